This is an optimization exercise on Yosys and OpenROAD, whose aim is small area, not a production implementation.
Where RTL was checked, it was by simulation tests only, not by an equivalence proof against the original.
Order is by start time. A run may have started before the one above it ended, and the first run may already hold edits.
Some runs may be left out. An edit can pass the tests and still lose a function that they never use.
No functional check of the RTL was part of runs 3 to 7 and 10.
The clock port is modelled as an ideal driver, which makes a skipped or thinned clock tree look cheaper than it is; a real chip needs a root buffer or a tree.
Power is estimated from default activity; no workload was simulated.

==> flow/design.v <==
module beebc_decoder (
    input  wire [2:0]  step,
    input  wire [3:0]  opcode,
    input  wire        cf,
    input  wire        zf,
    output reg  [15:0] cw
);
    localparam [15:0] CW_NONE    = 16'h0000;
    localparam [15:0] CW_FETCH0  = 16'h4004;  
    localparam [15:0] CW_FETCH1  = 16'h2408;  
    localparam [15:0] CW_ADDR    = 16'h6000;  
    localparam [15:0] CW_LDA_1   = 16'h2200;  
    localparam [15:0] CW_LDB     = 16'h2020;  
    localparam [15:0] CW_ADD_2   = 16'h0281;  
    localparam [15:0] CW_SUB_2   = 16'h02C1;  
    localparam [15:0] CW_STA_1   = 16'h1100;  
    localparam [15:0] CW_LDI_0   = 16'h0A00;  
    localparam [15:0] CW_JUMP    = 16'h0802;  
    localparam [15:0] CW_OUT_0   = 16'h0110;  
    localparam [15:0] CW_HLT_0   = 16'h8000;  
    function [15:0] ucode;
        input [3:0] op;
        input [1:0] slot;
        begin
            ucode = CW_NONE;
            case (op)
                4'd1: case (slot)           
                          2'd0: ucode = CW_ADDR;
                          2'd1: ucode = CW_LDA_1;
                          default: ucode = CW_NONE;
                      endcase
                4'd2: case (slot)           
                          2'd0: ucode = CW_ADDR;
                          2'd1: ucode = CW_LDB;
                          2'd2: ucode = CW_ADD_2;
                          default: ucode = CW_NONE;
                      endcase
                4'd3: case (slot)           
                          2'd0: ucode = CW_ADDR;
                          2'd1: ucode = CW_LDB;
                          2'd2: ucode = CW_SUB_2;
                          default: ucode = CW_NONE;
                      endcase
                4'd4: case (slot)           
                          2'd0: ucode = CW_ADDR;
                          2'd1: ucode = CW_STA_1;
                          default: ucode = CW_NONE;
                      endcase
                4'd5:  ucode = (slot == 2'd0) ? CW_LDI_0 : CW_NONE;  
                4'd6:  ucode = (slot == 2'd0) ? CW_JUMP  : CW_NONE;  
                4'd14: ucode = (slot == 2'd0) ? CW_OUT_0 : CW_NONE;  
                4'd15: ucode = (slot == 2'd0) ? CW_HLT_0 : CW_NONE;  
                default: ucode = CW_NONE;  
            endcase
        end
    endfunction
    always @(*) begin
        if (step == 3'd0)
            cw = CW_FETCH0;
        else if (step == 3'd1)
            cw = CW_FETCH1;
        else if (step == 3'd2 && opcode == 4'd7 && cf)
            cw = CW_JUMP;
        else if (step == 3'd2 && opcode == 4'd8 && zf)
            cw = CW_JUMP;
        else if (step <= 3'd5)
            cw = ucode(opcode, step[1:0] - 2'd2);
        else
            cw = CW_NONE;
    end
endmodule
module beebc_core (
    input  wire       clk,
    input  wire       rst,         
    output wire [3:0] mem_addr,
    input  wire [7:0] mem_rdata,
    output wire [7:0] mem_wdata,
    output wire       mem_we,
    output wire [7:0] out,
    output wire       out_strobe,
    output wire       halted
);
    reg  [3:0] pc;
    reg  [2:0] step;
    reg  [3:0] mar;
    reg  [7:0] ir;
    reg  [7:0] a;
    reg  [7:0] b;
    reg  [7:0] alu;
    reg  [7:0] out_r;
    reg        cf;
    reg        zf;
    reg        halted_r;
    reg        out_valid;   
    wire [15:0] cw;
    beebc_decoder u_dec (
        .step   (step),
        .opcode (ir[7:4]),
        .cf     (cf),
        .zf     (zf),
        .cw     (cw)
    );
    wire c_hlt = cw[15];
    wire c_mi  = cw[14];
    wire c_ro  = cw[13];
    wire c_ri  = cw[12];
    wire c_io  = cw[11];
    wire c_ii  = cw[10];
    wire c_ai  = cw[9];
    wire c_ao  = cw[8];
    wire c_eo  = cw[7];
    wire c_su  = cw[6];
    wire c_bi  = cw[5];
    wire c_oi  = cw[4];
    wire c_ce  = cw[3];
    wire c_co  = cw[2];
    wire c_j   = cw[1];
    wire c_fi  = cw[0];
    wire [8:0] sum  = {1'b0, a} + {1'b0, b};
    wire [7:0] diff = a - b;
    wire [7:0] alu_r   = c_su ? diff : sum[7:0];
    wire       alu_ovf = c_su ? (a < b) : sum[8];
    wire       alu_lat = (c_eo | c_fi) & ~alu_ovf;
    wire [7:0] alu_next = alu_lat ? alu_r : alu;
    reg [7:0] bus;
    always @(*) begin
        bus = 8'h00;
        if (c_ro) bus = mem_rdata;
        if (c_io) bus = {4'h0, ir[3:0]};
        if (c_ao) bus = a;
        if (c_co) bus = {4'h0, pc};
        if (c_eo) bus = alu_next;
    end
    wire run = ~halted_r;
    always @(posedge clk) begin
        if (rst) begin
            pc       <= 4'h0;
            step     <= 3'd0;
            mar      <= 4'h0;
            ir       <= 8'h00;
            a        <= 8'h00;
            b        <= 8'h00;
            alu      <= 8'h00;
            out_r    <= 8'h00;
            cf       <= 1'b0;
            zf       <= 1'b0;
            halted_r <= 1'b0;
        end else if (run) begin
            if (c_fi) begin
                cf <= alu_ovf;
                zf <= ~alu_ovf & (alu_r == 8'h00);
            end
            alu <= alu_next;
            if (c_mi) mar   <= bus[3:0];
            if (c_ii) ir    <= bus;
            if (c_ai) a     <= bus;
            if (c_bi) b     <= bus;
            if (c_oi) out_r <= bus;
            if (c_ce)
                pc <= (c_j ? bus[3:0] : pc) + 4'd1;
            else if (c_j)
                pc <= bus[3:0];
            step <= step + 3'd1;
            if (c_hlt) halted_r <= 1'b1;
        end
    end
    always @(posedge clk) begin
        if (rst)
            out_valid <= 1'b0;
        else
            out_valid <= c_oi & run;
    end
    assign mem_addr   = mar;
    assign mem_wdata  = bus;
    assign mem_we     = c_ri & run;
    assign out        = out_r;
    assign out_strobe = out_valid;
    assign halted     = halted_r;
endmodule
==> flow/run.sh <==
#!/bin/bash
# synth_recipe.tcl (not shown) runs the flow's synth.tcl, then flattens the netlist and writes it again
# the make line also repeats each setting of config.mk as NAME=value (left out here)
make -C /OpenROAD-flow-scripts/flow DESIGN_CONFIG=/design/flow/config.mk WORK_HOME=/design/flow/orfs CLKGATE_MAP_FILE= SYNTH_SCRIPT=/design/flow/synth_recipe.tcl finish
==> flow/config.mk <==
export PLATFORM = sky130hd
export DESIGN_NAME = beebc_core
export DESIGN_NICKNAME = beebc_core
export VERILOG_FILES = /design/flow/design.v
export SDC_FILE = /design/flow/constraint.sdc
export NUM_CORES = 4
export LEC_CHECK = 0
export CAP_MARGIN = 20
export CORE_MARGIN = 2
export CORE_UTILIZATION = 40
export SLEW_MARGIN = 20
==> flow/constraint.sdc <==
create_clock -name core_clock -period 8.0 [get_ports {clk}]
set_input_delay 1.6000 -clock core_clock [delete_from_list [all_inputs] [get_ports {clk}]]
set_output_delay 1.6000 -clock core_clock [all_outputs]
set_load 0.01 [all_outputs]
==> impl_metrics.env, run 1 <==
export IMPL_finalHoldViolations=0
export IMPL_cap_violations=0
export IMPL_grt_max_degree=33
export IMPL_setup_viol_count_final=0
export IMPL_leakage_nw=1.59
export IMPL_cts_resized=0
export IMPL_synth_cell_types=72
export IMPL_post_cts_buffers=0
export IMPL_maxSlewHeadroom=0.393
export IMPL_cp_max_fo=16
export IMPL_intPower_mw=0.388
export IMPL_drc=0
export IMPL_grt_pass1_vias=3259
export IMPL_post_dp_cell_area_mm2=0.00409
export IMPL_hpwl_um=7780
export IMPL_cts_buffers=5
export IMPL_worstPathCellList="inv_1, ha_1, nand2b_2, o2111ai_4, or2_0, nand2_1, o31ai_1, inv_1, clkdlybuf4s50_1"
export IMPL_rsz0062_at_grt="no"
export IMPL_synth_flop_cell="dfxtp_1"
export IMPL_dieHeight_um=100
export IMPL_seqPwrFrac=0.520
export IMPL_synth_seq_area_share=0.297
export IMPL_numClockSinks=55
export IMPL_use_met3=0.0258
export IMPL_status="finished clean"
export IMPL_period_share=0.667
export IMPL_fp_coreArea_mm2=0.00911
export IMPL_max_freq_ghz=0.187
export IMPL_multi_input_area_mm2=0.00236
export IMPL_synth_cells=457
export IMPL_antenna_found_initial=0
export IMPL_end_kind="primary output"
export IMPL_tns_ns=0
export IMPL_fin_area_mm2=0.00418
export IMPL_synthArstFlopShare=0
export IMPL_clk_pin_slew_ns=0.11
export IMPL_diodes=0
export IMPL_critPathTopFamily="compound AO/OA/AOI/OAI gates"
export IMPL_worstPathRequired_ns=6.40
export IMPL_ant_nets=0
export IMPL_cp_common_cell="inv_1"
export IMPL_grt_use_total=0.210
export IMPL_cpPeakStageDelay_ns=0.57
export IMPL_grt_pass1_wl_um=16900
export IMPL_rows=35
export IMPL_post_synth_main_area_contributors="dfxtp_1, ha_1, nor2_1"
export IMPL_hold_path_class="flip-flop to flip-flop"
export IMPL_clk_latency_ns=0.32
export IMPL_num_vias=3421
export IMPL_combinationalPowerShare=0.178
export IMPL_slew_violations=0
export IMPL_synth_area_mm2=0.00371
export IMPL_grt_met2_usage=0.346
export IMPL_busiest_layer="met2"
export IMPL_synth_enable_flop_cells=0
export IMPL_clock_path_buffers=2
export IMPL_start_util=0.407
export IMPL_synthToLayoutAreaGrowth_pct=12.8
export IMPL_io_pins=33
export IMPL_worstMarginPinSlew_ns=0.909
export IMPL_drt_iter0_drc=303
export IMPL_worst_setup_path_type="flip-flop to primary output"
export IMPL_fillers=928
export IMPL_grt_ovfl_total=0
export IMPL_crit_path_start_kind="flip-flop"
export IMPL_drt_total_wl_um=10300
export IMPL_grtUsageMet1=0.294
export IMPL_root_buffer="clkbuf_8"
export IMPL_synthDominantCellAreaShare=0.297
export IMPL_cts_hold_buf=0
export IMPL_period_needed_ns=5.34
export IMPL_die_w_um=100
export IMPL_first_pass_iters=5
export IMPL_swShare=0.313
export IMPL_p_clk_frac=0.302
export IMPL_h_tree_depth=2
export IMPL_yosys_warnings=2
export IMPL_die_area_mm2=0.0101
export IMPL_worstPathArrival_ns=3.74
export IMPL_power_density_mw_per_mm2=135
export IMPL_gp_congestion=0.877
export IMPL_regArea_mm2=0.00110
export IMPL_cts_tree="done"
export IMPL_wire_per_inst_um=17.5
export IMPL_switching_power_mw=0.176
export IMPL_vias_per_cell=5.81
export IMPL_drive_above_1_share=0.0753
export IMPL_yosys_area_top_type="dfxtp_1"
export IMPL_fin_skew_ns=0.0101
export IMPL_syn_nets=492
export IMPL_portBuffers=32
export IMPL_final_nets=512
export IMPL_crit_slowest_cell="o31ai_1"
export IMPL_path_buf_inv=3
export IMPL_synth_seq_cells=55
export IMPL_syn_area_per_cell_um2=8.12
export IMPL_ir_drop_v=0.0000777
-- cells in the final DEF, fill, tap and decap left out, types with 3 or more instances in the layout --
cell	synthesis	layout
a211oi_1	13	13
a211oi_2	3	3
a21o_1	4	4
a21oi_1	20	20
a221oi_1	6	6
a311oi_1	3	3
a31oi_1	13	13
and2_1	5	5
and3_1	3	3
buf_4	3	5
clkbuf_8	0	5
clkdlybuf4s50_1	0	32
dfxtp_1	55	55
ha_1	23	23
inv_1	36	36
mux2_2	3	3
mux2i_1	7	7
nand2_1	38	38
nand2b_1	5	5
nand3_1	13	13
nor2_1	54	54
nor2b_1	6	6
nor3_1	9	9
nor3b_1	5	5
nor4_1	5	5
o2111a_1	3	3
o211ai_1	3	3
o21a_1	3	3
o21ai_0	25	25
o21bai_1	4	4
o22ai_1	7	7
o31ai_1	4	4
o32ai_1	4	4
or3_1	5	5
xnor2_1	6	6
-- routing by layer --
metal | vias to the layer above | share of wire
met2 | 83 | 0.47
met3 | 11 | 0.046
met1 | 1635 | 0.47
met5 | - | 0
met4 | 0 | 0.013
li1 | 1692 | -
-- area by class of cell --
cell class              instances  share of cell area
multi-input cells             342               0.563
flip-flops and latches         55               0.263
repair buffers                 37              0.0855
well taps                     111              0.0332
inverters                      36              0.0323
clock buffers                   5              0.0164
clock inverters                 3             0.00628
-- worst register-to-register path, stage by stage, from the launching register on --
cell and delay, ns:
dfxtp_1 0.50, inv_1 0.10, ha_1 0.30, nor2b_1 0.26, o21bai_1 0.25, o41ai_4 0.52, a221oi_1 0.19, nor2_1 0.26
inv_1 0.18, o21ai_0 0.23, ha_1 0.26, nor2_1 0.10, nor2_1 0.04, a21oi_1 0.14, nor3_1 0.06
-- through the flow --
| stage | setup slack, ns | total power, mW | hold slack, ns | instances | util |
|---|---|---|---|---|---|
| 2_1_floorplan | 3.95 | 0.365 | 0.436 | 457 | - |
| 3_3_place_gp | 2.99 | 0.398 | 0.450 | 581 | 0.449 |
| 3_5_place_dp | 2.95 | 0.399 | 0.460 | 581 | 0.449 |
| 4_1_cts | 2.72 | 0.567 | 0.476 | 589 | 0.459 |
| 5_1_grt | 2.42 | 0.588 | 0.496 | 589 | 0.459 |
| 6_report | 2.66 | 0.564 | 0.480 | 589 | 0.459 |
-- worst paths after layout --
check | startpoint | endpoint | slack (ns) | cells after the start
worst max register to register | step[0]$_SDFFE_PP0N_ | pc[1]$_SDFFE_PP0N_ | 4.49 | 14
worst min register to register | alu[0]$_SDFFE_PP0N_ | alu[0]$_SDFFE_PP0N_ | 0.48 | 2
worst min-delay path | alu[0]$_SDFFE_PP0N_ | alu[0]$_SDFFE_PP0N_ | 0.48 | 2
worst max-delay path | step[1]$_SDFFE_PP0N_ | mem_wdata[7] | 2.66 | 9
-- power by group through the flow --
stage	combinational [mW]	clock, mW	sequential [mW]
after floorplan	0.0700	0	0.295
after global placement	0.0989	0	0.299
after detailed placement	0.0997	0	0.300
after CTS	0.100	0.173	0.293
after global routing	0.111	0.181	0.295
final	0.100	0.171	0.293
-- Yosys cell counts, drive strengths merged (2+ instances only) --
cell type	count
mux2i	7
or2	4
nand3	13
nor2	55
a211oi	16
nor4	5
nand2	38
o21a	3
o41ai	2
o31ai	5
fa	2
a21boi	2
xnor2	6
or3	6
o22ai	7
and2	5
clkbuf	13
nor3	9
and3	3
o21ai	28
o32ai	4
a21oi	20
a221oi	6
o311ai	3
a31oi	14
inv	36
a21o	4
dfxtp	55
o2111ai	3
nor3b	5
buf	11
nand2b	6
o2111a	3
nor2b	6
o21bai	4
a311oi	4
o211ai	3
ha	23
xor2	3
mux2	3
-- sequential cells by signal, indices dropped and copies added, names as in the netlist, 3 cells and up --
signal / flops
a: 8
alu: 8
b: 8
ir: 8
mar: 4
out_r: 8
pc: 4
step: 3
-- kinds of logic (layout without fill, tap and decap cells) --
logic type	count (synthesis)	count (layout)	synth area share
mux	10	10	0.0280
flops	55	55	0.297
compound gates	137	137	0.284
fa+ha+maj	25	25	0.0884
buf+inv	60	81	0.0681
xor+xnor	9	9	0.0233
simple gates	161	161	0.212
==> run 2, diff against run 1 <==
==> flow/design.v (replaced) <==
module beebc_decoder (
    input  wire [3:0] state,
    input  wire [3:0] opcode,    
    output reg  [3:0] next
);
    always @(*) begin
        if (state == 4'd2) begin
            case (opcode)
                4'd1:    next = 4'd8;     
                4'd2:    next = 4'd10;    
                4'd3:    next = 4'd11;    
                4'd4:    next = 4'd12;    
                4'd14:   next = 4'd13;    
                4'd15:   next = 4'd15;    
                default: next = 4'd3;     
            endcase
        end else if (state == 4'd15)
            next = 4'd15;                 
        else if (state[3])
            next = 4'd4;
        else
            next = {1'b0, state[2:0] + 3'd1};
    end
endmodule
module beebc_core (
    input  wire       clk,
    input  wire       rst,         
    output wire [3:0] mem_addr,
    input  wire [7:0] mem_rdata,
    output wire [7:0] mem_wdata,
    output wire       mem_we,
    output wire [7:0] out,
    output wire       out_strobe,
    output wire       halted
);
    reg  [3:0] state;
    reg  [3:0] pc;
    reg  [3:0] n;       
    reg  [7:0] a;
    reg  [7:0] alu;
    reg        cf;
    reg        zf;
    wire [3:0] next;
    beebc_decoder u_dec (
        .state  (state),
        .opcode (mem_rdata[7:4]),
        .next   (next)
    );
    wire fetch = (state == 4'd2);
    wire s_lda = (state == 4'd8);
    wire s_alu = (state[3:1] == 3'b101);    
    wire s_sub = state[0];
    wire [7:0] b    = mem_rdata ^ {8{s_sub}};
    wire [8:0] sum  = {1'b0, a} + {1'b0, b} + {8'h00, s_sub};
    wire [7:0] r    = sum[7:0];
    wire       ovf  = sum[8] ^ s_sub;
    wire [7:0] alu_next = ovf ? alu : r;
    wire [3:0] opc  = mem_rdata[7:4];
    wire is_ldi = fetch & (opc == 4'd5);
    wire jump   = fetch & ((opc == 4'd6) | (opc == 4'd7 & cf) | (opc == 4'd8 & zf));
    always @(posedge clk) begin
        n <= mem_rdata[3:0];
        if (rst) begin
            state <= 4'd0;
            pc    <= 4'd0;
            a     <= 8'h00;
            alu   <= 8'h00;
            cf    <= 1'b0;
            zf    <= 1'b0;
        end else begin
            state <= next;
            if (jump)
                pc <= mem_rdata[3:0];
            else if (fetch)
                pc <= pc + 4'd1;
            if (s_alu) begin
                alu <= alu_next;
                a   <= alu_next;
                cf  <= ovf;
                zf  <= ~ovf & (r == 8'h00);
            end else if (s_lda)
                a <= mem_rdata;
            else if (is_ldi)
                a <= {4'h0, mem_rdata[3:0]};
        end
    end
    assign mem_addr   = state[3] ? n : pc;
    assign mem_wdata  = a;
    assign mem_we     = (state == 4'd12);
    assign out        = a;
    assign out_strobe = (state == 4'd13);
    assign halted     = (state == 4'd15);
endmodule
==> run 2 against run 1 <==
Clock skew decreased by 0.0024 ns. Clock power down 7%. Wire length decreased by 47%. Highest routed layer unchanged. Design area is 37% lower. Via count down 40%. Synthesized area decreased by 40%. Sequential cell count is 25 lower. Largest cell class unchanged. Count of clock-buffer cells in the layout grew 1.
==> impl_metrics.env, run 2 <==
export IMPL_status="finished clean"
export IMPL_drive_above_1_share=0.0737
export IMPL_finalHoldViolations=0
export IMPL_power_density_mw_per_mm2=221
export IMPL_synth_cell_types=58
export IMPL_hold_path_class="flip-flop to flip-flop"
export IMPL_worstPathArrival_ns=4.46
export IMPL_fin_skew_ns=0.00771
export IMPL_drt_iter0_drc=115
export IMPL_root_buffer="clkbuf_8"
export IMPL_post_synth_main_area_contributors="dfxtp_1, ha_1, a21oi_1"
export IMPL_reg2reg_slack_ns=4.91
export IMPL_max_freq_ghz=0.233
export IMPL_clk_latency_ns=0.28
export IMPL_grt_use_total=0.187
export IMPL_io_pins=33
export IMPL_fp_coreArea_mm2=0.00544
export IMPL_top_regs="a (8), alu (8)"
export IMPL_tns_ns=0
export IMPL_synth_compound_area_share=0.265
export IMPL_crit_slowest_cell="clkdlybuf4s50_1"
export IMPL_setup_viol_count_final=0
export IMPL_syn_nets=293
export IMPL_die_w_um=78.5
export IMPL_synth_area_mm2=0.00222
export IMPL_synth_cells=269
export IMPL_cts_buffers=5
export IMPL_worstPathRequired_ns=8.17
export IMPL_cp_max_fo=15
export IMPL_yosys_area_top_type="dfxtp_1"
export IMPL_synthToLayoutAreaGrowth_pct=18.5
export IMPL_first_pass_iters=4
export IMPL_numClockSinks=30
export IMPL_drt_total_wl_um=5450
export IMPL_vias_per_cell=5.78
export IMPL_final_cell_mix="clkdlybuf4s50_1, dfxtp_1, a21oi_1, o21ai_0, nor3_1"
export IMPL_slew_violations=0
export IMPL_dieHeight_um=78.5
export IMPL_start_util=0.408
export IMPL_clk_pin_slew_ns=0.07
export IMPL_cpPeakStageDelay_ns=0.62
export IMPL_syn_area_per_cell_um2=8.24
export IMPL_rsz0062_at_grt="no"
export IMPL_die_area_mm2=0.00615
export IMPL_synthSimpleGateAreaFrac=0.213
export IMPL_hpwl_um=3840
export IMPL_synth_comb_area_leader="compound AO/OA/AOI/OAI gates"
export IMPL_grt_ovfl_total=0
export IMPL_synth_seq_area_share=0.271
export IMPL_synth_common_cells="dfxtp_1, a21oi_1, o21ai_0"
export IMPL_grt_pass1_vias=1921
export IMPL_busiest_layer="met2"
export IMPL_post_cts_buffers=0
export IMPL_crit_path_start_kind="input port"
export IMPL_period_needed_ns=4.29
export IMPL_synthDominantCellAreaShare=0.271
export IMPL_clock_path_buffers=2
export IMPL_worstMarginPinSlew_ns=1.13
export IMPL_worst_setup_path_type="input port to flip-flop"
export IMPL_leakage_nw=1.02
export IMPL_synth_mux_area_frac=0.0451
export IMPL_h_tree_depth=2
export IMPL_portBuffers=32
export IMPL_synth_seq_cells=30
export IMPL_antenna_found_initial=0
export IMPL_cts_resized=0
export IMPL_end_kind="flip-flop"
export IMPL_synthArstFlopShare=0
export IMPL_grt_pass1_wl_um=9150
export IMPL_maxSlewHeadroom=0.246
export IMPL_ir_drop_v=0.000128
export IMPL_synthAdderAreaFrac=0.0824
export IMPL_yosys_warnings=2
export IMPL_final_nets=309
export IMPL_cts_hold_buf=0
export IMPL_wire_per_inst_um=15.3
export IMPL_gp_congestion=0.790
export IMPL_num_vias=2065
export IMPL_synthXorXnorAreaFrac=0.0553
export IMPL_period_share=0.536
export IMPL_use_met3=0.0402
export IMPL_grt_max_degree=31
export IMPL_yosysMostFrequentCell="dfxtp_1"
export IMPL_synth_flop_cell="dfxtp_1"
export IMPL_cap_violations=0
export IMPL_cts_tree="done"
export IMPL_ant_nets=0
export IMPL_diodes=0
export IMPL_drc=0
export IMPL_grt_met2_usage=0.286
export IMPL_rows=27
export IMPL_mostFrequentLayoutCell="clkdlybuf4s50_1"
export IMPL_final_util=0.483
export IMPL_worstPathCellList="clkdlybuf4s50_1, xor2_1, ha_1, o211ai_1, o211a_1, o211ai_2, nand3_1, a311oi_1"
export IMPL_p_total_mw=0.580
export IMPL_grtUsageMet1=0.258
export IMPL_synth_enable_flop_cells=0
run 2: layout make-up:
cell class                 instances  area (µm²)
fill                             552        2810
clock buffer                       6        82.6
inverter                           8        30.0
timing repair buffer              32         320
sequential                        30         601
multi-input combinational        208        1470
clock inverter                     1        30.0
tap                               72        90.1
run 2: worst paths after layout:
path	start	endpoint	depth (start not counted)
min reg2reg	cf$_SDFFE_PP0P_	cf$_SDFFE_PP0P_	2
min	cf$_SDFFE_PP0P_	cf$_SDFFE_PP0P_	2
max reg2reg	state[0]$_SDFF_PP0_	a[2]$_SDFFE_PP0P_	7
max	mem_rdata[4]	a[2]$_SDFFE_PP0P_	8
run 2: layer usage:
layer	wire, µm	vias to the layer above
li1	-	1027
met1	2720	992
met2	2470	42
met3	200	4
met4	55	0
met5	0	-
run 2: cell families (layout without fill, tap and decap cells):
| logic type | after synthesis | after routing |
|---|---|---|
| AO/OA/AOI/OAI | 88 | 88 |
| AND/OR/NAND/NOR | 83 | 83 |
| buffers and inverters | 31 | 47 |
| flip-flops | 30 | 30 |
| adder cells (fa/ha/maj) | 14 | 14 |
| XOR/XNOR | 14 | 14 |
| multiplexers | 9 | 9 |
run 2: critical path, delay by kind of cell:
kind	cells	cell delay, ns
adder cells (fa/ha/maj)	1	0.45
AO/OA/AOI/OAI	4	1.31
buffers and inverters	1	0.62
AND/OR/NAND/NOR	1	0.21
XOR/XNOR	1	0.26
run 2: stage by stage:
stage	hold slack, ns	instance area [µm²]	setup slack [ns]	instances
final	0.475	2630	3.71	357
after global routing	0.495	2630	3.51	357
after CTS	0.477	2620	3.74	357
after detailed placement	0.467	2510	3.45	350
after global placement	0.461	2510	3.51	350
after floorplan	0.446	2220	4.30	269
run 2: power breakdown:
group | internal [mW] | switching (mW) | total (mW)
combinational | 0.102 | 0.133 | 0.236
clock | 0.0996 | 0.0592 | 0.159
sequential | 0.163 | 0.0234 | 0.186
==> run 3, diff against run 2 <==
--- a/flow/design.v
+++ b/flow/design.v
@@ -50,10 +50,18 @@
     wire s_lda = (state == 4'd8);
     wire s_alu = (state[3:1] == 3'b101);    
     wire s_sub = state[0];
-    wire [7:0] b    = mem_rdata ^ {8{s_sub}};
-    wire [8:0] sum  = {1'b0, a} + {1'b0, b} + {8'h00, s_sub};
-    wire [7:0] r    = sum[7:0];
-    wire       ovf  = sum[8] ^ s_sub;
+    wire [7:0] b = mem_rdata ^ {8{s_sub}};
+    wire [8:0] c;
+    wire [7:0] r;
+    assign c[0] = s_sub;
+    genvar i;
+    generate
+        for (i = 0; i < 8; i = i + 1) begin : g_add
+            assign r[i]   = a[i] ^ b[i] ^ c[i];
+            assign c[i+1] = (a[i] & b[i]) | (c[i] & (a[i] ^ b[i]));
+        end
+    endgenerate
+    wire       ovf  = c[8] ^ s_sub;
     wire [7:0] alu_next = ovf ? alu : r;
     wire [3:0] opc  = mem_rdata[7:4];
     wire is_ldi = fetch & (opc == 4'd5);
==> run 3 against run 2 <==
Non-clock buffer count did not move. Register-to-register slack got worse by 1.7 ns. Hold slack got worse by 0.0083 ns. Sequential share of layout area rose by 3.4 points. Global-route usage fell by 0.30 points. Critical endpoint is now a[4]$_SDFFE_PP0P_. Critical path type unchanged. Largest power group is now registers. Design area fell by 13%. Die area fell by 12%. Power fell by 10%. Count of clock-buffer cells in the layout fell by 1. Largest cell class unchanged.
==> impl_metrics.env, run 3 <==
export IMPL_yosys_area_top_type="dfxtp_1"
export IMPL_synthXorXnorAreaFrac=0.0543
export IMPL_cts_hold_buf=0
export IMPL_start_util=0.412
export IMPL_synthSimpleGateAreaFrac=0.215
export IMPL_post_dp_cell_area_mm2=0.00218
export IMPL_synth_seq_cells=30
export IMPL_worstMarginPinSlew_ns=1.04
export IMPL_hold_path_class="flip-flop to flip-flop"
export IMPL_tns_ns=0
export IMPL_maxSlewHeadroom=0.302
export IMPL_synth_cell_types=51
export IMPL_dp_slack_ns=1.75
export IMPL_yosysMostFrequentCell="dfxtp_1"
export IMPL_synthArstFlopShare=0
export IMPL_synth_enable_flop_cells=0
export IMPL_fin_ws_ns=2.08
export IMPL_worst_setup_path_type="input port to flip-flop"
export IMPL_grt_pass1_wl_um=7500
export IMPL_synth_compound_area_share=0.179
export IMPL_synth_mux_area_frac=0.0453
export IMPL_synth_cells=223
export IMPL_wire_per_inst_um=15.4
export IMPL_synth_area_mm2=0.00193
export IMPL_fin_area_mm2=0.00228
export IMPL_num_vias=1601
export IMPL_holdPathStages=2
export IMPL_reg2reg_depth=14
export IMPL_synthToLayoutAreaGrowth_pct=18.0
export IMPL_grt_use_total=0.184
export IMPL_top_regs="a (8), alu (8)"
export IMPL_min_delay_start="zf$_SDFFE_PP0P_"
export IMPL_worst_r2r_endpoint="a[4]$_SDFFE_PP0P_"
export IMPL_cts_tree="done"
export IMPL_synth_common_cells="dfxtp_1, nand2_1, nor2_1"
export IMPL_syn_nets=245
export IMPL_drc=0
export IMPL_grt_pass1_vias=1506
export IMPL_finalHoldViolations=0
export IMPL_ant_nets=0
export IMPL_worstPathRequired_ns=8.15
export IMPL_drive_above_1_share=0.0795
export IMPL_synthDominantCellAreaShare=0.310
export IMPL_syn_area_per_cell_um2=8.67
export IMPL_grt_ovfl_total=0
export IMPL_setup_viol_count_final=0
export IMPL_dieHeight_um=73.5
export IMPL_status="finished clean"
export IMPL_final_util=0.487
export IMPL_vias_per_cell=5.46
export IMPL_cap_violations=0
export IMPL_mostFrequentLayoutCell="clkdlybuf4s50_1"
export IMPL_leakage_nw=0.797
export IMPL_grt_max_degree=30
export IMPL_drt_iter0_drc=146
export IMPL_synth_seq_area_share=0.310
export IMPL_hpwl_um=3130
export IMPL_crit_path_start_kind="input port"
export IMPL_hold_end="zf$_SDFFE_PP0P_"
export IMPL_power_density_mw_per_mm2=228
export IMPL_rsz0062_at_grt="no"
export IMPL_yosys_warnings=2
export IMPL_fp_coreArea_mm2=0.00469
export IMPL_rows=25
export IMPL_fin_skew_ns=0.00541
export IMPL_period_needed_ns=5.92
export IMPL_r2r_start="state[0]$_SDFF_PP0_"
export IMPL_final_cell_mix="clkdlybuf4s50_1, dfxtp_1, nand2_1, nor2_1, a21oi_1"
export IMPL_drt_total_wl_um=4520
export IMPL_max_freq_ghz=0.169
export IMPL_post_cts_buffers=0
export IMPL_portBuffers=32
export IMPL_first_pass_iters=5
export IMPL_ir_drop_v=0.000109
export IMPL_clock_path_buffers=2
export IMPL_synthAdderAreaFrac=0.105
export IMPL_root_buffer="clkbuf_8"
export IMPL_synth_flop_cell="dfxtp_1"
export IMPL_cts_buffers=5
export IMPL_h_tree_depth=2
export IMPL_worstPathArrival_ns=6.07
export IMPL_final_nets=260
export IMPL_clk_pin_slew_ns=0.07
export IMPL_cp_max_fo=12
export IMPL_post_synth_main_area_contributors="dfxtp_1, fa_1, nand2_1"
export IMPL_die_w_um=73.5
export IMPL_cts_resized=0
export IMPL_synth_comb_area_leader="simple AND/OR/NAND/NOR gates"
export IMPL_io_pins=33
export IMPL_end_kind="flip-flop"
export IMPL_clk_latency_ns=0.28
export IMPL_numClockSinks=30
export IMPL_diodes=0
export IMPL_antenna_found_initial=0
export IMPL_gp_congestion=0.756
export IMPL_period_share=0.740
export IMPL_fillers=483
export IMPL_slew_violations=0
export IMPL_die_area_mm2=0.00541
export IMPL_reg2reg_slack_ns=3.17
## run 3: power breakdown
group	switching [mW]	total, mW	internal, mW
Clock	0.0607	0.152	0.0916
Sequential	0.0263	0.190	0.164
Combinational	0.0921	0.178	0.0855
Total	0.179	0.520	0.341
## run 3: layer usage
| metal | wire, µm | vias up | GRT usage | share of wire |
|---|---|---|---|---|
| met1 | 2230 | 739 | 0.263 | 0.49 |
| li1 | - | 800 | - | - |
| met2 | 1970 | 53 | 0.265 | 0.44 |
| met5 | 0 | - | 0 | 0 |
| met4 | 101 | 0 | 0.0869 | 0.022 |
| met3 | 215 | 9 | 0.0357 | 0.048 |
## run 3: final cells by class
class                           count  area [µm²]  share of cell area
Multi-Input combinational cell    160        1160               0.507
Tap cell                           54        67.6              0.0296
Clock buffer                        5        68.8              0.0301
Inverter                            9        33.8              0.0148
Clock inverter                      3        40.0              0.0175
Timing Repair Buffer               32         315               0.138
Sequential cell                    30         601               0.263
## run 3: critical path: stages
cell and delay [ns]:
clkdlybuf4s50_1 0.61, mux2i_1 0.14, fa_1 0.42, inv_1 0.08, fa_1 0.17, fa_1 0.18, fa_1 0.16, inv_1 0.05
fa_1 0.38, fa_1 0.40, fa_1 0.43, xor2_1 0.71, mux2_2 0.41, a222oi_1 0.27, nor2_1 0.06
## run 3: per-stage QoR
| step | std cells | hold WS, ns | power [mW] |
|---|---|---|---|
| after global routing | 293 | 0.489 | 0.557 |
| after global placement | 285 | 0.449 | 0.370 |
| after floorplan | 223 | 0.432 | 0.324 |
| after CTS | 293 | 0.470 | 0.526 |
| after detailed placement | 285 | 0.460 | 0.371 |
| final | 293 | 0.467 | 0.520 |
## run 3: worst max-delay path by stage
stage,from,slack [ns],endpoint,depth (start not counted)
after floorplan,mem_rdata[1],3.09,a[2]$_SDFFE_PP0P_,14
after CTS,mem_rdata[0],2.04,a[4]$_SDFFE_PP0P_,15
after detailed placement,mem_rdata[0],1.75,a[4]$_SDFFE_PP0P_,15
after global routing,mem_rdata[0],1.82,a[4]$_SDFFE_PP0P_,15
after global placement,mem_rdata[0],1.96,a[4]$_SDFFE_PP0P_,15
final,mem_rdata[0],2.08,a[4]$_SDFFE_PP0P_,15
## run 3: kinds of logic (layout without fill, tap and decap cells)
kind of cell               Yosys count  in the layout
adders and majority gates           12             12
xor gates and xnor gates            12             12
buffers and inverters               33             49
AOI/OAI and AO/OA                   51             51
DFF                                 30             30
and+or+nand+nor                     77             77
muxes                                8              8
==> run 4, diff against run 3 <==
--- a/flow/config.mk
+++ b/flow/config.mk
@@ -8,4 +8,7 @@
 export CAP_MARGIN = 20
 export CORE_MARGIN = 2
 export CORE_UTILIZATION = 40
+export CTS_BUF_LIST = sky130_fd_sc_hd__clkbuf_8
+export CTS_CLUSTER_DIAMETER = 200
+export CTS_CLUSTER_SIZE = 50
 export SLEW_MARGIN = 20
==> run 4 against run 3 <==
Via count is the same. Synthesized area did not move. Sequential power is essentially flat. Sequential cell count unchanged. Maximum frequency did not move. First-iteration DRC count stayed put. Register-to-register slack about the same.
==> impl_metrics.env, run 4 <==
export IMPL_status="finished clean"
export IMPL_synth_common_cells="dfxtp_1, nand2_1, nor2_1"
export IMPL_synth_enable_flop_cells=0
export IMPL_top_regs="a (8), alu (8)"
export IMPL_cts_resized=0
export IMPL_h_tree_depth=2
export IMPL_clk_latency_ns=0.28
export IMPL_grt_use_total=0.184
export IMPL_use_met3=0.0357
export IMPL_mostFrequentLayoutCell="clkdlybuf4s50_1"
export IMPL_fp_coreArea_mm2=0.00469
export IMPL_period_share=0.740
export IMPL_synthArstFlopShare=0
export IMPL_rsz0062_at_grt="no"
export IMPL_synthToLayoutAreaGrowth_pct=18.0
export IMPL_final_cell_mix="clkdlybuf4s50_1, dfxtp_1, nand2_1, nor2_1, a21oi_1"
export IMPL_post_synth_main_area_contributors="dfxtp_1, fa_1, nand2_1"
export IMPL_ant_nets=0
export IMPL_cp_max_fo=12
export IMPL_final_cells=293
export IMPL_worstPathRequired_ns=8.15
export IMPL_drt_total_wl_um=4520
export IMPL_post_cts_buffers=0
export IMPL_yosys_warnings=2
export IMPL_finalHoldViolations=0
export IMPL_end_kind="flip-flop"
export IMPL_slew_violations=0
export IMPL_grt_ovfl_total=0
export IMPL_synth_seq_area_share=0.310
export IMPL_synthDominantCellAreaShare=0.310
export IMPL_cts_buffers=5
export IMPL_portBuffers=32
export IMPL_start_util=0.412
export IMPL_cts_tree="done"
export IMPL_tns_ns=0
export IMPL_worstMarginPinSlew_ns=1.04
export IMPL_period_needed_ns=5.92
export IMPL_hold_path_class="flip-flop to flip-flop"
export IMPL_synth_area_mm2=0.00193
export IMPL_fin_skew_ns=0.00541
export IMPL_power_density_mw_per_mm2=228
export IMPL_worstPathArrival_ns=6.07
export IMPL_antenna_found_initial=0
export IMPL_diodes=0
export IMPL_die_area_mm2=0.00541
export IMPL_final_nets=260
export IMPL_io_pins=33
export IMPL_dp_slack_ns=1.75
export IMPL_max_freq_ghz=0.169
export IMPL_drc=0
export IMPL_clk_pin_slew_ns=0.07
export IMPL_root_buffer="clkbuf_8"
export IMPL_rows=25
export IMPL_synth_cells=223
export IMPL_leakage_nw=0.797
export IMPL_synth_cell_types=51
export IMPL_cap_violations=0
export IMPL_gp_congestion=0.756
export IMPL_yosysMostFrequentCell="dfxtp_1"
export IMPL_p_total_mw=0.520
export IMPL_wire_per_inst_um=15.4
export IMPL_worst_setup_path_type="input port to flip-flop"
export IMPL_fin_ws_ns=2.08
export IMPL_grt_met2_usage=0.265
export IMPL_num_vias=1601
export IMPL_busiest_layer="met2"
export IMPL_yosys_area_top_type="dfxtp_1"
export IMPL_hpwl_um=3130
export IMPL_first_pass_iters=5
export IMPL_syn_area_per_cell_um2=8.67
export IMPL_drt_iter0_drc=146
export IMPL_die_w_um=73.5
export IMPL_cts_hold_buf=0
export IMPL_synth_flop_cell="dfxtp_1"
export IMPL_vias_per_cell=5.46
export IMPL_grtUsageMet1=0.263
export IMPL_grt_pass1_vias=1506
export IMPL_maxSlewHeadroom=0.302
export IMPL_syn_nets=245
export IMPL_ir_drop_v=0.000109
export IMPL_grt_max_degree=30
export IMPL_setup_viol_count_final=0
export IMPL_dieHeight_um=73.5
export IMPL_grt_pass1_wl_um=7500
export IMPL_numClockSinks=30
export IMPL_dp_cells=285
export IMPL_drive_above_1_share=0.0795
export IMPL_crit_path_start_kind="input port"
export IMPL_synth_seq_cells=30
export IMPL_clock_path_buffers=2
-- run 4: cell counts after synthesis --
No cell type changed its count.
-- run 4: worst max-delay path: stages --
cell and delay [ns]:
clkdlybuf4s50_1 0.61, mux2i_1 0.14, fa_1 0.42, inv_1 0.08
fa_1 0.17, fa_1 0.18, fa_1 0.16, inv_1 0.05
fa_1 0.38, fa_1 0.40, fa_1 0.43, xor2_1 0.71
mux2_2 0.41, a222oi_1 0.27, nor2_1 0.06
-- run 4: final cells by class --
class                   instances  area (µm²)
repair buffers                 32         315
fillers                       483        2410
multi-input cells             160        1160
clock inverters                 3        40.0
well taps                      54        67.6
inverters                       9        33.8
flip-flops and latches         30         601
clock buffers                   5        68.8
-- run 4: cells by family (layout without fill, tap and decap cells) --
group,count (synthesis),count (layout),share of synthesized area
mux,8,8,0.0453
simple gates,77,77,0.215
fa+ha+maj,12,12,0.105
compound gates,51,51,0.179
flops,30,30,0.310
buf+inv,33,49,0.0912
xor+xnor,12,12,0.0543
-- run 4: stage by stage --
step                hold WS [ns]   util  cell area (µm²)
floorplan                  0.432      -             1930
global placement           0.449  0.465             2180
detailed placement         0.460  0.465             2180
CTS                        0.470  0.488             2290
global route               0.489  0.487             2280
finish                     0.467  0.487             2280
-- run 4: path summary, 6_finish.rpt --
kind / from / end / slack, ns / cells after the start
max: mem_rdata[0] / a[4]$_SDFFE_PP0P_ / 2.08 / 15
min: zf$_SDFFE_PP0P_ / zf$_SDFFE_PP0P_ / 0.47 / 2
max reg2reg: state[0]$_SDFF_PP0_ / a[4]$_SDFFE_PP0P_ / 3.17 / 14
min reg2reg: zf$_SDFFE_PP0P_ / zf$_SDFFE_PP0P_ / 0.47 / 2
-- run 4: report_power, final --
part,total [mW],internal [mW],switching [mW]
clock,0.152,0.0916,0.0607
sequential,0.190,0.164,0.0263
combinational,0.178,0.0855,0.0921
total,0.520,0.341,0.179
-- run 4: per-layer routing --
layer / up-vias / wire, µm
met5: - / 0
met4: 0 / 101
met3: 9 / 215
met2: 53 / 1970
met1: 739 / 2230
li1: 800 / -
==> run 5, diff against run 4 <==
--- a/flow/config.mk
+++ b/flow/config.mk
@@ -8,7 +8,7 @@
 export CAP_MARGIN = 20
 export CORE_MARGIN = 2
 export CORE_UTILIZATION = 40
-export CTS_BUF_LIST = sky130_fd_sc_hd__clkbuf_8
+export CTS_BUF_LIST = sky130_fd_sc_hd__clkbuf_4
 export CTS_CLUSTER_DIAMETER = 200
 export CTS_CLUSTER_SIZE = 50
 export SLEW_MARGIN = 20
==> run 5 against run 4 <==
Maximum frequency up 1.0%. Clock skew up 0.0049 ns. Final cell count unchanged. Critical path depth unchanged. Clock power down 19%. Still clean. Utilization down 0.67 points. Critical path type unchanged. Sequential cell count unchanged. Die area unchanged. Critical endpoint unchanged. Synthesized cell count unchanged. Hold slack better by 0.0046 ns.
==> impl_metrics.env, run 5 <==
export IMPL_status="finished clean"
export IMPL_synthToLayoutAreaGrowth_pct=16.4
export IMPL_critPathTopFamily="adder cells"
export IMPL_top_regs="a (8), alu (8)"
export IMPL_cap_violations=0
export IMPL_hold_slack_ns=0.472
export IMPL_clk_latency_ns=0.33
export IMPL_synth_cells=223
export IMPL_worst_setup_path_type="input port to flip-flop"
export IMPL_vias_per_cell=5.33
export IMPL_diodes=0
export IMPL_mostFrequentLayoutCell="clkdlybuf4s50_1"
export IMPL_h_tree_depth=2
export IMPL_grt_pass1_vias=1499
export IMPL_fin_skew_ns=0.0103
export IMPL_setup_viol_count_final=0
export IMPL_clk_pin_slew_ns=0.11
export IMPL_cp_common_cell="fa_1"
export IMPL_startpoint="mem_rdata[0]"
export IMPL_min_delay_start="zf$_SDFFE_PP0P_"
export IMPL_period_needed_ns=5.86
export IMPL_cts_resized=0
export IMPL_ir_drop_v=0.000109
export IMPL_syn_nets=245
export IMPL_rsz0062_at_grt="no"
export IMPL_synth_enable_flop_cells=0
export IMPL_synth_cell_types=51
export IMPL_cts_hold_buf=0
export IMPL_crit_slowest_cell="xor2_1"
export IMPL_power_density_mw_per_mm2=218
export IMPL_post_cts_buffers=0
export IMPL_cts_tree="done"
export IMPL_numClockSinks=30
export IMPL_cpPeakStageDelay_ns=0.70
export IMPL_start_util=0.412
export IMPL_dieHeight_um=73.5
export IMPL_root_buffer="clkbuf_4"
export IMPL_hpwl_um=3130
export IMPL_drt_total_wl_um=4480
export IMPL_drt_iter0_drc=115
export IMPL_synth_area_mm2=0.00193
export IMPL_crit_path_start_kind="input port"
export IMPL_wire_per_inst_um=15.3
export IMPL_maxSlewHeadroom=0.287
export IMPL_antenna_found_initial=0
export IMPL_hold_path_class="flip-flop to flip-flop"
export IMPL_worstPathRequired_ns=8.21
export IMPL_synthArstFlopShare=0
export IMPL_worstMarginPinSlew_ns=1.07
export IMPL_grt_pass1_wl_um=7450
export IMPL_final_cell_mix="clkdlybuf4s50_1, dfxtp_1, nand2_1, nor2_1, a21oi_1"
export IMPL_synthDominantCellAreaShare=0.310
export IMPL_slew_violations=0
export IMPL_fp_coreArea_mm2=0.00469
export IMPL_holdPathStages=2
export IMPL_reg2reg_depth=14
export IMPL_clock_path_buffers=2
export IMPL_cts_buffers=5
export IMPL_yosys_warnings=2
export IMPL_die_area_mm2=0.00541
export IMPL_io_pins=33
export IMPL_first_pass_iters=4
export IMPL_yosys_area_top_type="dfxtp_1"
export IMPL_max_freq_ghz=0.171
export IMPL_synth_flop_cell="dfxtp_1"
export IMPL_final_nets=260
export IMPL_ant_nets=0
export IMPL_num_vias=1561
export IMPL_synth_seq_area_share=0.310
export IMPL_yosysMostFrequentCell="dfxtp_1"
export IMPL_gp_congestion=0.756
export IMPL_r2r_start="state[0]$_SDFF_PP0_"
export IMPL_tns_ns=0
export IMPL_grt_max_degree=30
export IMPL_worstPathArrival_ns=6.07
export IMPL_grt_ovfl_total=0
export IMPL_syn_area_per_cell_um2=8.67
export IMPL_drive_above_1_share=0.0795
export IMPL_rows=25
export IMPL_post_synth_main_area_contributors="dfxtp_1, fa_1, nand2_1"
export IMPL_cp_max_fo=12
export IMPL_synth_seq_cells=30
export IMPL_path_depth=15
export IMPL_drc=0
export IMPL_finalHoldViolations=0
export IMPL_end_kind="flip-flop"
export IMPL_worstPathCellList="clkdlybuf4s50_1, mux2i_1, fa_1, inv_1, fa_1, fa_1, fa_1, inv_1, fa_1, fa_1, fa_1, xor2_1, mux2_2, a222oi_1, nor2_1"
export IMPL_period_share=0.732
export IMPL_grt_use_total=0.183
export IMPL_synth_common_cells="dfxtp_1, nand2_1, nor2_1"
export IMPL_leakage_nw=0.784
export IMPL_portBuffers=32
export IMPL_die_w_um=73.5
export IMPL_path_buf_inv=3
## run 5: worst paths after layout
kind,slack (ns),endpoint
setup / recovery,2.14,a[4]$_SDFFE_PP0P_
setup reg to reg,3.18,a[4]$_SDFFE_PP0P_
hold reg to reg,0.47,zf$_SDFFE_PP0P_
hold / removal,0.47,zf$_SDFFE_PP0P_
## run 5: worst register-to-register path, stage by stage (launching register included)
cell	delay, ns
dfxtp_1	0.76
xnor2_1	0.21
fa_1	0.43
inv_1	0.08
fa_1	0.17
fa_1	0.18
fa_1	0.16
inv_1	0.05
fa_1	0.38
fa_1	0.40
fa_1	0.43
xor2_1	0.70
mux2_2	0.42
a222oi_1	0.28
nor2_1	0.06
## run 5: kinds of logic (layout without fill, tap and decap cells)
logic type | count (synthesis) | count (layout) | share of synthesized area
compound gates | 51 | 51 | 0.179
xor+xnor | 12 | 12 | 0.0543
fa+ha+maj | 12 | 12 | 0.105
buf+inv | 33 | 49 | 0.0912
flops | 30 | 30 | 0.310
mux | 8 | 8 | 0.0453
simple gates | 77 | 77 | 0.215
## run 5: routing by layer
metal  vias to the layer above  wire, µm  part of all wire  GRT usage
li1                        802         -                 -          -
met1                       712      2280              0.51      0.260
met2                        41      1910              0.43      0.261
met3                         6       199             0.044     0.0357
met4                         0        86             0.019     0.0929
met5                         -         0                 0          0
## run 5: through the flow
| step | area, µm² | power [mW] | utilization | setup WS (ns) | std cells |
|---|---|---|---|---|---|
| detailed placement | 2180 | 0.371 | 0.465 | 1.75 | 285 |
| CTS | 2260 | 0.495 | 0.481 | 2.11 | 293 |
| finish | 2250 | 0.490 | 0.480 | 2.14 | 293 |
| global placement | 2180 | 0.370 | 0.465 | 1.96 | 285 |
| floorplan | 1930 | 0.324 | - | 3.09 | 223 |
| global route | 2250 | 0.526 | 0.480 | 1.89 | 293 |
## run 5: final cells by class
class                           instances  area [µm²]
Fill cell                             491        2440
Multi-Input combinational cell        160        1160
Sequential cell                        30         601
Timing Repair Buffer                   32         315
Tap cell                               54        67.6
Clock inverter                          3        40.0
Clock buffer                            5        37.5
Inverter                                9        33.8
## run 5: report_power, final
group	leakage, nW	internal (mW)	switching [mW]
logic	0.495	0.0854	0.0920
registers	0.244	0.164	0.0261
clock network	0.0450	0.0647	0.0580
total	0.784	0.314	0.176
==> run 6, diff against run 5 <==
--- a/flow/design.v
+++ b/flow/design.v
@@ -16,6 +16,10 @@
             endcase
         end else if (state == 4'd15)
             next = 4'd15;                 
+        else if (state == 4'd10 || state == 4'd11)
+            next = 4'd9;                  
+        else if (state == 4'd9)
+            next = 4'd5;
         else if (state[3])
             next = 4'd4;
         else
@@ -46,10 +50,11 @@
         .opcode (mem_rdata[7:4]),
         .next   (next)
     );
-    wire fetch = (state == 4'd2);
-    wire s_lda = (state == 4'd8);
-    wire s_alu = (state[3:1] == 3'b101);    
-    wire s_sub = state[0];
+    wire fetch  = (state == 4'd2);
+    wire s_lda  = (state == 4'd8);
+    wire s_alu  = (state[3:1] == 3'b101);    
+    wire s_sub  = state[0];
+    wire s_copy = (state == 4'd9);           
     wire [7:0] b = mem_rdata ^ {8{s_sub}};
     wire [8:0] c;
     wire [7:0] r;
@@ -61,18 +66,23 @@
             assign c[i+1] = (a[i] & b[i]) | (c[i] & (a[i] ^ b[i]));
         end
     endgenerate
-    wire       ovf  = c[8] ^ s_sub;
-    wire [7:0] alu_next = ovf ? alu : r;
+    wire ovf = c[8] ^ s_sub;
     wire [3:0] opc  = mem_rdata[7:4];
     wire is_ldi = fetch & (opc == 4'd5);
     wire jump   = fetch & ((opc == 4'd6) | (opc == 4'd7 & cf) | (opc == 4'd8 & zf));
+    wire a_from_alu = ~rst & s_copy;
+    wire a_from_mem = ~rst & (s_lda | is_ldi);
+    wire a_hold     = ~rst & ~(s_copy | s_lda | is_ldi);
+    wire [7:0] ld   = {mem_rdata[7:4] & {4{~fetch}}, mem_rdata[3:0]};
+    wire alu_load   = ~rst & s_alu & ~ovf;
+    wire alu_hold   = ~rst & ~(s_alu & ~ovf);
     always @(posedge clk) begin
-        n <= mem_rdata[3:0];
+        n   <= mem_rdata[3:0];
+        a   <= ({8{a_from_alu}} & alu) | ({8{a_from_mem}} & ld) | ({8{a_hold}} & a);
+        alu <= ({8{alu_load}} & r) | ({8{alu_hold}} & alu);
         if (rst) begin
             state <= 4'd0;
             pc    <= 4'd0;
-            a     <= 8'h00;
-            alu   <= 8'h00;
             cf    <= 1'b0;
             zf    <= 1'b0;
         end else begin
@@ -82,14 +92,9 @@
             else if (fetch)
                 pc <= pc + 4'd1;
             if (s_alu) begin
-                alu <= alu_next;
-                a   <= alu_next;
-                cf  <= ovf;
-                zf  <= ~ovf & (r == 8'h00);
-            end else if (s_lda)
-                a <= mem_rdata;
-            else if (is_ldi)
-                a <= {4'h0, mem_rdata[3:0]};
+                cf <= ovf;
+                zf <= ~ovf & (r == 8'h00);
+            end
         end
     end
     assign mem_addr   = state[3] ? n : pc;
==> flow/flow/run.sh (new file) <==
#!/bin/bash
# Standard ORFS layout (standard.sh), with two changes to config.mk:
#  - the port buffers are the smallest buffer cell, sky130_fd_sc_hd__buf_1;
#  - clock tree synthesis options (CTS_ARGS below), when set.
# Each tool's output goes to standard.log in this folder; ORFS's own per-step
# logs stay under orfs/logs.
set -e
echo 'export BUFFER_PORTS_ARGS = -buffer_cell sky130_fd_sc_hd__buf_1' >> config.mk
CTS_ARGS=""
if [ -n "$CTS_ARGS" ]; then echo "export CTS_ARGS = $CTS_ARGS" >> config.mk; fi
bash standard.sh > standard.log 2>&1
==> flow/standard.sh (new file) <==
#!/bin/bash
# synth_recipe.tcl (not shown) runs the flow's synth.tcl, then flattens the netlist and writes it again
# the make line also repeats each setting of config.mk as NAME=value (left out here)
make -C /OpenROAD-flow-scripts/flow DESIGN_CONFIG=/design/flow/config.mk WORK_HOME=/design/flow/orfs CLKGATE_MAP_FILE= SYNTH_SCRIPT=/design/flow/synth_recipe.tcl "${@:-finish}"
--- a/flow/config.mk
+++ b/flow/config.mk
@@ -9,6 +9,5 @@
 export CORE_MARGIN = 2
 export CORE_UTILIZATION = 40
 export CTS_BUF_LIST = sky130_fd_sc_hd__clkbuf_4
-export CTS_CLUSTER_DIAMETER = 200
-export CTS_CLUSTER_SIZE = 50
 export SLEW_MARGIN = 20
+export BUFFER_PORTS_ARGS = -buffer_cell sky130_fd_sc_hd__buf_1
removed: flow/run.sh
==> run 6 against run 5 <==
First-iteration DRC count shrank 12%. Design area shrank 12%. Clock power about the same. Utilization is 3.3 points lower. Critical path depth is 1 lower. Sequential share of layout area rose by 3.8 points. Combinational power decreased by 12%. Largest cell class unchanged. Non-clock buffer count unchanged. Still clean on timing, DRC and antenna. Wire length is 3.9% lower. Synthesized cell count fell by 13%. Worst setup slack better by 0.69 ns. Hold slack gained 0.017 ns.
==> impl_metrics.env, run 6 <==
export IMPL_h_tree_depth=2
export IMPL_leakage_nw=0.797
export IMPL_die_area_mm2=0.00523
export IMPL_synthSimpleGateAreaFrac=0.186
export IMPL_tns_ns=0
export IMPL_grt_use_total=0.177
export IMPL_p_clk_frac=0.261
export IMPL_hpwl_um=3080
export IMPL_numClockSinks=30
export IMPL_first_pass_iters=4
export IMPL_diodes=0
export IMPL_switching_power_mw=0.175
export IMPL_io_pins=33
export IMPL_post_cts_buffers=0
export IMPL_dp_cells=257
export IMPL_clk_latency_ns=0.34
export IMPL_worstPathArrival_ns=5.45
export IMPL_final_cell_mix="buf_1, dfxtp_1, inv_1, nand2_1"
export IMPL_worst_setup_path_type="input port to flip-flop"
export IMPL_drt_total_wl_um=4300
export IMPL_combinationalPowerShare=0.327
export IMPL_synth_flop_cell="dfxtp_1"
export IMPL_drc=0
export IMPL_clk_pin_slew_ns=0.11
export IMPL_yosys_warnings=2
export IMPL_synth_seq_area_share=0.322
export IMPL_synth_enable_flop_cells=0
export IMPL_synthArstFlopShare=0
export IMPL_fp_coreArea_mm2=0.00441
export IMPL_clock_path_buffers=2
export IMPL_synth_common_cells="dfxtp_1, inv_1, nand2_1"
export IMPL_drt_iter0_drc=101
export IMPL_period_share=0.646
export IMPL_cp_max_fo=9
export IMPL_syn_area_per_cell_um2=9.62
export IMPL_cts_buffers=5
export IMPL_top_regs="a (8), alu (8)"
export IMPL_slew_violations=0
export IMPL_rsz0062_at_grt="no"
export IMPL_dieHeight_um=72.3
export IMPL_synth_compound_area_share=0.190
export IMPL_ant_nets=0
export IMPL_portBuffers=32
export IMPL_synth_comb_area_leader="compound AO/OA/AOI/OAI gates"
export IMPL_intPower_mw=0.298
export IMPL_wire_per_inst_um=16.2
export IMPL_grt_pass1_vias=1455
export IMPL_grt_max_degree=21
export IMPL_synthXorXnorAreaFrac=0.0563
export IMPL_power_density_mw_per_mm2=240
export IMPL_hold_path_class="flip-flop to flip-flop"
export IMPL_max_freq_ghz=0.193
export IMPL_synth_seq_cells=30
export IMPL_finalHoldViolations=0
export IMPL_crit_path_start_kind="input port"
export IMPL_root_buffer="clkbuf_4"
export IMPL_synthDominantCellAreaShare=0.322
export IMPL_synth_cells=194
export IMPL_maxSlewHeadroom=0.528
export IMPL_worstMarginPinSlew_ns=0.707
export IMPL_vias_per_cell=5.62
export IMPL_drive_above_1_share=0.113
export IMPL_antenna_found_initial=0
export IMPL_period_needed_ns=5.17
export IMPL_final_cells=265
export IMPL_synthAdderAreaFrac=0.109
export IMPL_setup_viol_count_final=0
export IMPL_yosysMostFrequentCell="dfxtp_1"
export IMPL_mostFrequentLayoutCell="buf_1"
export IMPL_synth_mux_area_frac=0.0241
export IMPL_rows=24
export IMPL_seqPwrFrac=0.411
export IMPL_post_synth_main_area_contributors="dfxtp_1, fa_1, a222oi_1"
export IMPL_final_util=0.447
export IMPL_start_util=0.423
export IMPL_yosys_area_top_type="dfxtp_1"
export IMPL_num_vias=1489
export IMPL_cts_tree="done"
export IMPL_gp_congestion=0.779
export IMPL_synth_cell_types=48
export IMPL_cts_hold_buf=0
export IMPL_fin_skew_ns=0.00921
export IMPL_swShare=0.370
export IMPL_syn_nets=216
export IMPL_ir_drop_v=0.0000831
export IMPL_die_w_um=72.3
export IMPL_synth_area_mm2=0.00187
export IMPL_synthToLayoutAreaGrowth_pct=5.70
export IMPL_worstPathRequired_ns=8.28
export IMPL_status="finished clean"
export IMPL_cap_violations=0
export IMPL_cts_resized=0
export IMPL_final_nets=234
export IMPL_end_kind="flip-flop"
export IMPL_grt_pass1_wl_um=7170
export IMPL_grt_ovfl_total=0
-- run 6: cell count changes after synthesis, moves of 5 or more --
cell	previous run	this run
a222oi_1	1	8
a21oi_1	10	5
clkbuf_1	6	0
nor2_1	18	4
inv_1	9	15
nand2_1	25	10
nor3_1	2	7
a22o_1	0	6
a211oi_1	7	2
-- run 6: power by group through the flow --
stage                     Clock (mW)  Combinational [mW]  Sequential, mW
after detailed placement           0               0.155           0.198
after global placement             0               0.152           0.198
after CTS                      0.125               0.156           0.195
after floorplan                    0               0.140           0.182
final                          0.124               0.155           0.195
after global routing           0.133               0.177           0.199
-- run 6: final cells by class --
type,count,area (µm²)
clock buffer,5,37.5
clock inverter,3,40.0
fill,465,2440
inverter,15,56.3
multi-input combinational,128,1050
sequential,30,601
tap,52,65.1
timing repair buffer,32,120
-- run 6: routing by layer --
metal	share of wire	GRT usage	vias to the layer above
met1	0.48	0.240	731
met4	0.0093	0.0377	0
li1	-	-	724
met2	0.47	0.285	30
met3	0.046	0.0458	4
met5	0	0	-
-- run 6: final timing paths --
kind | from | cells after the start | to | slack, ns
setup / recovery | mem_rdata[0] | 14 | alu[5]$_DFF_P_ | 2.83
hold / removal | alu[0]$_DFF_P_ | 2 | alu[0]$_DFF_P_ | 0.49
setup reg to reg | state[0]$_SDFF_PP0_ | 13 | alu[5]$_DFF_P_ | 3.50
hold reg to reg | alu[0]$_DFF_P_ | 2 | alu[0]$_DFF_P_ | 0.49
-- run 6: logic make-up after synthesis --
logic type,count (synthesis)
AOI/OAI and AO/OA,44
xor gates and xnor gates,12
adders and majority gates,12
buffers and inverters,36
DFF,30
muxes,4
and+or+nand+nor,56
-- run 6: through the flow --
stage	hold slack (ns)	cell area [µm²]	power, mW	setup WS, ns
after CTS	0.482	1970	0.476	2.82
final	0.488	1970	0.473	2.83
after global placement	0.447	1900	0.350	2.57
after global routing	0.516	1970	0.509	2.62
after floorplan	0.426	1870	0.322	2.94
after detailed placement	0.460	1900	0.353	2.46
-- run 6: critical path: stages --
cell and delay, ns:
buf_1 0.22, o21ai_0 0.15, fa_1 0.40, fa_1 0.39, fa_1 0.39, fa_1 0.38, fa_1 0.36, inv_1 0.07
fa_1 0.16, inv_1 0.05, fa_1 0.37, xnor2_1 0.18, a31oi_2 0.50, a22o_1 0.22
==> run 7, diff against run 6 <==
--- a/flow/flow/run.sh
+++ b/flow/flow/run.sh
@@ -6,6 +6,6 @@
 # logs stay under orfs/logs.
 set -e
 echo 'export BUFFER_PORTS_ARGS = -buffer_cell sky130_fd_sc_hd__buf_1' >> config.mk
-CTS_ARGS=""
+CTS_ARGS="-sink_clustering_enable -repair_clock_nets -buf_list sky130_fd_sc_hd__clkbuf_8 -dont_use_dummy_load"
 if [ -n "$CTS_ARGS" ]; then echo "export CTS_ARGS = $CTS_ARGS" >> config.mk; fi
 bash standard.sh > standard.log 2>&1
--- a/flow/config.mk
+++ b/flow/config.mk
@@ -11,3 +11,4 @@
 export CTS_BUF_LIST = sky130_fd_sc_hd__clkbuf_4
 export SLEW_MARGIN = 20
 export BUFFER_PORTS_ARGS = -buffer_cell sky130_fd_sc_hd__buf_1
+export CTS_ARGS = -sink_clustering_enable -repair_clock_nets -buf_list sky130_fd_sc_hd__clkbuf_8 -dont_use_dummy_load
==> run 7 against run 6 <==
Still clean on timing, DRC and antenna. First-iteration DRC count rose by 8.9%. Clock power is 12% lower. Final cell count down 1.1%. Maximum frequency shrank 1.2%. Clock skew is 0.0052 ns higher. Combinational power is essentially flat. Power down 3.1%. Critical path type unchanged. Largest cell class unchanged.
==> impl_metrics.env, run 7 <==
export IMPL_synth_area_mm2=0.00187
export IMPL_h_tree_depth=2
export IMPL_switching_power_mw=0.169
export IMPL_p_clk_frac=0.238
export IMPL_cts_resized=0
export IMPL_cpPeakStageDelay_ns=0.51
export IMPL_drt_iter0_drc=110
export IMPL_period_share=0.654
export IMPL_synth_seq_cells=30
export IMPL_grt_use_total=0.179
export IMPL_antenna_found_initial=0
export IMPL_synth_seq_area_share=0.322
export IMPL_intPower_mw=0.290
export IMPL_post_cts_buffers=0
export IMPL_portBuffers=32
export IMPL_fin_area_mm2=0.00196
export IMPL_clk_latency_ns=0.29
export IMPL_period_needed_ns=5.23
export IMPL_die_w_um=72.3
export IMPL_rsz0062_at_grt="no"
export IMPL_synth_enable_flop_cells=0
export IMPL_diodes=0
export IMPL_fp_coreArea_mm2=0.00441
export IMPL_hold_slack_ns=0.474
export IMPL_synth_cells=194
export IMPL_fin_skew_ns=0.0144
export IMPL_seqPwrFrac=0.425
export IMPL_finalHoldViolations=0
export IMPL_grt_pass1_vias=1440
export IMPL_clk_pin_slew_ns=0.07
export IMPL_syn_area_per_cell_um2=9.62
export IMPL_yosys_warnings=2
export IMPL_worstPathArrival_ns=5.45
export IMPL_maxSlewHeadroom=0.509
export IMPL_leakage_nw=0.788
export IMPL_synth_common_cells="dfxtp_1, inv_1, nand2_1"
export IMPL_die_area_mm2=0.00523
export IMPL_cts_hold_buf=0
export IMPL_numClockSinks=30
export IMPL_worstPathRequired_ns=8.22
export IMPL_setup_viol_count_final=0
export IMPL_synthDominantCellAreaShare=0.322
export IMPL_synth_flop_cell="dfxtp_1"
export IMPL_path_buf_inv=3
export IMPL_fin_ws_ns=2.77
export IMPL_cts_tree="done"
export IMPL_cp_max_fo=9
export IMPL_power_density_mw_per_mm2=233
export IMPL_hpwl_um=3080
export IMPL_first_pass_iters=4
export IMPL_worstMarginPinSlew_ns=0.734
export IMPL_critPathTopFamily="adder cells"
export IMPL_cts_buffers=5
export IMPL_vias_per_cell=5.64
export IMPL_grt_pass1_wl_um=7170
export IMPL_crit_path_start_kind="input port"
export IMPL_syn_nets=216
export IMPL_top_regs="a (8), alu (8)"
export IMPL_status="finished clean"
export IMPL_hold_path_class="flip-flop to flip-flop"
export IMPL_clock_path_buffers=2
export IMPL_gp_congestion=0.779
export IMPL_final_util=0.445
export IMPL_grt_ovfl_total=0
export IMPL_num_vias=1477
export IMPL_crit_slowest_cell="a31oi_2"
export IMPL_synthArstFlopShare=0
export IMPL_yosys_area_top_type="dfxtp_1"
export IMPL_worst_setup_path_type="input port to flip-flop"
export IMPL_swShare=0.368
export IMPL_grt_max_degree=21
export IMPL_root_buffer="clkbuf_8"
export IMPL_drt_total_wl_um=4270
export IMPL_wire_per_inst_um=16.3
export IMPL_synth_cell_types=48
export IMPL_post_synth_main_area_contributors="dfxtp_1, fa_1, a222oi_1"
export IMPL_dp_slack_ns=2.46
export IMPL_dieHeight_um=72.3
export IMPL_drc=0
export IMPL_final_cell_mix="buf_1, dfxtp_1, inv_1, nand2_1"
export IMPL_combinationalPowerShare=0.337
export IMPL_ir_drop_v=0.0000836
export IMPL_post_dp_cell_area_mm2=0.00190
export IMPL_rows=24
export IMPL_max_freq_ghz=0.191
export IMPL_slew_violations=0
export IMPL_end_kind="flip-flop"
export IMPL_final_nets=234
export IMPL_cp_common_cell="fa_1"
export IMPL_yosysMostFrequentCell="dfxtp_1"
export IMPL_start_util=0.423
export IMPL_synthToLayoutAreaGrowth_pct=5.23
export IMPL_cap_violations=0
export IMPL_ant_nets=0
export IMPL_io_pins=33
export IMPL_tns_ns=0
export IMPL_mostFrequentLayoutCell="buf_1"
export IMPL_drive_above_1_share=0.100
export IMPL_worstPathCellList="buf_1, o21ai_0, fa_1, fa_1, fa_1, fa_1, fa_1, inv_1, fa_1, inv_1, fa_1, xnor2_1, a31oi_2, a22o_1"
[run 7: metal layers]
layer | GRT usage | vias up | routed length, µm
met5 | 0 | - | 0
met4 | 0.0566 | 0 | 57
met3 | 0.0458 | 6 | 175
met2 | 0.283 | 32 | 1970
met1 | 0.240 | 721 | 2060
li1 | - | 718 | -
[run 7: cells by family (layout without fill, tap and decap cells)]
group                    count (synthesis)  in the layout  synth area share
multiplexers                             4              4            0.0241
AND/OR/NAND/NOR                         56             56             0.186
XOR/XNOR                                12             12            0.0563
AO/OA/AOI/OAI                           44             44             0.190
adder cells (fa/ha/maj)                 12             12             0.109
buffers and inverters                   36             52             0.114
flip-flops                              30             30             0.322
[run 7: worst register-to-register path, delay by kind of cell (launching register included)]
kind	cells	cell delay, ns
adders and majority gates	7	2.51
AOI/OAI and AO/OA	2	0.74
DFF	1	0.73
xor gates and xnor gates	2	0.36
buffers and inverters	2	0.12
[run 7: final timing paths]
kind                                       end                start  slack [ns]  depth (start not counted)
worst max-delay path            alu[5]$_DFF_P_         mem_rdata[0]        2.77                         14
worst min-delay path            alu[0]$_DFF_P_       alu[0]$_DFF_P_        0.47                          2
worst max register to register  alu[5]$_DFF_P_  state[0]$_SDFF_PP0_        3.50                         13
worst min register to register  alu[0]$_DFF_P_       alu[0]$_DFF_P_        0.47                          2
[run 7: final cells by class]
cell class	instances	area, µm²
Tap cell	52	65.1
Clock buffer	5	68.8
Timing Repair Buffer	32	120
Fill cell	463	2450
Multi-Input combinational cell	128	1050
Inverter	15	56.3
Sequential cell	30	601
[run 7: per-stage QoR]
stage          std cells  total power, mW
5_1_grt              262            0.496
4_1_cts              262            0.463
6_report             262            0.459
2_1_floorplan        194            0.322
3_3_place_gp         257            0.350
3_5_place_dp         257            0.353
[run 7: power groups by stage]
| stage | sequential (mW) | combinational [mW] | clock [mW] |
|---|---|---|---|
| after floorplan | 0.182 | 0.140 | 0 |
| after detailed placement | 0.198 | 0.155 | 0 |
| after global placement | 0.198 | 0.152 | 0 |
| final | 0.195 | 0.154 | 0.109 |
| after CTS | 0.195 | 0.156 | 0.113 |
| after global routing | 0.199 | 0.177 | 0.119 |
==> run 8, diff against run 7 <==
--- a/flow/design.v
+++ b/flow/design.v
@@ -1,6 +1,8 @@
 module beebc_decoder (
     input  wire [3:0] state,
     input  wire [3:0] opcode,    
+    input  wire       cf,
+    input  wire       zf,
     output reg  [3:0] next
 );
     always @(*) begin
@@ -10,6 +12,9 @@
                 4'd2:    next = 4'd10;    
                 4'd3:    next = 4'd11;    
                 4'd4:    next = 4'd12;    
+                4'd6:    next = 4'd14;    
+                4'd7:    next = cf ? 4'd14 : 4'd3;   
+                4'd8:    next = zf ? 4'd14 : 4'd3;   
                 4'd14:   next = 4'd13;    
                 4'd15:   next = 4'd15;    
                 default: next = 4'd3;     
@@ -39,7 +44,7 @@
 );
     reg  [3:0] state;
     reg  [3:0] pc;
-    reg  [3:0] n;       
+    reg  [3:0] m;       
     reg  [7:0] a;
     reg  [7:0] alu;
     reg        cf;
@@ -48,6 +53,8 @@
     beebc_decoder u_dec (
         .state  (state),
         .opcode (mem_rdata[7:4]),
+        .cf     (cf),
+        .zf     (zf),
         .next   (next)
     );
     wire fetch  = (state == 4'd2);
@@ -55,6 +62,7 @@
     wire s_alu  = (state[3:1] == 3'b101);    
     wire s_sub  = state[0];
     wire s_copy = (state == 4'd9);           
+    wire s_jump = (state == 4'd14);
     wire [7:0] b = mem_rdata ^ {8{s_sub}};
     wire [8:0] c;
     wire [7:0] r;
@@ -67,9 +75,7 @@
         end
     endgenerate
     wire ovf = c[8] ^ s_sub;
-    wire [3:0] opc  = mem_rdata[7:4];
-    wire is_ldi = fetch & (opc == 4'd5);
-    wire jump   = fetch & ((opc == 4'd6) | (opc == 4'd7 & cf) | (opc == 4'd8 & zf));
+    wire is_ldi = fetch & (mem_rdata[7:4] == 4'd5);
     wire a_from_alu = ~rst & s_copy;
     wire a_from_mem = ~rst & (s_lda | is_ldi);
     wire a_hold     = ~rst & ~(s_copy | s_lda | is_ldi);
@@ -77,7 +83,7 @@
     wire alu_load   = ~rst & s_alu & ~ovf;
     wire alu_hold   = ~rst & ~(s_alu & ~ovf);
     always @(posedge clk) begin
-        n   <= mem_rdata[3:0];
+        m   <= fetch ? mem_rdata[3:0] : pc;
         a   <= ({8{a_from_alu}} & alu) | ({8{a_from_mem}} & ld) | ({8{a_hold}} & a);
         alu <= ({8{alu_load}} & r) | ({8{alu_hold}} & alu);
         if (rst) begin
@@ -87,8 +93,8 @@
             zf    <= 1'b0;
         end else begin
             state <= next;
-            if (jump)
-                pc <= mem_rdata[3:0];
+            if (s_jump)
+                pc <= m;
             else if (fetch)
                 pc <= pc + 4'd1;
             if (s_alu) begin
@@ -97,7 +103,7 @@
             end
         end
     end
-    assign mem_addr   = state[3] ? n : pc;
+    assign mem_addr   = m;
     assign mem_wdata  = a;
     assign mem_we     = (state == 4'd12);
     assign out        = a;
--- a/flow/flow/run.sh
+++ b/flow/flow/run.sh
@@ -6,6 +6,6 @@
 # logs stay under orfs/logs.
 set -e
 echo 'export BUFFER_PORTS_ARGS = -buffer_cell sky130_fd_sc_hd__buf_1' >> config.mk
-CTS_ARGS="-sink_clustering_enable -repair_clock_nets -buf_list sky130_fd_sc_hd__clkbuf_8 -dont_use_dummy_load"
+CTS_ARGS="-repair_clock_nets -buf_list sky130_fd_sc_hd__clkbuf_8 -dont_use_dummy_load -sink_buffer_max_cap_derate 1.0"
 if [ -n "$CTS_ARGS" ]; then echo "export CTS_ARGS = $CTS_ARGS" >> config.mk; fi
 bash standard.sh > standard.log 2>&1
==> flow/config.mk (replaced) <==
export PLATFORM = sky130hd
export DESIGN_NAME = beebc_core
export DESIGN_NICKNAME = beebc_core
export VERILOG_FILES = /design/flow/design.v
export SDC_FILE = /design/flow/constraint.sdc
export NUM_CORES = 4
export LEC_CHECK = 0
export CAP_MARGIN = 20
export CORE_MARGIN = 2
export CORE_UTILIZATION = 40
export SLEW_MARGIN = 20
export BUFFER_PORTS_ARGS = -buffer_cell sky130_fd_sc_hd__buf_1
export CTS_ARGS = -repair_clock_nets -buf_list sky130_fd_sc_hd__clkbuf_8 -dont_use_dummy_load -sink_buffer_max_cap_derate 1.0
==> run 8 against run 7 <==
First-iteration DRC count fell by 11%. Maximum frequency grew 2.1%. Synthesized area decreased by 6.0%. Worst setup slack better by 0.11 ns. Count of clock-buffer cells in the layout unchanged. Critical path type unchanged. Largest cell class unchanged.
==> impl_metrics.env, run 8 <==
export IMPL_antenna_found_initial=0
export IMPL_dieHeight_um=70.2
export IMPL_synth_seq_cells=30
export IMPL_p_clk_frac=0.241
export IMPL_reg2reg_slack_ns=3.62
export IMPL_cts_buffers=5
export IMPL_rsz0062_at_grt="no"
export IMPL_post_synth_main_area_contributors="dfxtp_1, fa_1, xor2_1"
export IMPL_leakage_nw=0.779
export IMPL_end_kind="flip-flop"
export IMPL_synth_cell_types=45
export IMPL_wire_per_inst_um=14.8
export IMPL_worst_setup_path_type="input port to flip-flop"
export IMPL_post_dp_cell_area_mm2=0.00182
export IMPL_h_tree_depth=2
export IMPL_ant_nets=0
export IMPL_final_cell_mix="buf_1, dfxtp_1, inv_1, nand2_1, xor2_1"
export IMPL_cts_tree="done"
export IMPL_crit_slowest_cell="a31oi_1"
export IMPL_num_vias=1415
export IMPL_cp_common_cell="fa_1"
export IMPL_vias_per_cell=5.42
export IMPL_die_w_um=70.2
export IMPL_drc=0
export IMPL_clk_pin_slew_ns=0.07
export IMPL_syn_nets=213
export IMPL_synth_cells=191
export IMPL_grt_ovfl_total=0
export IMPL_ir_drop_v=0.000118
export IMPL_mostFrequentLayoutCell="buf_1"
export IMPL_synthDominantCellAreaShare=0.342
export IMPL_rows=24
export IMPL_synthToLayoutAreaGrowth_pct=7.56
export IMPL_worstPathArrival_ns=5.35
export IMPL_tns_ns=0
export IMPL_slew_violations=0
export IMPL_drt_iter0_drc=98
export IMPL_synth_seq_area_share=0.342
export IMPL_worstMarginPinSlew_ns=0.843
export IMPL_cp_max_fo=9
export IMPL_cpPeakStageDelay_ns=0.69
export IMPL_yosys_warnings=2
export IMPL_numClockSinks=30
export IMPL_power_density_mw_per_mm2=238
export IMPL_dp_slack_ns=2.64
export IMPL_seqPwrFrac=0.441
export IMPL_cts_hold_buf=0
export IMPL_hold_path_class="flip-flop to flip-flop"
export IMPL_die_area_mm2=0.00493
export IMPL_setup_viol_count_final=0
export IMPL_grt_pass1_vias=1323
export IMPL_cap_violations=0
export IMPL_max_freq_ghz=0.195
export IMPL_intPower_mw=0.289
export IMPL_grt_use_total=0.166
export IMPL_path_buf_inv=2
export IMPL_grt_max_degree=15
export IMPL_path_depth=13
export IMPL_grt_pass1_wl_um=6500
export IMPL_reg2reg_depth=12
export IMPL_synth_common_cells="dfxtp_1, inv_1, nand2_1"
export IMPL_p_total_mw=0.449
export IMPL_start_util=0.409
export IMPL_clk_latency_ns=0.28
export IMPL_io_pins=33
export IMPL_final_nets=233
export IMPL_maxSlewHeadroom=0.435
export IMPL_combinationalPowerShare=0.318
export IMPL_period_needed_ns=5.12
export IMPL_worstPathCellList="buf_1, o21ai_0, fa_1, fa_1, fa_1, fa_1, fa_1, inv_1, fa_1, fa_1, xor2_1, a31oi_1, a22o_1"
export IMPL_drive_above_1_share=0.0574
export IMPL_fp_coreArea_mm2=0.00429
export IMPL_gp_congestion=0.828
export IMPL_portBuffers=32
export IMPL_switching_power_mw=0.159
export IMPL_synthArstFlopShare=0
export IMPL_yosysMostFrequentCell="dfxtp_1"
export IMPL_worstPathRequired_ns=8.23
export IMPL_fin_ws_ns=2.88
export IMPL_fin_skew_ns=0.0131
export IMPL_cts_resized=0
export IMPL_hpwl_um=2750
export IMPL_synth_enable_flop_cells=0
export IMPL_diodes=0
export IMPL_status="finished clean"
export IMPL_crit_path_start_kind="input port"
export IMPL_synth_flop_cell="dfxtp_1"
export IMPL_root_buffer="clkbuf_8"
export IMPL_holdPathStages=2
export IMPL_top_regs="a (8), alu (8)"
export IMPL_period_share=0.640
export IMPL_finalHoldViolations=0
export IMPL_critPathTopFamily="adder cells"
export IMPL_clock_path_buffers=2
export IMPL_synth_area_mm2=0.00175
export IMPL_fin_area_mm2=0.00189
export IMPL_drt_total_wl_um=3850
export IMPL_post_cts_buffers=0
export IMPL_yosys_area_top_type="dfxtp_1"
export IMPL_swShare=0.355
export IMPL_first_pass_iters=6
export IMPL_syn_area_per_cell_um2=9.18
[run 8: cell count changes in the layout (fill, tap and decap cells not counted), moves of 2 or more]
cell      change
nand3_1       -3
nand4_1       +3
nor2_1        +4
nand2_1       +4
xor2_1        +2
a21o_1        -2
and4bb_2      -2
a21oi_1       +3
o211ai_1      -2
nor3_1        -5
[run 8: metrics by stage]
stage           util  hold slack, ns  instances
4_1_cts        0.439           0.469        261
5_1_grt        0.439           0.497        261
2_1_floorplan      -           0.426        191
3_3_place_gp   0.423           0.456        256
6_report       0.439           0.463        261
3_5_place_dp   0.423           0.453        256
[run 8: layout make-up]
type	instances	area, µm²
Fill cell	452	2410
Multi-Input combinational cell	126	972
Timing Repair Buffer	32	120
Sequential cell	30	601
Inverter	16	60.1
Tap cell	52	65.1
Clock buffer	5	68.8
[run 8: worst register-to-register path, delay by kind of cell, from the launching register on]
family / cells / cell delay (ns)
adder cells (fa/ha/maj): 7 / 2.36
AO/OA/AOI/OAI: 2 / 0.95
flip-flops: 1 / 0.69
XOR/XNOR: 2 / 0.27
buffers and inverters: 1 / 0.07
[run 8: final timing paths]
path                                           from             end
worst max register to register  state[0]$_SDFF_PP0_  alu[3]$_DFF_P_
worst min register to register       alu[6]$_DFF_P_  alu[6]$_DFF_P_
worst min-delay path                 alu[6]$_DFF_P_  alu[6]$_DFF_P_
worst max-delay path                   mem_rdata[0]  alu[3]$_DFF_P_
[run 8: kinds of logic (layout without fill, tap and decap cells)]
logic type                 count (synthesis)  count (layout)  synth area share
DFF                                       30              30             0.342
muxes                                      4               4            0.0257
adders and majority gates                 12              12             0.116
buffers and inverters                     35              53             0.103
and+or+nand+nor                           50              50             0.154
AOI/OAI and AO/OA                         46              46             0.189
xor gates and xnor gates                  14              14            0.0699
[run 8: metal layers]
metal | vias up | routed length, µm | global-route usage
met1 | 665 | 1890 | 0.238
met3 | 4 | 187 | 0.0390
met4 | 0 | 25 | 0.0470
li1 | 704 | - | -
met5 | - | 0 | 0
met2 | 42 | 1750 | 0.249
[run 8: power groups by stage]
| stage | Sequential (mW) | Combinational (mW) | Clock (mW) |
|---|---|---|---|
| after floorplan | 0.188 | 0.124 | 0 |
| after global placement | 0.201 | 0.142 | 0 |
| after detailed placement | 0.201 | 0.142 | 0 |
| after CTS | 0.198 | 0.143 | 0.110 |
| after global routing | 0.202 | 0.163 | 0.115 |
| final | 0.198 | 0.142 | 0.108 |
==> run 9, diff against run 8 <==
--- a/flow/flow/run.sh
+++ b/flow/flow/run.sh
@@ -6,6 +6,6 @@
 # logs stay under orfs/logs.
 set -e
 echo 'export BUFFER_PORTS_ARGS = -buffer_cell sky130_fd_sc_hd__buf_1' >> config.mk
-CTS_ARGS="-repair_clock_nets -buf_list sky130_fd_sc_hd__clkbuf_8 -dont_use_dummy_load -sink_buffer_max_cap_derate 1.0"
+CTS_ARGS="-repair_clock_nets -buf_list sky130_fd_sc_hd__clkbuf_4 -dont_use_dummy_load -sink_buffer_max_cap_derate 1.0"
 if [ -n "$CTS_ARGS" ]; then echo "export CTS_ARGS = $CTS_ARGS" >> config.mk; fi
 bash standard.sh > standard.log 2>&1
--- a/flow/config.mk
+++ b/flow/config.mk
@@ -10,4 +10,4 @@
 export CORE_UTILIZATION = 40
 export SLEW_MARGIN = 20
 export BUFFER_PORTS_ARGS = -buffer_cell sky130_fd_sc_hd__buf_1
-export CTS_ARGS = -repair_clock_nets -buf_list sky130_fd_sc_hd__clkbuf_8 -dont_use_dummy_load -sink_buffer_max_cap_derate 1.0
+export CTS_ARGS = -repair_clock_nets -buf_list sky130_fd_sc_hd__clkbuf_4 -dont_use_dummy_load -sink_buffer_max_cap_derate 1.0
==> run 9 against run 8 <==
Still clean on timing, DRC and antenna. Utilization down 0.73 points. Synthesized area unchanged. Combinational power about the same. Synthesized cell count unchanged. Global-route usage up 0.15 points. Via count down 0.57%. Clock skew up 0.0072 ns. Hold slack better by 0.012 ns. Largest power group unchanged.
==> impl_metrics.env, run 9 <==
export IMPL_cts_tree="done"
export IMPL_worstPathArrival_ns=5.33
export IMPL_max_freq_ghz=0.198
export IMPL_synth_enable_flop_cells=0
export IMPL_syn_nets=213
export IMPL_drc=0
export IMPL_critPathCapture="alu[3]$_DFF_P_"
export IMPL_final_nets=233
export IMPL_p_total_mw=0.417
export IMPL_yosys_warnings=2
export IMPL_synth_flop_cell="dfxtp_1"
export IMPL_final_cell_mix="buf_1, dfxtp_1, inv_1, nand2_1, xor2_1"
export IMPL_clock_path_buffers=2
export IMPL_cts_resized=0
export IMPL_synthDominantCellAreaShare=0.342
export IMPL_maxSlewHeadroom=0.434
export IMPL_vias_per_cell=5.39
export IMPL_dieHeight_um=70.2
export IMPL_worst_r2r_endpoint="alu[3]$_DFF_P_"
export IMPL_hpwl_um=2750
export IMPL_mostFrequentLayoutCell="buf_1"
export IMPL_startpoint="mem_rdata[0]"
export IMPL_numClockSinks=30
export IMPL_portBuffers=32
export IMPL_seqPwrFrac=0.473
export IMPL_rsz0062_at_grt="no"
export IMPL_num_vias=1407
export IMPL_tns_ns=0
export IMPL_end_kind="flip-flop"
export IMPL_synth_seq_cells=30
export IMPL_io_pins=33
export IMPL_first_pass_iters=4
export IMPL_drt_iter0_drc=96
export IMPL_leakage_nw=0.766
export IMPL_root_buffer="clkbuf_4"
export IMPL_reg2reg_slack_ns=3.64
export IMPL_start_util=0.409
export IMPL_grt_pass1_wl_um=6500
export IMPL_power_density_mw_per_mm2=225
export IMPL_post_cts_buffers=0
export IMPL_synth_common_cells="dfxtp_1, inv_1, nand2_1"
export IMPL_reg2reg_depth=12
export IMPL_p_clk_frac=0.185
export IMPL_die_area_mm2=0.00493
export IMPL_antenna_found_initial=0
export IMPL_finalHoldViolations=0
export IMPL_swShare=0.370
export IMPL_yosysMostFrequentCell="dfxtp_1"
export IMPL_synthToLayoutAreaGrowth_pct=5.78
export IMPL_die_w_um=70.2
export IMPL_grt_use_total=0.168
export IMPL_grt_ovfl_total=0
export IMPL_wire_per_inst_um=14.6
export IMPL_worst_setup_path_type="input port to flip-flop"
export IMPL_dp_slack_ns=2.64
export IMPL_cts_buffers=5
export IMPL_syn_area_per_cell_um2=9.18
export IMPL_ant_nets=0
export IMPL_grt_pass1_vias=1322
export IMPL_synth_cells=191
export IMPL_cts_hold_buf=0
export IMPL_yosys_area_top_type="dfxtp_1"
export IMPL_intPower_mw=0.262
export IMPL_post_synth_main_area_contributors="dfxtp_1, fa_1, xor2_1"
export IMPL_drive_above_1_share=0.0574
export IMPL_ir_drop_v=0.000112
export IMPL_drt_total_wl_um=3820
export IMPL_final_cells=261
export IMPL_diodes=0
export IMPL_synth_seq_area_share=0.342
export IMPL_period_share=0.632
export IMPL_hold_path_class="flip-flop to flip-flop"
export IMPL_clk_latency_ns=0.33
export IMPL_status="finished clean"
export IMPL_synthArstFlopShare=0
export IMPL_worstPathRequired_ns=8.28
export IMPL_cp_max_fo=9
export IMPL_r2r_start="state[0]$_SDFF_PP0_"
export IMPL_slew_violations=0
export IMPL_grt_max_degree=15
export IMPL_cap_violations=0
export IMPL_synth_cell_types=45
export IMPL_h_tree_depth=2
export IMPL_setup_viol_count_final=0
export IMPL_crit_path_start_kind="input port"
export IMPL_synth_area_mm2=0.00175
export IMPL_dp_cells=256
export IMPL_clk_pin_slew_ns=0.10
export IMPL_gp_congestion=0.828
export IMPL_fp_coreArea_mm2=0.00429
export IMPL_combinationalPowerShare=0.342
export IMPL_hold_slack_ns=0.475
export IMPL_period_needed_ns=5.05
export IMPL_fin_ws_ns=2.95
export IMPL_top_regs="a (8), alu (8)"
export IMPL_fin_skew_ns=0.0203
export IMPL_rows=24
export IMPL_switching_power_mw=0.154
export IMPL_worstMarginPinSlew_ns=0.846
[run 9: cell counts after synthesis]
No cell type changed its count.
[run 9: kinds of logic (layout without fill, tap and decap cells)]
| logic type | Yosys count | count (layout) | synth area share |
|---|---|---|---|
| adder cells (fa/ha/maj) | 12 | 12 | 0.116 |
| buffers and inverters | 35 | 53 | 0.103 |
| AND/OR/NAND/NOR | 50 | 50 | 0.154 |
| multiplexers | 4 | 4 | 0.0257 |
| XOR/XNOR | 14 | 14 | 0.0699 |
| AO/OA/AOI/OAI | 46 | 46 | 0.189 |
| flip-flops | 30 | 30 | 0.342 |
[run 9: worst min path at each step]
stage | slack, ns | from | endpoint | cells past startpoint
6_report | 0.47 | alu[6]$_DFF_P_ | alu[6]$_DFF_P_ | 2
5_1_grt | 0.51 | alu[6]$_DFF_P_ | alu[6]$_DFF_P_ | 2
4_1_cts | 0.48 | alu[6]$_DFF_P_ | alu[6]$_DFF_P_ | 2
3_5_place_dp | 0.45 | alu[6]$_DFF_P_ | alu[6]$_DFF_P_ | 2
3_3_place_gp | 0.46 | alu[6]$_DFF_P_ | alu[6]$_DFF_P_ | 2
2_1_floorplan | 0.43 | alu[0]$_DFF_P_ | alu[0]$_DFF_P_ | 2
[run 9: through the flow]
| step | cell area, µm² | util |
|---|---|---|
| 2_1_floorplan | 1750 | - |
| 3_3_place_gp | 1820 | 0.423 |
| 5_1_grt | 1860 | 0.432 |
| 6_report | 1860 | 0.432 |
| 4_1_cts | 1860 | 0.432 |
| 3_5_place_dp | 1820 | 0.423 |
[run 9: area by class of cell]
cell class / instances / area [µm²]
well taps: 52 / 65.1
clock buffers: 5 / 37.5
flip-flops and latches: 30 / 601
multi-input cells: 126 / 972
fillers: 453 / 2440
repair buffers: 32 / 120
inverters: 16 / 60.1
[run 9: layer usage]
layer	part of all wire	routed length (µm)	global-route usage	up-vias
li1	-	-	-	706
met3	0.037	142	0.0433	2
met2	0.45	1710	0.243	34
met5	0	0	0	-
met4	0.0052	20	0.0598	0
met1	0.51	1950	0.240	665
[run 9: critical path, cell delays in order]
cell and delay (ns):
buf_1 0.18, o21ai_0 0.14, fa_1 0.41, fa_1 0.40
fa_1 0.40, fa_1 0.39, fa_1 0.37, inv_1 0.07
fa_1 0.17, fa_1 0.18, xor2_1 0.09, a31oi_1 0.68
a22o_1 0.26
[run 9: power by group through the flow]
stage	clock network [mW]	logic, mW	registers [mW]
after floorplan	0	0.124	0.188
after global placement	0	0.142	0.201
after detailed placement	0	0.142	0.201
after CTS	0.0798	0.143	0.197
after global routing	0.0867	0.163	0.202
final	0.0771	0.142	0.197
==> run 10, diff against run 9 <==
==> flow/design.v (replaced) <==
module beebc_decoder (
    input  wire [3:0] state,
    input  wire [3:0] opcode,    
    input  wire       cf,
    input  wire       zf,
    output reg  [3:0] next
);
    localparam [3:0] C0   = 4'd0;
    localparam [3:0] C1   = 4'd1;
    localparam [3:0] C2   = 4'd2;
    localparam [3:0] C3   = 4'd3;
    localparam [3:0] C4   = 4'd4;
    localparam [3:0] C5   = 4'd5;
    localparam [3:0] C6   = 4'd6;
    localparam [3:0] C7   = 4'd7;
    localparam [3:0] LDA  = 4'd8;
    localparam [3:0] ADD  = 4'd10;
    localparam [3:0] SUB  = 4'd11;
    localparam [3:0] STA  = 4'd12;
    localparam [3:0] OUT  = 4'd13;
    localparam [3:0] JMP  = 4'd14;
    localparam [3:0] CPY  = 4'd9;
    localparam [3:0] HLT  = 4'd15;
    always @(*) begin
        case (state)
            C0:  next = C1;
            C1:  next = C2;
            C2:
                case (opcode)
                    4'd1:    next = LDA;
                    4'd2:    next = ADD;
                    4'd3:    next = SUB;
                    4'd4:    next = STA;
                    4'd6:    next = JMP;
                    4'd7:    next = cf ? JMP : C3;    
                    4'd8:    next = zf ? JMP : C3;    
                    4'd14:   next = OUT;
                    4'd15:   next = HLT;
                    default: next = C3;               
                endcase
            C3:  next = C4;
            C4:  next = C5;
            C5:  next = C6;
            C6:  next = C7;
            C7:  next = C0;
            LDA: next = C4;
            ADD: next = CPY;
            SUB: next = CPY;
            STA: next = C4;
            OUT: next = C4;
            JMP: next = C4;
            CPY: next = C5;
            default: next = HLT;                      
        endcase
    end
endmodule
module beebc_core (
    input  wire       clk,
    input  wire       rst,         
    output wire [3:0] mem_addr,
    input  wire [7:0] mem_rdata,
    output wire [7:0] mem_wdata,
    output wire       mem_we,
    output wire [7:0] out,
    output wire       out_strobe,
    output wire       halted
);
    localparam [3:0] C0   = 4'd0;
    localparam [3:0] C1   = 4'd1;
    localparam [3:0] C2   = 4'd2;
    localparam [3:0] C3   = 4'd3;
    localparam [3:0] C4   = 4'd4;
    localparam [3:0] C5   = 4'd5;
    localparam [3:0] C6   = 4'd6;
    localparam [3:0] C7   = 4'd7;
    localparam [3:0] LDA  = 4'd8;
    localparam [3:0] ADD  = 4'd10;
    localparam [3:0] SUB  = 4'd11;
    localparam [3:0] STA  = 4'd12;
    localparam [3:0] OUT  = 4'd13;
    localparam [3:0] JMP  = 4'd14;
    localparam [3:0] CPY  = 4'd9;
    localparam [3:0] HLT  = 4'd15;
    reg  [3:0] state;
    reg  [3:0] pc;
    reg  [3:0] m;       
    reg  [7:0] a;
    reg  [7:0] alu;
    reg        cf;
    reg        zf;
    wire [3:0] next;
    beebc_decoder u_dec (
        .state  (state),
        .opcode (mem_rdata[7:4]),
        .cf     (cf),
        .zf     (zf),
        .next   (next)
    );
    wire fetch  = (state == C2);
    wire s_lda  = (state == LDA);
    wire s_alu  = (state == ADD) | (state == SUB);    
    wire s_sub  = state[0];    
    wire s_copy = (state == CPY);                     
    wire s_step = (state == C3) | (state == LDA) | (state == ADD) | (state == SUB) |
                  (state == STA) | (state == OUT);    
    wire [7:0] b = mem_rdata ^ {8{s_sub}};
    wire [8:0] c;
    wire [7:0] r;
    assign c[0] = s_sub;
    genvar i;
    generate
        for (i = 0; i < 8; i = i + 1) begin : g_add
            assign r[i]   = a[i] ^ b[i] ^ c[i];
            assign c[i+1] = (a[i] & b[i]) | (c[i] & (a[i] ^ b[i]));
        end
    endgenerate
    wire ovf = c[8] ^ s_sub;
    wire is_ldi = fetch & (mem_rdata[7:4] == 4'd5);
    wire a_from_alu = ~rst & s_copy;
    wire a_from_mem = ~rst & (s_lda | is_ldi);
    wire a_hold     = ~rst & ~(s_copy | s_lda | is_ldi);
    wire [7:0] ld   = {mem_rdata[7:4] & {4{~fetch}}, mem_rdata[3:0]};
    wire alu_load   = ~rst & s_alu & ~ovf;
    wire alu_hold   = ~rst & ~(s_alu & ~ovf);
    always @(posedge clk) begin
        m   <= pc + 4'd1;
        a   <= ({8{a_from_alu}} & alu) | ({8{a_from_mem}} & ld) | ({8{a_hold}} & a);
        alu <= ({8{alu_load}} & r) | ({8{alu_hold}} & alu);
        if (rst) begin
            state <= C0;
            pc    <= 4'd0;
            cf    <= 1'b0;
            zf    <= 1'b0;
        end else begin
            state <= next;
            if (fetch)
                pc <= mem_rdata[3:0];
            else if (s_step)
                pc <= m;
            if (s_alu) begin
                cf <= ovf;
                zf <= ~ovf & (r == 8'h00);
            end
        end
    end
    assign mem_addr   = pc;
    assign mem_wdata  = a;
    assign mem_we     = (state == STA);
    assign out        = a;
    assign out_strobe = (state == OUT);
    assign halted     = (state == HLT);
endmodule
==> flow/flow/run.sh (replaced) <==
#!/bin/bash
# The standard ORFS layout (standard.sh), with three changes:
#  - synthesis maps the logic with the area-oriented ABC script in
#    flow/abc_area.abc instead of ORFS's speed script (the rest of the
#    standard synthesis, synth_recipe.tcl, is unchanged: same registers, same
#    flattening and renaming);
#  - the port buffers are the smallest buffer cell, sky130_fd_sc_hd__buf_1;
#  - clock tree synthesis options (CTS_ARGS below).
# The make output of every step goes to standard.log in this folder; ORFS's
# own per-step logs stay under orfs/logs.
set -euo pipefail
here=$(pwd)
export MY_ABC_SCRIPT=$here/flow/abc_area.abc
{
  head -n 1 synth_recipe.tcl
  cat <<'TCL'
proc abc {args} {
  set i [lsearch -exact $args -script]
  if {$i >= 0} { set args [lreplace $args $i [expr {$i + 1}] -script $::env(MY_ABC_SCRIPT)] }
  yosys abc {*}$args
}
TCL
  tail -n +2 synth_recipe.tcl
} > my_synth.tcl
sed "s#SYNTH_SCRIPT=[^ ]*synth_recipe.tcl#SYNTH_SCRIPT=$here/my_synth.tcl#" standard.sh > my_standard.sh
grep -q "SYNTH_SCRIPT=$here/my_synth.tcl" my_standard.sh
echo 'export BUFFER_PORTS_ARGS = -buffer_cell sky130_fd_sc_hd__buf_1' >> config.mk
CTS_ARGS="-repair_clock_nets -buf_list sky130_fd_sc_hd__clkbuf_4 -dont_use_dummy_load -sink_buffer_max_cap_derate 1.0"
if [ -n "$CTS_ARGS" ]; then echo "export CTS_ARGS = $CTS_ARGS" >> config.mk; fi
bash my_standard.sh > standard.log 2>&1
==> flow/flow/abc_area.abc (new file) <==
strash
dch
amap
topo

==> run 10 against run 9 <==
Worst setup slack got worse by 0.51 ns. Design area decreased by 5.3%. Clock power decreased by 3.5%. Final cell count increased by 3.1%. Global-route usage increased by 3.3 points. Synthesized cell count unchanged. Largest power group unchanged.
==> impl_metrics.env, run 10 <==
export IMPL_cp_max_fo=10
export IMPL_synth_seq_area_share=0.379
export IMPL_numClockSinks=30
export IMPL_mostFrequentLayoutCell="buf_1"
export IMPL_post_synth_main_area_contributors="dfxtp_1, fa_1, clkinv_1"
export IMPL_grt_pass1_wl_um=6620
export IMPL_max_freq_ghz=0.180
export IMPL_syn_area_per_cell_um2=8.31
export IMPL_worstPathArrival_ns=5.76
export IMPL_synth_cell_types=27
export IMPL_period_share=0.695
export IMPL_clock_path_buffers=2
export IMPL_hold_path_class="flip-flop to flip-flop"
export IMPL_cpPeakStageDelay_ns=0.59
export IMPL_maxSlewHeadroom=0.301
export IMPL_synth_area_mm2=0.00159
export IMPL_tns_ns=0
export IMPL_status="finished clean"
export IMPL_synth_flop_cell="dfxtp_1"
export IMPL_h_tree_depth=2
export IMPL_yosys_area_top_type="dfxtp_1"
export IMPL_die_w_um=67.0
export IMPL_dieHeight_um=67.0
export IMPL_switching_power_mw=0.191
export IMPL_swShare=0.408
export IMPL_vias_per_cell=5.38
export IMPL_rsz0062_at_grt="no"
export IMPL_yosys_warnings=2
export IMPL_power_density_mw_per_mm2=267
export IMPL_synthArstFlopShare=0
export IMPL_drc=0
export IMPL_yosysMostFrequentCell="clkinv_1"
export IMPL_portBuffers=32
export IMPL_synthToLayoutAreaGrowth_pct=10.7
export IMPL_crit_path_start_kind="input port"
export IMPL_synth_seq_cells=30
export IMPL_start_util=0.424
export IMPL_worstMarginPinSlew_ns=1.04
export IMPL_final_cell_mix="buf_1, clkinv_1, dfxtp_1, nor2_1, nand2_1"
export IMPL_grt_max_degree=16
export IMPL_cts_resized=0
export IMPL_final_nets=241
export IMPL_die_area_mm2=0.00449
export IMPL_setup_viol_count_final=0
export IMPL_fp_coreArea_mm2=0.00374
export IMPL_diodes=0
export IMPL_wire_per_inst_um=14.6
export IMPL_seqPwrFrac=0.432
export IMPL_slew_violations=0
export IMPL_hpwl_um=3010
export IMPL_cts_buffers=5
export IMPL_p_clk_frac=0.158
export IMPL_fin_skew_ns=0.0133
export IMPL_crit_slowest_cell="a211oi_2"
export IMPL_grt_pass1_vias=1439
export IMPL_ant_nets=0
export IMPL_cap_violations=0
export IMPL_period_needed_ns=5.56
export IMPL_dp_cells=264
export IMPL_cp_common_cell="fa_1"
export IMPL_worst_setup_path_type="input port to flip-flop"
export IMPL_worstPathCellList="buf_1, nand2_1, o21ai_0, fa_1, fa_1, fa_1, fa_1, fa_1, clkinv_1, fa_1, clkinv_1, fa_1, a211oi_2, nor2_1, a32o_1"
export IMPL_intPower_mw=0.278
export IMPL_clk_latency_ns=0.32
export IMPL_rows=22
export IMPL_io_pins=33
export IMPL_post_cts_buffers=0
export IMPL_grt_use_total=0.200
export IMPL_cts_tree="done"
export IMPL_root_buffer="clkbuf_4"
export IMPL_first_pass_iters=5
export IMPL_synth_enable_flop_cells=0
export IMPL_synth_common_cells="clkinv_1, dfxtp_1, nor2_1"
export IMPL_ir_drop_v=0.000136
export IMPL_leakage_nw=0.631
export IMPL_grt_ovfl_total=0
export IMPL_cts_hold_buf=0
export IMPL_top_regs="a (8), alu (8)"
export IMPL_final_cells=269
export IMPL_finalHoldViolations=0
export IMPL_synthDominantCellAreaShare=0.379
export IMPL_drt_iter0_drc=114
export IMPL_syn_nets=209
export IMPL_num_vias=1447
export IMPL_drive_above_1_share=0.0317
export IMPL_worstPathRequired_ns=8.20
export IMPL_end_kind="flip-flop"
export IMPL_antenna_found_initial=0
export IMPL_clk_pin_slew_ns=0.09
export IMPL_drt_total_wl_um=3920
export IMPL_gp_congestion=0.850
export IMPL_synth_cells=191
export IMPL_combinationalPowerShare=0.410
==> run 10: cell count changes after synthesis, sizes merged, moves of 5 or more <==
cell,before,now
clkinv,0,31
nor2,8,29
inv,16,0
xor2,10,0
o22ai,1,9
a32o,0,7
buf,15,8
nor3,2,9
a21oi,8,2
a22o,5,0
==> run 10: final cells by class <==
class                   count  area (µm²)
multi-input cells         122         815
fillers                   410        1990
inverters                  31         116
well taps                  48        60.1
flip-flops and latches     30         601
repair buffers             33         128
clock buffers               5        37.5
==> run 10: final timing paths <==
check                                          from             end  slack (ns)  cells past startpoint
worst min-delay path             pc[0]$_SDFFE_PP0P_    m[0]$_DFF_P_        0.43                      1
worst min register to register   pc[0]$_SDFFE_PP0P_    m[0]$_DFF_P_        0.43                      1
worst max-delay path                   mem_rdata[1]  alu[2]$_DFF_P_        2.44                     15
worst max register to register  state[0]$_SDFF_PP0_  alu[2]$_DFF_P_        2.88                     15
==> run 10: cells by family (layout without fill, tap and decap cells) <==
group / after synthesis / in the layout / share of synthesized area
DFF: 30 / 30 / 0.379
AOI/OAI and AO/OA: 49 / 49 / 0.237
adders and majority gates: 8 / 8 / 0.0962
buffers and inverters: 39 / 69 / 0.111
and+or+nand+nor: 65 / 65 / 0.177
==> run 10: per-stage QoR <==
| stage | cell area, µm² | setup slack [ns] | utilization | hold WS, ns | total power [mW] |
|---|---|---|---|---|---|
| 2_1_floorplan | 1590 | 2.37 | - | 0.433 | 0.340 |
| 6_report | 1760 | 2.44 | 0.469 | 0.430 | 0.470 |
| 4_1_cts | 1750 | 2.04 | 0.468 | 0.436 | 0.474 |
| 3_3_place_gp | 1710 | 1.81 | 0.458 | 0.417 | 0.404 |
| 5_1_grt | 1760 | 2.19 | 0.469 | 0.454 | 0.515 |
| 3_5_place_dp | 1710 | 1.72 | 0.458 | 0.417 | 0.398 |
==> run 10: power by group through the flow <==
stage | Clock [mW] | Combinational, mW | Sequential [mW]
after floorplan | 0 | 0.132 | 0.207
after global placement | 0 | 0.197 | 0.207
after detailed placement | 0 | 0.191 | 0.207
after CTS | 0.0785 | 0.193 | 0.203
after global routing | 0.0853 | 0.222 | 0.207
final | 0.0744 | 0.193 | 0.203
==> run 10: worst max-delay path, delay by kind of cell <==
kind | cells | cell delay (ns)
buf+inv | 3 | 0.24
simple gates | 2 | 0.35
fa+ha+maj | 7 | 2.54
compound gates | 3 | 0.99
==> run 10: metal layers <==
layer / vias to the layer above / track usage / routed length (µm)
li1: 752 / - / -
met1: 660 / 0.264 / 1950
met2: 31 / 0.303 / 1760
met3: 4 / 0.0591 / 178
met4: 0 / 0.0867 / 34
met5: - / 0 / 0
==> run 11, diff against run 10 <==
--- a/flow/design.v
+++ b/flow/design.v
@@ -6,21 +6,21 @@
     output reg  [3:0] next
 );
     localparam [3:0] C0   = 4'd0;
-    localparam [3:0] C1   = 4'd1;
+    localparam [3:0] C1   = 4'd9;
     localparam [3:0] C2   = 4'd2;
-    localparam [3:0] C3   = 4'd3;
-    localparam [3:0] C4   = 4'd4;
-    localparam [3:0] C5   = 4'd5;
-    localparam [3:0] C6   = 4'd6;
-    localparam [3:0] C7   = 4'd7;
-    localparam [3:0] LDA  = 4'd8;
-    localparam [3:0] ADD  = 4'd10;
-    localparam [3:0] SUB  = 4'd11;
-    localparam [3:0] STA  = 4'd12;
-    localparam [3:0] OUT  = 4'd13;
-    localparam [3:0] JMP  = 4'd14;
-    localparam [3:0] CPY  = 4'd9;
-    localparam [3:0] HLT  = 4'd15;
+    localparam [3:0] C3   = 4'd8;
+    localparam [3:0] C4   = 4'd7;
+    localparam [3:0] C5   = 4'd4;
+    localparam [3:0] C6   = 4'd5;
+    localparam [3:0] C7   = 4'd1;
+    localparam [3:0] LDA  = 4'd10;
+    localparam [3:0] ADD  = 4'd15;
+    localparam [3:0] SUB  = 4'd14;
+    localparam [3:0] STA  = 4'd11;
+    localparam [3:0] OUT  = 4'd12;
+    localparam [3:0] JMP  = 4'd13;
+    localparam [3:0] CPY  = 4'd6;
+    localparam [3:0] HLT  = 4'd3;
     always @(*) begin
         case (state)
             C0:  next = C1;
@@ -66,21 +66,21 @@
     output wire       halted
 );
     localparam [3:0] C0   = 4'd0;
-    localparam [3:0] C1   = 4'd1;
+    localparam [3:0] C1   = 4'd9;
     localparam [3:0] C2   = 4'd2;
-    localparam [3:0] C3   = 4'd3;
-    localparam [3:0] C4   = 4'd4;
-    localparam [3:0] C5   = 4'd5;
-    localparam [3:0] C6   = 4'd6;
-    localparam [3:0] C7   = 4'd7;
-    localparam [3:0] LDA  = 4'd8;
-    localparam [3:0] ADD  = 4'd10;
-    localparam [3:0] SUB  = 4'd11;
-    localparam [3:0] STA  = 4'd12;
-    localparam [3:0] OUT  = 4'd13;
-    localparam [3:0] JMP  = 4'd14;
-    localparam [3:0] CPY  = 4'd9;
-    localparam [3:0] HLT  = 4'd15;
+    localparam [3:0] C3   = 4'd8;
+    localparam [3:0] C4   = 4'd7;
+    localparam [3:0] C5   = 4'd4;
+    localparam [3:0] C6   = 4'd5;
+    localparam [3:0] C7   = 4'd1;
+    localparam [3:0] LDA  = 4'd10;
+    localparam [3:0] ADD  = 4'd15;
+    localparam [3:0] SUB  = 4'd14;
+    localparam [3:0] STA  = 4'd11;
+    localparam [3:0] OUT  = 4'd12;
+    localparam [3:0] JMP  = 4'd13;
+    localparam [3:0] CPY  = 4'd6;
+    localparam [3:0] HLT  = 4'd3;
     reg  [3:0] state;
     reg  [3:0] pc;
     reg  [3:0] m;       
@@ -99,7 +99,7 @@
     wire fetch  = (state == C2);
     wire s_lda  = (state == LDA);
     wire s_alu  = (state == ADD) | (state == SUB);    
-    wire s_sub  = state[0];    
+    wire s_sub  = ~state[0];    
     wire s_copy = (state == CPY);                     
     wire s_step = (state == C3) | (state == LDA) | (state == ADD) | (state == SUB) |
                   (state == STA) | (state == OUT);    
==> run 11 against run 10 <==
Synthesized cell count decreased by 7.3%. Clock power grew 2%. Final cell count decreased by 5.6%. Critical path type unchanged. Power fell by 31%. Utilization is 1.5 points lower. Synthesized area down 6.6%. Largest cell class unchanged. First-iteration DRC count is 23% lower. Count of clock-buffer cells in the layout is the same. Design area decreased by 6.7%. Global-route usage is 2.0 points lower.
==> impl_metrics.env, run 11 <==
export IMPL_clk_latency_ns=0.33
export IMPL_top_regs="a (8), alu (8)"
export IMPL_synth_seq_cells=30
export IMPL_cts_hold_buf=0
export IMPL_swShare=0.334
export IMPL_clk_pin_slew_ns=0.09
export IMPL_combinationalPowerShare=0.229
export IMPL_cp_max_fo=9
export IMPL_worst_setup_path_type="input port to flip-flop"
export IMPL_yosys_warnings=2
export IMPL_crit_path_start_kind="input port"
export IMPL_gp_congestion=0.823
export IMPL_clock_path_buffers=2
export IMPL_cp_common_cell="fa_1"
export IMPL_drt_total_wl_um=3400
export IMPL_cts_resized=0
export IMPL_critPathTopFamily="adder cells"
export IMPL_rsz0062_at_grt="no"
export IMPL_hold_slack_ns=0.446
export IMPL_fp_coreArea_mm2=0.00361
export IMPL_diodes=0
export IMPL_mostFrequentLayoutCell="buf_1"
export IMPL_yosys_area_top_type="dfxtp_1"
export IMPL_leakage_nw=0.560
export IMPL_cts_tree="done"
export IMPL_start_util=0.411
export IMPL_final_nets=226
export IMPL_path_depth=14
export IMPL_ir_drop_v=0.000165
export IMPL_synthToLayoutAreaGrowth_pct=10.6
export IMPL_grt_use_total=0.181
export IMPL_p_clk_frac=0.234
export IMPL_status="finished clean"
export IMPL_seqPwrFrac=0.538
export IMPL_synth_area_mm2=0.00148
export IMPL_synth_cells=177
export IMPL_grt_pass1_wl_um=5790
export IMPL_tns_ns=0
export IMPL_synth_flop_cell="dfxtp_1"
export IMPL_syn_nets=195
export IMPL_drive_above_1_share=0.0243
export IMPL_reg2reg_slack_ns=3.82
export IMPL_grt_ovfl_total=0
export IMPL_end_kind="flip-flop"
export IMPL_ant_nets=0
export IMPL_synthDominantCellAreaShare=0.405
export IMPL_hold_path_class="flip-flop to flip-flop"
export IMPL_wire_per_inst_um=13.4
export IMPL_num_vias=1347
export IMPL_synth_common_cells="dfxtp_1, clkinv_1, nor2_1"
export IMPL_reg2reg_depth=13
export IMPL_worstPathCellList="buf_1, o22ai_1, fa_1, fa_1, fa_1, fa_1, fa_1, clkinv_1, fa_1, fa_1, clkinv_1, o221ai_1, or2_0, o21ai_0"
export IMPL_max_freq_ghz=0.203
export IMPL_final_cell_mix="buf_1, dfxtp_1, clkinv_1, nor2_1, nand2_1"
export IMPL_post_synth_main_area_contributors="dfxtp_1, fa_1, clkinv_1"
export IMPL_worstMarginPinSlew_ns=0.610
export IMPL_hpwl_um=2620
export IMPL_cap_violations=0
export IMPL_path_buf_inv=3
export IMPL_grt_pass1_vias=1293
export IMPL_cts_buffers=5
export IMPL_maxSlewHeadroom=0.592
export IMPL_r2r_start="state[0]$_SDFF_PP0_"
export IMPL_synthArstFlopShare=0
export IMPL_finalHoldViolations=0
export IMPL_drc=0
export IMPL_period_share=0.616
export IMPL_period_needed_ns=4.93
export IMPL_startpoint="mem_rdata[0]"
export IMPL_slew_violations=0
export IMPL_synth_cell_types=24
export IMPL_setup_viol_count_final=0
export IMPL_intPower_mw=0.217
export IMPL_die_area_mm2=0.00421
export IMPL_crit_slowest_cell="fa_1"
export IMPL_fillers=398
export IMPL_portBuffers=32
export IMPL_synth_enable_flop_cells=0
export IMPL_final_cells=254
export IMPL_synth_seq_area_share=0.405
export IMPL_first_pass_iters=5
export IMPL_h_tree_depth=2
export IMPL_power_density_mw_per_mm2=198
export IMPL_worstPathArrival_ns=5.12
export IMPL_worst_r2r_endpoint="alu[0]$_DFF_P_"
export IMPL_switching_power_mw=0.109
export IMPL_numClockSinks=30
export IMPL_syn_area_per_cell_um2=8.37
export IMPL_dieHeight_um=64.9
export IMPL_root_buffer="clkbuf_4"
export IMPL_dp_cells=249
export IMPL_io_pins=33
export IMPL_antenna_found_initial=0
export IMPL_fin_skew_ns=0.0151
export IMPL_yosysMostFrequentCell="dfxtp_1"
export IMPL_cpPeakStageDelay_ns=0.41
export IMPL_vias_per_cell=5.30
export IMPL_critPathCapture="alu[0]$_DFF_P_"
export IMPL_post_cts_buffers=0
export IMPL_grt_max_degree=15
export IMPL_worstPathRequired_ns=8.19
export IMPL_die_w_um=64.9
export IMPL_drt_iter0_drc=88
export IMPL_holdPathStages=1
export IMPL_rows=22
==> run 11: metal layers <==
| layer | share of wire | GRT usage | vias up |
|---|---|---|---|
| met5 | 0 | 0 | - |
| met4 | 0.023 | 0.0931 | 0 |
| met3 | 0.057 | 0.0608 | 11 |
| met2 | 0.45 | 0.267 | 37 |
| met1 | 0.47 | 0.233 | 618 |
| li1 | - | - | 681 |
==> run 11: area by class of cell <==
cell class,instances,area (µm²),area share
multi-input cells,111,716,0.437
flip-flops and latches,30,601,0.366
repair buffers,32,120,0.0733
inverters,28,105,0.0641
well taps,48,60.1,0.0366
clock buffers,5,37.5,0.0229
==> run 11: cells by family after synthesis <==
group	after synthesis	synth area share
AO/OA/AOI/OAI	50	0.226
adder cells (fa/ha/maj)	8	0.103
flip-flops	30	0.405
buffers and inverters	36	0.111
AND/OR/NAND/NOR	53	0.154
==> run 11: power groups by stage <==
stage,clock (mW),sequential [mW],combinational [mW]
final,0.0760,0.175,0.0744
after global routing,0.0844,0.177,0.0863
after CTS,0.0791,0.175,0.0742
after detailed placement,0,0.178,0.0739
after global placement,0,0.178,0.0737
after floorplan,0,0.176,0.0535
==> run 11: stage by stage <==
stage	instance area [µm²]	utilization	setup WS, ns	total power [mW]
after floorplan	1480	-	3.19	0.230
after global placement	1600	0.444	2.85	0.252
after detailed placement	1600	0.444	2.78	0.252
after CTS	1640	0.455	3.11	0.328
after global routing	1640	0.455	2.79	0.348
final	1640	0.455	3.07	0.325
==> run 11: how the worst min path moves through the flow <==
stage	from	endpoint	slack [ns]
finish	pc[0]$_SDFFE_PP0P_	m[0]$_DFF_P_	0.45
detailed placement	pc[0]$_SDFFE_PP0P_	m[0]$_DFF_P_	0.42
floorplan	alu[2]$_DFF_P_	alu[2]$_DFF_P_	0.42
global route	pc[0]$_SDFFE_PP0P_	m[0]$_DFF_P_	0.46
global placement	pc[0]$_SDFFE_PP0P_	m[0]$_DFF_P_	0.41
CTS	pc[0]$_SDFFE_PP0P_	m[0]$_DFF_P_	0.44
==> run 11: worst register-to-register path, cell delays in order, from the launching register on <==
cell and delay, ns:
dfxtp_1 0.62, o21ai_0 0.21, fa_1 0.44, fa_1 0.39, fa_1 0.39, fa_1 0.40, fa_1 0.37, clkinv_1 0.06
fa_1 0.17, fa_1 0.19, clkinv_1 0.06, o221ai_1 0.17, or2_0 0.38, o21ai_0 0.16
==> run 12, diff against run 11 <==
--- a/flow/flow/run.sh
+++ b/flow/flow/run.sh
@@ -5,7 +5,10 @@
 #    standard synthesis, synth_recipe.tcl, is unchanged: same registers, same
 #    flattening and renaming);
 #  - the port buffers are the smallest buffer cell, sky130_fd_sc_hd__buf_1;
-#  - clock tree synthesis options (CTS_ARGS below).
+#  - clock tree synthesis options (CTS_ARGS below), after which
+#    flow/collapse.tcl (run by ORFS as the POST_CTS_TCL hook) merges the
+#    clock tree into one buffer, a sky130_fd_sc_hd__clkbuf_16, that drives every register.
+
 # The make output of every step goes to standard.log in this folder; ORFS's
 # own per-step logs stay under orfs/logs.
 set -euo pipefail
@@ -27,4 +30,6 @@
 echo 'export BUFFER_PORTS_ARGS = -buffer_cell sky130_fd_sc_hd__buf_1' >> config.mk
 CTS_ARGS="-repair_clock_nets -buf_list sky130_fd_sc_hd__clkbuf_4 -dont_use_dummy_load -sink_buffer_max_cap_derate 1.0"
 if [ -n "$CTS_ARGS" ]; then echo "export CTS_ARGS = $CTS_ARGS" >> config.mk; fi
+echo "export POST_CTS_TCL = $here/flow/collapse.tcl" >> config.mk
+echo 'export COLLAPSE_ROOT_CELL = sky130_fd_sc_hd__clkbuf_16' >> config.mk
 bash my_standard.sh > standard.log 2>&1
==> flow/flow/collapse.tcl (new file) <==
# Collapse the clock tree built by CTS into its root buffer: every sink of a
# leaf buffer moves to the root buffer's output net, and the leaf buffers
# (and any dummy loads) are removed. The root buffer is then resized to the
# cell named by COLLAPSE_ROOT_CELL, if set.
set block [ord::get_db_block]
set root [$block findInst clkbuf_0_clk]
if {$root == "NULL"} { error "collapse: no root clock buffer clkbuf_0_clk" }
set rootnet [[$root findITerm X] getNet]
set n 0
foreach inst [$block getInsts] {
  set name [$inst getName]
  if {$inst == $root} continue
  if {[string match "clkbuf_*_clk" $name] || [string match "clkload*" $name]} {
    set xterm ""
    foreach it [$inst getITerms] { if {[$it isOutputSignal]} { set xterm $it } }
    if {$xterm != ""} {
      set outnet [$xterm getNet]
      if {$outnet != "NULL"} {
        foreach it [$outnet getITerms] {
          if {$it != $xterm} { $it disconnect; $it connect $rootnet }
        }
      }
    }
    foreach it [$inst getITerms] { $it disconnect }
    odb::dbInst_destroy $inst
    if {$xterm != "" && $outnet != "NULL"} { odb::dbNet_destroy $outnet }
    incr n
  }
}
puts "collapse: removed $n clock tree cells"
if {[info exists ::env(COLLAPSE_ROOT_CELL)]} {
  $root swapMaster [[ord::get_db] findMaster $::env(COLLAPSE_ROOT_CELL)]
}
--- a/flow/config.mk
+++ b/flow/config.mk
@@ -7,7 +7,9 @@
 export LEC_CHECK = 0
 export CAP_MARGIN = 20
 export CORE_MARGIN = 2
-export CORE_UTILIZATION = 40
+export CORE_UTILIZATION = 65
 export SLEW_MARGIN = 20
 export BUFFER_PORTS_ARGS = -buffer_cell sky130_fd_sc_hd__buf_1
 export CTS_ARGS = -repair_clock_nets -buf_list sky130_fd_sc_hd__clkbuf_4 -dont_use_dummy_load -sink_buffer_max_cap_derate 1.0
+export POST_CTS_TCL = /design/flow/flow/collapse.tcl
+export COLLAPSE_ROOT_CELL = sky130_fd_sc_hd__clkbuf_16
==> run 12 against run 11 <==
Combinational power hardly changed. Sequential cell count stayed put. Synthesized area stayed put. Critical path type unchanged. Maximum frequency is 4.0% lower. Critical path depth is 1 higher. Synthesized cell count stayed put. Sequential power hardly changed. Clock power is 21% lower. Via count is 5.0% higher. Hold slack worse by 0.0081 ns. Sequential share of layout area is 0.86 points higher.
==> impl_metrics.env, run 12 <==
export IMPL_status="finished clean"
export IMPL_portBuffers=32
export IMPL_synth_seq_area_share=0.405
export IMPL_cap_violations=0
export IMPL_combinationalPowerShare=0.241
export IMPL_synth_cell_types=24
export IMPL_switching_power_mw=0.0986
export IMPL_clk_pin_slew_ns=0.11
export IMPL_fin_ws_ns=2.86
export IMPL_slew_violations=0
export IMPL_diodes=0
export IMPL_crit_path_start_kind="input port"
export IMPL_synth_seq_cells=30
export IMPL_setup_viol_count_final=0
export IMPL_worst_setup_path_type="input port to flip-flop"
export IMPL_yosys_warnings=2
export IMPL_dp_cells=229
export IMPL_wire_per_inst_um=14.3
export IMPL_fp_coreArea_mm2=0.00219
export IMPL_post_synth_main_area_contributors="dfxtp_1, fa_1, clkinv_1"
export IMPL_worstMarginPinSlew_ns=0.623
export IMPL_period_needed_ns=5.14
export IMPL_first_pass_iters=6
export IMPL_leakage_nw=0.550
export IMPL_reg2reg_depth=13
export IMPL_synth_common_cells="dfxtp_1, clkinv_1, nor2_1"
export IMPL_drive_above_1_share=0.00495
export IMPL_end_kind="flip-flop"
export IMPL_syn_area_per_cell_um2=8.37
export IMPL_die_area_mm2=0.00268
export IMPL_grt_ovfl_total=0
export IMPL_dp_slack_ns=2.73
export IMPL_yosysMostFrequentCell="dfxtp_1"
export IMPL_synthDominantCellAreaShare=0.405
export IMPL_final_cells=230
export IMPL_r2r_start="state[0]$_SDFF_PP0_"
export IMPL_synth_enable_flop_cells=0
export IMPL_tns_ns=0
export IMPL_antenna_found_initial=0
export IMPL_intPower_mw=0.211
export IMPL_final_cell_mix="buf_1, dfxtp_1, clkinv_1, nor2_1, nand2_1"
export IMPL_clk_latency_ns=0.17
export IMPL_numClockSinks=30
export IMPL_worst_r2r_endpoint="zf$_SDFFE_PP0P_"
export IMPL_mostFrequentLayoutCell="buf_1"
export IMPL_dieHeight_um=51.7
export IMPL_ir_drop_v=0.000231
export IMPL_reg2reg_slack_ns=3.74
export IMPL_synth_area_mm2=0.00148
export IMPL_drt_total_wl_um=3300
export IMPL_synthToLayoutAreaGrowth_pct=8.11
export IMPL_yosys_area_top_type="dfxtp_1"
export IMPL_synth_cells=177
export IMPL_synth_flop_cell="dfxtp_1"
export IMPL_worstPathArrival_ns=5.17
export IMPL_gp_congestion=0.835
export IMPL_rows=17
export IMPL_hpwl_um=2490
export IMPL_top_regs="a (8), alu (8)"
export IMPL_p_clk_frac=0.194
export IMPL_grt_pass1_wl_um=5690
export IMPL_grt_max_degree=31
export IMPL_vias_per_cell=6.15
export IMPL_start_util=0.676
export IMPL_io_pins=33
export IMPL_rsz0062_at_grt="no"
export IMPL_ant_nets=0
export IMPL_drc=0
export IMPL_hold_end="m[0]$_DFF_P_"
export IMPL_holdPathStages=1
export IMPL_period_share=0.642
export IMPL_final_util=0.731
export IMPL_power_density_mw_per_mm2=193
export IMPL_cp_max_fo=9
export IMPL_num_vias=1415
export IMPL_grt_use_total=0.314
export IMPL_syn_nets=195
export IMPL_grt_pass1_vias=1276
export IMPL_swShare=0.319
export IMPL_synthArstFlopShare=0
export IMPL_min_delay_start="pc[0]$_SDFFE_PP0P_"
export IMPL_seqPwrFrac=0.565
export IMPL_fin_skew_ns=0.00384
export IMPL_max_freq_ghz=0.195
export IMPL_die_w_um=51.7
export IMPL_finalHoldViolations=0
export IMPL_maxSlewHeadroom=0.583
export IMPL_worstPathRequired_ns=8.04
export IMPL_hold_path_class="flip-flop to flip-flop"
export IMPL_final_nets=222
export IMPL_drt_iter0_drc=111
export IMPL_fillers=178
run 12: final cells by class:
| type | instances | area (µm²) | area share |
|---|---|---|---|
| inverter | 28 | 105 | 0.0656 |
| timing repair buffer | 32 | 120 | 0.0750 |
| sequential | 30 | 601 | 0.375 |
| clock buffer | 1 | 25.0 | 0.0156 |
| tap | 28 | 35.0 | 0.0219 |
| multi-input combinational | 111 | 716 | 0.447 |
run 12: kinds of logic after synthesis:
logic type | synth area share
buf+inv | 0.111
fa+ha+maj | 0.103
flops | 0.405
compound gates | 0.226
simple gates | 0.154
run 12: power by group through the flow:
stage | registers (mW) | logic (mW) | clock network [mW]
global placement | 0.177 | 0.0718 | 0
finish | 0.175 | 0.0747 | 0.0599
global route | 0.177 | 0.0853 | 0.0664
floorplan | 0.176 | 0.0535 | 0
detailed placement | 0.178 | 0.0736 | 0
run 12: critical path, stage by stage:
cell	delay, ns
buf_1	0.12
nand2_1	0.07
o21ai_0	0.11
fa_1	0.45
fa_1	0.40
fa_1	0.39
fa_1	0.39
fa_1	0.37
clkinv_1	0.07
fa_1	0.18
fa_1	0.20
clkinv_1	0.07
o221ai_1	0.18
or2_0	0.40
o32ai_1	0.17
run 12: through the flow:
step                      cell area [µm²]  hold slack (ns)  total power, mW
final                                1600            0.438            0.310
after global routing                 1600            0.455            0.329
after detailed placement             1580            0.414            0.252
after global placement               1580            0.405            0.249
after floorplan                      1480            0.424            0.230
run 12: layer usage:
metal	wire, µm	vias to the layer above	track usage
li1	-	674	-
met1	1360	645	0.442
met2	1560	87	0.528
met3	318	9	0.0316
met4	56	0	0.0658
met5	0	-	0
run 12: how the worst max path moves through the flow:
stage,start,endpoint,cells past startpoint
detailed placement,mem_rdata[1],zf$_SDFFE_PP0P_,15
floorplan,mem_rdata[1],zf$_SDFFE_PP0P_,14
global route,mem_rdata[1],alu[3]$_DFF_P_,15
global placement,mem_rdata[1],zf$_SDFFE_PP0P_,15
finish,mem_rdata[1],zf$_SDFFE_PP0P_,15
==> run 13, diff against run 12 <==
--- a/flow/flow/collapse.tcl
+++ b/flow/flow/collapse.tcl
@@ -31,3 +31,6 @@
 if {[info exists ::env(COLLAPSE_ROOT_CELL)]} {
   $root swapMaster [[ord::get_db] findMaster $::env(COLLAPSE_ROOT_CELL)]
 }
+# The root buffer may have grown: legalize the placement again.
+detailed_placement
+check_placement -verbose
--- a/flow/config.mk
+++ b/flow/config.mk
@@ -7,7 +7,7 @@
 export LEC_CHECK = 0
 export CAP_MARGIN = 20
 export CORE_MARGIN = 2
-export CORE_UTILIZATION = 65
+export CORE_UTILIZATION = 50
 export SLEW_MARGIN = 20
 export BUFFER_PORTS_ARGS = -buffer_cell sky130_fd_sc_hd__buf_1
 export CTS_ARGS = -repair_clock_nets -buf_list sky130_fd_sc_hd__clkbuf_4 -dont_use_dummy_load -sink_buffer_max_cap_derate 1.0
==> run 13 against run 12 <==
Synthesized area stayed put. Critical endpoint is now alu[1]$_DFF_P_. Sequential cell count stayed put. Clock skew is 0.0012 ns higher. Sequential share of layout area is 0.088 points lower. Final cell count is 1.3% higher. Global-route usage is 8.7 points lower. Non-clock buffer count stayed put. Design area is 0.23% higher. Register-to-register slack better by 0.09 ns. Still clean on timing, DRC and antenna. Hold slack better by 0.0017 ns. Largest power group unchanged. Clock power is 5.2% higher. Sequential power hardly changed.
==> impl_metrics.env, run 13 <==
export IMPL_worst_setup_path_type="input port to flip-flop"
export IMPL_ant_nets=0
export IMPL_path_buf_inv=3
export IMPL_rows=19
export IMPL_grt_ovfl_total=0
export IMPL_crit_slowest_cell="fa_1"
export IMPL_post_dp_cell_area_mm2=0.00158
export IMPL_rsz0062_at_grt="no"
export IMPL_numClockSinks=30
export IMPL_period_share=0.630
export IMPL_first_pass_iters=17
export IMPL_reg2reg_depth=13
export IMPL_tns_ns=0
export IMPL_cp_common_cell="fa_1"
export IMPL_worstPathArrival_ns=5.09
export IMPL_final_nets=222
export IMPL_end_kind="flip-flop"
export IMPL_post_synth_main_area_contributors="dfxtp_1, fa_1, clkinv_1"
export IMPL_worstMarginPinSlew_ns=0.604
export IMPL_fin_ws_ns=2.96
export IMPL_top_regs="a (8), alu (8)"
export IMPL_die_area_mm2=0.00341
export IMPL_hpwl_um=2500
export IMPL_vias_per_cell=5.85
export IMPL_dieHeight_um=58.4
export IMPL_finalHoldViolations=0
export IMPL_synthXorXnorAreaFrac=0
export IMPL_synth_enable_flop_cells=0
export IMPL_period_needed_ns=5.04
export IMPL_worstPathRequired_ns=8.05
export IMPL_synth_cells=177
export IMPL_drt_total_wl_um=3320
export IMPL_drive_above_1_share=0.00495
export IMPL_maxSlewHeadroom=0.596
export IMPL_fp_coreArea_mm2=0.00278
export IMPL_synthToLayoutAreaGrowth_pct=8.36
export IMPL_leakage_nw=0.550
export IMPL_final_util=0.577
export IMPL_synthSimpleGateAreaFrac=0.154
export IMPL_yosys_area_top_type="dfxtp_1"
export IMPL_synth_compound_area_share=0.226
export IMPL_yosysMostFrequentCell="dfxtp_1"
export IMPL_hold_slack_ns=0.439
export IMPL_die_w_um=58.4
export IMPL_num_vias=1364
export IMPL_synth_flop_cell="dfxtp_1"
export IMPL_dp_cells=232
export IMPL_ir_drop_v=0.000175
export IMPL_synth_area_mm2=0.00148
export IMPL_clk_latency_ns=0.17
export IMPL_holdPathStages=1
export IMPL_cp_max_fo=9
export IMPL_portBuffers=32
export IMPL_crit_path_start_kind="input port"
export IMPL_grt_pass1_wl_um=5350
export IMPL_status="finished clean"
export IMPL_setup_viol_count_final=0
export IMPL_synth_seq_area_share=0.405
export IMPL_reg2reg_slack_ns=3.83
export IMPL_p_total_mw=0.311
export IMPL_wire_per_inst_um=14.3
export IMPL_synthDominantCellAreaShare=0.405
export IMPL_synth_comb_area_leader="compound AO/OA/AOI/OAI gates"
export IMPL_synth_mux_area_frac=0
export IMPL_mostFrequentLayoutCell="buf_1"
export IMPL_synthArstFlopShare=0
export IMPL_grt_pass1_vias=1243
export IMPL_cap_violations=0
export IMPL_start_util=0.533
export IMPL_syn_area_per_cell_um2=8.37
export IMPL_final_cell_mix="buf_1, dfxtp_1, clkinv_1, nor2_1, nand2_1"
export IMPL_antenna_found_initial=0
export IMPL_hold_path_class="flip-flop to flip-flop"
export IMPL_final_cells=233
export IMPL_synth_cell_types=24
export IMPL_drc=0
export IMPL_drt_iter0_drc=211
export IMPL_gp_congestion=0.794
export IMPL_path_depth=14
export IMPL_synth_common_cells="dfxtp_1, clkinv_1, nor2_1"
export IMPL_synthAdderAreaFrac=0.103
export IMPL_io_pins=33
export IMPL_clk_pin_slew_ns=0.11
export IMPL_max_freq_ghz=0.198
export IMPL_critPathTopFamily="adder cells"
export IMPL_diodes=0
export IMPL_fin_skew_ns=0.00506
export IMPL_worstPathCellList="buf_1, o22ai_1, fa_1, fa_1, fa_1, fa_1, fa_1, clkinv_1, fa_1, fa_1, clkinv_1, o221ai_1, or2_0, o21ai_0"
export IMPL_syn_nets=195
export IMPL_grt_max_degree=31
export IMPL_fin_area_mm2=0.00161
export IMPL_cpPeakStageDelay_ns=0.41
export IMPL_grt_use_total=0.228
export IMPL_yosys_warnings=2
export IMPL_power_density_mw_per_mm2=194
export IMPL_dp_slack_ns=2.79
export IMPL_slew_violations=0
export IMPL_synth_seq_cells=30
## run 13: worst reg2reg max path, delay by kind of cell (launching register included)
family | cells | cell delay (ns)
buffers and inverters | 2 | 0.12
AND/OR/NAND/NOR | 1 | 0.40
flip-flops | 1 | 0.64
adder cells (fa/ha/maj) | 7 | 2.34
AO/OA/AOI/OAI | 3 | 0.54
## run 13: power by group
part           switching [mW]  total [mW]  internal, mW
clock network          0.0396      0.0630        0.0234
logic                  0.0463      0.0733        0.0270
registers              0.0140       0.175         0.161
## run 13: worst paths after layout
kind,from,end
setup / recovery,mem_rdata[0],alu[1]$_DFF_P_
hold / removal,pc[0]$_SDFFE_PP0P_,m[0]$_DFF_P_
hold reg to reg,pc[0]$_SDFFE_PP0P_,m[0]$_DFF_P_
setup reg to reg,state[0]$_SDFF_PP0_,alu[1]$_DFF_P_
## run 13: logic make-up after synthesis
group,after synthesis
adders and majority gates,8
buffers and inverters,36
and+or+nand+nor,53
DFF,30
AOI/OAI and AO/OA,50
## run 13: layout make-up
type	instances	area, µm²
fillers	270	1180
multi-input cells	111	716
flip-flops and latches	30	601
repair buffers	32	120
inverters	28	105
well taps	31	38.8
clock buffers	1	25.0
## run 13: metal layers
layer	share of wire	track usage	up-vias	wire length, µm
li1	-	-	674	-
met1	0.43	0.329	619	1440
met2	0.47	0.361	67	1550
met3	0.096	0.0352	4	320
met4	0.0048	0.0498	0	16
met5	0	0	-	0
==> run 14, diff against run 13 <==
--- a/flow/config.mk
+++ b/flow/config.mk
@@ -7,7 +7,7 @@
 export LEC_CHECK = 0
 export CAP_MARGIN = 20
 export CORE_MARGIN = 2
-export CORE_UTILIZATION = 50
+export CORE_UTILIZATION = 40
 export SLEW_MARGIN = 20
 export BUFFER_PORTS_ARGS = -buffer_cell sky130_fd_sc_hd__buf_1
 export CTS_ARGS = -repair_clock_nets -buf_list sky130_fd_sc_hd__clkbuf_4 -dont_use_dummy_load -sink_buffer_max_cap_derate 1.0
==> run 14 against run 13 <==
Synthesized area stayed put. Die area is 23% higher. Register-to-register slack hardly changed. Maximum frequency is 0.72% lower. Still clean on timing, DRC and antenna. Final cell count is 7.3% higher. Clock skew is 0.0017 ns lower. Highest routed layer unchanged.
==> impl_metrics.env, run 14 <==
export IMPL_period_share=0.634
export IMPL_start_util=0.411
export IMPL_cap_violations=0
export IMPL_synthToLayoutAreaGrowth_pct=9.80
export IMPL_max_freq_ghz=0.197
export IMPL_clk_pin_slew_ns=0.11
export IMPL_diodes=0
export IMPL_cp_common_cell="fa_1"
export IMPL_rows=22
export IMPL_clk_latency_ns=0.17
export IMPL_die_area_mm2=0.00421
export IMPL_crit_slowest_cell="fa_1"
export IMPL_dp_slack_ns=2.78
export IMPL_tns_ns=0
export IMPL_synth_seq_cells=30
export IMPL_grt_ovfl_total=0
export IMPL_die_w_um=64.9
export IMPL_critPathTopFamily="adder cells"
export IMPL_first_pass_iters=5
export IMPL_power_density_mw_per_mm2=190
export IMPL_setup_viol_count_final=0
export IMPL_yosys_warnings=2
export IMPL_ant_nets=0
export IMPL_cp_max_fo=9
export IMPL_final_util=0.451
export IMPL_antenna_found_initial=0
export IMPL_worstPathRequired_ns=8.04
export IMPL_mostFrequentLayoutCell="buf_1"
export IMPL_grt_max_degree=31
export IMPL_hold_path_class="flip-flop to flip-flop"
export IMPL_dieHeight_um=64.9
export IMPL_final_nets=222
export IMPL_grt_use_total=0.194
export IMPL_regArea_um2=601
export IMPL_synth_flop_cell="dfxtp_1"
export IMPL_drive_above_1_share=0.00495
export IMPL_num_vias=1358
export IMPL_drt_total_wl_um=3390
export IMPL_fin_ws_ns=2.93
export IMPL_synth_seq_area_share=0.405
export IMPL_worstMarginPinSlew_ns=0.571
export IMPL_worstPathCellList="buf_1, o22ai_1, fa_1, fa_1, fa_1, fa_1, fa_1, clkinv_1, fa_1, fa_1, clkinv_1, o221ai_1, or2_0, o32ai_1"
export IMPL_fp_coreArea_mm2=0.00361
export IMPL_synth_comb_area_leader="compound AO/OA/AOI/OAI gates"
export IMPL_yosysMostFrequentCell="dfxtp_1"
export IMPL_drt_iter0_drc=188
export IMPL_grt_pass1_vias=1256
export IMPL_synth_common_cells="dfxtp_1, clkinv_1, nor2_1"
export IMPL_synth_enable_flop_cells=0
export IMPL_synthAdderAreaFrac=0.103
export IMPL_gp_congestion=0.823
export IMPL_synthArstFlopShare=0
export IMPL_status="finished clean"
export IMPL_io_pins=33
export IMPL_grt_pass1_wl_um=5700
export IMPL_syn_nets=195
export IMPL_multi_input_area_um2=716
export IMPL_fin_area_mm2=0.00163
export IMPL_yosys_area_top_type="dfxtp_1"
export IMPL_synth_cell_types=24
export IMPL_ir_drop_v=0.000123
export IMPL_final_cell_mix="buf_1, dfxtp_1, clkinv_1, nor2_1, nand2_1"
export IMPL_post_dp_cell_area_mm2=0.00160
export IMPL_fillers=398
export IMPL_synthSimpleGateAreaFrac=0.154
export IMPL_fin_skew_ns=0.00333
export IMPL_wire_per_inst_um=13.6
export IMPL_worstPathArrival_ns=5.12
export IMPL_vias_per_cell=5.43
export IMPL_synthDominantCellAreaShare=0.405
export IMPL_period_needed_ns=5.07
export IMPL_slew_violations=0
export IMPL_portBuffers=32
export IMPL_synth_cells=177
export IMPL_drc=0
export IMPL_maxSlewHeadroom=0.618
export IMPL_path_buf_inv=3
export IMPL_post_synth_main_area_contributors="dfxtp_1, fa_1, clkinv_1"
export IMPL_end_kind="flip-flop"
export IMPL_synth_compound_area_share=0.226
export IMPL_synthXorXnorAreaFrac=0
export IMPL_syn_area_per_cell_um2=8.37
export IMPL_crit_path_start_kind="input port"
export IMPL_synth_mux_area_frac=0
export IMPL_numClockSinks=30
export IMPL_rsz0062_at_grt="no"
export IMPL_worst_setup_path_type="input port to flip-flop"
export IMPL_cpPeakStageDelay_ns=0.41
export IMPL_leakage_nw=0.550
export IMPL_synth_area_mm2=0.00148
export IMPL_finalHoldViolations=0
export IMPL_top_regs="a (8), alu (8)"
export IMPL_hpwl_um=2620
run 14: path summary, 6_finish.rpt:
path / from / to / slack, ns / depth (start not counted)
max reg2reg: state[0]$_SDFF_PP0_ / zf$_SDFFE_PP0P_ / 3.83 / 13
min: pc[0]$_SDFFE_PP0P_ / m[0]$_DFF_P_ / 0.45 / 1
min reg2reg: pc[0]$_SDFFE_PP0P_ / m[0]$_DFF_P_ / 0.45 / 1
max: mem_rdata[0] / zf$_SDFFE_PP0P_ / 2.93 / 14
run 14: cell type report:
cell class | count | share of cell area
Tap cell | 48 | 0.0369
Clock buffer | 1 | 0.0154
Timing Repair Buffer | 32 | 0.0738
Multi-Input combinational cell | 111 | 0.440
Sequential cell | 30 | 0.369
Inverter | 28 | 0.0646
run 14: kinds of logic after synthesis:
logic type / after synthesis
simple gates: 53
compound gates: 50
buf+inv: 36
flops: 30
fa+ha+maj: 8
run 14: stage by stage:
stage | power [mW] | hold WS [ns] | std cells
floorplan | 0.230 | 0.424 | 177
global placement | 0.252 | 0.408 | 249
global route | 0.333 | 0.469 | 250
finish | 0.310 | 0.450 | 250
detailed placement | 0.252 | 0.419 | 249
run 14: power by group:
group	leakage (nW)	internal (mW)	switching, mW	total, mW
Combinational	0.294	0.0268	0.0474	0.0742
Clock	0.0123	0.0233	0.0371	0.0604
Sequential	0.243	0.161	0.0145	0.175
run 14: layer usage:
metal  up-vias  GRT usage  part of all wire
met2        51      0.302              0.47
met5         -          0                 0
li1        676          -                 -
met4         0     0.0479            0.0074
met1       627      0.278              0.46
met3         4     0.0330             0.059
run 14: worst reg2reg max path: stages, from the launching register on:
cell	delay (ns)
dfxtp_1	0.63
o21ai_0	0.22
fa_1	0.45
fa_1	0.39
fa_1	0.39
fa_1	0.40
fa_1	0.37
clkinv_1	0.07
fa_1	0.18
fa_1	0.19
clkinv_1	0.07
o221ai_1	0.17
or2_0	0.38
o32ai_1	0.15
==> run 15, diff against run 14 <==
--- a/flow/design.v
+++ b/flow/design.v
@@ -107,9 +107,11 @@
     wire [8:0] c;
     wire [7:0] r;
     assign c[0] = s_sub;
+    assign r[0] = a[0] ^ mem_rdata[0];
+    assign c[1] = s_sub ? (a[0] | ~mem_rdata[0]) : (a[0] & mem_rdata[0]);
     genvar i;
     generate
-        for (i = 0; i < 8; i = i + 1) begin : g_add
+        for (i = 1; i < 8; i = i + 1) begin : g_add
             assign r[i]   = a[i] ^ b[i] ^ c[i];
             assign c[i+1] = (a[i] & b[i]) | (c[i] & (a[i] ^ b[i]));
         end
==> run 15 against run 14 <==
Critical path depth increased by 1. Utilization about the same. Clock skew decreased by 0.00071 ns. Highest routed layer unchanged. Global-route usage increased by 1.0 points. Critical path type unchanged. Largest power group unchanged. Design area increased by 0.85%. Clock power increased by 2%. Via count increased by 0.52%. Critical endpoint is now alu[0]$_DFF_P_. Sequential cell count unchanged. Sequential share of layout area decreased by 0.31 points. Still clean. Combinational power increased by 6.3%.
==> impl_metrics.env, run 15 <==
export IMPL_start_util=0.412
export IMPL_worstPathCellList="buf_1, clkinv_1, o22ai_1, fa_1, fa_1, fa_1, fa_1, fa_1, clkinv_1, fa_1, fa_1, clkinv_1, o221ai_1, or2_0, o21ai_0"
export IMPL_vias_per_cell=5.37
export IMPL_crit_path_start_kind="input port"
export IMPL_setup_viol_count_final=0
export IMPL_hold_slack_ns=0.447
export IMPL_fin_skew_ns=0.00263
export IMPL_syn_nets=199
export IMPL_cap_violations=0
export IMPL_first_pass_iters=8
export IMPL_hold_path_class="flip-flop to flip-flop"
export IMPL_slew_violations=0
export IMPL_synth_seq_area_share=0.402
export IMPL_synth_enable_flop_cells=0
export IMPL_crit_slowest_cell="fa_1"
export IMPL_cp_max_fo=8
export IMPL_ant_nets=0
export IMPL_critPathCapture="alu[0]$_DFF_P_"
export IMPL_syn_area_per_cell_um2=8.26
export IMPL_period_share=0.625
export IMPL_finalHoldViolations=0
export IMPL_antenna_found_initial=0
export IMPL_reg2reg_slack_ns=3.79
export IMPL_io_pins=33
export IMPL_portBuffers=32
export IMPL_numClockSinks=30
export IMPL_post_synth_main_area_contributors="dfxtp_1, fa_1, clkinv_1"
export IMPL_critPathTopFamily="adder cells"
export IMPL_cp_common_cell="fa_1"
export IMPL_top_regs="a (8), alu (8)"
export IMPL_leakage_nw=0.555
export IMPL_dieHeight_um=65.1
export IMPL_synthArstFlopShare=0
export IMPL_synth_seq_cells=30
export IMPL_ir_drop_v=0.0000989
export IMPL_end_kind="flip-flop"
export IMPL_worstPathArrival_ns=5.05
export IMPL_worstMarginPinSlew_ns=0.671
export IMPL_num_vias=1365
export IMPL_synthDominantCellAreaShare=0.402
export IMPL_yosys_warnings=2
export IMPL_wire_per_inst_um=13.9
export IMPL_power_density_mw_per_mm2=192
export IMPL_synthToLayoutAreaGrowth_pct=9.71
export IMPL_r2r_start="state[0]$_SDFF_PP0_"
export IMPL_reg2reg_depth=14
export IMPL_path_buf_inv=4
export IMPL_yosysMostFrequentCell="dfxtp_1"
export IMPL_drt_total_wl_um=3520
export IMPL_drive_above_1_share=0.00485
export IMPL_max_freq_ghz=0.200
export IMPL_die_w_um=65.1
export IMPL_synth_flop_cell="dfxtp_1"
export IMPL_rsz0062_at_grt="no"
export IMPL_worst_r2r_endpoint="alu[0]$_DFF_P_"
export IMPL_cpPeakStageDelay_ns=0.40
export IMPL_gp_congestion=0.832
export IMPL_maxSlewHeadroom=0.551
export IMPL_grt_max_degree=31
export IMPL_startpoint="mem_rdata[0]"
export IMPL_clk_latency_ns=0.17
export IMPL_grt_pass1_wl_um=5910
export IMPL_mostFrequentLayoutCell="buf_1"
export IMPL_fp_coreArea_mm2=0.00363
export IMPL_hpwl_um=2640
export IMPL_die_area_mm2=0.00424
export IMPL_synth_area_mm2=0.00150
export IMPL_tns_ns=0
export IMPL_final_cell_mix="buf_1, dfxtp_1, clkinv_1, nor2_1, nand2_1"
export IMPL_synth_common_cells="dfxtp_1, clkinv_1, nor2_1"
export IMPL_grt_ovfl_total=0
export IMPL_clk_pin_slew_ns=0.11
export IMPL_diodes=0
export IMPL_period_needed_ns=5.00
export IMPL_drc=0
export IMPL_status="finished clean"
export IMPL_yosys_area_top_type="dfxtp_1"
export IMPL_grt_use_total=0.204
export IMPL_path_depth=15
export IMPL_worst_setup_path_type="input port to flip-flop"
export IMPL_grt_pass1_vias=1290
export IMPL_synth_cell_types=26
export IMPL_synth_cells=181
export IMPL_rows=22
export IMPL_worstPathRequired_ns=8.06
export IMPL_final_nets=226
export IMPL_drt_iter0_drc=183
-- run 15: per-stage QoR --
step           setup WS, ns  instances  instance area, µm²   util  power, mW
3_5_place_dp           2.79        253                1620  0.445      0.257
5_1_grt                2.75        254                1640  0.451      0.338
6_report               3.00        254                1640  0.451      0.316
3_3_place_gp           2.84        253                1620  0.445      0.258
2_1_floorplan          3.23        181                1500      -      0.234
-- run 15: cell type report --
type | instances | area [µm²]
Sequential cell | 30 | 601
Multi-Input combinational cell | 114 | 726
Fill cell | 414 | 1990
Tap cell | 48 | 60.1
Clock buffer | 1 | 25.0
Inverter | 29 | 109
Timing Repair Buffer | 32 | 120
-- run 15: worst register-to-register path, cell delays in order (launching register included) --
cell	delay [ns]
dfxtp_1	0.46
clkinv_1	0.28
o22ai_1	0.16
fa_1	0.43
fa_1	0.40
fa_1	0.40
fa_1	0.39
fa_1	0.37
clkinv_1	0.06
fa_1	0.17
fa_1	0.19
clkinv_1	0.06
o221ai_1	0.21
or2_0	0.37
o21ai_0	0.14
-- run 15: cells by family after synthesis --
| logic type | share of synthesized area |
|---|---|
| buf+inv | 0.113 |
| simple gates | 0.155 |
| compound gates | 0.228 |
| flops | 0.402 |
| fa+ha+maj | 0.102 |
-- run 15: worst min path at each step --
stage / from / end / slack (ns) / depth (start not counted)
floorplan: alu[2]$_DFF_P_ / alu[2]$_DFF_P_ / 0.42 / 2
global placement: pc[0]$_SDFFE_PP0P_ / m[0]$_DFF_P_ / 0.42 / 1
detailed placement: pc[0]$_SDFFE_PP0P_ / m[0]$_DFF_P_ / 0.43 / 1
global route: pc[0]$_SDFFE_PP0P_ / m[0]$_DFF_P_ / 0.47 / 1
finish: pc[0]$_SDFFE_PP0P_ / m[0]$_DFF_P_ / 0.45 / 1
-- run 15: where the power goes --
group / switching, mW / internal (mW) / total (mW) / leakage [nW]
Clock: 0.0384 / 0.0233 / 0.0617 / 0.0123
Sequential: 0.0138 / 0.161 / 0.175 / 0.243
Combinational: 0.0502 / 0.0287 / 0.0789 / 0.299
-- run 15: layer usage --
metal | global-route usage | share of wire
met5 | 0 | 0
met4 | 0.0391 | 0.0060
met3 | 0.0274 | 0.068
met2 | 0.322 | 0.46
met1 | 0.301 | 0.47
==> run 16, diff against run 15 <==
--- a/flow/design.v
+++ b/flow/design.v
@@ -107,11 +107,9 @@
     wire [8:0] c;
     wire [7:0] r;
     assign c[0] = s_sub;
-    assign r[0] = a[0] ^ mem_rdata[0];
-    assign c[1] = s_sub ? (a[0] | ~mem_rdata[0]) : (a[0] & mem_rdata[0]);
     genvar i;
     generate
-        for (i = 1; i < 8; i = i + 1) begin : g_add
+        for (i = 0; i < 8; i = i + 1) begin : g_add
             assign r[i]   = a[i] ^ b[i] ^ c[i];
             assign c[i+1] = (a[i] & b[i]) | (c[i] & (a[i] ^ b[i]));
         end
--- a/flow/flow/run.sh
+++ b/flow/flow/run.sh
@@ -7,7 +7,7 @@
 #  - the port buffers are the smallest buffer cell, sky130_fd_sc_hd__buf_1;
 #  - clock tree synthesis options (CTS_ARGS below), after which
 #    flow/collapse.tcl (run by ORFS as the POST_CTS_TCL hook) merges the
-#    clock tree into one buffer, a sky130_fd_sc_hd__clkbuf_16, that drives every register.
+#    clock tree into one buffer, a sky130_fd_sc_hd__buf_12, that drives every register.
 
 # The make output of every step goes to standard.log in this folder; ORFS's
 # own per-step logs stay under orfs/logs.
@@ -31,5 +31,5 @@
 CTS_ARGS="-repair_clock_nets -buf_list sky130_fd_sc_hd__clkbuf_4 -dont_use_dummy_load -sink_buffer_max_cap_derate 1.0"
 if [ -n "$CTS_ARGS" ]; then echo "export CTS_ARGS = $CTS_ARGS" >> config.mk; fi
 echo "export POST_CTS_TCL = $here/flow/collapse.tcl" >> config.mk
-echo 'export COLLAPSE_ROOT_CELL = sky130_fd_sc_hd__clkbuf_16' >> config.mk
+echo 'export COLLAPSE_ROOT_CELL = sky130_fd_sc_hd__buf_12' >> config.mk
 bash my_standard.sh > standard.log 2>&1
--- a/flow/config.mk
+++ b/flow/config.mk
@@ -12,4 +12,4 @@
 export BUFFER_PORTS_ARGS = -buffer_cell sky130_fd_sc_hd__buf_1
 export CTS_ARGS = -repair_clock_nets -buf_list sky130_fd_sc_hd__clkbuf_4 -dont_use_dummy_load -sink_buffer_max_cap_derate 1.0
 export POST_CTS_TCL = /design/flow/flow/collapse.tcl
-export COLLAPSE_ROOT_CELL = sky130_fd_sc_hd__clkbuf_16
+export COLLAPSE_ROOT_CELL = sky130_fd_sc_hd__buf_12
==> run 16 against run 15 <==
Sequential share of layout area up 0.42 points. First-iteration DRC count is 16% lower. Combinational power shrank 5.8%. Critical path depth is 1 lower. Worst setup slack lost 0.092 ns. Sequential cell count unchanged. Sequential power about the same. Final cell count decreased by 1.6%. Count of clock-buffer cells in the layout unchanged. Design area is 1.1% lower. Die area fell by 0.87%. Largest power group unchanged.
==> impl_metrics.env, run 16 <==
export IMPL_status="finished clean"
export IMPL_rsz0062_at_grt="no"
export IMPL_period_needed_ns=5.09
export IMPL_drt_total_wl_um=3380
export IMPL_synthArstFlopShare=0
export IMPL_final_nets=222
export IMPL_setup_viol_count_final=0
export IMPL_synth_area_mm2=0.00148
export IMPL_synthDominantCellAreaShare=0.405
export IMPL_synth_compound_area_share=0.226
export IMPL_ant_nets=0
export IMPL_maxSlewHeadroom=0.613
export IMPL_worstPathArrival_ns=5.11
export IMPL_synth_enable_flop_cells=0
export IMPL_worstPathRequired_ns=8.02
export IMPL_num_vias=1366
export IMPL_first_pass_iters=5
export IMPL_start_util=0.411
export IMPL_clk_latency_ns=0.14
export IMPL_die_area_mm2=0.00421
export IMPL_synth_mux_area_frac=0
export IMPL_synthAdderAreaFrac=0.103
export IMPL_synth_seq_cells=30
export IMPL_grt_max_degree=31
export IMPL_synthToLayoutAreaGrowth_pct=9.46
export IMPL_mostFrequentLayoutCell="buf_1"
export IMPL_yosysMostFrequentCell="dfxtp_1"
export IMPL_tns_ns=0
export IMPL_grt_ovfl_total=0
export IMPL_cp_max_fo=9
export IMPL_drc=0
export IMPL_period_share=0.636
export IMPL_grt_pass1_wl_um=5710
export IMPL_hold_path_class="flip-flop to flip-flop"
export IMPL_yosys_warnings=2
export IMPL_dieHeight_um=64.9
export IMPL_diodes=0
export IMPL_antenna_found_initial=0
export IMPL_ir_drop_v=0.000120
export IMPL_worst_setup_path_type="input port to flip-flop"
export IMPL_clk_pin_slew_ns=0.11
export IMPL_synthSimpleGateAreaFrac=0.154
export IMPL_syn_nets=195
export IMPL_drt_iter0_drc=154
export IMPL_yosys_area_top_type="dfxtp_1"
export IMPL_grt_pass1_vias=1256
export IMPL_synth_cells=177
export IMPL_top_regs="a (8), alu (8)"
export IMPL_io_pins=33
export IMPL_slew_violations=0
export IMPL_max_freq_ghz=0.197
export IMPL_synth_common_cells="dfxtp_1, clkinv_1, nor2_1"
export IMPL_end_kind="flip-flop"
export IMPL_hold_slack_ns=0.451
export IMPL_post_synth_main_area_contributors="dfxtp_1, fa_1, clkinv_1"
export IMPL_finalHoldViolations=0
export IMPL_portBuffers=32
export IMPL_leakage_nw=0.547
export IMPL_numClockSinks=30
export IMPL_synth_comb_area_leader="compound AO/OA/AOI/OAI gates"
export IMPL_worstMarginPinSlew_ns=0.579
export IMPL_grt_use_total=0.195
export IMPL_syn_area_per_cell_um2=8.37
export IMPL_wire_per_inst_um=13.5
export IMPL_crit_path_start_kind="input port"
export IMPL_reg2reg_slack_ns=3.83
export IMPL_synth_flop_cell="dfxtp_1"
export IMPL_hpwl_um=2620
export IMPL_cap_violations=0
export IMPL_fin_skew_ns=0.00314
export IMPL_synth_cell_types=24
export IMPL_die_w_um=64.9
export IMPL_final_cell_mix="buf_1, dfxtp_1, clkinv_1, nor2_1, nand2_1"
export IMPL_fp_coreArea_mm2=0.00361
export IMPL_power_density_mw_per_mm2=189
export IMPL_gp_congestion=0.823
export IMPL_rows=22
export IMPL_synth_seq_area_share=0.405
export IMPL_drive_above_1_share=0.00495
export IMPL_synthXorXnorAreaFrac=0
export IMPL_vias_per_cell=5.46
## run 16: kinds of logic after synthesis
logic type | Yosys count
and+or+nand+nor | 53
AOI/OAI and AO/OA | 50
adders and majority gates | 8
buffers and inverters | 36
DFF | 30
## run 16: worst paths after layout
| check | to | cells after the start | startpoint |
|---|---|---|---|
| max | zf$_SDFFE_PP0P_ | 14 | mem_rdata[0] |
| min | m[0]$_DFF_P_ | 1 | pc[0]$_SDFFE_PP0P_ |
| max reg2reg | zf$_SDFFE_PP0P_ | 13 | state[0]$_SDFF_PP0_ |
| min reg2reg | m[0]$_DFF_P_ | 1 | pc[0]$_SDFFE_PP0P_ |
## run 16: cell type report
cell class	count	area [µm²]
Clock buffer	1	20.0
Fill cell	398	1980
Inverter	28	105
Multi-Input combinational cell	111	716
Sequential cell	30	601
Tap cell	48	60.1
Timing Repair Buffer	32	120
## run 16: through the flow
step	util	area [µm²]	std cells	total power, mW	worst slack [ns]
final	0.450	1620	250	0.307	2.91
after global routing	0.450	1620	250	0.329	2.63
after detailed placement	0.444	1600	249	0.252	2.78
after global placement	0.444	1600	249	0.252	2.85
after floorplan	-	1480	177	0.230	3.19
## run 16: layer usage
metal  GRT usage  part of all wire  up-vias
li1            -                 -      675
met1       0.278              0.45      630
met2       0.302              0.47       57
met3      0.0382             0.067        4
met4      0.0479            0.0077        0
met5           0                 0        -
## run 16: where the power goes
part	internal, mW	leakage [nW]	total (mW)	switching (mW)
sequential	0.161	0.243	0.175	0.0145
clock	0.0205	0.00940	0.0572	0.0368
combinational	0.0268	0.294	0.0743	0.0475
total	0.208	0.547	0.307	0.0988
## run 16: worst max-delay path, stage by stage
cell and delay (ns):
buf_1 0.20, o22ai_1 0.13, fa_1 0.41, fa_1 0.39
fa_1 0.39, fa_1 0.40, fa_1 0.37, clkinv_1 0.06
fa_1 0.18, fa_1 0.19, clkinv_1 0.06, o221ai_1 0.17
or2_0 0.38, o32ai_1 0.15
==> run 17, diff against run 16 <==
--- a/flow/design.v
+++ b/flow/design.v
@@ -13,11 +13,11 @@
     localparam [3:0] C5   = 4'd4;
     localparam [3:0] C6   = 4'd5;
     localparam [3:0] C7   = 4'd1;
-    localparam [3:0] LDA  = 4'd10;
-    localparam [3:0] ADD  = 4'd15;
+    localparam [3:0] LDA  = 4'd15;
+    localparam [3:0] ADD  = 4'd10;
     localparam [3:0] SUB  = 4'd14;
-    localparam [3:0] STA  = 4'd11;
-    localparam [3:0] OUT  = 4'd12;
+    localparam [3:0] STA  = 4'd12;
+    localparam [3:0] OUT  = 4'd11;
     localparam [3:0] JMP  = 4'd13;
     localparam [3:0] CPY  = 4'd6;
     localparam [3:0] HLT  = 4'd3;
@@ -73,11 +73,11 @@
     localparam [3:0] C5   = 4'd4;
     localparam [3:0] C6   = 4'd5;
     localparam [3:0] C7   = 4'd1;
-    localparam [3:0] LDA  = 4'd10;
-    localparam [3:0] ADD  = 4'd15;
+    localparam [3:0] LDA  = 4'd15;
+    localparam [3:0] ADD  = 4'd10;
     localparam [3:0] SUB  = 4'd14;
-    localparam [3:0] STA  = 4'd11;
-    localparam [3:0] OUT  = 4'd12;
+    localparam [3:0] STA  = 4'd12;
+    localparam [3:0] OUT  = 4'd11;
     localparam [3:0] JMP  = 4'd13;
     localparam [3:0] CPY  = 4'd6;
     localparam [3:0] HLT  = 4'd3;
@@ -99,7 +99,7 @@
     wire fetch  = (state == C2);
     wire s_lda  = (state == LDA);
     wire s_alu  = (state == ADD) | (state == SUB);    
-    wire s_sub  = ~state[0];    
+    wire s_sub  = state[2];    
     wire s_copy = (state == CPY);                     
     wire s_step = (state == C3) | (state == LDA) | (state == ADD) | (state == SUB) |
                   (state == STA) | (state == OUT);    
@@ -107,9 +107,11 @@
     wire [8:0] c;
     wire [7:0] r;
     assign c[0] = s_sub;
+    assign r[0] = a[0] ^ mem_rdata[0];
+    assign c[1] = s_sub ? (a[0] | ~mem_rdata[0]) : (a[0] & mem_rdata[0]);
     genvar i;
     generate
-        for (i = 0; i < 8; i = i + 1) begin : g_add
+        for (i = 1; i < 8; i = i + 1) begin : g_add
             assign r[i]   = a[i] ^ b[i] ^ c[i];
             assign c[i+1] = (a[i] & b[i]) | (c[i] & (a[i] ^ b[i]));
         end
==> run 17 against run 16 <==
Clock power grew 0.9%. Critical path type unchanged. Highest routed layer unchanged. Clock skew is essentially flat. First-iteration DRC count grew 36%. Critical endpoint is now alu[1]$_DFF_P_. Worst setup slack lost 0.54 ns. Register-to-register slack lost 0.91 ns. Die area shrank 0.55%. Via count grew 0.29%. Largest power group unchanged. Synthesized area shrank 0.59%. Synthesized cell count shrank 5.6%.
==> impl_metrics.env, run 17 <==
export IMPL_vias_per_cell=5.66
export IMPL_synth_flop_cell="dfxtp_1"
export IMPL_yosys_area_top_type="dfxtp_1"
export IMPL_synth_cell_types=26
export IMPL_synth_common_cells="dfxtp_1, clkinv_1, nor2_1"
export IMPL_gp_congestion=0.801
export IMPL_synth_cells=167
export IMPL_fp_coreArea_mm2=0.00361
export IMPL_p_total_mw=0.302
export IMPL_dp_cells=241
export IMPL_synth_seq_area_share=0.408
export IMPL_worstMarginPinSlew_ns=0.999
export IMPL_intPower_mw=0.206
export IMPL_grt_use_total=0.200
export IMPL_mostFrequentLayoutCell="buf_1"
export IMPL_die_area_mm2=0.00418
export IMPL_dieHeight_um=64.7
export IMPL_leakage_nw=0.552
export IMPL_synthDominantCellAreaShare=0.408
export IMPL_hpwl_um=2650
export IMPL_syn_area_per_cell_um2=8.82
export IMPL_setup_viol_count_final=0
export IMPL_synth_area_mm2=0.00147
export IMPL_top_regs="a (8), alu (8)"
export IMPL_clk_pin_slew_ns=0.11
export IMPL_slew_violations=0
export IMPL_io_pins=33
export IMPL_rows=22
export IMPL_end_kind="flip-flop"
export IMPL_maxSlewHeadroom=0.329
export IMPL_grt_pass1_vias=1203
export IMPL_power_density_mw_per_mm2=185
export IMPL_clk_latency_ns=0.14
export IMPL_drt_iter0_drc=210
export IMPL_hold_path_class="flip-flop to flip-flop"
export IMPL_multi_input_area_um2=727
export IMPL_grt_ovfl_total=0
export IMPL_start_util=0.408
export IMPL_p_clk_frac=0.191
export IMPL_worst_setup_path_type="input port to flip-flop"
export IMPL_tns_ns=0
export IMPL_yosys_warnings=2
export IMPL_status="finished clean"
export IMPL_fillers=368
export IMPL_synth_seq_cells=30
export IMPL_wire_per_inst_um=14.4
export IMPL_holdPathStages=1
export IMPL_regArea_um2=601
export IMPL_period_share=0.704
export IMPL_cap_violations=0
export IMPL_cp_max_fo=9
export IMPL_grt_max_degree=31
export IMPL_final_nets=214
export IMPL_crit_path_start_kind="input port"
export IMPL_final_cell_mix="buf_1, dfxtp_1, clkinv_1, nor2_1, nand2_1"
export IMPL_portBuffers=32
export IMPL_first_pass_iters=6
export IMPL_worstPathRequired_ns=8.05
export IMPL_num_vias=1370
export IMPL_numClockSinks=30
export IMPL_synth_enable_flop_cells=0
export IMPL_post_synth_main_area_contributors="dfxtp_1, fa_1, clkinv_1"
export IMPL_drc=0
export IMPL_reg2reg_depth=16
export IMPL_grt_pass1_wl_um=5750
export IMPL_yosysMostFrequentCell="dfxtp_1"
export IMPL_ant_nets=0
export IMPL_seqPwrFrac=0.573
export IMPL_diodes=0
export IMPL_synthArstFlopShare=0
export IMPL_syn_nets=185
export IMPL_max_freq_ghz=0.178
export IMPL_synthToLayoutAreaGrowth_pct=10.6
export IMPL_fin_skew_ns=0.00305
export IMPL_final_cells=242
export IMPL_drive_above_1_share=0.0155
export IMPL_die_w_um=64.7
export IMPL_combinationalPowerShare=0.235
export IMPL_antenna_found_initial=0
export IMPL_worstPathArrival_ns=5.68
export IMPL_ir_drop_v=0.000107
export IMPL_swShare=0.315
export IMPL_switching_power_mw=0.0951
export IMPL_rsz0062_at_grt="no"
export IMPL_period_needed_ns=5.63
export IMPL_drt_total_wl_um=3480
export IMPL_finalHoldViolations=0
[run 17: critical path, stage by stage]
cell	delay, ns
buf_1	0.13
nand2_1	0.08
o21ai_0	0.12
fa_1	0.42
fa_1	0.39
fa_1	0.41
fa_1	0.39
fa_1	0.37
clkinv_1	0.06
fa_1	0.16
clkinv_1	0.07
fa_1	0.38
a2111oi_1	0.42
buf_4	0.23
nor2_1	0.14
a32o_1	0.29
[run 17: kinds of logic after synthesis]
| kind of cell | after synthesis | share of synthesized area |
|---|---|---|
| AOI/OAI and AO/OA | 49 | 0.249 |
| adders and majority gates | 8 | 0.104 |
| buffers and inverters | 31 | 0.0994 |
| DFF | 30 | 0.408 |
| and+or+nand+nor | 49 | 0.140 |
[run 17: through the flow]
step	setup WS [ns]	hold WS [ns]	instance area, µm²	util
after floorplan	1.69	0.425	1470	-
after global placement	2.28	0.420	1610	0.446
after detailed placement	2.21	0.428	1610	0.446
after global routing	2.16	0.478	1630	0.452
final	2.37	0.454	1630	0.452
[run 17: metal layers]
layer	up-vias	share of wire	GRT usage
li1	659	-	-
met1	635	0.47	0.289
met2	70	0.44	0.324
met3	6	0.078	0.0313
met4	0	0.0095	0.0239
met5	-	0	0
[run 17: power groups by stage]
| stage | clock network [mW] | registers [mW] | logic, mW |
|---|---|---|---|
| floorplan | 0 | 0.174 | 0.0489 |
| global placement | 0 | 0.175 | 0.0695 |
| detailed placement | 0 | 0.176 | 0.0706 |
| global route | 0.0665 | 0.175 | 0.0797 |
| finish | 0.0577 | 0.173 | 0.0710 |
[run 17: layout make-up]
class	instances	share of cell area
Multi-Input combinational cell	106	0.446
Sequential cell	30	0.369
Timing Repair Buffer	34	0.0829
Inverter	23	0.0530
Tap cell	48	0.0369
Clock buffer	1	0.0123
[run 17: path summary, 6_finish.rpt]
kind / startpoint / end / slack, ns
worst max-delay path: mem_rdata[1] / alu[1]$_DFF_P_ / 2.37
worst min-delay path: pc[0]$_SDFFE_PP0P_ / m[0]$_DFF_P_ / 0.45
worst max register to register: state[2]$_SDFF_PP0_ / alu[1]$_DFF_P_ / 2.92
worst min register to register: pc[0]$_SDFFE_PP0P_ / m[0]$_DFF_P_ / 0.45
==> run 18, diff against run 17 <==
--- a/flow/config.mk
+++ b/flow/config.mk
@@ -5,10 +5,10 @@
 export SDC_FILE = /design/flow/constraint.sdc
 export NUM_CORES = 4
 export LEC_CHECK = 0
-export CAP_MARGIN = 20
+export CAP_MARGIN = 0
 export CORE_MARGIN = 2
 export CORE_UTILIZATION = 40
-export SLEW_MARGIN = 20
+export SLEW_MARGIN = 0
 export BUFFER_PORTS_ARGS = -buffer_cell sky130_fd_sc_hd__buf_1
 export CTS_ARGS = -repair_clock_nets -buf_list sky130_fd_sc_hd__clkbuf_4 -dont_use_dummy_load -sink_buffer_max_cap_derate 1.0
 export POST_CTS_TCL = /design/flow/flow/collapse.tcl
==> run 18 against run 17 <==
Still clean on timing, DRC and antenna. First-iteration DRC count stayed put. Worst setup slack stayed put. Synthesized cell count stayed put. Utilization stayed put. Maximum frequency stayed put. Synthesized area stayed put. Clock skew stayed put. Die area stayed put. Critical path depth stayed put. Hold slack stayed put. Register-to-register slack hardly changed. Non-clock buffer count stayed put. Critical path type unchanged.
==> impl_metrics.env, run 18 <==
export IMPL_dp_cells=241
export IMPL_yosysMostFrequentCell="dfxtp_1"
export IMPL_drc=0
export IMPL_dp_slack_ns=2.21
export IMPL_io_pins=33
export IMPL_synthDominantCellAreaShare=0.408
export IMPL_maxSlewHeadroom=0.329
export IMPL_grt_met2_usage=0.324
export IMPL_start_util=0.408
export IMPL_p_clk_frac=0.191
export IMPL_fin_ws_ns=2.37
export IMPL_hpwl_um=2650
export IMPL_synth_area_mm2=0.00147
export IMPL_top_regs="a (8), alu (8)"
export IMPL_antenna_found_initial=0
export IMPL_ir_drop_v=0.000107
export IMPL_reg2reg_depth=16
export IMPL_synth_enable_flop_cells=0
export IMPL_yosys_warnings=2
export IMPL_tns_ns=0
export IMPL_syn_area_per_cell_um2=8.82
export IMPL_p_total_mw=0.302
export IMPL_first_pass_iters=6
export IMPL_busiest_layer="met2"
export IMPL_synth_seq_cells=30
export IMPL_grt_use_total=0.200
export IMPL_fp_coreArea_mm2=0.00361
export IMPL_leakage_nw=0.552
export IMPL_final_cell_mix="buf_1, dfxtp_1, clkinv_1, nor2_1, nand2_1"
export IMPL_drive_above_1_share=0.0155
export IMPL_worstMarginPinSlew_ns=0.999
export IMPL_slew_violations=0
export IMPL_period_needed_ns=5.63
export IMPL_holdPathStages=1
export IMPL_diodes=0
export IMPL_die_area_mm2=0.00418
export IMPL_max_freq_ghz=0.178
export IMPL_synth_seq_area_share=0.408
export IMPL_ant_nets=0
export IMPL_r2r_start="state[2]$_SDFF_PP0_"
export IMPL_intPower_mw=0.206
export IMPL_status="finished clean"
export IMPL_end_kind="flip-flop"
export IMPL_wire_per_inst_um=14.4
export IMPL_fin_skew_ns=0.00305
export IMPL_num_vias=1370
export IMPL_synth_cells=167
export IMPL_portBuffers=32
export IMPL_seqPwrFrac=0.573
export IMPL_vias_per_cell=5.66
export IMPL_drt_total_wl_um=3480
export IMPL_dieHeight_um=64.7
export IMPL_synthToLayoutAreaGrowth_pct=10.6
export IMPL_final_nets=214
export IMPL_setup_viol_count_final=0
export IMPL_mostFrequentLayoutCell="buf_1"
export IMPL_power_density_mw_per_mm2=185
export IMPL_finalHoldViolations=0
export IMPL_yosys_area_top_type="dfxtp_1"
export IMPL_combinationalPowerShare=0.235
export IMPL_cp_max_fo=9
export IMPL_syn_nets=185
export IMPL_final_cells=242
export IMPL_hold_path_class="flip-flop to flip-flop"
export IMPL_worst_setup_path_type="input port to flip-flop"
export IMPL_worstPathArrival_ns=5.68
export IMPL_post_synth_main_area_contributors="dfxtp_1, fa_1, clkinv_1"
export IMPL_numClockSinks=30
export IMPL_cap_violations=0
export IMPL_synth_flop_cell="dfxtp_1"
export IMPL_grtUsageMet1=0.289
export IMPL_swShare=0.315
export IMPL_drt_iter0_drc=210
export IMPL_synth_common_cells="dfxtp_1, clkinv_1, nor2_1"
export IMPL_clk_pin_slew_ns=0.11
export IMPL_grt_pass1_vias=1203
export IMPL_gp_congestion=0.801
export IMPL_hold_slack_ns=0.454
export IMPL_use_met3=0.0313
export IMPL_die_w_um=64.7
export IMPL_fillers=368
export IMPL_min_delay_start="pc[0]$_SDFFE_PP0P_"
export IMPL_period_share=0.704
export IMPL_synth_cell_types=26
export IMPL_grt_ovfl_total=0
export IMPL_crit_path_start_kind="input port"
export IMPL_grt_max_degree=31
export IMPL_startpoint="mem_rdata[1]"
export IMPL_rows=22
export IMPL_synthArstFlopShare=0
export IMPL_switching_power_mw=0.0951
export IMPL_worstPathRequired_ns=8.05
export IMPL_grt_pass1_wl_um=5750
export IMPL_rsz0062_at_grt="no"
export IMPL_clk_latency_ns=0.14
run 18: cell counts after synthesis:
No cell type changed its count.
run 18: layout make-up:
cell class,instances,area [µm²],share of cell area
clock buffer,1,20.0,0.0123
sequential,30,601,0.369
timing repair buffer,34,135,0.0829
multi-input combinational,106,727,0.446
inverter,23,86.3,0.0530
tap,48,60.1,0.0369
run 18: worst paths after layout:
check,slack (ns),endpoint
setup reg to reg,2.92,alu[1]$_DFF_P_
hold reg to reg,0.45,m[0]$_DFF_P_
setup / recovery,2.37,alu[1]$_DFF_P_
hold / removal,0.45,m[0]$_DFF_P_
run 18: power by group through the flow:
stage	Combinational [mW]	Sequential [mW]	Clock, mW
2_1_floorplan	0.0489	0.174	0
3_3_place_gp	0.0695	0.175	0
3_5_place_dp	0.0706	0.176	0
5_1_grt	0.0797	0.175	0.0665
6_report	0.0710	0.173	0.0577
run 18: per-layer routing:
metal	up-vias	routed length, µm
met2	70	1550
li1	659	-
met5	-	0
met1	635	1630
met4	0	33
met3	6	271
run 18: cells by family after synthesis:
family                   share of synthesized area
AO/OA/AOI/OAI                                0.249
AND/OR/NAND/NOR                              0.140
buffers and inverters                       0.0994
adder cells (fa/ha/maj)                      0.104
flip-flops                                   0.408
run 18: critical path, cell delays in order:
cell	delay (ns)
buf_1	0.13
nand2_1	0.08
o21ai_0	0.12
fa_1	0.42
fa_1	0.39
fa_1	0.41
fa_1	0.39
fa_1	0.37
clkinv_1	0.06
fa_1	0.16
clkinv_1	0.07
fa_1	0.38
a2111oi_1	0.42
buf_4	0.23
nor2_1	0.14
a32o_1	0.29
run 18: stage by stage:
| stage | area [µm²] | util |
|---|---|---|
| after floorplan | 1470 | - |
| after global placement | 1610 | 0.446 |
| after detailed placement | 1610 | 0.446 |
| after global routing | 1630 | 0.452 |
| final | 1630 | 0.452 |
==> run 19, diff against run 18 <==
--- a/flow/config.mk
+++ b/flow/config.mk
@@ -5,10 +5,11 @@
 export SDC_FILE = /design/flow/constraint.sdc
 export NUM_CORES = 4
 export LEC_CHECK = 0
-export CAP_MARGIN = 0
+export CAP_MARGIN = 20
 export CORE_MARGIN = 2
 export CORE_UTILIZATION = 40
-export SLEW_MARGIN = 0
+export GPL_TIMING_DRIVEN = 0
+export SLEW_MARGIN = 20
 export BUFFER_PORTS_ARGS = -buffer_cell sky130_fd_sc_hd__buf_1
 export CTS_ARGS = -repair_clock_nets -buf_list sky130_fd_sc_hd__clkbuf_4 -dont_use_dummy_load -sink_buffer_max_cap_derate 1.0
 export POST_CTS_TCL = /design/flow/flow/collapse.tcl
==> run 19 against run 18 <==
Wire length rose by 2.9%. Utilization rose by 1.7 points. Final cell count rose by 2.9%. First-iteration DRC count fell by 13%. Largest power group unchanged. Highest routed layer unchanged.
==> impl_metrics.env, run 19 <==
export IMPL_status="finished clean"
export IMPL_die_w_um=64.7
export IMPL_worstPathRequired_ns=8.05
export IMPL_clk_pin_slew_ns=0.12
export IMPL_portBuffers=32
export IMPL_crit_path_start_kind="input port"
export IMPL_end_kind="flip-flop"
export IMPL_final_nets=221
export IMPL_numClockSinks=30
export IMPL_worst_setup_path_type="input port to flip-flop"
export IMPL_wl_met2_um=1750
export IMPL_num_vias=1430
export IMPL_startpoint="mem_rdata[1]"
export IMPL_vias_per_cell=5.74
export IMPL_gp_congestion=0.819
export IMPL_power_density_mw_per_mm2=180
export IMPL_dp_slack_ns=2.06
export IMPL_mostFrequentLayoutCell="buf_1"
export IMPL_dieHeight_um=64.7
export IMPL_r2r_start="state[2]$_SDFF_PP0_"
export IMPL_cp_max_fo=9
export IMPL_drt_total_wl_um=3580
export IMPL_synth_cells=167
export IMPL_drc=0
export IMPL_grt_use_total=0.205
export IMPL_regArea_um2=601
export IMPL_rsz0062_at_grt="no"
export IMPL_rows=22
export IMPL_slew_violations=0
export IMPL_drive_above_1_share=0.0597
export IMPL_grt_pass1_wl_um=6010
export IMPL_antenna_found_initial=0
export IMPL_io_pins=33
export IMPL_fin_area_mm2=0.00169
export IMPL_hold_path_class="flip-flop to flip-flop"
export IMPL_multi_input_area_um2=738
export IMPL_synth_enable_flop_cells=0
export IMPL_start_util=0.408
export IMPL_worstMarginPinSlew_ns=1.03
export IMPL_syn_nets=185
export IMPL_wire_per_inst_um=14.4
export IMPL_synth_seq_cells=30
export IMPL_crit_slowest_cell="fa_1"
export IMPL_grt_ovfl_total=0
export IMPL_clk_latency_ns=0.15
export IMPL_yosys_area_top_type="dfxtp_1"
export IMPL_worstPathArrival_ns=5.81
export IMPL_final_cell_mix="buf_1, dfxtp_1, clkinv_1, nor2_1, nand2_1"
export IMPL_period_share=0.721
export IMPL_period_needed_ns=5.76
export IMPL_grt_max_degree=31
export IMPL_dr_max_layer_used="met4"
export IMPL_max_freq_ghz=0.173
export IMPL_top_regs="a (8), alu (8)"
export IMPL_ant_nets=0
export IMPL_post_dp_cell_area_mm2=0.00167
export IMPL_setup_viol_count_final=0
export IMPL_yosysMostFrequentCell="dfxtp_1"
export IMPL_synth_cell_types=26
export IMPL_first_pass_iters=5
export IMPL_dr_wl_met3_um=275
export IMPL_yosys_warnings=2
export IMPL_maxSlewHeadroom=0.306
export IMPL_finalHoldViolations=0
export IMPL_synth_flop_cell="dfxtp_1"
export IMPL_drt_iter0_drc=182
export IMPL_fin_skew_ns=0.00484
export IMPL_hpwl_um=2750
export IMPL_synth_seq_area_share=0.408
export IMPL_wl_met1_um=1510
export IMPL_p_total_mw=0.305
export IMPL_synth_area_mm2=0.00147
export IMPL_syn_area_per_cell_um2=8.82
export IMPL_cpPeakStageDelay_ns=0.43
export IMPL_synth_common_cells="dfxtp_1, clkinv_1, nor2_1"
export IMPL_leakage_nw=0.591
export IMPL_post_synth_main_area_contributors="dfxtp_1, fa_1, clkinv_1"
export IMPL_fp_coreArea_mm2=0.00361
export IMPL_diodes=0
export IMPL_ir_drop_v=0.000122
export IMPL_fin_ws_ns=2.24
export IMPL_synthArstFlopShare=0
export IMPL_synthToLayoutAreaGrowth_pct=14.8
export IMPL_die_area_mm2=0.00418
export IMPL_cap_violations=0
export IMPL_grt_pass1_vias=1292
export IMPL_min_delay_start="pc[0]$_SDFFE_PP0P_"
export IMPL_synthDominantCellAreaShare=0.408
export IMPL_worstPathCellList="buf_1, nand2_1, o21ai_0, fa_1, fa_1, fa_1, fa_1, fa_1, clkinv_1, fa_1, clkinv_1, fa_1, a2111oi_2, buf_2, nor2_1, a32o_1"
export IMPL_fillers=389
export IMPL_cp_common_cell="fa_1"
export IMPL_tns_ns=0
-- run 19: changes by cell type in the layout (fill, tap and decap cells not counted) --
cell       change
buf_2          +1
nor4_1         -1
buf_4          +6
a2111oi_2      +1
nor4_2         +1
a2111oi_1      -1
-- run 19: worst max-delay path: cells and delay by family --
kind	cells	cell delay (ns)
buffers and inverters	4	0.53
adder cells (fa/ha/maj)	7	2.58
AO/OA/AOI/OAI	3	0.85
AND/OR/NAND/NOR	2	0.26
-- run 19: cell families (layout without fill, tap and decap cells) --
kind of cell,after synthesis,in the layout,share of synthesized area
buf+inv,31,65,0.0994
fa+ha+maj,8,8,0.104
simple gates,49,49,0.140
compound gates,49,49,0.249
flops,30,30,0.408
-- run 19: layout make-up --
class / instances / share of cell area
repair buffers: 33 / 0.0740
clock buffers: 1 / 0.0118
inverters: 23 / 0.0511
well taps: 48 / 0.0355
multi-input cells: 106 / 0.437
flip-flops and latches: 30 / 0.355
plain buffers: 8 / 0.0355
-- run 19: per-stage QoR --
step	hold WS (ns)	instances	utilization
3_3_place_gp	0.409	247	0.458
6_report	0.449	249	0.469
2_1_floorplan	0.425	167	-
5_1_grt	0.487	249	0.469
3_5_place_dp	0.428	248	0.463
-- run 19: final timing paths --
kind | endpoint | slack [ns] | cells after the start
setup / recovery | alu[2]$_DFF_P_ | 2.24 | 16
setup reg to reg | alu[2]$_DFF_P_ | 2.73 | 16
hold / removal | m[0]$_DFF_P_ | 0.45 | 1
hold reg to reg | m[0]$_DFF_P_ | 0.45 | 1
-- run 19: power breakdown --
group,internal [mW],leakage (nW),total [mW],switching [mW]
combinational,0.0251,0.338,0.0721,0.0470
clock,0.0205,0.00940,0.0596,0.0391
sequential,0.161,0.243,0.173,0.0119
total,0.207,0.591,0.305,0.0980
-- run 19: metal layers --
| metal | up-vias | track usage |
|---|---|---|
| met5 | - | 0 |
| met4 | 0 | 0.0319 |
| met3 | 6 | 0.0191 |
| met2 | 74 | 0.342 |
| met1 | 670 | 0.295 |
| li1 | 680 | - |
==> run 20, diff against run 19 <==
--- a/flow/config.mk
+++ b/flow/config.mk
@@ -5,11 +5,11 @@
 export SDC_FILE = /design/flow/constraint.sdc
 export NUM_CORES = 4
 export LEC_CHECK = 0
-export CAP_MARGIN = 20
+export CAP_MARGIN = 0
 export CORE_MARGIN = 2
 export CORE_UTILIZATION = 40
 export GPL_TIMING_DRIVEN = 0
-export SLEW_MARGIN = 20
+export SLEW_MARGIN = 0
 export BUFFER_PORTS_ARGS = -buffer_cell sky130_fd_sc_hd__buf_1
 export CTS_ARGS = -repair_clock_nets -buf_list sky130_fd_sc_hd__clkbuf_4 -dont_use_dummy_load -sink_buffer_max_cap_derate 1.0
 export POST_CTS_TCL = /design/flow/flow/collapse.tcl
==> run 20 against run 19 <==
Synthesized area unchanged. Wire length down 0.45%. Design area down 0.30%. Sequential cell count unchanged. Sequential power about the same. Utilization down 0.14 points. Clock power up 0.7%. Highest routed layer unchanged.
==> impl_metrics.env, run 20 <==
export IMPL_status="finished clean"
export IMPL_yosys_warnings=2
export IMPL_synth_seq_cells=30
export IMPL_grt_max_degree=31
export IMPL_grt_ovfl_total=0
export IMPL_worstMarginPinSlew_ns=0.995
export IMPL_dieHeight_um=64.7
export IMPL_diodes=0
export IMPL_worst_setup_path_type="input port to flip-flop"
export IMPL_synthToLayoutAreaGrowth_pct=14.4
export IMPL_p_clk_frac=0.197
export IMPL_final_nets=220
export IMPL_synth_flop_cell="dfxtp_1"
export IMPL_rsz0062_at_grt="no"
export IMPL_drive_above_1_share=0.0550
export IMPL_ant_nets=0
export IMPL_power_density_mw_per_mm2=181
export IMPL_synth_cells=167
export IMPL_synth_seq_area_share=0.408
export IMPL_worstPathArrival_ns=6.23
export IMPL_worstPathCellList="buf_1, nand2_1, o21ai_0, fa_1, fa_1, fa_1, fa_1, fa_1, clkinv_1, fa_1, clkinv_1, fa_1, a2111oi_2, nor2_1, a32o_1"
export IMPL_synth_enable_flop_cells=0
export IMPL_syn_nets=185
export IMPL_top_regs="a (8), alu (8)"
export IMPL_grt_pass1_vias=1261
export IMPL_fillers=376
export IMPL_finalHoldViolations=0
export IMPL_numClockSinks=30
export IMPL_drt_iter0_drc=153
export IMPL_worst_r2r_endpoint="alu[2]$_DFF_P_"
export IMPL_die_w_um=64.7
export IMPL_fin_area_mm2=0.00169
export IMPL_r2r_start="state[2]$_SDFF_PP0_"
export IMPL_fp_coreArea_mm2=0.00361
export IMPL_cp_max_fo=9
export IMPL_grt_pass1_wl_um=6070
export IMPL_fin_skew_ns=0.00782
export IMPL_yosys_area_top_type="dfxtp_1"
export IMPL_min_delay_start="pc[0]$_SDFFE_PP0P_"
export IMPL_swShare=0.322
export IMPL_reg2reg_depth=15
export IMPL_synth_cell_types=26
export IMPL_final_cell_mix="buf_1, dfxtp_1, clkinv_1, nor2_1, nand2_1"
export IMPL_period_share=0.772
export IMPL_leakage_nw=0.585
export IMPL_fin_ws_ns=1.82
export IMPL_crit_path_start_kind="input port"
export IMPL_drc=0
export IMPL_start_util=0.408
export IMPL_synthDominantCellAreaShare=0.408
export IMPL_rows=22
export IMPL_wire_per_inst_um=14.4
export IMPL_antenna_found_initial=0
export IMPL_combinationalPowerShare=0.236
export IMPL_dp_slack_ns=1.67
export IMPL_p_total_mw=0.304
export IMPL_synth_area_mm2=0.00147
export IMPL_clk_latency_ns=0.15
export IMPL_max_freq_ghz=0.162
export IMPL_period_needed_ns=6.18
export IMPL_grt_use_total=0.208
export IMPL_synth_common_cells="dfxtp_1, clkinv_1, nor2_1"
export IMPL_drt_total_wl_um=3560
export IMPL_setup_viol_count_final=0
export IMPL_holdPathStages=1
export IMPL_post_synth_main_area_contributors="dfxtp_1, fa_1, clkinv_1"
export IMPL_regArea_um2=601
export IMPL_portBuffers=32
export IMPL_mostFrequentLayoutCell="buf_1"
export IMPL_maxSlewHeadroom=0.332
export IMPL_synthArstFlopShare=0
export IMPL_end_kind="flip-flop"
export IMPL_path_buf_inv=3
export IMPL_switching_power_mw=0.0980
export IMPL_clk_pin_slew_ns=0.12
export IMPL_multi_input_area_um2=738
export IMPL_syn_area_per_cell_um2=8.82
export IMPL_worstPathRequired_ns=8.05
export IMPL_cap_violations=0
export IMPL_post_dp_cell_area_mm2=0.00166
export IMPL_num_vias=1386
export IMPL_gp_congestion=0.819
export IMPL_critPathTopFamily="adder cells"
export IMPL_reg2reg_slack_ns=2.32
export IMPL_first_pass_iters=5
export IMPL_hold_path_class="flip-flop to flip-flop"
export IMPL_crit_slowest_cell="a2111oi_2"
export IMPL_tns_ns=0
export IMPL_intPower_mw=0.207
export IMPL_seqPwrFrac=0.567
export IMPL_hpwl_um=2680
export IMPL_vias_per_cell=5.59
export IMPL_yosysMostFrequentCell="dfxtp_1"
export IMPL_slew_violations=0
export IMPL_ir_drop_v=0.0000985
export IMPL_cp_common_cell="fa_1"
export IMPL_io_pins=33
export IMPL_die_area_mm2=0.00418
export IMPL_hold_end="m[0]$_DFF_P_"
export IMPL_cpPeakStageDelay_ns=0.89
-- run 20: layout make-up --
cell class / instances / area share
Buffer: 8 / 0.0356
Clock buffer: 1 / 0.0119
Inverter: 23 / 0.0512
Multi-Input combinational cell: 106 / 0.438
Sequential cell: 30 / 0.356
Tap cell: 48 / 0.0356
Timing Repair Buffer: 32 / 0.0713
-- run 20: cell families (layout without fill, tap and decap cells) --
group           after synthesis  count (layout)  synth area share
flops                        30              30             0.408
buf+inv                      31              64            0.0994
fa+ha+maj                     8               8             0.104
simple gates                 49              49             0.140
compound gates               49              49             0.249
-- run 20: stage by stage --
| stage | utilization | instances | hold slack (ns) |
|---|---|---|---|
| 6_report | 0.467 | 248 | 0.450 |
| 3_5_place_dp | 0.460 | 247 | 0.428 |
| 2_1_floorplan | - | 167 | 0.425 |
| 5_1_grt | 0.467 | 248 | 0.484 |
| 3_3_place_gp | 0.458 | 247 | 0.409 |
-- run 20: worst max-delay path by stage --
stage / start / end / cells after the start
floorplan: mem_rdata[1] / alu[1]$_DFF_P_ / 14
global placement: mem_rdata[0] / alu[2]$_DFF_P_ / 14
detailed placement: mem_rdata[0] / alu[2]$_DFF_P_ / 14
global route: mem_rdata[1] / alu[2]$_DFF_P_ / 15
finish: mem_rdata[1] / alu[2]$_DFF_P_ / 15
-- run 20: power by group through the flow --
stage                     clock (mW)  combinational (mW)  sequential (mW)
after floorplan                    0              0.0489            0.174
after global placement             0              0.0690            0.175
after detailed placement           0              0.0709            0.176
after global routing          0.0670              0.0828            0.175
final                         0.0600              0.0718            0.173
-- run 20: layer usage --
layer | vias up | GRT usage | wire length, µm
li1 | 672 | - | -
met1 | 649 | 0.303 | 1570
met2 | 61 | 0.333 | 1740
met3 | 4 | 0.0226 | 217
met4 | 0 | 0.0452 | 30
met5 | - | 0 | 0
==> run 21, diff against run 20 <==
--- a/flow/design.v
+++ b/flow/design.v
@@ -13,11 +13,11 @@
     localparam [3:0] C5   = 4'd4;
     localparam [3:0] C6   = 4'd5;
     localparam [3:0] C7   = 4'd1;
-    localparam [3:0] LDA  = 4'd15;
-    localparam [3:0] ADD  = 4'd10;
+    localparam [3:0] LDA  = 4'd10;
+    localparam [3:0] ADD  = 4'd15;
     localparam [3:0] SUB  = 4'd14;
-    localparam [3:0] STA  = 4'd12;
-    localparam [3:0] OUT  = 4'd11;
+    localparam [3:0] STA  = 4'd11;
+    localparam [3:0] OUT  = 4'd12;
     localparam [3:0] JMP  = 4'd13;
     localparam [3:0] CPY  = 4'd6;
     localparam [3:0] HLT  = 4'd3;
@@ -73,11 +73,11 @@
     localparam [3:0] C5   = 4'd4;
     localparam [3:0] C6   = 4'd5;
     localparam [3:0] C7   = 4'd1;
-    localparam [3:0] LDA  = 4'd15;
-    localparam [3:0] ADD  = 4'd10;
+    localparam [3:0] LDA  = 4'd10;
+    localparam [3:0] ADD  = 4'd15;
     localparam [3:0] SUB  = 4'd14;
-    localparam [3:0] STA  = 4'd12;
-    localparam [3:0] OUT  = 4'd11;
+    localparam [3:0] STA  = 4'd11;
+    localparam [3:0] OUT  = 4'd12;
     localparam [3:0] JMP  = 4'd13;
     localparam [3:0] CPY  = 4'd6;
     localparam [3:0] HLT  = 4'd3;
@@ -99,7 +99,7 @@
     wire fetch  = (state == C2);
     wire s_lda  = (state == LDA);
     wire s_alu  = (state == ADD) | (state == SUB);    
-    wire s_sub  = state[2];    
+    wire s_sub  = ~state[0];    
     wire s_copy = (state == CPY);                     
     wire s_step = (state == C3) | (state == LDA) | (state == ADD) | (state == SUB) |
                   (state == STA) | (state == OUT);    
@@ -107,11 +107,9 @@
     wire [8:0] c;
     wire [7:0] r;
     assign c[0] = s_sub;
-    assign r[0] = a[0] ^ mem_rdata[0];
-    assign c[1] = s_sub ? (a[0] | ~mem_rdata[0]) : (a[0] & mem_rdata[0]);
     genvar i;
     generate
-        for (i = 1; i < 8; i = i + 1) begin : g_add
+        for (i = 0; i < 8; i = i + 1) begin : g_add
             assign r[i]   = a[i] ^ b[i] ^ c[i];
             assign c[i+1] = (a[i] & b[i]) | (c[i] & (a[i] ^ b[i]));
         end
==> flow/flow/abc_area.abc (replaced) <==
strash
dch
amap -F 20 -A 40 -C 1000
topo

--- a/flow/config.mk
+++ b/flow/config.mk
@@ -5,11 +5,10 @@
 export SDC_FILE = /design/flow/constraint.sdc
 export NUM_CORES = 4
 export LEC_CHECK = 0
-export CAP_MARGIN = 0
+export CAP_MARGIN = 20
 export CORE_MARGIN = 2
 export CORE_UTILIZATION = 40
-export GPL_TIMING_DRIVEN = 0
-export SLEW_MARGIN = 0
+export SLEW_MARGIN = 20
 export BUFFER_PORTS_ARGS = -buffer_cell sky130_fd_sc_hd__buf_1
 export CTS_ARGS = -repair_clock_nets -buf_list sky130_fd_sc_hd__clkbuf_4 -dont_use_dummy_load -sink_buffer_max_cap_derate 1.0
 export POST_CTS_TCL = /design/flow/flow/collapse.tcl
==> run 21 against run 20 <==
Still clean. Power rose by 0.29%. Synthesized cell count fell by 1.2%. Worst setup slack improved by 0.38 ns. Wire length fell by 1.3%. Register-to-register slack improved by 0.71 ns. Largest power group unchanged. Highest routed layer unchanged.
==> impl_metrics.env, run 21 <==
export IMPL_status="finished clean"
export IMPL_top_regs="a (8), alu (8)"
export IMPL_max_freq_ghz=0.173
export IMPL_tns_ns=0
export IMPL_rows=22
export IMPL_grt_ovfl_total=0
export IMPL_drc=0
export IMPL_mostFrequentLayoutCell="buf_1"
export IMPL_die_w_um=64.8
export IMPL_dieHeight_um=64.8
export IMPL_yosysMostFrequentCell="dfxtp_1"
export IMPL_use_met3=0.0243
export IMPL_ant_nets=0
export IMPL_portBuffers=32
export IMPL_worstPathArrival_ns=5.84
export IMPL_setup_viol_count_final=0
export IMPL_clk_pin_slew_ns=0.11
export IMPL_yosys_area_top_type="dfxtp_1"
export IMPL_synth_cell_types=27
export IMPL_fp_coreArea_mm2=0.00361
export IMPL_cp_max_fo=9
export IMPL_diodes=0
export IMPL_die_area_mm2=0.00420
export IMPL_fillers=354
export IMPL_start_util=0.410
export IMPL_cap_violations=0
export IMPL_synth_enable_flop_cells=0
export IMPL_drt_total_wl_um=3520
export IMPL_synthToLayoutAreaGrowth_pct=9.48
export IMPL_clk_latency_ns=0.14
export IMPL_drt_iter0_drc=206
export IMPL_syn_area_per_cell_um2=8.96
export IMPL_grt_max_degree=31
export IMPL_grtUsageMet1=0.287
export IMPL_synth_area_mm2=0.00148
export IMPL_grt_pass1_wl_um=5580
export IMPL_grt_use_total=0.191
export IMPL_rsz0062_at_grt="no"
export IMPL_synth_common_cells="dfxtp_1, clkinv_1, nor2_1"
export IMPL_worstMarginPinSlew_ns=1.03
export IMPL_regArea_um2=601
export IMPL_synth_seq_cells=30
export IMPL_post_dp_cell_area_mm2=0.00160
export IMPL_busiest_layer="met2"
export IMPL_end_kind="flip-flop"
export IMPL_gp_congestion=0.832
export IMPL_hold_path_class="flip-flop to flip-flop"
export IMPL_final_util=0.449
export IMPL_wire_per_inst_um=14.8
export IMPL_post_synth_main_area_contributors="dfxtp_1, fa_1, a222oi_1"
export IMPL_numClockSinks=30
export IMPL_fin_skew_ns=0.00193
export IMPL_synth_cells=165
export IMPL_grt_pass1_vias=1173
export IMPL_grt_met2_usage=0.293
export IMPL_antenna_found_initial=0
export IMPL_worst_setup_path_type="input port to flip-flop"
export IMPL_fin_area_mm2=0.00162
export IMPL_worstPathRequired_ns=8.05
export IMPL_power_density_mw_per_mm2=189
export IMPL_leakage_nw=0.532
export IMPL_io_pins=33
export IMPL_syn_nets=183
export IMPL_synth_flop_cell="dfxtp_1"
export IMPL_crit_path_start_kind="input port"
export IMPL_multi_input_area_um2=731
export IMPL_synth_seq_area_share=0.406
export IMPL_synthArstFlopShare=0
export IMPL_yosys_warnings=2
export IMPL_drive_above_1_share=0.00526
export IMPL_final_nets=210
export IMPL_finalHoldViolations=0
export IMPL_first_pass_iters=8
export IMPL_num_vias=1392
export IMPL_period_needed_ns=5.79
export IMPL_maxSlewHeadroom=0.309
export IMPL_ir_drop_v=0.000120
export IMPL_vias_per_cell=5.85
export IMPL_final_cell_mix="buf_1, dfxtp_1, clkinv_1, nor2_1, o21ai_0"
export IMPL_hpwl_um=2690
export IMPL_synthDominantCellAreaShare=0.406
export IMPL_period_share=0.724
export IMPL_slew_violations=0
## run 21: changes by cell type after synthesis, moves of 2 or more
| cell | previous run | this run |
|---|---|---|
| or4b_1 | 0 | 2 |
| nand2_1 | 17 | 12 |
| nor3_1 | 6 | 2 |
| a211oi_1 | 0 | 2 |
| o21ai_0 | 12 | 14 |
| a21oi_1 | 1 | 4 |
| o22ai_1 | 8 | 6 |
## run 21: kinds of logic after synthesis
group / share of synthesized area
AOI/OAI and AO/OA: 0.260
adders and majority gates: 0.103
buffers and inverters: 0.0991
DFF: 0.406
and+or+nand+nor: 0.131
## run 21: per-stage QoR
step	power [mW]	std cells	worst slack [ns]	hold WS (ns)
2_1_floorplan	0.226	165	2.67	0.422
5_1_grt	0.325	238	1.96	0.471
3_5_place_dp	0.250	237	2.10	0.410
6_report	0.305	238	2.21	0.436
3_3_place_gp	0.248	237	2.24	0.403
## run 21: final cells by class
class,count,area share
Inverter,23,0.0534
Sequential cell,30,0.371
Timing Repair Buffer,32,0.0742
Clock buffer,1,0.0124
Tap cell,48,0.0371
Multi-Input combinational cell,104,0.452
## run 21: final timing paths
check / startpoint / to / slack, ns / cells past startpoint
worst max-delay path: mem_rdata[1] / alu[1]$_DFF_P_ / 2.21 / 15
worst min-delay path: pc[0]$_SDFFE_PP0P_ / m[0]$_DFF_P_ / 0.44 / 1
worst max register to register: state[0]$_SDFF_PP0_ / alu[1]$_DFF_P_ / 3.03 / 13
worst min register to register: pc[0]$_SDFFE_PP0P_ / m[0]$_DFF_P_ / 0.44 / 1
## run 21: where the power goes
group | switching (mW) | internal (mW)
registers | 0.0139 | 0.161
logic | 0.0463 | 0.0262
clock network | 0.0378 | 0.0205
total | 0.0980 | 0.207
## run 21: layer usage
layer  up-vias  routed length (µm)
li1        650                   -
met3         6                 292
met5         -                   0
met2        85                1620
met4         0                  57
met1       651                1550
## run 21: critical path, cell delays in order
cell and delay, ns:
buf_1 0.12, nand2_1 0.07, o21ai_0 0.11, fa_1 0.44, fa_1 0.39, fa_1 0.39, fa_1 0.39, fa_1 0.37
clkinv_1 0.07, fa_1 0.17, fa_1 0.19, nor2_1 0.04, a211oi_1 0.84, nor2_1 0.31, a32o_1 0.31

re-timing with driven ports:
How much do the figures lean on ideal ports? The routed layouts below were timed once more, with nothing changed but the port constraints. Step 1 (the two cells are an assumption about what drives the block):
set clk [get_ports {clk}]
set_driving_cell -lib_cell sky130_fd_sc_hd__clkbuf_16 $clk
set_driving_cell -lib_cell sky130_fd_sc_hd__buf_2 [delete_from_list [all_inputs] $clk]
Step 2 moves the port delays by t, midway between the first and last clock arrival at a register: inputs arrive t later, outputs are due t later. That takes back most of the time a late clock gives input paths. Three values: ideal, step 1, step 2; two values: the first two.
| run | t, ns | setup WS [ns] | latest minus earliest clock arrival (ns) | worst register clock-pin slew, ns |
|---|---|---|---|---|
| run 1 | 0.349 | 2.663 / 2.630 / 2.934 | 0.010 / 0.011 | 0.11 / 0.11 |
| run 2 | 0.307 | 3.714 / 3.722 / 3.415 | 0.007 / 0.008 | 0.07 / 0.07 |
| run 3 | 0.307 | 2.083 / 2.083 / 1.776 | 0.006 / 0.005 | 0.07 / 0.07 |
| run 4 | 0.307 | 2.083 / 2.083 / 1.776 | 0.006 / 0.005 | 0.07 / 0.07 |
| run 5 | 0.352 | 2.144 / 2.141 / 1.789 | 0.010 / 0.010 | 0.11 / 0.11 |
| run 6 | 0.357 | 2.831 / 2.834 / 2.477 | 0.009 / 0.010 | 0.11 / 0.11 |
| run 7 | 0.306 | 2.771 / 2.777 / 2.471 | 0.014 / 0.014 | 0.07 / 0.07 |
| run 8 | 0.299 | 2.876 / 2.880 / 2.581 | 0.014 / 0.014 | 0.07 / 0.07 |
| run 9 | 0.347 | 2.948 / 2.950 / 2.603 | 0.020 / 0.020 | 0.10 / 0.10 |
| run 10 | 0.332 | 2.442 / 2.440 / 2.108 | 0.014 / 0.014 | 0.09 / 0.09 |
| run 11 | 0.345 | 3.070 / 3.069 / 2.725 | 0.015 / 0.015 | 0.09 / 0.09 |
| run 12 | 0.194 | 2.863 / 2.862 / 2.668 | 0.004 / 0.004 | 0.11 / 0.11 |
| run 13 | 0.200 | 2.962 / 2.964 / 2.764 | 0.005 / 0.006 | 0.11 / 0.11 |
| run 14 | 0.194 | 2.925 / 2.931 / 2.738 | 0.004 / 0.003 | 0.11 / 0.11 |
| run 15 | 0.200 | 3.003 / 3.010 / 2.810 | 0.002 / 0.002 | 0.11 / 0.11 |
| run 16 | 0.170 | 2.911 / 2.920 / 2.749 | 0.003 / 0.003 | 0.11 / 0.11 |
| run 17 | 0.172 | 2.367 / 2.376 / 2.204 | 0.003 / 0.003 | 0.11 / 0.11 |
| run 18 | 0.172 | 2.367 / 2.376 / 2.204 | 0.003 / 0.003 | 0.11 / 0.11 |
| run 19 | 0.173 | 2.236 / 2.245 / 2.072 | 0.004 / 0.004 | 0.12 / 0.12 |
| run 20 | 0.179 | 1.823 / 1.837 / 1.658 | 0.008 / 0.008 | 0.12 / 0.12 |
| run 21 | 0.174 | 2.208 / 2.219 / 2.045 | 0.002 / 0.002 | 0.11 / 0.11 |
After both steps setup and hold are still met in every run listed. The setup slack of run 5, which loses most, moves by -0.003 ns with the drivers and by -0.355 ns with both steps.
